Context: an optimization exercise on an open-source flow, tuned for small area, a short achievable clock period and few clock cycles per item. The choices shown serve that exercise and are no tape-out recipe. Only simulation tests tie the RTL to the original design; equivalence was not proved. Runs are listed by start time; runs that overlapped did not see each other's results, and the first one shown may already differ from the original design. Not every run is shown, and edits may drop behaviour that the tests do not exercise.

`config.mk`:
```
export PLATFORM = sky130hd
export DESIGN_NAME = cbv_encoder
export DESIGN_NICKNAME = cbv_encoder
export VERILOG_FILES = /design/flow/design.v
export SDC_FILE = /design/flow/constraint.sdc
export NUM_CORES = 8
export LEC_CHECK = 0
export CAP_MARGIN = 20
export CORE_MARGIN = 2
export CORE_UTILIZATION = 25
export SLEW_MARGIN = 20
```
`constraint.sdc`:
```
create_clock -name core_clock -period 12.0 [get_ports {clk}]
set_input_delay 2.4000 -clock core_clock [delete_from_list [all_inputs] [get_ports {clk}]]
set_output_delay 2.4000 -clock core_clock [all_outputs]
set_load 0.01 [all_outputs]
```
`design.v`:
```
module cbv_encoder (
    input  wire        clk,
    input  wire        rst,
    input  wire        cfg_we,
    input  wire [3:0]  cfg_idx,
    input  wire [63:0] cfg_value,
    input  wire [15:0] cfg_len,
    input  wire [1:0]  cfg_kind,
    input  wire        start,
    input  wire [31:0] total_bits,
    input  wire [4:0]  alpha_n,
    output reg         src_re,
    output reg  [10:0] src_addr,
    input  wire [31:0] src_rdata,
    output reg         busy,
    output reg         done,
    output reg         sym_valid,
    output reg  [3:0]  sym,
    output reg         err,
    output reg  [7:0]  err_code,
    output reg  [31:0] err_info,
    output reg  [31:0] nsym,
    output reg  [31:0] total_rank,
    output wire [32:0] stream_bits,
    input  wire [3:0]  usage_sel,
    output wire [31:0] usage_q
);
    localparam [31:0] CAP_SRC_BITS = 32'd65536;
    localparam [1:0] KIND_FIN  = 2'd0;
    localparam [1:0] KIND_RUN0 = 2'd1;
    localparam [1:0] KIND_RUN1 = 2'd2;
    localparam [7:0] ERR_CONSTRUCTION_OVERFLOW = 8'h04;
    localparam [7:0] ERR_ENCODE_NO_MATCH       = 8'h05;
    localparam [1:0] S_IDLE   = 2'd0;
    localparam [1:0] S_FETCH  = 2'd1;
    localparam [1:0] S_DECIDE = 2'd2;
    reg [63:0] a_value [0:15];
    reg [15:0] a_len   [0:15];
    reg [1:0]  a_kind  [0:15];
    reg [6:0]  a_pop   [0:15];    
    reg [6:0] cfg_pop;
    integer p;
    always @(*) begin
        cfg_pop = 7'd0;
        for (p = 0; p < 64; p = p + 1)
            cfg_pop = cfg_pop + {6'd0, cfg_value[p]};
    end
    always @(posedge clk) begin
        if (cfg_we && !busy) begin
            a_value[cfg_idx] <= cfg_value;
            a_len[cfg_idx]   <= cfg_len;
            a_kind[cfg_idx]  <= cfg_kind;
            a_pop[cfg_idx]   <= cfg_pop;
        end
    end
    reg [1:0]  state;
    reg [16:0] total_r;       
    reg [4:0]  n_r;           
    reg [15:0] maxlen0;       
    reg [15:0] maxlen1;       
    reg [16:0] cur;           
    reg [12:0] rd_word;       
    reg [12:0] data_word;     
    reg        rv;            
    reg [12:0] rw;            
    wire       rhit = rv && (rw == data_word);
    reg [1:0]  proc_k;        
    reg [95:0] win;           
    reg        b0;            
    reg [16:0] run;           
    reg        brk;           
    reg [16:0] stream_r;      
    reg [31:0] usage [0:15];
    assign stream_bits = {16'd0, stream_r};
    assign usage_q     = usage[usage_sel];
    reg [15:0] t0 [0:30];
    reg [15:0] t1 [0:30];
    integer m;
    always @(*) begin
        for (m = 0; m < 16; m = m + 1) begin
            t0[m] = (m < alpha_n && a_kind[m] == KIND_RUN0) ? a_len[m] : 16'd0;
            t1[m] = (m < alpha_n && a_kind[m] == KIND_RUN1) ? a_len[m] : 16'd0;
        end
        for (m = 0; m < 15; m = m + 1) begin
            t0[16 + m] = (t0[2 * m] > t0[2 * m + 1]) ? t0[2 * m] : t0[2 * m + 1];
            t1[16 + m] = (t1[2 * m] > t1[2 * m + 1]) ? t1[2 * m] : t1[2 * m + 1];
        end
    end
    wire [15:0] ml0 = t0[30];
    wire [15:0] ml1 = t1[30];
    reg [31:0] valid_mask;
    always @(*) begin
        if (data_word < {1'b0, total_r[16:5]})
            valid_mask = 32'hFFFF_FFFF;
        else if (data_word == {1'b0, total_r[16:5]})
            valid_mask = ~(32'hFFFF_FFFF << total_r[4:0]);
        else
            valid_mask = 32'd0;
    end
    wire [31:0] masked  = src_rdata & valid_mask;
    wire        first_w = (proc_k == 2'd0);
    wire [31:0] shifted = first_w ? (masked >> cur[4:0]) : masked;
    wire [5:0]  avail   = first_w ? (6'd32 - {1'b0, cur[4:0]}) : 6'd32;
    wire        cur_b0  = first_w ? shifted[0] : b0;
    wire [31:0] same    = cur_b0 ? shifted : ~shifted;
    reg [5:0] ones;
    integer t;
    always @(*) begin
        ones = 6'd32;
        for (t = 31; t >= 0; t = t - 1)
            if (!same[t]) ones = t[5:0];
    end
    wire [5:0]  cnt      = (ones > avail) ? avail : ones;
    wire        past_end = (data_word > {1'b0, total_r[16:5]}) ||
                           (data_word == {1'b0, total_r[16:5]} && total_r[4:0] == 5'd0);
    wire        endless  = !first_w && !brk && !cur_b0 && past_end;
    wire        brk_new  = (!first_w && brk) || (cnt < avail);
    wire [16:0] run_new  = first_w ? {11'd0, cnt} :
                           brk     ? run :
                           endless ? 17'h1FFFF : run + {11'd0, cnt};
    wire [15:0] maxlen_b = cur_b0 ? maxlen1 : maxlen0;
    wire        need_more = (proc_k < 2'd2) ||
                            (!brk_new && !endless && (run_new < {1'b0, maxlen_b}));
    wire [63:0] w64 = win[{2'b00, cur[4:0]} +: 64];
    reg [15:0] hit;
    integer i;
    reg [63:0] fmask;
    always @(*) begin
        for (i = 0; i < 16; i = i + 1) begin
            if (a_len[i] >= 16'd64)
                fmask = 64'hFFFF_FFFF_FFFF_FFFF;
            else
                fmask = ~(64'hFFFF_FFFF_FFFF_FFFF << a_len[i][5:0]);
            hit[i] = 1'b0;
            if (i < n_r) begin
                case (a_kind[i])
                    KIND_FIN:  hit[i] = (((w64 ^ a_value[i]) & fmask) == 64'd0);
                    KIND_RUN0: hit[i] = !b0 && (run >= {1'b0, a_len[i]});
                    KIND_RUN1: hit[i] =  b0 && (run >= {1'b0, a_len[i]});
                    default:   hit[i] = 1'b0;
                endcase
            end
        end
    end
    reg [3:0] sel;
    reg       any_hit;
    integer j;
    always @(*) begin
        sel = 4'd0;
        any_hit = 1'b0;
        for (j = 15; j >= 0; j = j - 1)
            if (hit[j]) begin
                sel = j[3:0];
                any_hit = 1'b1;
            end
    end
    wire [15:0] sel_len  = a_len[sel];
    wire [1:0]  sel_kind = a_kind[sel];
    wire [16:0] sel_rank = (sel_kind == KIND_FIN)  ? {10'd0, a_pop[sel]} :
                           (sel_kind == KIND_RUN1) ? {1'b0, sel_len} : 17'd0;
    wire [16:0] next_cur = cur + {1'b0, sel_len};
    reg [12:0] rw_req;        
    always @(posedge clk) begin
        if (rst) begin
            rv <= 1'b0;
        end else begin
            rv <= src_re;
            rw <= rw_req;
        end
    end
    integer u;
    always @(posedge clk) begin
        if (rst) begin
            state     <= S_IDLE;
            busy      <= 1'b0;
            done      <= 1'b0;
            sym_valid <= 1'b0;
            src_re    <= 1'b0;
        end else begin
            done      <= 1'b0;
            sym_valid <= 1'b0;
            src_re    <= 1'b0;
            case (state)
                S_IDLE: begin
                    if (start) begin
                        for (u = 0; u < 16; u = u + 1)
                            usage[u] <= 32'd0;
                        nsym       <= 32'd0;
                        total_rank <= 32'd0;
                        stream_r   <= 17'd0;
                        err        <= 1'b0;
                        err_code   <= 8'd0;
                        err_info   <= 32'd0;
                        n_r        <= alpha_n;
                        maxlen0    <= ml0;
                        maxlen1    <= ml1;
                        cur        <= 17'd0;
                        if (total_bits > CAP_SRC_BITS) begin
                            err      <= 1'b1;
                            err_code <= ERR_CONSTRUCTION_OVERFLOW;
                            err_info <= total_bits;
                            done     <= 1'b1;
                        end else if (total_bits == 32'd0) begin
                            done     <= 1'b1;
                        end else begin
                            total_r   <= total_bits[16:0];
                            busy      <= 1'b1;
                            src_re    <= 1'b1;
                            src_addr  <= 11'd0;
                            rw_req    <= 13'd0;
                            rd_word   <= 13'd1;
                            data_word <= 13'd0;
                            proc_k    <= 2'd0;
                            state     <= S_FETCH;
                        end
                    end
                end
                S_FETCH: begin
                    if (rd_word - data_word < 13'd3) begin
                        src_re   <= 1'b1;
                        src_addr <= rd_word[10:0];
                        rw_req   <= rd_word;
                        rd_word  <= rd_word + 13'd1;
                    end
                    if (rhit) begin
                        if (proc_k != 2'd3)
                            win[proc_k*32 +: 32] <= masked;
                        if (first_w)
                            b0 <= cur_b0;
                        run       <= run_new;
                        brk       <= brk_new;
                        data_word <= data_word + 13'd1;
                        if (proc_k != 2'd3)
                            proc_k <= proc_k + 2'd1;
                        if (!need_more) begin
                            src_re <= 1'b0;
                            state  <= S_DECIDE;
                        end
                    end
                end
                S_DECIDE: begin
                    if (!any_hit) begin
                        err      <= 1'b1;
                        err_code <= ERR_ENCODE_NO_MATCH;
                        err_info <= {15'd0, cur};
                        busy     <= 1'b0;
                        done     <= 1'b1;
                        state    <= S_IDLE;
                    end else begin
                        sym_valid   <= 1'b1;
                        sym         <= sel;
                        usage[sel]  <= usage[sel] + 32'd1;
                        nsym        <= nsym + 32'd1;
                        total_rank  <= total_rank + {15'd0, sel_rank};
                        cur         <= next_cur;
                        if (next_cur >= total_r) begin
                            stream_r <= next_cur;
                            busy     <= 1'b0;
                            done     <= 1'b1;
                            state    <= S_IDLE;
                        end else begin
                            src_re    <= 1'b1;
                            src_addr  <= next_cur[15:5];
                            rw_req    <= {1'b0, next_cur[16:5]};
                            rd_word   <= {1'b0, next_cur[16:5]} + 13'd1;
                            data_word <= {1'b0, next_cur[16:5]};
                            proc_k    <= 2'd0;
                            state     <= S_FETCH;
                        end
                    end
                end
                default: state <= S_IDLE;
            endcase
        end
    end
endmodule
```
`run.sh`:
```
#!/bin/bash
# synth_recipe.tcl (not shown) runs the flow's synth.tcl, then flattens the netlist and writes it again
# the make line also repeats each setting of config.mk as NAME=value (left out here)
make -C /OpenROAD-flow-scripts/flow DESIGN_CONFIG=/design/flow/config.mk WORK_HOME=/design/flow/orfs CLKGATE_MAP_FILE= SYNTH_SCRIPT=/design/flow/synth_recipe.tcl finish
```
==> metrics.md, run 1 <==
| Metric | Value |
|---|---|
| Max Cap Viol | `0` |
| Vias | `between 100k and 150k` |
| Grt total ovfl | `0` |
| DR iter-0 viols | `roughly 25,000` |
| Share of layout cells above drive strength 1 | `between 20% and 30%` |
| CP Capture Type | `register` |
| Yosys cell types | `~110` |
| Cts hold-fix bufs | `0` |
| # DRC | `0` |
| Area Overhead vs Synth | `25.8%` |
| Max stage delay cell, worst path | `nor4_4` |
| Final #Nets | `about 19,000` |
| Wire per inst | `between 30 and 40 µm` |
| Most frequent cells in the layout | `buf_4, edfxtp_1, nand2_1` |
| CTS root buf | `clkbuf_16` |
| Mux share of post-synthesis cell area | `under 10%` |
| Seq/Total Area, Yosys | `44.6%` |
| Critical path data required time | `between 10 and 15 ns` |
| Port Buf Inserts | `329` |
| Global-route wire length before repair | `1,100,000 µm` |
| Main combinational cell family by area after synthesis | `compound AO/OA/AOI/OAI gates` |
| Syn Area/Cell | `just over 10 µm²` |
| Adder-Cell Fraction of Synth Area | `8.31%` |
| Setup CP Type | `register to register` |
| CP peak stage delay | `between 0.8 and 0.9 ns` |
| Post-synth EDFFs | `approximately 2,300` |
| Htree depth | `5` |
| Normalized max-slew margin | `between 10 and 15%` |
| Period utilization | `between 90% and 100%` |
| Synth Flop Type | `edfxtp_1` |
| Final wirelength | `approximately 820,000 µm` |
| FMAX | `about 85 MHz` |
| Boundary Pins | `352` |
| Arr. time, crit path | `roughly 12 ns` |
| Compound-Gate Fraction of Synth Area | `14.8%` |
| Worst Tran Pin Value | `between 1 and 1.5 ns` |
| Worst-path fanout max | `16` |
| Largest net degree at the start of global routing | `~110` |
| Fin util | `a little under a third` |
| 1st-pass router iterations | `8` |
| Mapped Cells | `about 15,000` |
| Max Buffers Root-to-Sink | `4` |
| Worst-path clk slew | `about 0.060 ns` |
| Die ar. | `625,000 µm²` |
| Core area | `~620,000 µm²` |
| Seq cells post-synth | `2,301` |
| Post-DP HPWL | `a little under 600,000 µm` |
| Clock skew | `slightly above 0.08 ns` |
| Vias in the first global route | `approximately 130k` |
| Tmin final | `approximately 12 ns` |
| GRT Total Usage | `between 20% and 30%` |
| Placer congestion estimate | `1.01` |
| TritonCTS clock tree | `done` |
| Fillcell total | `63,100` |
| Yosys warning count | `3` |
| Simple-Gate Fraction of Synth Area | `14.2%` |
| Slew Viols, Final | `0` |
| Startpoint Class | `register` |
| Starting density of the core | `around 25%` |
| Antenna violations before repair | `135` |
| Via density per instance | `5.57` |
| Clock Latency Late Sink | `about 1.0 ns` |
| Status | `no timing/DRC/antenna violations` |
| Core Rows | `roughly 290` |
| Die height | `around 790 µm` |
| CTS buffer count | `about 270` |
| Commonest non-fill, non-tap cell in the layout | `buf_4` |
| Die width | `between 700 and 800 µm` |
| Final hold viol count | `0` |
| Endpoints failing setup | `0` |
| Syn Std Cell Area | `about 150,000 µm²` |
| Antenna-violating nets left | `0` |
| Xor/xnor share of the synthesized area | `6.28%` |
| Hold crit path type | `register to register` |
| Sink Count | `approximately 2,300` |
| Async SR Flop Fraction | `0%` |
registers in the layout, indices dropped and copies added, names as in the netlist, 32 cells and up:
| signal | cells |
|---|---|
| a_pop | 112 |
| err_info | 32 |
| a_len | 256 |
| nsym | 32 |
| a_value | 1024 |
| win | 95 |
| a_kind | 32 |
| total_rank | 32 |
| usage | 512 |
per-stage QoR:
step / hold WS [ns] / setup TNS (ns) / cells / cell area [µm²] / setup WS, ns
2_1_floorplan: 0.400 / -0.0221 / 15300 / 155000 / -0.0104
3_3_place_gp: 0.404 / -63.96 / 25200 / 184000 / -1.94
3_5_place_dp: 0.406 / -52.17 / 25200 / 184000 / -1.21
4_1_cts: 0.411 / 0 / 25700 / 193000 / 0.00349
5_1_grt: 0.438 / -0.700 / 25800 / 194000 / -0.0588
6_report: 0.422 / 0 / 25900 / 195000 / 0.256
path summary, 6_finish.rpt:
check	startpoint	to	slack [ns]	depth (start not counted)
setup / recovery	cur[1]$_DFFE_PP_	proc_k[0]$_SDFFCE_PN0P_	0.26	54
hold / removal	rw_req[12]$_DFFE_PP_	rw[12]$_DFFE_PN_	0.42	0
setup reg to reg	cur[1]$_DFFE_PP_	proc_k[0]$_SDFFCE_PN0P_	0.26	54
hold reg to reg	rw_req[12]$_DFFE_PP_	rw[12]$_DFFE_PN_	0.42	0
logic make-up after synthesis:
group | count (synthesis)
other cells | 1
buf+inv | 1795
compound gates | 3674
fa+ha+maj | 993
simple gates | 4677
xor+xnor | 1109
flops | 2301
mux | 761
worst max-delay path, delay by kind of cell, from the launching register on:
kind / cells / cell delay (ns)
AOI/OAI and AO/OA: 27 / 4.56
and+or+nand+nor: 9 / 2.85
buffers and inverters: 13 / 2.40
adders and majority gates: 2 / 0.52
DFF: 1 / 0.43
muxes: 1 / 0.34
xor gates and xnor gates: 2 / 0.32
area by class of cell:
| type | instances | area, µm² | share of cell area, % |
|---|---|---|---|
| antenna | 98 | 245 | 0.126 |
| clock buffer | 301 | 6960 | 3.58 |
| clock inverter | 187 | 2000 | 1.03 |
| inverter | 815 | 3080 | 1.58 |
| multi-input combinational | 11200 | 79900 | 41.1 |
| sequential | 2301 | 69000 | 35.5 |
| tap | 8120 | 10200 | 5.22 |
| timing repair buffer | 2803 | 23100 | 11.9 |
per-layer routing:
layer	GRT usage, %	wire [µm]
met1	33.1	317000
met2	35.9	335000
met3	7.17	107000
met4	14.9	58800
met5	0.0763	455
timing repair:
action | in CTS | in global routing
cloned | 1 | 8
setup endpoints to repair | 95 | 110
resized for setup | 30 | 229
setup buffers | 15 | 40
pin swaps | 5 | 34
synth_stat cells (all sizes together), types with 220 or more instances:
cell	instances	area [µm²]
a21o	228	1710
a21oi	1140	5820
buf	289	1640
clkbuf	691	2590
edfxtp	2294	68900
ha	933	11700
inv	784	2940
mux2i	316	3160
mux4	251	5650
nand2	1552	5830
nand3	291	1460
nand4	220	1380
nor2	1302	4900
nor3	251	1370
o21ai	842	4210
o22ai	477	2980
xnor2	611	5350
xor2	498	4360
Testbench counts, summed over its fixed seeds: cycles 240,146, bits 332,171.
Power of run 1 is not shown: the default activity estimate is doubtful for this run.
==> inputs of run 2 (changes only) <==
==> design.v (replaced) <==
module cbv_encoder (
    input  wire        clk,
    input  wire        rst,
    input  wire        cfg_we,
    input  wire [3:0]  cfg_idx,
    input  wire [63:0] cfg_value,
    input  wire [15:0] cfg_len,
    input  wire [1:0]  cfg_kind,
    input  wire        start,
    input  wire [31:0] total_bits,
    input  wire [4:0]  alpha_n,
    output reg         src_re,
    output wire [10:0] src_addr,
    input  wire [31:0] src_rdata,
    output wire        busy,
    output reg         done,
    output reg         sym_valid,
    output reg  [3:0]  sym,
    output wire        err,
    output wire [7:0]  err_code,
    output wire [31:0] err_info,
    output wire [31:0] nsym,
    output wire [31:0] total_rank,
    output wire [32:0] stream_bits,
    input  wire [3:0]  usage_sel,
    output wire [31:0] usage_q
);
    localparam NS = 5;                     
    localparam [1:0] S_IDLE = 2'd0;
    localparam [1:0] S_RUN  = 2'd1;
    localparam [1:0] S_JUMP = 2'd3;
    reg [63:0] av [0:15];
    reg [5:0]  al [0:15];
    reg        lg [0:15];
    reg        kb [0:15];
    wire [15:0] cfg_lm1  = cfg_len - 16'd1;
    wire        cfg_long = (cfg_kind != 2'd0) && (cfg_len > 16'd64);
    wire [63:0] cfg_av   = cfg_long            ? {54'd0, cfg_lm1[15:6]} :
                           (cfg_kind == 2'd0)  ? cfg_value :
                           (cfg_kind == 2'd2)  ? 64'hFFFF_FFFF_FFFF_FFFF : 64'd0;
    reg [1:0] state;
    assign busy = (state != S_IDLE);
    always @(posedge clk) begin
        if (cfg_we && !busy) begin
            av[cfg_idx] <= cfg_av;
            al[cfg_idx] <= cfg_lm1[5:0];
            lg[cfg_idx] <= cfg_long;
            kb[cfg_idx] <= cfg_kind[1];
        end
    end
    reg [16:0] total_r;
    reg [4:0]  n_r;
    reg [16:0] cur;             
    reg [16:0] nsym_r;          
    reg [16:0] rank_r;
    reg        err_r, enm_r;    
    reg [16:0] usage [0:15];
    reg [31:0] wb [0:NS-1];     
    reg [NS-1:0] vb;
    reg [11:0] rp;              
    reg [11:0] rq;              
    reg        rv;              
    reg [11:0] rw;              
    reg [1:0]  qcls;            
    reg [1:0]  rcls;            
    reg [16:0] re;              
    reg        rinf;            
    reg        rbit;            
    reg [9:0]  jl;              
    reg [15:0] lh;              
    reg        lh_ok;           
    reg [11:0] cw;              
    reg [11:0] sp;              
    reg [31:0] sx;              
    reg        sxv;
    reg [16:0] rs;              
    reg        rb;              
    reg        sdone;           
    reg        qv, qinf, qb;    
    reg [16:0] qe;              
    assign src_addr    = rq[10:0];
    assign stream_bits = {16'd0, cur};
    assign nsym        = {15'd0, nsym_r};
    assign total_rank  = {15'd0, rank_r};
    assign err         = err_r;
    assign err_code    = {5'd0, err_r, 1'b0, err_r & enm_r};
    assign err_info    = err_r ? {(enm_r ? 15'd0 : nsym_r[14:0]), cur} : 32'd0;
    assign usage_q     = {15'd0, usage[usage_sel]};
    wire [11:0] base = cur[16:5];
    reg [15:0] inuse;
    reg has0, has1;
    integer i, k, a, b;
    always @(*) begin
        has0 = 1'b0;
        has1 = 1'b0;
        for (i = 0; i < 16; i = i + 1) begin
            inuse[i] = (i < n_r);
            if (inuse[i] && lg[i] && !kb[i]) has0 = 1'b1;
            if (inuse[i] && lg[i] &&  kb[i]) has1 = 1'b1;
        end
    end
    wire [11:0] tw    = total_r[16:5];
    wire [31:0] lmask = ~(32'hFFFF_FFFF << total_r[4:0]);
    wire [31:0] rdat  = src_rdata & (rcls[1] ? 32'hFFFF_FFFF : rcls[0] ? lmask : 32'd0);
    wire [11:0] ridx  = rw - base;
    reg [31:0] mw [0:NS-1];
    reg [NS-1:0] mv;
    always @(*) begin
        for (k = 0; k < NS; k = k + 1) begin
            if (rv && ridx == k) begin
                mw[k] = rdat;
                mv[k] = 1'b1;
            end else begin
                mw[k] = wb[k];
                mv[k] = vb[k];
            end
        end
    end
    wire [95:0] buf3  = {wb[2], wb[1], wb[0]};
    wire [63:0] w     = buf3[cur[4:0] +: 64];
    wire        winok = vb[0] & vb[1] & (vb[2] | (cur[4:0] == 5'd0));
    wire        active = (cur < total_r);
    wire        allb  = (w == 64'd0) || (w == 64'hFFFF_FFFF_FFFF_FFFF);
    wire        rpos  = rinf || (re > cur);             
    reg [15:0] hit;
    reg [63:0] x;
    reg [7:0]  lt, eq, le, G, P;
    reg        fok;
    always @(*) begin
        for (i = 0; i < 16; i = i + 1) begin
            x = ~(w ^ av[i]);
            for (a = 0; a < 8; a = a + 1) begin
                lt[a] = (a < al[i][5:3]);
                eq[a] = (a == al[i][5:3]);
                le[a] = (a <= al[i][2:0]);
            end
            fok = 1'b1;
            for (a = 0; a < 8; a = a + 1) begin
                G[a] = &x[8*a +: 8];
                P[a] = 1'b1;
                for (b = 0; b < 8; b = b + 1)
                    P[a] = P[a] & (x[8*a+b] | !le[b]);
                fok = fok & (!lt[a] | G[a]) & (!eq[a] | P[a]);
            end
            hit[i] = lg[i] ? (lh[i] && lh_ok) : (inuse[i] && fok);
        end
    end
    wire any_und = !rpos && allb && (w[0] ? has1 : has0);
    wire lstale  = !lh_ok && rpos && allb && (rbit ? has1 : has0);
    reg [15:0] oh;
    reg [15:0] seen;
    always @(*) begin
        for (i = 0; i < 16; i = i + 1) begin
            seen[i] = (i == 0) ? 1'b0 : (seen[i-1] | hit[i-1]);
            oh[i]   = hit[i] & !seen[i];
        end
    end
    wire any_hit = |hit;
    reg [6:0] offs;     
    reg [9:0] jsel_l;   
    reg       jsel;     
    reg [3:0] ssel;
    always @(*) begin
        offs   = 7'd0;
        jsel_l = 10'd0;
        jsel   = 1'b0;
        ssel   = 4'd0;
        for (i = 0; i < 16; i = i + 1) begin
            offs   = offs   | ({7{oh[i]}} & ({2'd0, cur[4:0]} + {1'b0, al[i]} + 7'd1));
            jsel_l = jsel_l | ({10{oh[i] & lg[i]}} & av[i][9:0]);
            jsel   = jsel   | (oh[i] & lg[i]);
            ssel   = ssel   | ({4{oh[i]}} & i[3:0]);
        end
    end
    wire [1:0]  dsh   = offs[6:5];
    wire [11:0] base1 = base + 12'd1;
    wire [11:0] base2 = base + 12'd2;
    wire [11:0] nbase = dsh[1] ? base2 : dsh[0] ? base1 : base;
    wire dec  = (state == S_RUN) && active && winok && !lstale;
    wire emit = dec && !any_und && any_hit;
    wire qlive = qinf || (qe > cur);
    wire cap   = dec && any_und && qv && qlive;
    wire qpop  = qv && (cap || !qlive);
    wire [11:0] jbase = {cur[16:6] + {1'b0, jl}, cur[5]};
    wire [12:0] jin   = {1'b0, re[16:5]} - {1'b0, jbase};
    wire [2:0]  fq    = rinf ? NS : jin[12] ? 3'd0 : (jin[11:0] >= NS) ? NS : jin[2:0];
    wire        jmp   = (state == S_JUMP);
    wire [16:0] lcur  = jmp ? {jbase[11:1], cur[5:0]} : cur;
    wire [16:0] lend  = rpos ? re : qe;
    wire        linf  = rpos ? rinf : qinf;
    wire        lbit  = rpos ? rbit : qb;
    wire [17:0] lrem  = {1'b0, lend} - {1'b0, lcur};
    reg  [15:0] lh_n;
    always @(*) begin
        for (i = 0; i < 16; i = i + 1)
            lh_n[i] = inuse[i] && lg[i] && (lbit == kb[i]) &&
                      (linf || (!lrem[17] && lrem[16:0] > {1'b0, av[i][9:0], al[i]}));
    end
    wire [31:0] sdiff  = sx ^ {32{rb}};
    reg  [4:0]  sctz;
    always @(*) begin
        sctz = 5'd0;
        for (k = 31; k >= 0; k = k - 1)
            if (sdiff[k]) sctz = k[4:0];
    end
    wire [31:0] tdiff  = sx ^ {32{sx[31]}};
    reg  [5:0]  stail;
    always @(*) begin
        stail = 6'd0;
        for (k = 0; k < 32; k = k + 1)
            if (tdiff[k]) stail = k[5:0] + 6'd1;
    end
    wire        snz    = (sdiff != 32'd0);
    wire [17:0] sd0    = {1'b0, cw, 5'd0} - {1'b0, rs};      
    wire        slong  = !sd0[17] && ((sd0[16:6] != 11'd0) || ({1'b0, sd0[5:0]} + {2'd0, sctz} >= 7'd64));
    wire        srel   = rb ? has1 : has0;
    wire        sbeyond = ({cw, 5'd0} >= {1'b0, total_r});
    wire        sfin   = sbeyond && !rb;                      
    wire        srec   = srel && (sfin || (snz && slong));
    wire        sarr   = busy && sxv && !sdone;
    wire        sblock = srec && qv && !qpop;
    wire        sproc  = sarr && !sblock;
    wire [11:0] cw_n   = sproc ? cw + 12'd1 : cw;
    wire [5:0] pcnt;
    assign pcnt = sx[0]+sx[1]+sx[2]+sx[3]+sx[4]+sx[5]+sx[6]+sx[7]+
                  sx[8]+sx[9]+sx[10]+sx[11]+sx[12]+sx[13]+sx[14]+sx[15]+
                  sx[16]+sx[17]+sx[18]+sx[19]+sx[20]+sx[21]+sx[22]+sx[23]+
                  sx[24]+sx[25]+sx[26]+sx[27]+sx[28]+sx[29]+sx[30]+sx[31];
    wire [11:0] rdist = rp - base;
    wire        rlt0  = (rdist < NS);
    wire        breq  = (state == S_RUN) && active && rlt0;
    wire [11:0] sp_e  = (sp < cw) ? cw : sp;
    wire        sreq  = busy && !breq && !sdone;
    wire [1:0]  bcls  = (rp < tw) ? 2'd2 : (rp == tw) ? 2'd1 : 2'd0;
    wire [1:0]  scls  = (sp_e < tw) ? 2'd2 : (sp_e == tw) ? 2'd1 : 2'd0;
    wire ovf = (total_bits[31:17] != 15'd0) || (total_bits[16] && total_bits[15:0] != 16'd0);
    wire scomplete = ({cw, 5'd0} >= {1'b0, total_r});
    integer u;
    always @(posedge clk) begin
        if (rst) begin
            state     <= S_IDLE;
            done      <= 1'b0;
            sym_valid <= 1'b0;
            src_re    <= 1'b0;
            rv        <= 1'b0;
            sxv       <= 1'b0;
        end else begin
            done      <= 1'b0;
            sym_valid <= 1'b0;
            rv        <= src_re;
            rw        <= rq;
            rcls      <= qcls;
            src_re    <= breq || sreq;
            if (breq) begin
                rq   <= rp;
                qcls <= bcls;
                rp   <= rp + 12'd1;
            end else if (sreq) begin
                rq   <= sp_e;
                qcls <= scls;
                sp   <= sp_e + 12'd1;
            end
            sx  <= rdat;
            sxv <= rv && (rw == cw_n);
            if (sproc)
                rank_r <= rank_r + {11'd0, pcnt};
            if (qpop) qv <= 1'b0;
            if (sarr && sblock) sp <= cw;
            cw <= cw_n;
            if (sproc) begin
                if (srec) begin
                    qv   <= 1'b1;
                    qinf <= sfin;
                    qe   <= {cw, sctz};
                    qb   <= rb;
                end
                if (sfin)
                    sdone <= 1'b1;
                else if (snz) begin
                    rs <= {cw, 5'd0} + {11'd0, stail};
                    rb <= sx[31];
                end
            end
            for (k = 0; k < NS; k = k + 1) begin
                wb[k] <= mw[k];
                vb[k] <= mv[k];
            end
            if (jmp || (state == S_RUN && !emit)) begin
                lh    <= lh_n;
                lh_ok <= jmp || rpos || cap;
            end else if (emit && lh != 16'd0) begin
                lh_ok <= 1'b0;
            end
            case (state)
                S_IDLE: begin
                    if (start) begin
                        for (u = 0; u < 16; u = u + 1)
                            usage[u] <= 17'd0;
                        nsym_r  <= 17'd0;
                        rank_r  <= 17'd0;
                        err_r   <= 1'b0;
                        enm_r   <= 1'b0;
                        cur     <= 17'd0;
                        n_r     <= alpha_n;
                        re      <= 17'd0;
                        rinf    <= 1'b0;
                        lh      <= 16'd0;
                        lh_ok   <= 1'b1;
                        vb      <= {NS{1'b0}};
                        cw      <= 12'd0;
                        sp      <= 12'd0;
                        sxv     <= 1'b0;
                        rs      <= 17'd0;
                        rb      <= 1'b0;
                        sdone   <= 1'b0;
                        qv      <= 1'b0;
                        total_r <= total_bits[16:0];
                        rq      <= 12'd0;
                        qcls    <= (total_bits[16:5] != 12'd0) ? 2'd2 : 2'd1;
                        rp      <= 12'd1;
                        if (ovf) begin
                            err_r  <= 1'b1;
                            cur    <= total_bits[16:0];
                            nsym_r <= {2'd0, total_bits[31:17]};
                            done   <= 1'b1;
                        end else if (total_bits == 32'd0) begin
                            done   <= 1'b1;
                        end else begin
                            src_re <= 1'b1;
                            state  <= S_RUN;
                        end
                    end
                end
                S_RUN: begin
                    if (!active) begin
                        if (scomplete) begin
                            done  <= 1'b1;
                            state <= S_IDLE;
                        end
                    end else if (cap) begin
                        re   <= qe;
                        rinf <= qinf;
                        rbit <= qb;
                    end else if (dec && !any_und && !any_hit) begin
                        err_r <= 1'b1;
                        enm_r <= 1'b1;
                        done  <= 1'b1;
                        state <= S_IDLE;
                    end else if (emit) begin
                        sym_valid <= 1'b1;
                        sym       <= ssel;
                        for (u = 0; u < 16; u = u + 1)
                            if (oh[u]) usage[u] <= usage[u] + 17'd1;
                        nsym_r <= nsym_r + 17'd1;
                        cur    <= {nbase, offs[4:0]};
                        if (jsel) begin
                            jl    <= jsel_l;
                            vb    <= {NS{1'b0}};
                            state <= S_JUMP;
                        end else begin
                            for (k = 0; k < NS; k = k + 1) begin
                                if (k + dsh < NS) begin
                                    wb[k] <= mw[k + dsh];
                                    vb[k] <= mv[k + dsh];
                                end else begin
                                    vb[k] <= 1'b0;
                                end
                            end
                        end
                    end
                end
                S_JUMP: begin
                    cur[16:6] <= cur[16:6] + {1'b0, jl};
                    for (k = 0; k < NS; k = k + 1) begin
                        wb[k] <= {32{rbit}};
                        vb[k] <= (k < fq);
                    end
                    rp    <= jbase + {9'd0, fq};
                    state <= S_RUN;
                end
                default: state <= S_IDLE;
            endcase
        end
    end
endmodule
--- a/config.mk
+++ b/config.mk
@@ -7,5 +7,6 @@
 export LEC_CHECK = 0
-export CAP_MARGIN = 20
+export CAP_MARGIN = 30
 export CORE_MARGIN = 2
-export CORE_UTILIZATION = 25
+export CORE_UTILIZATION = 50
+export SETUP_SLACK_MARGIN = 5
 export SLEW_MARGIN = 20
==> metrics.md, run 2 <==
| Metric | Value |
|---|---|
| Normalized max-slew margin | `14.6% (+3.4 points)` |
| Crit Reg-Reg Endpoint | `wb[0][13]$_DFFE_PN_` |
| # DRC | `0 (unchanged)` |
| Antenna-violating nets left | `0 (unchanged)` |
| RSZ-0062 raised after global routing | `true` |
| Antenna violations before repair | `42 (-69%)` |
| 1st-pass router iterations | `12 (+4)` |
| Syn Std Cell Area | `123,000 µm² (-21%)` |
| CP Capture Type | `register` |
| Htree depth | `4 (-1)` |
| Startpoint Class | `register` |
| Max stage delay cell, worst path | `o211ai_1` |
| Critical path data required time | `12.63 ns (-0.07 ns)` |
| CTS buffer count | `201 (-25%)` |
| Grt total ovfl | `0 (unchanged)` |
| Worst-path fanout max | `10 (-6)` |
| Hold crit path type | `register to register` |
| R2r startpoint | `cur[1]$_DFFE_PP_` |
| Endpoints failing setup | `0 (unchanged)` |
| Multi-input logic area | `67,800 µm² (-15%)` |
| Area Overhead vs Synth | `22.1%` |
| Status | `no timing/DRC/antenna violations` |
| Final #Nets | `13,400 (-28%)` |
| Most frequent cells in the layout | `edfxtp_1, nor2_1, nand2_1` |
| Max reg flops | `1,024 (unchanged)` |
| Die ar. | `249,000 µm² (-60%)` |
| Yosys cell types | `119 (+5.3%)` |
| Setup CP Type | `register to register` |
| Port Buf Inserts | `284 (-14%)` |
| Fillcell total | `19,400 (-69%)` |
| Mapped Cells | `11,800 (-23%)` |
| Largest regs | `av (1024), usage (272), wb (160)` |
| Vias | `114,000 (-21%)` |
| CTS root buf | `clkbuf_16` |
| Core Rows | `181 (-37%)` |
| Vias in the first global route | `103,000 (-23%)` |
| Slew Viols, Final | `0 (unchanged)` |
| Worst Tran Pin Value | `1.27 ns (-0.0647 ns)` |
| Max Cap Viol | `0 (unchanged)` |
| Commonest cells post-synth | `edfxtp_1, nor2_1, xnor2_1` |
| Clock skew | `0.0819 ns (-0.00117 ns)` |
| Setup TNS Final | `0 ns (unchanged)` |
| Final wirelength | `619,000 µm (-24%)` |
| Crit path capture | `wb[0][13]$_DFFE_PN_` |
| Final hold viol count | `0 (unchanged)` |
| Flop-to-flop setup slack | `4.61 ns (+4.35 ns)` |
| Synth top area share | `45.3% (+0.77 points)` |
| Core area | `243,000 µm² (-60%)` |
| TritonCTS clock tree | `done` |
| Synth Flop Type | `edfxtp_1` |
| Clock Latency Late Sink | `0.93 ns (-0.08 ns)` |
| Placer congestion estimate | `1.11 (+9.3%)` |
| Async SR Flop Fraction | `0% (unchanged)` |
| Seq/Total Area, Yosys | `45.4% (+0.79 points)` |
| Starting density of the core | `50.3% (+25 points)` |
| Most frequent cell after synthesis | `edfxtp_1` |
| Seq cells post-synth | `1,856 (-19%)` |
| Tmin final | `7.39 ns (-4.35 ns)` |
| Boundary Pins | `352 (unchanged)` |
| GRT Total Usage | `46.9% (+22 points)` |
| Post-synth EDFFs | `1,849 (-19%)` |
| Die height | `499 µm (-37%)` |
| Wire per inst | `38.5 µm (+22%)` |
| Worst-path clk slew | `0.07 ns (about the same)` |
| Global-route wire length before repair | `819,000 µm (-25%)` |
| FF/Latch Area | `55,700 µm² (-19%)` |
| Worst R2R Path Depth | `29 (-46%)` |
| Arr. time, crit path | `8.02 ns (-4.43 ns)` |
| Share of layout cells above drive strength 1 | `18.7% (-2.7 points)` |
| Via density per instance | `7.11 (+28%)` |
| Max Buffers Root-to-Sink | `3 (-1)` |
| CP peak stage delay | `0.71 ns (-0.17 ns)` |
| Commonest non-fill, non-tap cell in the layout | `edfxtp_1` |
| Synth top area cells | `edfxtp_1, ha_1, xnor2_1` |
| Top reg by flops | `av` |
| CP startpoint | `cur[1]$_DFFE_PP_` |
| Yosys warning count | `4 (+1)` |
| Period utilization | `61.6% (-36 points)` |
| FMAX | `135 MHz (+59%)` |
| Cell taking the most area after synthesis | `edfxtp_1` |
| Post-DP HPWL | `437,000 µm (-25%)` |
| Cell mode on critical path | `buf_12` |
| Die width | `499 µm (-37%)` |
| Sink Count | `1,856 (-19%)` |
| Syn Area/Cell | `10.4 µm² (+2.9%)` |
| Hold Slack | `0.480 ns (+0.0583 ns)` |
| DR iter-0 viols | `21,400 (-14%)` |
| Largest net degree at the start of global routing | `153 (+38%)` |
-- run 2: routing by layer --
layer	vias to the layer above	track usage (%)	share of wire, %
met5	-	0	0.038
met4	18	31.8	9.2
met3	2547	15.9	15
met2	10300	65.9	40
met1	55400	61.0	36
li1	45800	-	-
-- run 2: layout make-up --
class / instances / area share (%)
clock buffers: 237 / 3.48
well taps: 3202 / 2.68
multi-input cells: 8756 / 45.3
repair buffers: 1255 / 8.93
diodes: 42 / 0.0703
inverters: 570 / 1.45
clock inverters: 132 / 0.861
flip-flops and latches: 1856 / 37.2
-- run 2: critical path, delay by kind of cell (launching register included) --
family | cells | cell delay (ns)
compound gates | 9 | 2.83
buf+inv | 11 | 2.02
simple gates | 6 | 0.96
mux | 2 | 0.73
flops | 1 | 0.38
xor+xnor | 1 | 0.15
-- run 2: cells by family after synthesis --
kind of cell               count (synthesis)  share of synthesized area [%]
and+or+nand+nor                         3334                           13.4
AOI/OAI and AO/OA                       2882                           15.7
DFF                                     1856                           45.4
xor gates and xnor gates                1448                           10.4
buffers and inverters                   1256                           4.57
adders and majority gates                605                           6.48
muxes                                    404                           4.07
other                                      1                        0.00306
-- run 2: timing repair --
action                                  in CTS  in global routing
setup buffers                              270                218
gates cloned                                28                 33
endpoints found under the setup margin     617                573
gates resized for setup                    633                714
pin swaps                                  124                390
hold buffers                                 0                  0
-- run 2: worst min-delay path by stage --
stage	from	depth (start not counted)	endpoint
4_1_cts	rq[11]$_DFFE_PN_	0	rw[11]$_DFFE_PN_
5_1_grt	src_re$_SDFF_PP0_	1	rv$_SDFF_PP0_
6_report	src_re$_SDFF_PP0_	1	rv$_SDFF_PP0_
3_3_place_gp	rq[11]$_DFFE_PN_	0	rw[11]$_DFFE_PN_
2_1_floorplan	qcls[0]$_DFFE_PN_	0	rcls[0]$_DFFE_PN_
3_5_place_dp	rq[11]$_DFFE_PN_	0	rw[11]$_DFFE_PN_
-- run 2: stage by stage --
step	std cells	setup WS, ns	instance area (µm²)	utilization (%)
final	16100	4.61	150000	61.5
after global routing	16000	4.62	150000	61.4
after floorplan	11900	3.84	123000	-
after global placement	15000	1.38	130000	53.6
after detailed placement	15100	2.15	131000	53.8
after CTS	15700	4.95	143000	58.9
Testbench counts for the RTL of run 2, summed over its fixed seeds: cycles 44,922, bits 332,171.
Power of run 2 is not shown: the default activity estimate is doubtful for this run.
==> inputs of run 3 (changes only) <==
--- a/design.v
+++ b/design.v
@@ -69,4 +69,6 @@
     reg [9:0]  jl;              
-    reg [15:0] lh;              
+    reg        lhv;             
+    reg [3:0]  lhi;             
     reg        lh_ok;           
+    reg [4:0]  lp;              
     reg [11:0] cw;              
@@ -144,3 +146,3 @@
             end
-            hit[i] = lg[i] ? (lh[i] && lh_ok) : (inuse[i] && fok);
+            hit[i] = lg[i] ? (lhv && lh_ok && rpos && lhi == i) : (inuse[i] && fok);
         end
@@ -192,8 +194,20 @@
     wire [17:0] lrem  = {1'b0, lend} - {1'b0, lcur};
-    reg  [15:0] lh_n;
+    reg  [15:0] lcm, lseen, lcoh;
+    reg  [15:0] llen;
+    reg  [3:0]  lci;
     always @(*) begin
-        for (i = 0; i < 16; i = i + 1)
-            lh_n[i] = inuse[i] && lg[i] && (lbit == kb[i]) &&
-                      (linf || (!lrem[17] && lrem[16:0] > {1'b0, av[i][9:0], al[i]}));
+        llen = 16'd0;
+        lci  = 4'd0;
+        for (i = 0; i < 16; i = i + 1) begin
+            lcm[i]   = inuse[i] && lg[i] && (kb[i] == lbit) && (!rpos || i >= lp);
+            lseen[i] = (i == 0) ? 1'b0 : (lseen[i-1] | lcm[i-1]);
+            lcoh[i]  = lcm[i] & !lseen[i];
+            llen     = llen | ({16{lcoh[i]}} & {av[i][9:0], al[i]});
+            lci      = lci  | ({4{lcoh[i]}} & i[3:0]);
+        end
     end
+    wire        lcany = |lcm;
+    wire        lmore = |(lcm & ~lcoh);      
+    wire        lfit  = linf || (!lrem[17] && lrem[16:0] > {1'b0, llen});
+    wire        leval = jmp || (state == S_RUN && !emit && (!lh_ok || cap));
     wire [31:0] sdiff  = sx ^ {32{rb}};
@@ -287,7 +301,20 @@
             end
-            if (jmp || (state == S_RUN && !emit)) begin
-                lh    <= lh_n;
-                lh_ok <= jmp || rpos || cap;
-            end else if (emit && lh != 16'd0) begin
+            if (leval) begin
+                if (!lcany || (!lfit && !lmore)) begin
+                    lhv   <= 1'b0;
+                    lh_ok <= 1'b1;
+                end else if (lfit) begin
+                    lhv   <= 1'b1;
+                    lhi   <= lci;
+                    lh_ok <= 1'b1;
+                end else begin
+                    lh_ok <= 1'b0;
+                    lp    <= {1'b0, lci} + 5'd1;
+                end
+            end else if (emit && jsel) begin
+                lh_ok <= 1'b0;
+                lp    <= {1'b0, ssel};
+            end else if (emit && lhv && lh_ok) begin
                 lh_ok <= 1'b0;
+                lp    <= {1'b0, lhi};
             end
@@ -306,4 +333,5 @@
                         rinf    <= 1'b0;
-                        lh      <= 16'd0;
+                        lhv     <= 1'b0;
                         lh_ok   <= 1'b1;
+                        lp      <= 5'd0;
                         vb      <= {NS{1'b0}};
==> metrics.md, run 3 <==
| Metric | Value |
|---|---|
| Simple-Gate Fraction of Synth Area | `13.7% (+0.23 points)` |
| Mapped Cells | `11,300 (-3.8%)` |
| Commonest cells post-synth | `edfxtp_1, nor2_1, xor2_1` |
| Final WS setup | `4.02 ns (-0.592 ns)` |
| Max Cap Viol | `0 (unchanged)` |
| Boundary Pins | `352 (unchanged)` |
| FF/Latch Area | `55,500 µm² (-0.32%)` |
| Core area | `236,000 µm² (-3.2%)` |
| Period utilization | `66.5% (+4.9 points)` |
| Endpoints failing setup | `0 (unchanged)` |
| Adder-Cell Fraction of Synth Area | `4.18% (-2.3 points)` |
| Arr. time, crit path | `8.71 ns (+0.69 ns)` |
| Yosys warning count | `4 (unchanged)` |
| Normalized max-slew margin | `5.93% (-8.7 points)` |
| Main combinational cell family by area after synthesis | `compound AO/OA/AOI/OAI gates` |
| Clock Latency Late Sink | `0.95 ns (+0.02 ns)` |
| Async SR Flop Fraction | `0% (unchanged)` |
| Worst Tran Pin Value | `1.41 ns (+0.144 ns)` |
| Tmin final | `7.98 ns (+0.592 ns)` |
| Synth top area cells | `edfxtp_1, xor2_1, xnor2_1` |
| Antenna violations before repair | `46 (+9.5%)` |
| Sink Count | `1,850 (-0.32%)` |
| Finished Layout Cells | `15,600 (-2.9%)` |
| TritonCTS clock tree | `done` |
| Syn Std Cell Area | `119,000 µm² (-3.1%)` |
| Vias in the first global route | `102,000 (-0.46%)` |
| Placer congestion estimate | `1.13 (+2.1%)` |
| Final #Nets | `12,700 (-4.9%)` |
| Synth Flop Type | `edfxtp_1` |
| Hold crit path type | `register to register` |
| Mux share of post-synthesis cell area | `4.09% (+0.024 points)` |
| Synth top area share | `46.6% (+1.3 points)` |
| Seq/Total Area, Yosys | `46.7% (+1.3 points)` |
| Die width | `491 µm (-1.6%)` |
| 1st-pass router iterations | `15 (+3)` |
| Post-synth EDFFs | `1,843 (-0.32%)` |
| Commonest non-fill, non-tap cell in the layout | `edfxtp_1` |
| Dpl cells | `14,600 (-3.3%)` |
| Yosys cell types | `113 (-5.0%)` |
| Global-route wire length before repair | `805,000 µm (-1.6%)` |
| Compound-Gate Fraction of Synth Area | `16.8% (+1.1 points)` |
| Fillcell total | `19,000 (-2.2%)` |
| Top reg by flops | `av` |
| Multi-input logic area | `64,600 µm² (-4.7%)` |
| Worst-path fanout max | `17 (+7)` |
| Startpoint Class | `register` |
| Max reg flops | `1,024 (unchanged)` |
| CP Capture Type | `register` |
| Xor/xnor share of the synthesized area | `10.6% (+0.27 points)` |
| Most frequent cells in the layout | `edfxtp_1, nor2_1, xor2_1` |
| FMAX | `125 MHz (-7.4%)` |
| Htree depth | `4 (unchanged)` |
| CTS buffer count | `208 (+3.5%)` |
| Most frequent cell after synthesis | `edfxtp_1` |
| Via density per instance | `7.18 (+0.93%)` |
| CTS root buf | `clkbuf_16` |
| GRT Total Usage | `47.1% (+0.24 points)` |
| Slew Viols, Final | `0 (unchanged)` |
| Die ar. | `241,000 µm² (-3.1%)` |
| Post-DP HPWL | `424,000 µm (-3.0%)` |
| Wire per inst | `38.4 µm (-0.39%)` |
| RSZ-0062 raised after global routing | `true` |
| Max Buffers Root-to-Sink | `3 (unchanged)` |
| Max stage delay cell, worst path | `nor4b_4` |
| Port Buf Inserts | `284 (unchanged)` |
| Largest regs | `av (1024), usage (272), wb (160)` |
| Antenna-violating nets left | `0 (unchanged)` |
| Final wirelength | `598,000 µm (-3.3%)` |
| Critical path data required time | `12.73 ns (+0.10 ns)` |
| Largest net degree at the start of global routing | `163 (+6.5%)` |
| Final hold viol count | `0 (unchanged)` |
| Syn Area/Cell | `10.5 µm² (+0.72%)` |
| Vias | `112,000 (-2.0%)` |
| Setup TNS Final | `0 ns (unchanged)` |
| Core Rows | `178 (-1.7%)` |
| # DRC | `0 (unchanged)` |
| Share of layout cells above drive strength 1 | `18.8% (+0.16 points)` |
| Cell taking the most area after synthesis | `edfxtp_1` |
| Clock skew | `0.124 ns (+0.0423 ns)` |
| Area Overhead vs Synth | `23.5%` |
| Pre-CTS setup slack | `2.27 ns (+0.122 ns)` |
| CP peak stage delay | `0.45 ns (-0.26 ns)` |
| DR iter-0 viols | `19,700 (-7.9%)` |
| Die height | `491 µm (-1.6%)` |
| Starting density of the core | `50.4% (about the same)` |
| Status | `no timing/DRC/antenna violations` |
| Grt total ovfl | `0 (unchanged)` |
| Setup CP Type | `register to register` |
| Worst-path clk slew | `0.06 ns (about the same)` |
| Seq cells post-synth | `1,850 (-0.32%)` |
| Cell mode on critical path | `o21a_1` |
## run 3: changes by cell type in the layout (fill, tap and decap cells not counted), sizes merged, moves of 64 or more
cell,change
ha,-239
xnor2,-153
xor2,+142
nand4,-69
nand3,-64
inv,-192
buf,+69
## run 3: cells by family after synthesis
family / count (synthesis)
AND/OR/NAND/NOR: 3242
AO/OA/AOI/OAI: 2952
flip-flops: 1850
XOR/XNOR: 1438
buffers and inverters: 1100
multiplexers: 385
adder cells (fa/ha/maj): 368
other: 1
## run 3: routing by layer
metal	vias to the layer above	GRT usage, %	wire length [µm]
met3	2583	17.3	89000
met2	9940	67.4	245000
met4	40	34.3	57300
met5	-	0.258	542
met1	54500	58.4	206000
li1	44700	-	-
## run 3: repair_timing
item | in CTS | in global routing
hold buffers | 0 | 0
pin swaps | 159 | 174
cloned | 30 | 22
setup buffers | 357 | 169
setup endpoints to repair | 588 | 555
resized for setup | 849 | 447
## run 3: through the flow
stage / util, % / hold WS (ns) / cell area (µm²)
4_1_cts: 60.4 / 0.470 / 142000
6_report: 62.2 / 0.470 / 147000
3_3_place_gp: 53.8 / 0.444 / 127000
2_1_floorplan: - / 0.424 / 119000
3_5_place_dp: 54.0 / 0.454 / 127000
5_1_grt: 62.2 / 0.497 / 147000
## run 3: final cells by class
class	instances	area share (%)
tap	3150	2.69
clock buffer	252	3.68
multi-input combinational	8461	44.1
inverter	378	1.00
timing repair buffer	1317	9.36
antenna	33	0.0563
clock inverter	138	1.26
sequential	1850	37.9
## run 3: final timing paths
| path | slack, ns | cells after the start | to | startpoint |
|---|---|---|---|---|
| min | 0.47 | 0 | rw[11]$_DFFE_PN_ | rq[11]$_DFFE_PN_ |
| max | 4.02 | 40 | lp[4]$_DFFE_PN_ | cur[1]$_DFFE_PP_ |
| max reg2reg | 4.02 | 40 | lp[4]$_DFFE_PN_ | cur[1]$_DFFE_PP_ |
| min reg2reg | 0.47 | 0 | rw[11]$_DFFE_PN_ | rq[11]$_DFFE_PN_ |
## run 3: worst max-delay path: cells and delay by family, from the launching register on
kind	cells	cell delay [ns]
and+or+nand+nor	10	1.72
AOI/OAI and AO/OA	21	3.89
muxes	1	0.30
buffers and inverters	6	1.01
DFF	1	0.41
adders and majority gates	2	0.50
Testbench counts for the RTL of run 3, summed over its fixed seeds: cycles 44,922, bits 332,171.
Power of run 3 is not shown: the default activity estimate is doubtful for this run.
==> inputs of run 4 (changes only) <==
--- a/design.v
+++ b/design.v
@@ -53,2 +53,4 @@
     reg [16:0] cur;             
+    reg [3:0]  sb;              
+    reg [7:0]  sa;              
     reg [16:0] nsym_r;          
@@ -77,3 +79,4 @@
     reg        sxv;
-    reg [16:0] rs;              
+    reg [5:0]  rs;              
+    reg [1:0]  rn;              
     reg        rb;              
@@ -121,3 +124,14 @@
     wire [95:0] buf3  = {wb[2], wb[1], wb[0]};
-    wire [63:0] w     = buf3[cur[4:0] +: 64];
+    reg  [91:0] wt;
+    reg  [63:0] w;
+    always @(*) begin
+        for (k = 0; k < 92; k = k + 1)
+            wt[k] = (sb[0] & buf3[k]) | (sb[1] & buf3[k+1]) |
+                    (sb[2] & buf3[k+2]) | (sb[3] & buf3[k+3]);
+        for (k = 0; k < 64; k = k + 1)
+            w[k] = (sa[0] & wt[k])    | (sa[1] & wt[k+4])  |
+                   (sa[2] & wt[k+8])  | (sa[3] & wt[k+12]) |
+                   (sa[4] & wt[k+16]) | (sa[5] & wt[k+20]) |
+                   (sa[6] & wt[k+24]) | (sa[7] & wt[k+28]);
+    end
     wire        winok = vb[0] & vb[1] & (vb[2] | (cur[4:0] == 5'd0));
@@ -190,6 +204,3 @@
     wire [16:0] lcur  = jmp ? {jbase[11:1], cur[5:0]} : cur;
-    wire [16:0] lend  = rpos ? re : qe;
-    wire        linf  = rpos ? rinf : qinf;
-    wire        lbit  = rpos ? rbit : qb;
-    wire [17:0] lrem  = {1'b0, lend} - {1'b0, lcur};
+    wire [17:0] lrem  = {1'b0, re} - {1'b0, lcur};
     reg  [15:0] lcm, lseen, lcoh;
@@ -201,3 +212,3 @@
         for (i = 0; i < 16; i = i + 1) begin
-            lcm[i]   = inuse[i] && lg[i] && (kb[i] == lbit) && (!rpos || i >= lp);
+            lcm[i]   = inuse[i] && lg[i] && (kb[i] == rbit) && (i >= lp);
             lseen[i] = (i == 0) ? 1'b0 : (lseen[i-1] | lcm[i-1]);
@@ -210,4 +221,4 @@
     wire        lmore = |(lcm & ~lcoh);      
-    wire        lfit  = linf || (!lrem[17] && lrem[16:0] > {1'b0, llen});
-    wire        leval = jmp || (state == S_RUN && !emit && (!lh_ok || cap));
+    wire        lfit  = rinf || (!lrem[17] && lrem[16:0] > {1'b0, llen});
+    wire        leval = jmp || (state == S_RUN && !emit && !cap && !lh_ok);
     wire [31:0] sdiff  = sx ^ {32{rb}};
@@ -227,4 +238,3 @@
     wire        snz    = (sdiff != 32'd0);
-    wire [17:0] sd0    = {1'b0, cw, 5'd0} - {1'b0, rs};      
-    wire        slong  = !sd0[17] && ((sd0[16:6] != 11'd0) || ({1'b0, sd0[5:0]} + {2'd0, sctz} >= 7'd64));
+    wire        slong  = rn[1] || (rn[0] && ({1'b0, sctz} >= rs));
     wire        srel   = rb ? has1 : has0;
@@ -244,3 +254,6 @@
     wire        rlt0  = (rdist < NS);
-    wire        breq  = (state == S_RUN) && active && rlt0;
+    wire        rlt1  = (rdist < NS + 1);
+    wire        rlt2  = (rdist < NS + 2);
+    wire        breq  = (state == S_RUN) && active &&
+                        (rlt0 || (emit && !jsel && (dsh[1] ? rlt2 : dsh[0] ? rlt1 : 1'b0)));
     wire [11:0] sp_e  = (sp < cw) ? cw : sp;
@@ -253,2 +266,7 @@
     always @(posedge clk) begin
+        rw   <= rq;
+        rcls <= qcls;
+        sx   <= rdat;
+    end
+    always @(posedge clk) begin
         if (rst) begin
@@ -264,4 +282,2 @@
             rv        <= src_re;
-            rw        <= rq;
-            rcls      <= qcls;
             src_re    <= breq || sreq;
@@ -276,3 +292,2 @@
             end
-            sx  <= rdat;
             sxv <= rv && (rw == cw_n);
@@ -293,4 +308,7 @@
                 else if (snz) begin
-                    rs <= {cw, 5'd0} + {11'd0, stail};
+                    rs <= stail;
+                    rn <= 2'd0;
                     rb <= sx[31];
+                end else if (!rn[1]) begin
+                    rn <= rn + 2'd1;
                 end
@@ -313,2 +331,5 @@
                 end
+            end else if (cap) begin
+                lh_ok <= 1'b0;
+                lp    <= 5'd0;
             end else if (emit && jsel) begin
@@ -320,2 +341,7 @@
             end
+            if (sym_valid) begin
+                nsym_r <= nsym_r + 17'd1;
+                for (u = 0; u < 16; u = u + 1)
+                    if (sym == u) usage[u] <= usage[u] + 17'd1;
+            end
             case (state)
@@ -330,2 +356,4 @@
                         cur     <= 17'd0;
+                        sb      <= 4'b0001;
+                        sa      <= 8'b0000_0001;
                         n_r     <= alpha_n;
@@ -340,3 +368,4 @@
                         sxv     <= 1'b0;
-                        rs      <= 17'd0;
+                        rs      <= 6'd32;
+                        rn      <= 2'd0;
                         rb      <= 1'b0;
@@ -379,6 +408,5 @@
                         sym       <= ssel;
-                        for (u = 0; u < 16; u = u + 1)
-                            if (oh[u]) usage[u] <= usage[u] + 17'd1;
-                        nsym_r <= nsym_r + 17'd1;
                         cur    <= {nbase, offs[4:0]};
+                        for (k = 0; k < 4; k = k + 1) sb[k] <= (offs[1:0] == k);
+                        for (k = 0; k < 8; k = k + 1) sa[k] <= (offs[4:2] == k);
                         if (jsel) begin
==> metrics.md, run 4 <==
| Metric | Value |
|---|---|
| Async SR Flop Fraction | `0% (unchanged)` |
| Most frequent cell after synthesis | `edfxtp_1` |
| Synth Flop Type | `edfxtp_1` |
| Startpoint Class | `register` |
| Final wirelength | `648,000 µm (+8.4%)` |
| Syn Area/Cell | `10.1 µm² (-3.9%)` |
| Antenna violations before repair | `56 (+22%)` |
| DR iter-0 viols | `23,600 (+20%)` |
| Status | `no timing/DRC/antenna violations` |
| Area Overhead vs Synth | `19.3%` |
| Largest net degree at the start of global routing | `190 (+17%)` |
| Most frequent cells in the layout | `edfxtp_1, o21ai_0, nor2_1` |
| Hold path startpoint | `qb$_DFFE_PP_` |
| Max reg flops | `1,024 (unchanged)` |
| Delay-heaviest family, CP | `simple AND/OR/NAND/NOR gates` |
| CTS buffer count | `205 (-1.4%)` |
| 1st-pass router iterations | `13 (-2)` |
| Tmin final | `7.55 ns (-0.432 ns)` |
| Slew Viols, Final | `0 (unchanged)` |
| Clock Latency Late Sink | `0.94 ns (about the same)` |
| Period utilization | `62.9% (-3.6 points)` |
| Post-synth EDFFs | `1,800 (-2.3%)` |
| Max Cap Viol | `0 (unchanged)` |
| Worst R2R Path Depth | `21 (-48%)` |
| CP startpoint | `al[15][1]$_DFFE_PP_` |
| Seq/Total Area, Yosys | `46.0% (-0.78 points)` |
| Yosys warning count | `4 (unchanged)` |
| Antenna-violating nets left | `0 (unchanged)` |
| Arr. time, crit path | `8.21 ns (-0.50 ns)` |
| CP Buf/Inv Count | `4 (-2)` |
| Commonest non-fill, non-tap cell in the layout | `edfxtp_1` |
| FMAX | `132 MHz (+5.7%)` |
| Final hold viol count | `0 (unchanged)` |
| Critical path data required time | `12.66 ns (-0.07 ns)` |
| Top reg by flops | `av` |
| Worst-path fanout max | `13 (-4)` |
| Worst Tran Pin Value | `1.25 ns (-0.158 ns)` |
| Max stage delay cell, worst path | `inv_1` |
| Worst-path cell chain | `buf_4 > inv_1 > nand2_1 > nor2_2 > nor3_1 > a22oi_1 > o211ai_1 > or4_1 > a2111oi_2 > a31oi_2 > nor3b_1 > a2bb2oi_2 > a21boi_4 > a211oi_4 > buf_12 > buf_4 > a31oi_4 > a21oi_2 > nor4_1 > mux2i_1 > o21ai_0` |
| Worst-path clk slew | `0.07 ns (about the same)` |
| Mapped Cells | `11,900 (+5.1%)` |
| GRT Total Usage | `50.6% (+3.5 points)` |
| Via density per instance | `7.46 (+3.9%)` |
| Top Metal Used | `met5` |
| Placer congestion estimate | `1.15 (+1.9%)` |
| RSZ-0062 raised after global routing | `true` |
| Commonest cells post-synth | `edfxtp_1, o21ai_0, nor2_1` |
| Met1 WL | `221,000 µm (+7.1%)` |
| TritonCTS clock tree | `done` |
| Cell taking the most area after synthesis | `edfxtp_1` |
| Sink Count | `1,853 (+0.16%)` |
| Wire per inst | `40.2 µm (+4.8%)` |
| Die width | `494 µm (+0.50%)` |
| Grt total ovfl | `0 (unchanged)` |
| Cell mode on critical path | `buf_4` |
| Synth top area cells | `edfxtp_1, xnor2_1, o21ai_0` |
| Vias | `120,000 (+7.5%)` |
| Largest regs | `av (1024), usage (272), wb (160)` |
| Core area | `238,000 µm² (+1.1%)` |
| Die ar. | `244,000 µm² (+1.0%)` |
| Met3 Wirelength | `106,000 µm (+19%)` |
| Htree depth | `4 (unchanged)` |
| Core Rows | `179 (+0.56%)` |
| Met2 routed WL | `257,000 µm (+4.6%)` |
| Worst Hold Depth | `0 (unchanged)` |
| Max Buffers Root-to-Sink | `3 (unchanged)` |
| Boundary Pins | `352 (unchanged)` |
| Clock skew | `0.0868 ns (-0.0374 ns)` |
| Syn Std Cell Area | `120,000 µm² (+1.0%)` |
| CP peak stage delay | `0.80 ns (+0.35 ns)` |
| Starting density of the core | `50.3% (-0.057 points)` |
| Setup CP Type | `register to register` |
| Normalized max-slew margin | `16.1% (+10 points)` |
| Hold crit path type | `register to register` |
| Die height | `494 µm (+0.50%)` |
| Endpoints failing setup | `0 (unchanged)` |
| Yosys cell types | `115 (+1.8%)` |
| Final #Nets | `13,200 (+3.8%)` |
| Post-DP HPWL | `465,000 µm (+9.6%)` |
| # DRC | `0 (unchanged)` |
| Seq cells post-synth | `1,853 (+0.16%)` |
| CTS root buf | `clkbuf_16` |
| Port Buf Inserts | `284 (unchanged)` |
| Synth top area share | `45.1% (-1.5 points)` |
| Share of layout cells above drive strength 1 | `14.6% (-4.2 points)` |
| R2r startpoint | `al[15][1]$_DFFE_PP_` |
| Crit. path cell count | `21 (-48%)` |
| Global-route wire length before repair | `861,000 µm (+6.9%)` |
| Vias in the first global route | `108,000 (+5.1%)` |
| Cts hold-fix bufs | `0 (unchanged)` |
| Setup TNS Final | `0 ns (unchanged)` |
| CP Capture Type | `register` |
-- run 4: cell count changes after synthesis, sizes merged, moves of 71 or more --
cell / before / now
a21oi: 508 / 600
a22o: 33 / 218
o22ai: 235 / 149
xor2: 828 / 532
nor3: 179 / 292
mux4: 71 / 0
a22oi: 192 / 272
o211ai: 161 / 75
or3: 66 / 223
o21ai: 688 / 1072
a21boi: 38 / 119
-- run 4: layout make-up --
type	count	area, µm²
antenna	49	123
timing repair buffer	1203	11600
sequential	1853	55100
multi-input combinational	9094	63800
clock buffer	241	5340
clock inverter	143	1720
fill	19600	95200
inverter	364	1380
tap	3167	3960
-- run 4: timing repair --
item / in CTS / in global routing
endpoints found under the hold margin: 0 / 0
endpoints found under the setup margin: 336 / 283
setup buffers: 328 / 137
resized for setup: 455 / 408
pin swaps: 158 / 104
cloned: 9 / 24
-- run 4: through the flow --
step                util [%]  cell area, µm²  cells  hold WS [ns]  setup WS [ns]
detailed placement      53.6          128000  15200         0.402           1.84
global placement        53.4          127000  15100         0.407           1.76
CTS                     58.6          140000  15900         0.420           5.00
floorplan                  -          120000  12000         0.348           1.20
finish                  60.0          143000  16100         0.419           4.45
global route            60.0          143000  16100         0.437           4.63
-- run 4: cells by family after synthesis --
logic type | synth area share [%]
AOI/OAI and AO/OA | 20.1
xor gates and xnor gates | 8.77
adders and majority gates | 3.96
buffers and inverters | 3.77
DFF | 46.0
muxes | 1.74
other | 0.00313
and+or+nand+nor | 15.7
-- run 4: per-layer routing --
| layer | GRT usage [%] | vias to the layer above |
|---|---|---|
| met2 | 70.1 | 11800 |
| met3 | 22.1 | 3076 |
| met1 | 62.0 | 58000 |
| met5 | 0.626 | - |
| met4 | 37.6 | 30 |
| li1 | - | 47300 |
-- run 4: path summary, 6_finish.rpt --
kind / endpoint / slack (ns)
max reg2reg: rp[8]$_DFFE_PN_ / 4.45
max: rp[8]$_DFFE_PN_ / 4.45
min: rbit$_DFFE_PP_ / 0.42
min reg2reg: rbit$_DFFE_PP_ / 0.42
Testbench counts for the RTL of run 4, summed over its fixed seeds: cycles 44,794, bits 332,171.
Power of run 4 is not shown: the default activity estimate is doubtful for this run.
==> inputs of run 5 (changes only) <==
--- a/config.mk
+++ b/config.mk
@@ -11,2 +11,2 @@
 export SETUP_SLACK_MARGIN = 5
-export SLEW_MARGIN = 20
+export SLEW_MARGIN = 50
==> metrics.md, run 5 <==
| Metric | Value |
|---|---|
| Max Buffers Root-to-Sink | `3 (unchanged)` |
| Startpoint Class | `register` |
| Starting density of the core | `50.3% (unchanged)` |
| Most frequent cells in the layout | `edfxtp_1, o21ai_0, nor2_1` |
| Finished Layout Cells | `16,200 (+0.27%)` |
| Antenna-violating nets left | `0 (unchanged)` |
| Normalized max-slew margin | `38.9% (+23 points)` |
| Hold crit path type | `register to register` |
| Met2 Usage GRT | `70.3% (+0.21 points)` |
| Port Buf Inserts | `284 (unchanged)` |
| Grt total ovfl | `0 (unchanged)` |
| Yosys cell types | `115 (unchanged)` |
| Synth top area cells | `edfxtp_1, xnor2_1, o21ai_0` |
| Cell taking the most area after synthesis | `edfxtp_1` |
| Grt met1 use | `61.9% (-0.075 points)` |
| RSZ-0062 raised after global routing | `true` |
| Syn Area/Cell | `10.1 µm² (unchanged)` |
| Most frequent cell after synthesis | `edfxtp_1` |
| Flop-to-flop setup slack | `4.71 ns (+0.26 ns)` |
| Seq cells post-synth | `1,853 (unchanged)` |
| Htree depth | `4 (unchanged)` |
| Yosys warning count | `4 (unchanged)` |
| CP Capture Type | `register` |
| Wire per inst | `40.2 µm (-0.19%)` |
| Die height | `494 µm (unchanged)` |
| Final hold viol count | `0 (unchanged)` |
| Commonest cells post-synth | `edfxtp_1, o21ai_0, nor2_1` |
| Fin util | `61.2% (+1.2 points)` |
| Post-synth EDFFs | `1,800 (unchanged)` |
| Final #Nets | `13,300 (+0.42%)` |
| Sink Count | `1,853 (unchanged)` |
| Worst R2R Path Depth | `28 (+33%)` |
| Global-route wire length before repair | `860,000 µm (-0.17%)` |
| Hold Slack | `0.413 ns (-0.00565 ns)` |
| FMAX | `137 MHz (+3.5%)` |
| Worst-path fanout max | `15 (+2)` |
| Crit Reg-Reg Endpoint | `wb[1][9]$_DFFE_PN_` |
| Top Usage Layer GRT | `met2` |
| Final wirelength | `649,000 µm (about the same)` |
| Core area | `238,000 µm² (unchanged)` |
| Setup TNS Final | `0 ns (unchanged)` |
| Die width | `494 µm (unchanged)` |
| Endpoints failing setup | `0 (unchanged)` |
| Cell mode on critical path | `buf_6` |
| CP peak stage delay | `0.44 ns (-0.36 ns)` |
| Met3 GRT Util | `21.9% (-0.17 points)` |
| Core Rows | `179 (unchanged)` |
| Max Cap Viol | `0 (unchanged)` |
| Arr. time, crit path | `7.90 ns (-0.31 ns)` |
| Hold path startpoint | `qb$_DFFE_PP_` |
| Slew Viols, Final | `0 (unchanged)` |
| DR iter-0 viols | `22,700 (-3.8%)` |
| Vias in the first global route | `108,000 (-0.11%)` |
| Async SR Flop Fraction | `0% (unchanged)` |
| Area Overhead vs Synth | `21.6%` |
| Syn Std Cell Area | `120,000 µm² (unchanged)` |
| TritonCTS clock tree | `done` |
| Placer congestion estimate | `1.15 (unchanged)` |
| Max reg flops | `1,024 (unchanged)` |
| Status | `no timing/DRC/antenna violations` |
| Synth Flop Type | `edfxtp_1` |
| Boundary Pins | `352 (unchanged)` |
| Antenna violations before repair | `43 (-23%)` |
| Period utilization | `60.8% (-2.2 points)` |
| R2r startpoint | `sb[2]$_SDFFCE_PN0P_` |
| CTS root buf | `clkbuf_16` |
| CTS buffer count | `205 (unchanged)` |
| Commonest non-fill, non-tap cell in the layout | `edfxtp_1` |
| Vias | `120,000 (+0.043%)` |
| Crit path capture | `wb[1][9]$_DFFE_PN_` |
| GRT Total Usage | `50.5% (-0.11 points)` |
| 1st-pass router iterations | `11 (-2)` |
| Dpl cells | `15,200 (+0.19%)` |
| Clock Latency Late Sink | `0.96 ns (+0.02 ns)` |
| Largest regs | `av (1024), usage (272), wb (160)` |
| Tmin final | `7.29 ns (-0.259 ns)` |
| Seq/Total Area, Yosys | `46.0% (unchanged)` |
| Clock skew | `0.0818 ns (-0.00494 ns)` |
| # DRC | `0 (unchanged)` |
| CP startpoint | `sb[2]$_SDFFCE_PN0P_` |
| Die ar. | `244,000 µm² (unchanged)` |
| Largest net degree at the start of global routing | `108 (-43%)` |
| Worst Tran Pin Value | `0.916 ns (-0.337 ns)` |
| Post-DP HPWL | `466,000 µm (+0.30%)` |
| Top reg by flops | `av` |
| Setup CP Type | `register to register` |
| Share of layout cells above drive strength 1 | `17.1% (+2.5 points)` |
| Critical path data required time | `12.60 ns (-0.06 ns)` |
| Mapped Cells | `11,900 (unchanged)` |
| Worst-path clk slew | `0.07 ns (about the same)` |
| Max stage delay cell, worst path | `a2bb2oi_2` |
| Synth top area share | `45.1% (unchanged)` |
| Via density per instance | `7.44 (-0.23%)` |
==> run 5: cells by family (layout without fill, tap and decap cells) <==
logic type                 count (synthesis)  count (layout)  share of synthesized area [%]
adders and majority gates                351             351                           3.96
DFF                                     1853            1853                           46.0
xor gates and xnor gates                1201            1201                           8.77
muxes                                    203             203                           1.74
buffers and inverters                   1042            2009                           3.77
AOI/OAI and AO/OA                       3613            3617                           20.1
and+or+nand+nor                         3653            3654                           15.7
other                                      1             103                        0.00313
==> run 5: what timing repair did <==
action,CTS,global route
resized for setup,448,680
setup buffers,284,196
endpoints found under the setup margin,313,294
pin swaps,164,231
gates cloned,10,31
hold buffers,0,0
==> run 5: area by class of cell <==
cell class	instances	area, µm²
diodes	36	90.1
clock buffers	241	5310
clock inverters	144	1750
fillers	19300	92500
inverters	364	1390
multi-input cells	9093	65300
flip-flops and latches	1853	55100
well taps	3167	3960
repair buffers	1260	12900
==> run 5: worst min-delay path by stage <==
stage | cells past startpoint | to | slack [ns]
final | 0 | rbit$_DFFE_PP_ | 0.41
after global placement | 0 | rbit$_DFFE_PP_ | 0.41
after floorplan | 0 | rcls[1]$_DFF_P_ | 0.35
after CTS | 0 | rbit$_DFFE_PP_ | 0.41
after global routing | 0 | rbit$_DFFE_PP_ | 0.43
after detailed placement | 0 | rw[11]$_DFF_P_ | 0.40
==> run 5: metrics by stage <==
step           cell area (µm²)  worst slack (ns)
6_report                146000              4.71
5_1_grt                 146000              4.70
4_1_cts                 140000              4.97
3_5_place_dp            129000              2.39
3_3_place_gp            127000              1.76
2_1_floorplan           120000              1.20
==> run 5: worst max-delay path: cells and delay by family, from the launching register on <==
family / cells / cell delay (ns)
AOI/OAI and AO/OA: 9 / 2.64
and+or+nand+nor: 8 / 1.92
buffers and inverters: 10 / 1.69
DFF: 1 / 0.40
xor gates and xnor gates: 1 / 0.24
==> run 5: per-layer routing <==
layer,up-vias,share of wire [%]
met5,-,0.097
met4,32,10
met3,3106,16
met2,11500,40
met1,58000,34
li1,47500,-
Power of run 5 is not shown: the default activity estimate is doubtful for this run.
==> inputs of run 6 (changes only) <==
--- a/config.mk
+++ b/config.mk
@@ -9,3 +9,3 @@
 export CORE_MARGIN = 2
-export CORE_UTILIZATION = 50
+export CORE_UTILIZATION = 40
 export SETUP_SLACK_MARGIN = 5
==> metrics.md, run 6 <==
| Metric | Value |
|---|---|
| Normalized max-slew margin | `40.8% (+1.8 points)` |
| Clock Latency Late Sink | `0.98 ns (+0.02 ns)` |
| Commonest non-fill, non-tap cell in the layout | `edfxtp_1` |
| Setup TNS Final | `0 ns (unchanged)` |
| Core Rows | `201 (+12%)` |
| Post-DP HPWL | `513,000 µm (+10%)` |
| GRT Total Usage | `43.0% (-7.5 points)` |
| Final hold viol count | `0 (unchanged)` |
| Sink Count | `1,853 (unchanged)` |
| FF/Latch Area | `55,100 µm² (about the same)` |
| Core area | `299,000 µm² (+25%)` |
| Worst-path clk slew | `0.06 ns (about the same)` |
| FMAX | `139 MHz (+1.1%)` |
| Critical path data required time | `12.68 ns (+0.08 ns)` |
| Max stage delay cell, worst path | `o31ai_2` |
| Syn Area/Cell | `10.1 µm² (unchanged)` |
| TritonCTS clock tree | `done` |
| Die height | `552 µm (+12%)` |
| Share of layout cells above drive strength 1 | `16.9% (-0.14 points)` |
| Cts hold-fix bufs | `0 (unchanged)` |
| CTS root buf | `clkbuf_16` |
| Synth Flop Type | `edfxtp_1` |
| Die ar. | `304,000 µm² (+25%)` |
| CTS buffer count | `223 (+8.8%)` |
| # DRC | `0 (unchanged)` |
| Yosys warning count | `4 (unchanged)` |
| Die width | `552 µm (+12%)` |
| Seq/Total Area, Yosys | `46.0% (unchanged)` |
| Vias | `115,000 (-3.9%)` |
| Clock skew | `0.0849 ns (+0.00303 ns)` |
| CP Capture Type | `register` |
| Worst Hold Depth | `0 (unchanged)` |
| Final #Nets | `13,300 (+0.25%)` |
| Area Overhead vs Synth | `22.3%` |
| RSZ-0062 raised after global routing | `true` |
| Dpl cells | `16,100 (+5.9%)` |
| Arr. time, crit path | `7.89 ns (about the same)` |
| Final wirelength | `682,000 µm (+5.2%)` |
| Status | `no timing/DRC/antenna violations` |
| Seq cells post-synth | `1,853 (unchanged)` |
| Yosys cell types | `115 (unchanged)` |
| Largest regs | `av (1024), usage (272), wb (160)` |
| Multi-input logic area | `65,000 µm² (-0.50%)` |
| Htree depth | `4 (unchanged)` |
| Port Buf Inserts | `284 (unchanged)` |
| Delay-heaviest family, CP | `compound AO/OA/AOI/OAI gates` |
| Endpoints failing setup | `0 (unchanged)` |
| Syn Std Cell Area | `120,000 µm² (unchanged)` |
| Async SR Flop Fraction | `0% (unchanged)` |
| Wire per inst | `40.2 µm (about the same)` |
| Finished Layout Cells | `17,000 (+5.1%)` |
| Cell taking the most area after synthesis | `edfxtp_1` |
| Slew Viols, Final | `0 (unchanged)` |
| Crit. path cell count | `29 (+3.6%)` |
| 1st-pass router iterations | `14 (+3)` |
| Period utilization | `60.1% (-0.68 points)` |
| Mapped Cells | `11,900 (unchanged)` |
| Max Buffers Root-to-Sink | `4 (+1)` |
| Synth top area share | `45.1% (unchanged)` |
| Worst Tran Pin Value | `0.888 ns (-0.0276 ns)` |
| Tmin final | `7.21 ns (-0.0822 ns)` |
| Most frequent cell after synthesis | `edfxtp_1` |
| Global-route wire length before repair | `900,000 µm (+4.7%)` |
| Top reg by flops | `av` |
| Max reg flops | `1,024 (unchanged)` |
| Commonest cells post-synth | `edfxtp_1, o21ai_0, nor2_1` |
| Cell mode on critical path | `buf_4` |
| Setup CP Type | `register to register` |
| Max Cap Viol | `0 (unchanged)` |
| Boundary Pins | `352 (unchanged)` |
| Synth top area cells | `edfxtp_1, xnor2_1, o21ai_0` |
| CP peak stage delay | `0.55 ns (+0.11 ns)` |
| Fillcell total | `27,300 (+41%)` |
| Placer congestion estimate | `1.10 (-4.9%)` |
| Antenna-violating nets left | `0 (unchanged)` |
| Via density per instance | `6.80 (-8.6%)` |
| Grt total ovfl | `0 (unchanged)` |
| Worst R2R Path Depth | `29 (+3.6%)` |
| Startpoint Class | `register` |
| Largest net degree at the start of global routing | `103 (-4.6%)` |
| DR iter-0 viols | `18,200 (-20%)` |
| CP Buf/Inv Count | `11 (+1)` |
| Vias in the first global route | `105,000 (-2.1%)` |
| Worst-path fanout max | `13 (-2)` |
| Hold Slack | `0.409 ns (-0.00376 ns)` |
| Most frequent cells in the layout | `edfxtp_1, o21ai_0, nor2_1` |
| Starting density of the core | `40.1% (-10 points)` |
| Antenna violations before repair | `41 (-4.7%)` |
| Fin util | `49.0% (-12 points)` |
| Post-synth EDFFs | `1,800 (unchanged)` |
| Hold crit path type | `register to register` |
-- run 6: metal layers --
layer,vias up,track usage (%),wire length (µm)
met5,-,0,176
met4,28,27.2,54000
met2,8410,63.4,286000
met3,1880,13.4,84900
met1,57600,54.5,257000
li1,47500,-,-
-- run 6: worst register-to-register path: cells and delay by family (launching register included) --
kind	cells	cell delay, ns
flip-flops	1	0.51
buffers and inverters	11	1.96
AO/OA/AOI/OAI	11	2.66
AND/OR/NAND/NOR	7	1.81
-- run 6: final cells by class --
type | instances | share of cell area [%]
tap | 3958 | 3.38
antenna | 24 | 0.0410
clock inverter | 125 | 0.962
sequential | 1853 | 37.6
multi-input combinational | 9091 | 44.3
clock buffer | 284 | 4.04
timing repair buffer | 1277 | 8.73
inverter | 364 | 0.940
-- run 6: worst paths after layout --
check                      start                   to  slack [ns]
max          sb[1]$_SDFFCE_PN0P_  wb[2][15]$_DFFE_PN_        4.79
min             rq[11]$_DFFE_PN_       rw[11]$_DFF_P_        0.41
max reg2reg  sb[1]$_SDFFCE_PN0P_  wb[2][15]$_DFFE_PN_        4.79
min reg2reg     rq[11]$_DFFE_PN_       rw[11]$_DFF_P_        0.41
-- run 6: cells by family after synthesis --
group	count (synthesis)	synth area share, %
AO/OA/AOI/OAI	3613	20.1
flip-flops	1853	46.0
other	1	0.00313
buffers and inverters	1042	3.77
AND/OR/NAND/NOR	3653	15.7
multiplexers	203	1.74
adder cells (fa/ha/maj)	351	3.96
XOR/XNOR	1201	8.77
-- run 6: stage by stage --
stage | cell area (µm²) | setup slack (ns)
after floorplan | 120000 | 1.20
after global placement | 129000 | 1.46
after detailed placement | 131000 | 2.93
after CTS | 143000 | 4.93
after global routing | 147000 | 4.81
final | 147000 | 4.79
-- run 6: what timing repair did --
action | in CTS | in global routing
setup buffers | 310 | 105
cloned | 13 | 16
gates resized for setup | 594 | 501
setup endpoints to repair | 303 | 293
pin swaps | 163 | 120
Power of run 6 is not shown: the default activity estimate is doubtful for this run.
==> inputs of run 7 (changes only) <==
--- a/config.mk
+++ b/config.mk
@@ -11,2 +11,2 @@
 export SETUP_SLACK_MARGIN = 5
-export SLEW_MARGIN = 50
+export SLEW_MARGIN = 70
==> metrics.md, run 7 <==
| Metric | Value |
|---|---|
| Status | `no timing/DRC/antenna violations` |
| Antenna-violating nets left | `0 (unchanged)` |
| Syn Std Cell Area | `120,000 µm² (unchanged)` |
| Largest regs | `av (1024), usage (272), wb (160)` |
| FMAX | `139 MHz (about the same)` |
| Setup TNS Final | `0 ns (unchanged)` |
| Hold path startpoint | `rq[11]$_DFFE_PN_` |
| Top reg by flops | `av` |
| Via density per instance | `6.78 (-0.34%)` |
| Global-route wire length before repair | `909,000 µm (+0.94%)` |
| Grt total ovfl | `0 (unchanged)` |
| Post-synth EDFFs | `1,800 (unchanged)` |
| Most frequent cell after synthesis | `edfxtp_1` |
| Clock Latency Late Sink | `0.99 ns (about the same)` |
| Post-DP HPWL | `526,000 µm (+2.5%)` |
| Commonest non-fill, non-tap cell in the layout | `edfxtp_1` |
| Clock skew | `0.0850 ns (+0.000123 ns)` |
| Met2 Usage GRT | `64.0% (+0.51 points)` |
| Final wirelength | `689,000 µm (+0.98%)` |
| Sink Count | `1,853 (unchanged)` |
| Slew Viols, Final | `0 (unchanged)` |
| Largest net degree at the start of global routing | `65 (-37%)` |
| Async SR Flop Fraction | `0% (unchanged)` |
| Die height | `552 µm (unchanged)` |
| Htree depth | `4 (unchanged)` |
| Cell taking the most area after synthesis | `edfxtp_1` |
| Tmin final | `7.22 ns (+0.00672 ns)` |
| Most frequent cells in the layout | `edfxtp_1, buf_4, o21ai_0` |
| Cts hold-fix bufs | `0 (unchanged)` |
| Vias in the first global route | `107,000 (+2.0%)` |
| Core Rows | `201 (unchanged)` |
| Die width | `552 µm (unchanged)` |
| Hold crit path type | `register to register` |
| Share of layout cells above drive strength 1 | `23.1% (+6.2 points)` |
| Yosys cell types | `115 (unchanged)` |
| Antenna violations before repair | `44 (+7.3%)` |
| GRT Total Usage | `43.2% (+0.27 points)` |
| Core area | `299,000 µm² (unchanged)` |
| 1st-pass router iterations | `10 (-4)` |
| Arr. time, crit path | `7.89 ns (about the same)` |
| Met3 GRT Util | `13.6% (+0.14 points)` |
| Max reg flops | `1,024 (unchanged)` |
| Max Buffers Root-to-Sink | `4 (unchanged)` |
| Critical path data required time | `12.67 ns (about the same)` |
| Synth Flop Type | `edfxtp_1` |
| Die ar. | `304,000 µm² (unchanged)` |
| Hold Slack | `0.413 ns (+0.00428 ns)` |
| RSZ-0062 raised after global routing | `true` |
| Area Overhead vs Synth | `28.7%` |
| Synth top area cells | `edfxtp_1, xnor2_1, o21ai_0` |
| Starting density of the core | `40.1% (unchanged)` |
| # DRC | `0 (unchanged)` |
| R2r startpoint | `sb[1]$_SDFFCE_PN0P_` |
| Seq/Total Area, Yosys | `46.0% (unchanged)` |
| Max Cap Viol | `0 (unchanged)` |
| DR iter-0 viols | `19,200 (+5.6%)` |
| CP Capture Type | `register` |
| Vias | `118,000 (+2.4%)` |
| CTS buffer count | `221 (-0.90%)` |
| Worst Tran Pin Value | `0.583 ns (-0.305 ns)` |
| Seq cells post-synth | `1,853 (unchanged)` |
| Final hold viol count | `0 (unchanged)` |
| Startpoint Class | `register` |
| Worst-path clk slew | `0.07 ns (about the same)` |
| Hold EP | `rw[11]$_DFF_P_` |
| Syn Area/Cell | `10.1 µm² (unchanged)` |
| Top Usage Layer GRT | `met2` |
| Yosys warning count | `4 (unchanged)` |
| CTS root buf | `clkbuf_16` |
| Boundary Pins | `352 (unchanged)` |
| Crit Reg-Reg Endpoint | `cur[15]$_DFFE_PP_` |
| Period utilization | `60.2% (about the same)` |
| Final WS setup | `4.78 ns (-0.00672 ns)` |
| Pre-CTS setup slack | `3.37 ns (+0.443 ns)` |
| Worst R2R Path Depth | `24 (-17%)` |
| Port Buf Inserts | `284 (unchanged)` |
| Synth top area share | `45.1% (unchanged)` |
| Wire per inst | `39.5 µm (-1.7%)` |
| Flop-to-flop setup slack | `4.78 ns (about the same)` |
| Normalized max-slew margin | `60.8% (+20 points)` |
| Mapped Cells | `11,900 (unchanged)` |
| CP startpoint | `sb[1]$_SDFFCE_PN0P_` |
| TritonCTS clock tree | `done` |
| Grt met1 use | `54.9% (+0.47 points)` |
| Final #Nets | `13,800 (+3.6%)` |
| Placer congestion estimate | `1.10 (unchanged)` |
| Worst Hold Depth | `0 (unchanged)` |
| Setup CP Type | `register to register` |
| Commonest cells post-synth | `edfxtp_1, o21ai_0, nor2_1` |
| Worst-path fanout max | `10 (-3)` |
| Endpoints failing setup | `0 (unchanged)` |
## run 7: final cells by class
cell class,count,area (µm²)
Fill cell,26700,145000
Multi-Input combinational cell,9091,68100
Sequential cell,1853,55100
Timing Repair Buffer,1759,17500
Clock buffer,267,5840
Tap cell,3958,4950
Clock inverter,135,1460
Inverter,364,1390
Antenna cell,19,47.5
## run 7: per-stage QoR
stage               util, %  area, µm²  instances
detailed placement     45.9     137000      16500
floorplan                 -     120000      12000
CTS                    49.9     149000      17200
global route           51.6     154000      17400
global placement       43.2     129000      16000
finish                 51.6     154000      17400
## run 7: worst max-delay path, stage by stage (launching register included)
cell,delay (ns)
edfxtp_1,0.44
buf_6,0.16
buf_6,0.13
bufbuf_16,0.27
a22o_1,0.24
o21ai_0,0.25
nand4_1,0.33
nor2_2,0.21
buf_6,0.30
xor2_1,0.28
nand4b_1,0.20
nor4_4,0.39
a2bb2oi_1,0.21
nand4_1,0.32
o31a_4,0.46
buf_6,0.15
nor4bb_4,0.15
o31a_1,0.24
nand4b_1,0.27
buf_6,0.20
a211o_4,0.37
mux2i_4,0.25
or4_4,0.55
xnor2_2,0.15
a221o_1,0.32
## run 7: cells by family (layout without fill, tap and decap cells)
group	count (synthesis)	count (layout)	synth area share, %
fa+ha+maj	351	351	3.96
flops	1853	1853	46.0
simple gates	3653	3655	15.7
mux	203	203	1.74
compound gates	3613	3614	20.1
xor+xnor	1201	1201	8.77
buf+inv	1042	2525	3.77
other cells	1	86	0.00313
## run 7: timing repair
action | 4_1_cts | 5_1_grt
gates resized for setup | 704 | 565
pin swaps | 158 | 276
setup buffers | 246 | 157
cloned | 15 | 24
setup endpoints to repair | 281 | 270
## run 7: worst max-delay path by stage
stage,end,slack (ns)
2_1_floorplan,cw[0]$_DFFE_PN_,1.20
3_3_place_gp,sb[1]$_SDFFCE_PN0P_,1.46
3_5_place_dp,wb[2][28]$_DFFE_PN_,3.37
4_1_cts,vb[0]$_DFFE_PN_,4.92
5_1_grt,wb[3][19]$_DFFE_PN_,4.80
6_report,cur[15]$_DFFE_PP_,4.78
## run 7: routing by layer
metal	vias to the layer above	routed length [µm]
li1	48500	-
met1	58800	261000
met2	8837	289000
met3	2036	84700
met4	32	53900
met5	-	354
Power of run 7 is not shown: the default activity estimate is doubtful for this run.
==> inputs of run 8 (changes only) <==
--- a/config.mk
+++ b/config.mk
@@ -9,4 +9,4 @@
 export CORE_MARGIN = 2
-export CORE_UTILIZATION = 40
+export CORE_UTILIZATION = 30
 export SETUP_SLACK_MARGIN = 5
-export SLEW_MARGIN = 70
+export SLEW_MARGIN = 50
==> metrics.md, run 8 <==
| Metric | Value |
|---|---|
| Endpoints failing setup | `0 (unchanged)` |
| Final #Nets | `13,300 (-4.0%)` |
| Htree depth | `4 (unchanged)` |
| Synth Flop Type | `edfxtp_1` |
| RSZ-0062 raised after global routing | `true` |
| Commonest non-fill, non-tap cell in the layout | `edfxtp_1` |
| Post-DP HPWL | `475,000 µm (-9.5%)` |
| Antenna-violating nets left | `0 (unchanged)` |
| CP peak stage delay | `0.55 ns (about the same)` |
| Largest net degree at the start of global routing | `95 (+46%)` |
| Period utilization | `60.8% (+0.60 points)` |
| Max Buffers Root-to-Sink | `4 (unchanged)` |
| Starting density of the core | `30.1% (-10 points)` |
| Normalized max-slew margin | `39.5% (-21 points)` |
| Top reg by flops | `av` |
| Synth top area share | `45.1% (unchanged)` |
| Clock skew | `0.141 ns (+0.0561 ns)` |
| Die ar. | `405,000 µm² (+33%)` |
| GRT Total Usage | `30.8% (-12 points)` |
| Syn Area/Cell | `10.1 µm² (unchanged)` |
| Tmin final | `7.29 ns (+0.0724 ns)` |
| Max Cap Viol | `0 (unchanged)` |
| Critical path data required time | `12.66 ns (about the same)` |
| Die height | `636 µm (+15%)` |
| Worst-path clk slew | `0.06 ns (about the same)` |
| Delay-heaviest family, CP | `compound AO/OA/AOI/OAI gates` |
| Setup CP Type | `register to register` |
| Syn Std Cell Area | `120,000 µm² (unchanged)` |
| Port Buf Inserts | `284 (unchanged)` |
| Arr. time, crit path | `7.95 ns (+0.06 ns)` |
| Yosys cell types | `115 (unchanged)` |
| Status | `no timing/DRC/antenna violations` |
| Antenna violations before repair | `51 (+16%)` |
| Async SR Flop Fraction | `0% (unchanged)` |
| # DRC | `0 (unchanged)` |
| Most frequent cell after synthesis | `edfxtp_1` |
| CP Capture Type | `register` |
| Worst Tran Pin Value | `0.898 ns (+0.315 ns)` |
| Seq cells post-synth | `1,853 (unchanged)` |
| Final hold viol count | `0 (unchanged)` |
| Met3 GRT Util | `8.90% (-4.7 points)` |
| Post-synth EDFFs | `1,800 (unchanged)` |
| Hold crit path type | `register to register` |
| Vias in the first global route | `104,000 (-3.3%)` |
| Seq/Total Area, Yosys | `46.0% (unchanged)` |
| CTS root buf | `clkbuf_16` |
| Area Overhead vs Synth | `23.2%` |
| Cell taking the most area after synthesis | `edfxtp_1` |
| Worst-path fanout max | `37 (+27)` |
| Via density per instance | `6.32 (-6.8%)` |
| Die width | `636 µm (+15%)` |
| Vias | `115,000 (-2.7%)` |
| Mapped Cells | `11,900 (unchanged)` |
| Startpoint Class | `register` |
| Core Rows | `232 (+15%)` |
| CTS buffer count | `218 (-1.4%)` |
| Grt met1 use | `38.5% (-16 points)` |
| Met2 Usage GRT | `45.5% (-18 points)` |
| FMAX | `137 MHz (-0.99%)` |
| DR iter-0 viols | `19,000 (-1.1%)` |
| Boundary Pins | `352 (unchanged)` |
| Most frequent cells in the layout | `edfxtp_1, o21ai_0, nor2_1` |
| Grt total ovfl | `0 (unchanged)` |
| Fillcell total | `39,500 (+48%)` |
| Share of layout cells above drive strength 1 | `16.2% (-7.0 points)` |
| Largest regs | `av (1024), usage (272), wb (160)` |
| Slew Viols, Final | `0 (unchanged)` |
| Sink Count | `1,853 (unchanged)` |
| Synth top area cells | `edfxtp_1, xnor2_1, o21ai_0` |
| Wire per inst | `36.1 µm (-8.7%)` |
| Global-route wire length before repair | `876,000 µm (-3.7%)` |
| Placer congestion estimate | `1.08 (-1.1%)` |
| Clock Latency Late Sink | `1.04 ns (+0.05 ns)` |
| Core area | `399,000 µm² (+33%)` |
| Yosys warning count | `4 (unchanged)` |
| Setup TNS Final | `0 ns (unchanged)` |
| TritonCTS clock tree | `done` |
| Final wirelength | `657,000 µm (-4.6%)` |
| Cts hold-fix bufs | `0 (unchanged)` |
| CP Buf/Inv Count | `8 (+2)` |
| 1st-pass router iterations | `14 (+4)` |
| Commonest cells post-synth | `edfxtp_1, o21ai_0, nor2_1` |
| Max reg flops | `1,024 (unchanged)` |
| Max stage delay cell, worst path | `nor4_4` |
| Top Usage Layer GRT | `met2` |
[run 8: cell counts after synthesis]
No cell type changed its count.
[run 8: cell families (layout without fill, tap and decap cells)]
family          Yosys count  count (layout)  synth area share [%]
fa+ha+maj               351             351                  3.96
other cells               1              94               0.00313
flops                  1853            1853                  46.0
xor+xnor               1201            1201                  8.77
buf+inv                1042            1981                  3.77
simple gates           3653            3654                  15.7
compound gates         3613            3615                  20.1
mux                     203             203                  1.74
[run 8: stage by stage]
step / cell area (µm²) / hold WS [ns] / worst slack (ns) / instances / util (%)
floorplan: 120000 / 0.348 / 1.20 / 12000 / -
global placement: 130000 / 0.384 / 1.73 / 17300 / 32.7
detailed placement: 132000 / 0.372 / 2.53 / 17300 / 33.1
CTS: 144000 / 0.397 / 5.00 / 18000 / 36.2
global route: 148000 / 0.418 / 4.71 / 18200 / 37.0
finish: 148000 / 0.392 / 4.71 / 18200 / 37.1
[run 8: final timing paths]
check                                         start                   to  slack [ns]  cells past startpoint
worst max register to register  sb[3]$_SDFFCE_PN0P_  wb[0][22]$_DFFE_PN_        4.71                     26
worst min register to register     rq[11]$_DFFE_PN_       rw[11]$_DFF_P_        0.39                      0
worst max-delay path            sb[3]$_SDFFCE_PN0P_  wb[0][22]$_DFFE_PN_        4.71                     26
worst min-delay path               rq[11]$_DFFE_PN_       rw[11]$_DFF_P_        0.39                      0
[run 8: metal layers]
| metal | wire, µm | vias to the layer above |
|---|---|---|
| li1 | - | 47400 |
| met1 | 240000 | 56300 |
| met2 | 274000 | 9125 |
| met3 | 83900 | 2241 |
| met4 | 58900 | 36 |
| met5 | 228 | - |
[run 8: area by class of cell]
class / count / area, µm² / area share (%)
Tap cell: 5265 / 6590 / 4.46
Clock inverter: 155 / 1770 / 1.20
Inverter: 364 / 1410 / 0.956
Timing Repair inverter: 2 / 17.5 / 0.0119
Multi-Input combinational cell: 9091 / 64700 / 43.8
Timing Repair Buffer: 1210 / 12300 / 8.36
Sequential cell: 1853 / 55100 / 37.3
Antenna cell: 27 / 67.6 / 0.0457
Clock buffer: 250 / 5700 / 3.86
[run 8: timing repair]
item                       CTS  global route
gates resized for setup    535           453
setup endpoints to repair  328           291
cloned                      20            18
setup buffers              300           117
pin swaps                  157           151
Power of run 8 is not shown: the default activity estimate is doubtful for this run.
==> inputs of run 9 (changes only) <==
--- a/design.v
+++ b/design.v
@@ -281,3 +281,3 @@
             sym_valid <= 1'b0;
-            rv        <= src_re;
+            rv        <= src_re && busy;      
             src_re    <= breq || sreq;
--- a/config.mk
+++ b/config.mk
@@ -9,3 +9,3 @@
 export CORE_MARGIN = 2
-export CORE_UTILIZATION = 30
+export CORE_UTILIZATION = 40
 export SETUP_SLACK_MARGIN = 5
==> metrics.md, run 9 <==
| Metric | Value |
|---|---|
| Core area | `300,000 µm² (-25%)` |
| Most frequent cell after synthesis | `edfxtp_1` |
| Clock Latency Late Sink | `1.02 ns (-0.02 ns)` |
| Adder-Cell Fraction of Synth Area | `3.92% (-0.034 points)` |
| Period utilization | `64.1% (+3.4 points)` |
| Grt total ovfl | `0 (unchanged)` |
| Status | `no timing/DRC/antenna violations` |
| Tmin final | `7.70 ns (+0.406 ns)` |
| CP Capture Type | `register` |
| Clock skew | `0.131 ns (-0.00959 ns)` |
| Post-synth EDFFs | `1,800 (unchanged)` |
| Synth Flop Type | `edfxtp_1` |
| Die height | `553 µm (-13%)` |
| Seq/Total Area, Yosys | `45.7% (-0.23 points)` |
| Delay-heaviest family, CP | `compound AO/OA/AOI/OAI gates` |
| RSZ-0062 raised after global routing | `true` |
| Max Cap Viol | `0 (unchanged)` |
| Core Rows | `201 (-13%)` |
| Worst Hold Depth | `0 (unchanged)` |
| Hold path startpoint | `rq[11]$_DFFE_PN_` |
| Xor/xnor share of the synthesized area | `8.16% (-0.61 points)` |
| Most frequent cells in the layout | `edfxtp_1, o21ai_0, buf_4` |
| Yosys warning count | `4 (unchanged)` |
| Worst-path fanout max | `24 (-35%)` |
| Startpoint Class | `register` |
| Max Buffers Root-to-Sink | `4 (unchanged)` |
| Antenna violations before repair | `97 (+90%)` |
| FMAX | `130 MHz (-5.3%)` |
| Cts hold-fix bufs | `0 (unchanged)` |
| Commonest cells post-synth | `edfxtp_1, o21ai_0, nor2_1` |
| Global-route wire length before repair | `972,000 µm (+11%)` |
| Async SR Flop Fraction | `0% (unchanged)` |
| Htree depth | `4 (unchanged)` |
| Area Overhead vs Synth | `24.8%` |
| Setup TNS Final | `0 ns (unchanged)` |
| Endpoints failing setup | `0 (unchanged)` |
| Via density per instance | `7.05 (+12%)` |
| CP peak stage delay | `0.83 ns (+0.28 ns)` |
| Final #Nets | `13,500 (+1.5%)` |
| Worst-path clk slew | `0.06 ns (about the same)` |
| CP startpoint | `sb[0]$_SDFFCE_PN1P_` |
| Syn Std Cell Area | `121,000 µm² (+0.49%)` |
| Synth top area share | `44.8% (-0.22 points)` |
| CTS buffer count | `222 (+1.8%)` |
| Vias in the first global route | `111,000 (+6.5%)` |
| Share of layout cells above drive strength 1 | `19.6% (+3.4 points)` |
| Mux share of post-synthesis cell area | `2.24% (+0.50 points)` |
| Top reg by flops | `av` |
| Final hold viol count | `0 (unchanged)` |
| Boundary Pins | `352 (unchanged)` |
| Largest regs | `av (1024), usage (272), wb (160)` |
| Antenna-violating nets left | `0 (unchanged)` |
| Synth top area cells | `edfxtp_1, xnor2_1, o21ai_0` |
| Yosys cell types | `113 (-1.7%)` |
| CTS root buf | `clkbuf_16` |
| Arr. time, crit path | `8.35 ns (+0.40 ns)` |
| R2r startpoint | `sb[0]$_SDFFCE_PN1P_` |
| Hold crit path type | `register to register` |
| Final wirelength | `740,000 µm (+13%)` |
| Setup CP Type | `register to register` |
| Seq cells post-synth | `1,853 (unchanged)` |
| Worst Tran Pin Value | `0.931 ns (+0.0332 ns)` |
| Starting density of the core | `40.2% (+10 points)` |
| Mapped Cells | `11,900 (-0.12%)` |
| Die width | `553 µm (-13%)` |
| # DRC | `0 (unchanged)` |
| Port Buf Inserts | `284 (unchanged)` |
| Slew Viols, Final | `0 (unchanged)` |
| CP Buf/Inv Count | `10 (+2)` |
| Critical path data required time | `12.66 ns (about the same)` |
| TritonCTS clock tree | `done` |
| Cell taking the most area after synthesis | `edfxtp_1` |
| Main combinational cell family by area after synthesis | `compound AO/OA/AOI/OAI gates` |
| Fillcell total | `27,100 (-31%)` |
| Post-DP HPWL | `542,000 µm (+14%)` |
| Commonest non-fill, non-tap cell in the layout | `edfxtp_1` |
| Die ar. | `306,000 µm² (-24%)` |
| Max stage delay cell, worst path | `nor3b_1` |
| Normalized max-slew margin | `37.8% (-1.7 points)` |
| Sink Count | `1,853 (unchanged)` |
| Largest net degree at the start of global routing | `105 (+11%)` |
| Compound-Gate Fraction of Synth Area | `20.6% (+0.46 points)` |
| 1st-pass router iterations | `10 (-4)` |
| Multi-input logic area | `66,900 µm² (+3.5%)` |
| Simple-Gate Fraction of Synth Area | `15.6% (-0.093 points)` |
| FF/Latch Area | `55,100 µm² (about the same)` |
| Syn Area/Cell | `10.1 µm² (+0.61%)` |
| Vias | `121,000 (+5.1%)` |
| Crit. path cell count | `28 (+7.7%)` |
| Placer congestion estimate | `1.12 (+3.4%)` |
| Worst R2R Path Depth | `28 (+7.7%)` |
| Wire per inst | `43.2 µm (+20%)` |
| DR iter-0 viols | `20,600 (+8.3%)` |
| Max reg flops | `1,024 (unchanged)` |
| GRT Total Usage | `46.3% (+15 points)` |
-- run 9: cell count changes after synthesis, sizes merged, moves of 40 or more --
cell    previous run  this run
xor2             532       444
a21boi           119       167
nor3             292       332
o22a              30        94
a21oi            600       542
nor2             922       837
-- run 9: per-layer routing --
metal	share of wire, %	wire length, µm	global-route usage (%)
met5	0.034	255	0
met3	13	97600	14.9
met2	41	306000	66.8
met1	36	270000	58.0
met4	9.0	66900	33.5
-- run 9: final cells by class --
class / instances / area share (%)
Antenna cell: 72 / 0.120
Tap cell: 3958 / 3.29
Sequential cell: 1853 / 36.6
Clock inverter: 130 / 0.932
Timing Repair Buffer: 1408 / 9.65
Clock buffer: 278 / 3.97
Inverter: 359 / 0.901
Multi-Input combinational cell: 9094 / 44.5
-- run 9: kinds of logic after synthesis --
family,count (synthesis)
compound gates,3652
xor+xnor,1122
fa+ha+maj,349
buf+inv,1026
flops,1853
mux,262
other cells,1
simple gates,3638
-- run 9: path summary, 6_finish.rpt --
kind	endpoint	slack (ns)
worst min-delay path	rw[11]$_DFF_P_	0.40
worst max-delay path	wb[0][25]$_DFFE_PN_	4.30
worst min register to register	rw[11]$_DFF_P_	0.40
worst max register to register	wb[0][25]$_DFFE_PN_	4.30
-- run 9: timing repair --
action | 4_1_cts | 5_1_grt
gates cloned | 37 | 17
pin swaps | 217 | 210
setup buffers | 351 | 128
endpoints found under the setup margin | 326 | 327
resized for setup | 864 | 470
-- run 9: worst reg2reg max path, delay by kind of cell, from the launching register on --
kind / cells / cell delay [ns]
buffers and inverters: 10 / 1.68
muxes: 1 / 0.48
and+or+nand+nor: 7 / 2.36
DFF: 1 / 0.43
AOI/OAI and AO/OA: 10 / 2.49
-- run 9: stage by stage --
step | instance area [µm²] | setup slack [ns] | instances | hold WS, ns | util, %
floorplan | 121000 | 0.928 | 12000 | 0.348 | -
global placement | 130000 | 1.55 | 16000 | 0.388 | 43.4
detailed placement | 132000 | 2.67 | 16100 | 0.373 | 44.0
CTS | 146000 | 4.70 | 16900 | 0.393 | 48.9
global route | 150000 | 4.29 | 17100 | 0.409 | 50.1
finish | 150000 | 4.30 | 17200 | 0.403 | 50.2
Testbench counts for the RTL of run 9, summed over its fixed seeds: cycles 44,794, bits 332,171.
Power of run 9 is not shown: the default activity estimate is doubtful for this run.
==> inputs of run 10 (changes only) <==
--- a/config.mk
+++ b/config.mk
@@ -10,2 +10,4 @@
 export CORE_UTILIZATION = 40
+export CTS_CLUSTER_DIAMETER = 100
+export CTS_CLUSTER_SIZE = 20
 export SETUP_SLACK_MARGIN = 5
==> metrics.md, run 10 <==
| Metric | Value |
|---|---|
| Startpoint Class | `register` |
| Final #Nets | `13,400 (-0.36%)` |
| Top reg by flops | `av` |
| Crit Reg-Reg Endpoint | `sp[7]$_DFFE_PN_` |
| RSZ-0062 raised after global routing | `true` |
| Setup TNS Final | `0 ns (unchanged)` |
| Grt total ovfl | `0 (unchanged)` |
| Core area | `300,000 µm² (unchanged)` |
| Hold path startpoint | `rq[11]$_DFFE_PN_` |
| Seq/Total Area, Yosys | `45.7% (unchanged)` |
| Hold EP | `rw[11]$_DFF_P_` |
| Synth top area cells | `edfxtp_1, xnor2_1, o21ai_0` |
| Mapped Cells | `11,900 (unchanged)` |
| Setup CP Type | `register to register` |
| Worst-path fanout max | `15 (-38%)` |
| Post-synth EDFFs | `1,800 (unchanged)` |
| Commonest non-fill, non-tap cell in the layout | `edfxtp_1` |
| Flop-to-flop setup slack | `4.43 ns (+0.13 ns)` |
| CTS buffer count | `135 (-39%)` |
| Async SR Flop Fraction | `0% (unchanged)` |
| Hold crit path type | `register to register` |
| Htree depth | `4 (unchanged)` |
| Cell taking the most area after synthesis | `edfxtp_1` |
| Max Buffers Root-to-Sink | `4 (unchanged)` |
| Via density per instance | `7.12 (+0.94%)` |
| Area Overhead vs Synth | `22.6%` |
| Die height | `553 µm (unchanged)` |
| Cts hold-fix bufs | `0 (unchanged)` |
| Port Buf Inserts | `284 (unchanged)` |
| Arr. time, crit path | `8.19 ns (-0.16 ns)` |
| Fillcell total | `27,200 (+0.53%)` |
| GRT Total Usage | `46.2% (about the same)` |
| Post-DP HPWL | `542,000 µm (unchanged)` |
| Sink Count | `1,853 (unchanged)` |
| Yosys cell types | `113 (unchanged)` |
| TritonCTS clock tree | `done` |
| Vias | `121,000 (-0.0083%)` |
| DR iter-0 viols | `21,000 (+1.9%)` |
| 1st-pass router iterations | `11 (+1)` |
| Wire per inst | `43.6 µm (+0.97%)` |
| Seq cells post-synth | `1,853 (unchanged)` |
| Largest regs | `av (1024), usage (272), wb (160)` |
| Most frequent cells in the layout | `edfxtp_1, buf_4, o21ai_0` |
| Most frequent cell after synthesis | `edfxtp_1` |
| Final hold viol count | `0 (unchanged)` |
| Commonest cells post-synth | `edfxtp_1, o21ai_0, nor2_1` |
| Placer congestion estimate | `1.12 (unchanged)` |
| Synth top area share | `44.8% (unchanged)` |
| Worst-path clk slew | `0.09 ns (+0.03 ns)` |
| CTS root buf | `clkbuf_16` |
| Worst Hold Depth | `0 (unchanged)` |
| Syn Std Cell Area | `121,000 µm² (unchanged)` |
| Critical path data required time | `12.62 ns (-0.04 ns)` |
| Synth Flop Type | `edfxtp_1` |
| FMAX | `132 MHz (+1.7%)` |
| Worst R2R Path Depth | `24 (-14%)` |
| Global-route wire length before repair | `971,000 µm (-0.15%)` |
| Die ar. | `306,000 µm² (unchanged)` |
| Vias in the first global route | `110,000 (-0.69%)` |
| Status | `no timing/DRC/antenna violations` |
| Slew Viols, Final | `0 (unchanged)` |
| Final wirelength | `740,000 µm (about the same)` |
| Antenna-violating nets left | `0 (unchanged)` |
| Starting density of the core | `40.2% (unchanged)` |
| Endpoints failing setup | `0 (unchanged)` |
| Clock Latency Late Sink | `0.94 ns (-0.08 ns)` |
| Syn Area/Cell | `10.1 µm² (unchanged)` |
| # DRC | `0 (unchanged)` |
| Die width | `553 µm (unchanged)` |
| R2r startpoint | `al[0][2]$_DFFE_PP_` |
| Tmin final | `7.57 ns (-0.131 ns)` |
| CP Capture Type | `register` |
| Yosys warning count | `4 (unchanged)` |
| Max reg flops | `1,024 (unchanged)` |
| Boundary Pins | `352 (unchanged)` |
| Core Rows | `201 (unchanged)` |
| Period utilization | `63.0% (-1.1 points)` |
| Normalized max-slew margin | `41.2% (+3.4 points)` |
| Max Cap Viol | `0 (unchanged)` |
| Largest net degree at the start of global routing | `105 (unchanged)` |
| Share of layout cells above drive strength 1 | `19.0% (-0.63 points)` |
| Antenna violations before repair | `90 (-7.2%)` |
| Clock skew | `0.0746 ns (-0.0569 ns)` |
| Worst Tran Pin Value | `0.857 ns (-0.0734 ns)` |
run 10: cell count changes in the layout (fill, tap and decap cells not counted), moves of 15 or more:
cell and delta:
buf_12 +16, buf_4 +15, buf_6 +20, bufinv_16 -20, clkbuf_1 -26, clkbuf_16 -87, clkinv_1 -27, clkinv_2 -49
run 10: cell families (layout without fill, tap and decap cells):
kind of cell             after synthesis  after routing  share of synthesized area [%]
AO/OA/AOI/OAI                       3652           3653                           20.6
AND/OR/NAND/NOR                     3638           3640                           15.6
flip-flops                          1853           1853                           45.7
XOR/XNOR                            1122           1122                           8.16
buffers and inverters               1026           2008                           3.77
adder cells (fa/ha/maj)              349            349                           3.92
multiplexers                         262            262                           2.24
other                                  1            146                        0.00311
run 10: routing by layer:
layer | GRT usage (%) | part of all wire (%)
met1 | 58.0 | 36
met3 | 15.0 | 13
met5 | 0.344 | 0.047
met2 | 66.9 | 41
met4 | 32.6 | 9.0
run 10: final cells by class:
type / instances / area, µm² / area share, %
tap: 3958 / 4950 / 3.35
inverter: 359 / 1360 / 0.921
sequential: 1853 / 55100 / 37.3
timing repair buffer: 1448 / 15100 / 10.2
antenna: 79 / 198 / 0.134
clock inverter: 48 / 643 / 0.435
multi-input combinational: 9093 / 66900 / 45.3
clock buffer: 153 / 3530 / 2.39
run 10: what timing repair did:
item / CTS / global route
endpoints found under the setup margin: 326 / 300
gates resized for setup: 912 / 426
setup buffers: 367 / 143
hold endpoints to repair: 0 / 0
gates cloned: 45 / 18
pin swaps: 222 / 177
run 10: worst max-delay path: stages, from the launching register on:
cell       delay, ns
edfxtp_1        0.37
buf_4           0.24
inv_1           0.53
nand2_1         0.66
nor2_1          0.82
nor3_1          0.15
a2111o_1        0.43
o31ai_1         0.32
o2111ai_2       0.25
a22oi_2         0.21
buf_4           0.21
buf_12          0.13
a211oi_4        0.14
a311oi_4        0.53
o221ai_2        0.18
a31o_4          0.29
or4_4           0.59
a21oi_4         0.18
buf_12          0.15
o211ai_4        0.18
buf_8           0.24
buf_12          0.13
buf_16          0.13
nand4_1         0.08
o221ai_2        0.09
run 10: metrics by stage:
step           area, µm²  std cells  utilization, %  hold WS [ns]  worst slack [ns]
6_report          148000      17000            49.3         0.410              4.43
5_1_grt           148000      16900            49.3         0.413              4.39
4_1_cts           144000      16700            48.0         0.398              4.70
3_5_place_dp      132000      16100            44.0         0.373              2.67
3_3_place_gp      130000      16000            43.4         0.388              1.55
2_1_floorplan     121000      12000               -         0.348             0.928
run 10: how the worst max path moves through the flow:
stage / start / to / slack (ns) / cells past startpoint
after floorplan: rst / cw[0]$_DFFE_PN_ / 0.93 / 2
after CTS: sb[2]$_SDFFCE_PN0P_ / rp[6]$_DFFE_PN_ / 4.70 / 24
after detailed placement: sb[1]$_SDFFCE_PN0P_ / wb[2][18]$_DFFE_PN_ / 2.67 / 23
after global placement: sb[1]$_SDFFCE_PN0P_ / sp[3]$_DFFE_PN_ / 1.55 / 24
final: al[0][2]$_DFFE_PP_ / sp[7]$_DFFE_PN_ / 4.43 / 24
after global routing: sb[0]$_SDFFCE_PN1P_ / rp[4]$_DFFE_PN_ / 4.39 / 26
Power of run 10 is not shown: the default activity estimate is doubtful for this run.
==> inputs of run 11 (changes only) <==
--- a/design.v
+++ b/design.v
@@ -72,2 +72,4 @@
     reg        lhv;             
+    reg [17:0] lhT;             
+    reg        lhm;             
     reg [3:0]  lhi;             
@@ -139,3 +141,4 @@
     wire        allb  = (w == 64'd0) || (w == 64'hFFFF_FFFF_FFFF_FFFF);
-    wire        rpos  = rinf || (re > cur);             
+    wire        rpos  = rinf || (re > cur);
+    wire        cfit  = rinf || (!lhT[17] && {1'b0, cur} <= lhT);
     reg [15:0] hit;
@@ -160,3 +163,3 @@
             end
-            hit[i] = lg[i] ? (lhv && lh_ok && rpos && lhi == i) : (inuse[i] && fok);
+            hit[i] = lg[i] ? (lhv && lh_ok && cfit && lneed && lhi == i) : (inuse[i] && fok);
         end
@@ -164,3 +167,4 @@
     wire any_und = !rpos && allb && (w[0] ? has1 : has0);
-    wire lstale  = !lh_ok && rpos && allb && (rbit ? has1 : has0);
+    wire lneed   = rpos && allb && (w[0] == rbit);
+    wire lstale  = lneed && (!lh_ok || (lhv && !cfit && lhm));
     reg [15:0] oh;
@@ -196,5 +200,4 @@
     wire emit = dec && !any_und && any_hit;
-    wire qlive = qinf || (qe > cur);
-    wire cap   = dec && any_und && qv && qlive;
-    wire qpop  = qv && (cap || !qlive);
+    wire rload = (state == S_RUN) && qv && !rpos;
+    wire qpop  = rload;
     wire [11:0] jbase = {cur[16:6] + {1'b0, jl}, cur[5]};
@@ -202,5 +205,2 @@
     wire [2:0]  fq    = rinf ? NS : jin[12] ? 3'd0 : (jin[11:0] >= NS) ? NS : jin[2:0];
-    wire        jmp   = (state == S_JUMP);
-    wire [16:0] lcur  = jmp ? {jbase[11:1], cur[5:0]} : cur;
-    wire [17:0] lrem  = {1'b0, re} - {1'b0, lcur};
     reg  [15:0] lcm, lseen, lcoh;
@@ -221,4 +221,4 @@
     wire        lmore = |(lcm & ~lcoh);      
-    wire        lfit  = rinf || (!lrem[17] && lrem[16:0] > {1'b0, llen});
-    wire        leval = jmp || (state == S_RUN && !emit && !cap && !lh_ok);
+    wire [17:0] lT    = {1'b0, re} - {2'b0, llen} - 18'd1;    
+    wire        lnext = lh_ok && lstale;                         
     wire [31:0] sdiff  = sx ^ {32{rb}};
@@ -319,23 +319,17 @@
             end
-            if (leval) begin
-                if (!lcany || (!lfit && !lmore)) begin
-                    lhv   <= 1'b0;
-                    lh_ok <= 1'b1;
-                end else if (lfit) begin
-                    lhv   <= 1'b1;
-                    lhi   <= lci;
-                    lh_ok <= 1'b1;
-                end else begin
-                    lh_ok <= 1'b0;
-                    lp    <= {1'b0, lci} + 5'd1;
-                end
-            end else if (cap) begin
+            if (rload) begin
+                re    <= qe;
+                rinf  <= qinf;
+                rbit  <= qb;
                 lh_ok <= 1'b0;
                 lp    <= 5'd0;
-            end else if (emit && jsel) begin
-                lh_ok <= 1'b0;
-                lp    <= {1'b0, ssel};
-            end else if (emit && lhv && lh_ok) begin
+            end else if (lnext) begin
                 lh_ok <= 1'b0;
-                lp    <= {1'b0, lhi};
+                lp    <= {1'b0, lhi} + 5'd1;
+            end else if (busy && !lh_ok) begin
+                lhv   <= lcany;
+                lhi   <= lci;
+                lhT   <= lT;
+                lhm   <= lmore;
+                lh_ok <= 1'b1;
             end
@@ -396,6 +390,2 @@
                         end
-                    end else if (cap) begin
-                        re   <= qe;
-                        rinf <= qinf;
-                        rbit <= qb;
                     end else if (dec && !any_und && !any_hit) begin
==> metrics.md, run 11 <==
| Metric | Value |
|---|---|
| Synth top area cells | `edfxtp_1, xnor2_1, o21ai_0` |
| CTS buffer count | `121 (-10%)` |
| Setup CP Type | `register to register` |
| Antenna-violating nets left | `0 (unchanged)` |
| Antenna violations before repair | `76 (-16%)` |
| Worst-path fanout max | `13 (-2)` |
| Syn Area/Cell | `10.3 µm² (+1.5%)` |
| Global-route wire length before repair | `941,000 µm (-3.1%)` |
| Grt total ovfl | `0 (unchanged)` |
| Cts hold-fix bufs | `0 (unchanged)` |
| Hold Slack | `0.382 ns (-0.0280 ns)` |
| Area Overhead vs Synth | `22.0%` |
| Async SR Flop Fraction | `0% (unchanged)` |
| Core area | `300,000 µm² (about the same)` |
| Largest net degree at the start of global routing | `104 (-0.95%)` |
| Hold crit path type | `register to register` |
| Vias | `117,000 (-2.9%)` |
| Final wirelength | `718,000 µm (-3.0%)` |
| RSZ-0062 raised after global routing | `true` |
| Seq cells post-synth | `1,872 (+1.0%)` |
| Mapped Cells | `11,700 (-1.6%)` |
| Seq/Total Area, Yosys | `46.3% (+0.55 points)` |
| # DRC | `0 (unchanged)` |
| Critical path data required time | `12.67 ns (+0.05 ns)` |
| Post-synth EDFFs | `1,819 (+1.1%)` |
| Die ar. | `305,000 µm² (-0.17%)` |
| Largest regs | `av (1024), usage (272), wb (160)` |
| FF/Latch Area | `55,700 µm² (+1.0%)` |
| Die height | `552 µm (about the same)` |
| Endpoints failing setup | `0 (unchanged)` |
| Synth Flop Type | `edfxtp_1` |
| Final hold viol count | `0 (unchanged)` |
| Max Cap Viol | `0 (unchanged)` |
| Die width | `552 µm (about the same)` |
| Max stage delay cell, worst path | `o21ai_0` |
| CP Capture Type | `register` |
| Fillcell total | `27,100 (-0.43%)` |
| Cell taking the most area after synthesis | `edfxtp_1` |
| Final WS setup | `4.56 ns (+0.129 ns)` |
| 1st-pass router iterations | `13 (+2)` |
| DR iter-0 viols | `19,100 (-9.3%)` |
| GRT Total Usage | `44.9% (-1.4 points)` |
| Slew Viols, Final | `0 (unchanged)` |
| Share of layout cells above drive strength 1 | `19.2% (+0.20 points)` |
| Post-DP HPWL | `539,000 µm (-0.56%)` |
| Commonest cells post-synth | `edfxtp_1, o21ai_0, xnor2_1` |
| Cell mode on critical path | `buf_4` |
| Placer congestion estimate | `1.11 (-1.1%)` |
| Boundary Pins | `352 (unchanged)` |
| Htree depth | `3 (-1)` |
| Syn Std Cell Area | `120,000 µm² (-0.17%)` |
| Starting density of the core | `40.2% (about the same)` |
| FMAX | `134 MHz (+1.7%)` |
| Wire per inst | `42.8 µm (-1.9%)` |
| Vias in the first global route | `107,000 (-2.9%)` |
| Status | `no timing/DRC/antenna violations` |
| CP peak stage delay | `0.60 ns (-0.22 ns)` |
| Setup TNS Final | `0 ns (unchanged)` |
| Worst-path clk slew | `0.08 ns (about the same)` |
| Top reg by flops | `av` |
| Pre-CTS setup slack | `2.42 ns (-0.250 ns)` |
| Via density per instance | `6.99 (-1.8%)` |
| Startpoint Class | `register` |
| Yosys warning count | `4 (unchanged)` |
| Multi-input logic area | `65,800 µm² (-1.6%)` |
| Port Buf Inserts | `284 (unchanged)` |
| Sink Count | `1,872 (+1.0%)` |
| Most frequent cells in the layout | `edfxtp_1, buf_4, xnor2_1` |
| Commonest non-fill, non-tap cell in the layout | `edfxtp_1` |
| Clock skew | `0.0456 ns (-0.0290 ns)` |
| CTS root buf | `clkbuf_16` |
| Synth top area share | `45.4% (+0.55 points)` |
| Arr. time, crit path | `8.11 ns (-0.08 ns)` |
| Most frequent cell after synthesis | `edfxtp_1` |
| Max reg flops | `1,024 (unchanged)` |
| Normalized max-slew margin | `43.6% (+2.4 points)` |
| Clock Latency Late Sink | `0.96 ns (+0.02 ns)` |
| TritonCTS clock tree | `done` |
| Max Buffers Root-to-Sink | `4 (unchanged)` |
| Tmin final | `7.44 ns (-0.129 ns)` |
| Final #Nets | `13,200 (-1.3%)` |
| Yosys cell types | `111 (-1.8%)` |
| Worst Tran Pin Value | `0.842 ns (-0.0158 ns)` |
| Core Rows | `201 (unchanged)` |
| Period utilization | `62.0% (-1.1 points)` |
-- run 11: cell count changes after synthesis, sizes merged, moves of 45 or more --
cell	previous run	this run
a221o	25	100
nand2	735	658
nand3	285	240
nor2	837	769
o22a	94	22
o22ai	136	197
xnor2	677	814
-- run 11: worst max-delay path, delay by kind of cell (launching register included) --
kind                      cells  cell delay (ns)
AOI/OAI and AO/OA             9             2.18
xor gates and xnor gates      1             0.10
buffers and inverters        12             2.05
DFF                           1             0.48
muxes                         1             0.22
and+or+nand+nor               7             2.06
-- run 11: timing repair --
action,CTS,global route
setup buffers,431,157
gates cloned,21,18
resized for setup,848,543
endpoints found under the setup margin,317,266
pin swaps,217,179
-- run 11: final timing paths --
kind / from / end / slack [ns] / cells after the start
max: sb[0]$_SDFFCE_PN1P_ / sp[1]$_DFFE_PN_ / 4.56 / 30
min: rq[11]$_DFFE_PN_ / rw[11]$_DFF_P_ / 0.38 / 0
max reg2reg: sb[0]$_SDFFCE_PN1P_ / sp[1]$_DFFE_PN_ / 4.56 / 30
min reg2reg: rq[11]$_DFFE_PN_ / rw[11]$_DFF_P_ / 0.38 / 0
-- run 11: cell type report --
| class | count | area share [%] |
|---|---|---|
| tap | 3958 | 3.37 |
| antenna | 41 | 0.0699 |
| clock inverter | 44 | 0.382 |
| multi-input combinational | 8879 | 44.8 |
| clock buffer | 142 | 2.15 |
| timing repair buffer | 1503 | 10.4 |
| inverter | 345 | 0.891 |
| sequential | 1872 | 37.9 |
-- run 11: cell families (layout without fill, tap and decap cells) --
logic type	Yosys count	count (layout)	synth area share [%]
buffers and inverters	1024	2034	3.81
DFF	1872	1872	46.3
adders and majority gates	342	342	3.85
other	1	108	0.00312
muxes	273	273	2.34
AOI/OAI and AO/OA	3539	3540	19.8
and+or+nand+nor	3424	3425	15.0
xor gates and xnor gates	1232	1232	8.97
-- run 11: per-stage QoR --
stage	std cells	cell area, µm²	util [%]
4_1_cts	16600	143000	47.7
6_report	16800	147000	49.0
2_1_floorplan	11800	121000	-
3_5_place_dp	15900	132000	44.0
3_3_place_gp	15900	130000	43.4
5_1_grt	16800	147000	49.0
-- run 11: per-layer routing --
layer,track usage [%],part of all wire [%]
met2,65.0,41
met4,31.6,8.8
met5,0.0938,0.086
met3,15.5,13
met1,55.7,36
Testbench counts for the RTL of run 11, summed over its fixed seeds: cycles 44,331, bits 332,171.
Power of run 11 is not shown: the default activity estimate is doubtful for this run.
==> inputs of run 12 (changes only) <==
--- a/config.mk
+++ b/config.mk
@@ -9,3 +9,3 @@
 export CORE_MARGIN = 2
-export CORE_UTILIZATION = 40
+export CORE_UTILIZATION = 45
 export CTS_CLUSTER_DIAMETER = 100
@@ -13,2 +13,2 @@
 export SETUP_SLACK_MARGIN = 5
-export SLEW_MARGIN = 50
+export SLEW_MARGIN = 40
==> metrics.md, run 12 <==
| Metric | Value |
|---|---|
| Yosys warning count | `4 (unchanged)` |
| CTS buffer count | `114 (-5.8%)` |
| Die ar. | `272,000 µm² (-11%)` |
| Final hold viol count | `0 (unchanged)` |
| Normalized max-slew margin | `26.7% (-17 points)` |
| Largest regs | `av (1024), usage (272), wb (160)` |
| Syn Area/Cell | `10.3 µm² (unchanged)` |
| Global-route wire length before repair | `931,000 µm (-1.0%)` |
| Boundary Pins | `352 (unchanged)` |
| Grt total ovfl | `0 (unchanged)` |
| CP Capture Type | `register` |
| Mapped Cells | `11,700 (unchanged)` |
| TritonCTS clock tree | `done` |
| Synth top area share | `45.4% (unchanged)` |
| Max reg flops | `1,024 (unchanged)` |
| Syn Std Cell Area | `120,000 µm² (unchanged)` |
| Seq/Total Area, Yosys | `46.3% (unchanged)` |
| Setup TNS Final | `0 ns (unchanged)` |
| Max Buffers Root-to-Sink | `3 (-1)` |
| Slew Viols, Final | `0 (unchanged)` |
| Most frequent cells in the layout | `edfxtp_1, buf_4, xnor2_1` |
| Most frequent cell after synthesis | `edfxtp_1` |
| Wire per inst | `43.8 µm (+2.3%)` |
| Die height | `521 µm (-5.7%)` |
| Period utilization | `63.5% (+1.5 points)` |
| Top Usage Layer GRT | `met2` |
| Starting density of the core | `45.3% (+5.1 points)` |
| # DRC | `0 (unchanged)` |
| Placer congestion estimate | `1.16 (+4.4%)` |
| Placed Area | `130,000 µm² (-1.4%)` |
| Async SR Flop Fraction | `0% (unchanged)` |
| Sink Count | `1,872 (unchanged)` |
| Antenna violations before repair | `97 (+28%)` |
| Finished Layout Cells | `16,300 (-2.8%)` |
| Core Rows | `189 (-6.0%)` |
| Dpl cells | `15,400 (-3.3%)` |
| Via density per instance | `7.41 (+6.0%)` |
| Seq cells post-synth | `1,872 (unchanged)` |
| Top reg by flops | `av` |
| Largest net degree at the start of global routing | `205 (+97%)` |
| Tmin final | `7.62 ns (+0.185 ns)` |
| Die width | `521 µm (-5.7%)` |
| Hold crit path type | `register to register` |
| Synth Flop Type | `edfxtp_1` |
| CP peak stage delay | `0.71 ns (+0.11 ns)` |
| Max Cap Viol | `0 (unchanged)` |
| Post-synth EDFFs | `1,819 (unchanged)` |
| Core area | `266,000 µm² (-11%)` |
| Arr. time, crit path | `8.24 ns (+0.13 ns)` |
| GRT Total Usage | `50.1% (+5.2 points)` |
| Worst-path clk slew | `0.09 ns (about the same)` |
| Area Overhead vs Synth | `21.4%` |
| Met2 Usage GRT | `69.6% (+4.6 points)` |
| Final std cell area, no fill | `146,000 µm² (-0.52%)` |
| Critical path data required time | `12.62 ns (-0.05 ns)` |
| 1st-pass router iterations | `11 (-2)` |
| Htree depth | `3 (unchanged)` |
| Met3 GRT Util | `22.9% (+7.4 points)` |
| DR iter-0 viols | `22,800 (+20%)` |
| Cell taking the most area after synthesis | `edfxtp_1` |
| Worst Tran Pin Value | `1.10 ns (+0.258 ns)` |
| Post-DP HPWL | `508,000 µm (-5.7%)` |
| Clock Latency Late Sink | `0.91 ns (-0.05 ns)` |
| Synth top area cells | `edfxtp_1, xnor2_1, o21ai_0` |
| Port Buf Inserts | `284 (unchanged)` |
| CTS root buf | `clkbuf_16` |
| Commonest cells post-synth | `edfxtp_1, o21ai_0, xnor2_1` |
| RSZ-0062 raised after global routing | `true` |
| Max stage delay cell, worst path | `nand4_1` |
| Startpoint Class | `register` |
| Worst-path fanout max | `11 (-2)` |
| Cts hold-fix bufs | `0 (unchanged)` |
| Final #Nets | `13,200 (-0.45%)` |
| Antenna-violating nets left | `0 (unchanged)` |
| Vias | `121,000 (+3.0%)` |
| Status | `no timing/DRC/antenna violations` |
| Clock skew | `0.0626 ns (+0.0170 ns)` |
| Fillcell total | `22,900 (-15%)` |
| Endpoints failing setup | `0 (unchanged)` |
| Final wirelength | `714,000 µm (-0.53%)` |
| Commonest non-fill, non-tap cell in the layout | `edfxtp_1` |
| Setup CP Type | `register to register` |
| Yosys cell types | `111 (unchanged)` |
| Vias in the first global route | `107,000 (+0.54%)` |
| Share of layout cells above drive strength 1 | `18.8% (-0.40 points)` |
| Hold Slack | `0.415 ns (+0.0334 ns)` |
| Grt met1 use | `59.8% (+4.1 points)` |
| FMAX | `131 MHz (-2.4%)` |
run 12: stage by stage:
stage          worst slack [ns]  utilization, %
3_5_place_dp               2.50            48.9
2_1_floorplan             0.927               -
6_report                   4.38            55.0
3_3_place_gp               1.46            48.5
4_1_cts                    4.79            53.1
5_1_grt                    4.65            55.0
run 12: path summary, 6_finish.rpt:
kind,startpoint,endpoint,slack (ns),depth (start not counted)
hold reg to reg,rq[11]$_DFFE_PN_,rw[11]$_DFF_P_,0.42,0
setup reg to reg,sb[0]$_SDFFCE_PN1P_,rp[10]$_DFFE_PN_,4.38,26
setup / recovery,sb[0]$_SDFFCE_PN1P_,rp[10]$_DFFE_PN_,4.38,26
hold / removal,rq[11]$_DFFE_PN_,rw[11]$_DFF_P_,0.42,0
run 12: cell families (layout without fill, tap and decap cells):
kind of cell	Yosys count	after routing	share of synthesized area, %
AO/OA/AOI/OAI	3539	3539	19.8
AND/OR/NAND/NOR	3424	3426	15.0
flip-flops	1872	1872	46.3
XOR/XNOR	1232	1232	8.97
buffers and inverters	1024	1969	3.81
adder cells (fa/ha/maj)	342	342	3.85
multiplexers	273	273	2.34
other	1	136	0.00312
run 12: cell type report:
cell class	count	area (µm²)	share of cell area, %
Antenna cell	69	173	0.118
Clock buffer	133	2960	2.02
Clock inverter	40	389	0.266
Inverter	345	1300	0.889
Multi-Input combinational cell	8879	66000	45.2
Sequential cell	1872	55700	38.1
Tap cell	3533	4420	3.03
Timing Repair Buffer	1451	15100	10.4
run 12: timing repair:
item,CTS,global route
resized for setup,805,650
pin swaps,230,222
gates cloned,34,21
endpoints found under the setup margin,303,270
setup buffers,431,190
run 12: per-layer routing:
| metal | wire (µm) | vias up | part of all wire (%) |
|---|---|---|---|
| li1 | - | 47000 | - |
| met1 | 243000 | 58800 | 34 |
| met2 | 282000 | 11700 | 40 |
| met3 | 115000 | 3355 | 16 |
| met4 | 73400 | 60 | 10 |
| met5 | 847 | - | 0.12 |
run 12: critical path: cells and delay by family (launching register included):
family                 cells  cell delay, ns
AO/OA/AOI/OAI             10            2.74
flip-flops                 1            0.47
AND/OR/NAND/NOR            8            2.66
buffers and inverters      8            1.47
Power of run 12 is not shown: the default activity estimate is doubtful for this run.
==> inputs of run 13 (changes only) <==
--- a/config.mk
+++ b/config.mk
@@ -9,6 +9,7 @@
 export CORE_MARGIN = 2
-export CORE_UTILIZATION = 45
+export CORE_UTILIZATION = 40
 export CTS_CLUSTER_DIAMETER = 100
 export CTS_CLUSTER_SIZE = 20
+export PLACE_DENSITY = 0.7
 export SETUP_SLACK_MARGIN = 5
-export SLEW_MARGIN = 40
+export SLEW_MARGIN = 50
==> metrics.md, run 13 <==
| Metric | Value |
|---|---|
| Syn Area/Cell | `10.3 µm² (unchanged)` |
| Share of layout cells above drive strength 1 | `20.8% (+2.0 points)` |
| Vias | `118,000 (-2.5%)` |
| Largest net degree at the start of global routing | `156 (-24%)` |
| Largest regs | `av (1024), usage (272), wb (160)` |
| Mapped Cells | `11,700 (unchanged)` |
| Async SR Flop Fraction | `0% (unchanged)` |
| Simple-Gate Fraction of Synth Area | `15.0% (unchanged)` |
| Worst-path fanout max | `9 (-2)` |
| Mux share of post-synthesis cell area | `2.34% (unchanged)` |
| Top reg by flops | `av` |
| Max reg flops | `1,024 (unchanged)` |
| Max Cap Viol | `0 (unchanged)` |
| Period utilization | `63.2% (-0.33 points)` |
| Clock Latency Late Sink | `1.03 ns (+0.12 ns)` |
| Via density per instance | `7.02 (-5.3%)` |
| Worst-path clk slew | `0.09 ns (about the same)` |
| TritonCTS clock tree | `done` |
| Hold crit path type | `register to register` |
| 1st-pass router iterations | `10 (-1)` |
| Xor/xnor share of the synthesized area | `8.97% (unchanged)` |
| Synth top area share | `45.4% (unchanged)` |
| Yosys warning count | `4 (unchanged)` |
| Max stage delay cell, worst path | `a2111oi_0` |
| Core Rows | `201 (+6.3%)` |
| Most frequent cells in the layout | `edfxtp_1, buf_4, xnor2_1` |
| Starting density of the core | `40.2% (-5.1 points)` |
| Antenna-violating nets left | `0 (unchanged)` |
| Port Buf Inserts | `284 (unchanged)` |
| Core area | `300,000 µm² (+13%)` |
| Final wirelength | `713,000 µm (-0.10%)` |
| Status | `no timing/DRC/antenna violations` |
| Compound-Gate Fraction of Synth Area | `19.8% (unchanged)` |
| FMAX | `132 MHz (+0.53%)` |
| Fin util | `49.7% (-5.3 points)` |
| Final hold viol count | `0 (unchanged)` |
| Cell mode on critical path | `buf_12` |
| Normalized max-slew margin | `34.2% (+7.6 points)` |
| DR iter-0 viols | `21,100 (-7.6%)` |
| Commonest non-fill, non-tap cell in the layout | `edfxtp_1` |
| Syn Std Cell Area | `120,000 µm² (unchanged)` |
| Post-DP HPWL | `526,000 µm (+3.6%)` |
| Die height | `552 µm (+6.0%)` |
| Cell taking the most area after synthesis | `edfxtp_1` |
| Synth Flop Type | `edfxtp_1` |
| Seq/Total Area, Yosys | `46.3% (unchanged)` |
| Met1 WL | `258,000 µm (+6.2%)` |
| CP Capture Type | `register` |
| Boundary Pins | `352 (unchanged)` |
| CTS buffer count | `125 (+9.6%)` |
| Htree depth | `3 (unchanged)` |
| Most frequent cell after synthesis | `edfxtp_1` |
| Global-route wire length before repair | `933,000 µm (+0.26%)` |
| Die ar. | `305,000 µm² (+12%)` |
| Max Buffers Root-to-Sink | `4 (+1)` |
| Commonest cells post-synth | `edfxtp_1, o21ai_0, xnor2_1` |
| GRT Total Usage | `44.4% (-5.6 points)` |
| RSZ-0062 raised after global routing | `true` |
| Post-synth EDFFs | `1,819 (unchanged)` |
| Grt total ovfl | `0 (unchanged)` |
| Yosys cell types | `111 (unchanged)` |
| Final #Nets | `13,200 (+0.63%)` |
| Clock skew | `0.109 ns (+0.0469 ns)` |
| Placed Area | `132,000 µm² (+1.5%)` |
| Vias in the first global route | `106,000 (-1.6%)` |
| Worst Tran Pin Value | `0.973 ns (-0.127 ns)` |
| Wire per inst | `42.4 µm (-3.0%)` |
| Antenna violations before repair | `79 (-19%)` |
| CP peak stage delay | `0.70 ns (about the same)` |
| Critical path data required time | `12.65 ns (+0.03 ns)` |
| Setup TNS Final | `0 ns (unchanged)` |
| Area Overhead vs Synth | `23.6%` |
| Endpoints failing setup | `0 (unchanged)` |
| Adder-Cell Fraction of Synth Area | `3.85% (unchanged)` |
| Tmin final | `7.58 ns (-0.0401 ns)` |
| # DRC | `0 (unchanged)` |
| Startpoint Class | `register` |
| Seq cells post-synth | `1,872 (unchanged)` |
| Sink Count | `1,872 (unchanged)` |
| Top Metal Used | `met5` |
| Slew Viols, Final | `0 (unchanged)` |
| Final std cell area, no fill | `149,000 µm² (+1.8%)` |
| Setup CP Type | `register to register` |
| Met2 routed WL | `290,000 µm (+2.6%)` |
| Met3 Wirelength | `99,900 µm (-13%)` |
| Placer congestion estimate | `1.12 (-2.9%)` |
| Arr. time, crit path | `8.23 ns (about the same)` |
| Cts hold-fix bufs | `0 (unchanged)` |
| CTS root buf | `clkbuf_16` |
| Die width | `552 µm (+6.0%)` |
| Synth top area cells | `edfxtp_1, xnor2_1, o21ai_0` |
| Main combinational cell family by area after synthesis | `compound AO/OA/AOI/OAI gates` |
run 13: layout make-up:
cell class                 instances  area [µm²]
clock inverter                    45         599
sequential                      1872       55700
multi-input combinational       8878       67000
inverter                         345        1300
antenna                           43         108
tap                             3958        4950
timing repair buffer            1524       15800
clock buffer                     143        3280
fill                           27200      151000
run 13: logic make-up (layout without fill, tap and decap cells):
logic type,count (synthesis),count (layout)
mux,273,273
simple gates,3424,3424
buf+inv,1024,2057
xor+xnor,1232,1232
flops,1872,1872
other cells,1,110
fa+ha+maj,342,342
compound gates,3539,3540
run 13: layer usage:
layer	vias to the layer above	global-route usage, %
li1	47200	-
met1	58100	55.1
met2	10100	63.4
met3	2523	16.6
met4	60	31.6
met5	-	0
run 13: through the flow:
stage	worst slack, ns	hold WS [ns]	cells
finish	4.42	0.409	16800
detailed placement	2.53	0.360	15900
global placement	2.02	0.366	15900
global route	4.60	0.408	16800
floorplan	0.927	0.348	11800
CTS	4.83	0.395	16600
run 13: critical path, delay by kind of cell (launching register included):
| kind | cells | cell delay [ns] |
|---|---|---|
| AND/OR/NAND/NOR | 10 | 2.61 |
| AO/OA/AOI/OAI | 7 | 2.25 |
| buffers and inverters | 11 | 1.83 |
| flip-flops | 1 | 0.42 |
| XOR/XNOR | 1 | 0.11 |
run 13: final timing paths:
kind	to	cells after the start	slack (ns)	start
worst max register to register	wb[0][0]$_DFFE_PN_	29	4.42	sb[3]$_SDFFCE_PN0P_
worst min register to register	rcls[0]$_DFF_P_	0	0.41	qcls[0]$_DFFE_PN_
worst min-delay path	rcls[0]$_DFF_P_	0	0.41	qcls[0]$_DFFE_PN_
worst max-delay path	wb[0][0]$_DFFE_PN_	29	4.42	sb[3]$_SDFFCE_PN0P_
run 13: timing repair:
item                                    4_1_cts  5_1_grt
pin swaps                                   259      296
endpoints found under the setup margin      316      265
resized for setup                           955      658
gates cloned                                 25       25
setup buffers                               460      138
Power of run 13 is not shown: the default activity estimate is doubtful for this run.
==> inputs of run 14 (changes only) <==
--- a/config.mk
+++ b/config.mk
@@ -9,6 +9,5 @@
 export CORE_MARGIN = 2
-export CORE_UTILIZATION = 40
+export CORE_UTILIZATION = 35
 export CTS_CLUSTER_DIAMETER = 100
 export CTS_CLUSTER_SIZE = 20
-export PLACE_DENSITY = 0.7
 export SETUP_SLACK_MARGIN = 5
==> metrics.md, run 14 <==
| Metric | Value |
|---|---|
| Slew Viols, Final | `0 (unchanged)` |
| FF/Latch Area | `55,700 µm² (unchanged)` |
| Max Cap Viol | `0 (unchanged)` |
| Htree depth | `3 (unchanged)` |
| Hold Slack | `0.424 ns (+0.0153 ns)` |
| Worst-path fanout max | `23 (+14)` |
| Critical path data required time | `12.74 ns (+0.09 ns)` |
| GRT Total Usage | `37.9% (-6.5 points)` |
| Global-route wire length before repair | `907,000 µm (-2.8%)` |
| Syn Std Cell Area | `120,000 µm² (unchanged)` |
| Largest regs | `av (1024), usage (272), wb (160)` |
| CP Capture Type | `register` |
| DR iter-0 viols | `18,600 (-12%)` |
| Sink Count | `1,872 (unchanged)` |
| Setup CP Type | `register to register` |
| Dpl cells | `16,500 (+3.4%)` |
| CTS root buf | `clkbuf_16` |
| Boundary Pins | `352 (unchanged)` |
| Cell mode on critical path | `buf_6` |
| Largest net degree at the start of global routing | `123 (-21%)` |
| Vias | `115,000 (-2.4%)` |
| Final hold viol count | `0 (unchanged)` |
| Wire per inst | `39.9 µm (-6.1%)` |
| # DRC | `0 (unchanged)` |
| Die ar. | `348,000 µm² (+14%)` |
| Mapped Cells | `11,700 (unchanged)` |
| Starting density of the core | `35.1% (-5.0 points)` |
| Synth top area share | `45.4% (unchanged)` |
| Final #Nets | `13,200 (-0.20%)` |
| Placer congestion estimate | `1.13 (+0.64%)` |
| Finished Layout Cells | `17,400 (+3.3%)` |
| Vias in the first global route | `103,000 (-2.6%)` |
| Commonest cells post-synth | `edfxtp_1, o21ai_0, xnor2_1` |
| TritonCTS clock tree | `done` |
| Seq/Total Area, Yosys | `46.3% (unchanged)` |
| Yosys warning count | `4 (unchanged)` |
| Arr. time, crit path | `8.10 ns (-0.13 ns)` |
| Multi-input logic area | `65,900 µm² (-1.6%)` |
| Period utilization | `61.3% (-1.9 points)` |
| Most frequent cells in the layout | `edfxtp_1, buf_4, xnor2_1` |
| RSZ-0062 raised after global routing | `true` |
| Synth Flop Type | `edfxtp_1` |
| Port Buf Inserts | `284 (unchanged)` |
| CTS buffer count | `123 (-1.6%)` |
| Fillcell total | `32,700 (+21%)` |
| Grt total ovfl | `0 (unchanged)` |
| Die width | `590 µm (+6.9%)` |
| Endpoints failing setup | `0 (unchanged)` |
| Max Buffers Root-to-Sink | `4 (unchanged)` |
| Antenna violations before repair | `76 (-3.8%)` |
| Tmin final | `7.35 ns (-0.226 ns)` |
| Final WS setup | `4.65 ns (+0.226 ns)` |
| Post-DP HPWL | `518,000 µm (-1.7%)` |
| CP peak stage delay | `0.55 ns (-0.15 ns)` |
| Status | `no timing/DRC/antenna violations` |
| Area Overhead vs Synth | `22.7%` |
| Syn Area/Cell | `10.3 µm² (unchanged)` |
| Yosys cell types | `111 (unchanged)` |
| Synth top area cells | `edfxtp_1, xnor2_1, o21ai_0` |
| Via density per instance | `6.63 (-5.5%)` |
| Share of layout cells above drive strength 1 | `19.6% (-1.1 points)` |
| Worst-path clk slew | `0.10 ns (about the same)` |
| Pre-CTS setup slack | `2.20 ns (-0.336 ns)` |
| Worst Tran Pin Value | `0.907 ns (-0.0658 ns)` |
| Die height | `590 µm (+6.9%)` |
| Async SR Flop Fraction | `0% (unchanged)` |
| Core area | `342,000 µm² (+14%)` |
| FMAX | `136 MHz (+3.1%)` |
| 1st-pass router iterations | `17 (+7)` |
| Startpoint Class | `register` |
| Cts hold-fix bufs | `0 (unchanged)` |
| Core Rows | `215 (+7.0%)` |
| Post-synth EDFFs | `1,819 (unchanged)` |
| Max reg flops | `1,024 (unchanged)` |
| Clock Latency Late Sink | `1.07 ns (+0.04 ns)` |
| Hold crit path type | `register to register` |
| Normalized max-slew margin | `39.1% (+4.9 points)` |
| Antenna-violating nets left | `0 (unchanged)` |
| Commonest non-fill, non-tap cell in the layout | `edfxtp_1` |
| Setup TNS Final | `0 ns (unchanged)` |
| Clock skew | `0.130 ns (+0.0206 ns)` |
| Seq cells post-synth | `1,872 (unchanged)` |
| Top reg by flops | `av` |
| Cell taking the most area after synthesis | `edfxtp_1` |
| Most frequent cell after synthesis | `edfxtp_1` |
| Final wirelength | `692,000 µm (-3.0%)` |
| Max stage delay cell, worst path | `xor2_1` |
==> run 14: cell types whose count changed in the layout (fill, tap and decap cells not counted), sizes merged, moves of 2 or more <==
cell,change
diode,-19
clkinv,+11
dlymetal6s2s,+2
inv,-9
bufbuf,+2
buf,-22
clkbuf,-10
==> run 14: final cells by class <==
class                   count  area share [%]
diodes                     24          0.0407
well taps                4557            3.86
repair buffers           1500            10.3
clock buffers             137            2.14
clock inverters            47           0.391
inverters                 345           0.884
multi-input cells        8878            44.7
flip-flops and latches   1872            37.7
==> run 14: cells by family after synthesis <==
family / count (synthesis) / share of synthesized area [%]
other: 1 / 0.00312
AOI/OAI and AO/OA: 3539 / 19.8
and+or+nand+nor: 3424 / 15.0
DFF: 1872 / 46.3
adders and majority gates: 342 / 3.85
muxes: 273 / 2.34
buffers and inverters: 1024 / 3.81
xor gates and xnor gates: 1232 / 8.97
==> run 14: worst paths after layout <==
kind | startpoint | endpoint | slack [ns] | cells past startpoint
min | rq[4]$_DFFE_PN_ | rw[4]$_DFF_P_ | 0.42 | 0
max | sb[0]$_SDFFCE_PN1P_ | rp[10]$_DFFE_PN_ | 4.65 | 29
min reg2reg | rq[4]$_DFFE_PN_ | rw[4]$_DFF_P_ | 0.42 | 0
max reg2reg | sb[0]$_SDFFCE_PN1P_ | rp[10]$_DFFE_PN_ | 4.65 | 29
==> run 14: routing by layer <==
layer  global-route usage [%]  up-vias  routed length (µm)
met2                     54.8     8760              284000
met5                        0        -                 349
li1                         -    47100                   -
met1                     47.9    57200              259000
met3                     13.1     2043               90100
met4                     24.8       50               57800
==> run 14: repair_timing <==
action | CTS | global route
setup endpoints to repair | 318 | 266
setup buffers | 471 | 184
resized for setup | 926 | 486
pin swaps | 252 | 142
cloned | 11 | 14
==> run 14: critical path, delay by kind of cell, from the launching register on <==
family / cells / cell delay, ns
buffers and inverters: 11 / 1.91
AOI/OAI and AO/OA: 8 / 2.25
xor gates and xnor gates: 1 / 0.55
and+or+nand+nor: 9 / 1.88
DFF: 1 / 0.45
==> run 14: per-stage QoR <==
stage | utilization, % | area (µm²)
global placement | 38.0 | 130000
floorplan | - | 121000
global route | 43.1 | 148000
CTS | 41.9 | 144000
finish | 43.1 | 148000
detailed placement | 38.5 | 132000
Power of run 14 is not shown: the default activity estimate is doubtful for this run.
==> inputs of run 15 (changes only) <==
--- a/config.mk
+++ b/config.mk
@@ -9,5 +9,3 @@
 export CORE_MARGIN = 2
-export CORE_UTILIZATION = 35
-export CTS_CLUSTER_DIAMETER = 100
-export CTS_CLUSTER_SIZE = 20
+export CORE_UTILIZATION = 40
 export SETUP_SLACK_MARGIN = 5
==> metrics.md, run 15 <==
| Metric | Value |
|---|---|
| Worst R2R Path Depth | `20 (-31%)` |
| Via density per instance | `6.98 (+5.3%)` |
| Crit Reg-Reg Endpoint | `wb[2][13]$_DFFE_PN_` |
| Flop-to-flop setup slack | `4.54 ns (-0.10 ns)` |
| Die height | `552 µm (-6.4%)` |
| RSZ-0062 raised after global routing | `true` |
| Max Cap Viol | `0 (unchanged)` |
| Met3 Wirelength | `98,700 µm (+9.6%)` |
| Synth top area share | `45.4% (unchanged)` |
| Antenna violations before repair | `69 (-9.2%)` |
| Die width | `552 µm (-6.4%)` |
| Antenna-violating nets left | `0 (unchanged)` |
| Worst-path fanout max | `8 (-65%)` |
| Cell taking the most area after synthesis | `edfxtp_1` |
| Seq cells post-synth | `1,872 (unchanged)` |
| Final #Nets | `13,400 (+1.2%)` |
| Crit path capture | `wb[2][13]$_DFFE_PN_` |
| Most frequent cells in the layout | `edfxtp_1, buf_4, xnor2_1` |
| Max Buffers Root-to-Sink | `4 (unchanged)` |
| Core Rows | `201 (-6.5%)` |
| Post-synth EDFFs | `1,819 (unchanged)` |
| Clock skew | `0.0709 ns (-0.0592 ns)` |
| Mapped Cells | `11,700 (unchanged)` |
| Final wirelength | `724,000 µm (+4.7%)` |
| Core area | `300,000 µm² (-13%)` |
| Tmin final | `7.46 ns (+0.103 ns)` |
| Fin util | `50.7% (+7.6 points)` |
| CP peak stage delay | `0.88 ns (+0.33 ns)` |
| Vias | `119,000 (+3.4%)` |
| Met2 routed WL | `297,000 µm (+4.5%)` |
| Seq/Total Area, Yosys | `46.3% (unchanged)` |
| Largest net degree at the start of global routing | `104 (-15%)` |
| Pre-CTS setup slack | `2.42 ns (+0.220 ns)` |
| FMAX | `134 MHz (-1.4%)` |
| Worst-path clk slew | `0.07 ns (-0.03 ns)` |
| Setup TNS Final | `0 ns (unchanged)` |
| Arr. time, crit path | `8.20 ns (+0.10 ns)` |
| Async SR Flop Fraction | `0% (unchanged)` |
| Finished Layout Cells | `17,000 (-1.8%)` |
| Clock Latency Late Sink | `0.98 ns (-0.09 ns)` |
| Final hold viol count | `0 (unchanged)` |
| Slew Viols, Final | `0 (unchanged)` |
| Cell mode on critical path | `buf_12` |
| DR iter-0 viols | `19,800 (+6.5%)` |
| CP Capture Type | `register` |
| Commonest non-fill, non-tap cell in the layout | `edfxtp_1` |
| Yosys cell types | `111 (unchanged)` |
| Startpoint Class | `register` |
| TritonCTS clock tree | `done` |
| CTS root buf | `clkbuf_16` |
| Htree depth | `4 (+1)` |
| Max stage delay cell, worst path | `nand3_1` |
| Endpoints failing setup | `0 (unchanged)` |
| Most frequent cell after synthesis | `edfxtp_1` |
| Worst Tran Pin Value | `0.937 ns (+0.0302 ns)` |
| Final WS setup | `4.54 ns (-0.103 ns)` |
| Grt total ovfl | `0 (unchanged)` |
| Area Overhead vs Synth | `26.2%` |
| Yosys warning count | `4 (unchanged)` |
| Met1 WL | `261,000 µm (+0.83%)` |
| GRT Total Usage | `45.1% (+7.2 points)` |
| Boundary Pins | `352 (unchanged)` |
| Synth Flop Type | `edfxtp_1` |
| Setup CP Type | `register to register` |
| Hold crit path type | `register to register` |
| Sink Count | `1,872 (unchanged)` |
| Dpl cells | `15,900 (-3.3%)` |
| # DRC | `0 (unchanged)` |
| Fillcell total | `26,700 (-19%)` |
| Worst-path cell chain | `inv_1 > nand3_1 > a221oi_4 > o211ai_1 > a32o_2 > or4_4 > o22a_1 > or4b_4 > a2111oi_4 > o31ai_4 > buf_6 > and3_4 > buf_12 > buf_12 > buf_16 > xnor2_4 > clkbuf_16 > o21ba_4 > a21oi_2 > o221ai_1` |
| Period utilization | `62.2% (+0.86 points)` |
| Share of layout cells above drive strength 1 | `21.3% (+1.6 points)` |
| Top reg by flops | `av` |
| Synth top area cells | `edfxtp_1, xnor2_1, o21ai_0` |
| Post-DP HPWL | `539,000 µm (+4.1%)` |
| Placer congestion estimate | `1.11 (-2.0%)` |
| Syn Area/Cell | `10.3 µm² (unchanged)` |
| Top Metal Used | `met5` |
| R2r startpoint | `al[15][0]$_DFFE_PP_` |
| Vias in the first global route | `108,000 (+4.9%)` |
| CP startpoint | `al[15][0]$_DFFE_PP_` |
| 1st-pass router iterations | `12 (-5)` |
| Max reg flops | `1,024 (unchanged)` |
| Status | `no timing/DRC/antenna violations` |
| Wire per inst | `42.5 µm (+6.6%)` |
| Starting density of the core | `40.2% (+5.0 points)` |
| Largest regs | `av (1024), usage (272), wb (160)` |
| Global-route wire length before repair | `945,000 µm (+4.2%)` |
| Commonest cells post-synth | `edfxtp_1, o21ai_0, xnor2_1` |
| Cts hold-fix bufs | `0 (unchanged)` |
| Syn Std Cell Area | `120,000 µm² (unchanged)` |
| Normalized max-slew margin | `37.3% (-1.8 points)` |
| Die ar. | `305,000 µm² (-12%)` |
| Critical path data required time | `12.74 ns (about the same)` |
| CTS buffer count | `222 (+80%)` |
| Port Buf Inserts | `284 (unchanged)` |
run 15: cell count changes in the layout (fill, tap and decap cells not counted), sizes merged:
cell	previous run	this run
clkbuf	154	308
buf	1196	1245
clkinv	37	101
bufinv	4	14
clkinvlp	2	9
nor2	769	770
o21ai	1051	1052
bufbuf	9	5
o2111ai	31	30
dlymetal6s2s	2	0
diode	24	39
inv	349	341
run 15: repair_timing:
action,4_1_cts,5_1_grt
setup endpoints to repair,317,265
resized for setup,843,828
pin swaps,221,266
setup buffers,397,235
cloned,21,25
run 15: layout make-up:
type	count	area, µm²	share of cell area [%]
multi-input cells	8879	66800	44.0
flip-flops and latches	1872	55700	36.7
repair buffers	1555	16000	10.6
clock buffers	279	5920	3.90
well taps	3958	4950	3.26
inverters	345	1310	0.864
clock inverters	120	1030	0.677
diodes	39	97.6	0.0643
run 15: metal layers:
| layer | vias to the layer above | track usage (%) |
|---|---|---|
| li1 | 47600 | - |
| met1 | 59200 | 55.5 |
| met2 | 9771 | 64.7 |
| met3 | 2478 | 16.5 |
| met4 | 40 | 32.6 |
| met5 | - | 0.0938 |
run 15: worst min-delay path by stage:
stage                      start         endpoint  slack [ns]  depth (start not counted)
2_1_floorplan  qcls[1]$_DFFE_PN_  rcls[1]$_DFF_P_        0.35                          0
5_1_grt         rq[11]$_DFFE_PN_   rw[11]$_DFF_P_        0.40                          0
6_report        rq[11]$_DFFE_PN_   rw[11]$_DFF_P_        0.37                          0
3_3_place_gp    rq[11]$_DFFE_PN_   rw[11]$_DFF_P_        0.36                          0
4_1_cts         rq[11]$_DFFE_PN_   rw[11]$_DFF_P_        0.37                          0
3_5_place_dp    rq[11]$_DFFE_PN_   rw[11]$_DFF_P_        0.36                          0
run 15: critical path, delay by kind of cell, from the launching register on:
family                 cells  cell delay (ns)
AND/OR/NAND/NOR            4             2.23
AO/OA/AOI/OAI              9             2.46
flip-flops                 1             0.62
buffers and inverters      6             1.51
XOR/XNOR                   1             0.41
run 15: through the flow:
step                      area (µm²)  hold WS, ns
after detailed placement      132000        0.358
after global placement        130000        0.362
after floorplan               121000        0.348
after CTS                     146000        0.372
final                         152000        0.371
after global routing          152000        0.396
run 15: kinds of logic after synthesis:
group / count (synthesis) / share of synthesized area, %
multiplexers: 273 / 2.34
adder cells (fa/ha/maj): 342 / 3.85
flip-flops: 1872 / 46.3
AO/OA/AOI/OAI: 3539 / 19.8
buffers and inverters: 1024 / 3.81
AND/OR/NAND/NOR: 3424 / 15.0
XOR/XNOR: 1232 / 8.97
other: 1 / 0.00312
Power of run 15 is not shown: the default activity estimate is doubtful for this run.
==> inputs of run 16 (changes only) <==
--- a/config.mk
+++ b/config.mk
@@ -9,3 +9,5 @@
 export CORE_MARGIN = 2
-export CORE_UTILIZATION = 40
+export CORE_UTILIZATION = 30
+export CTS_CLUSTER_DIAMETER = 100
+export CTS_CLUSTER_SIZE = 20
 export SETUP_SLACK_MARGIN = 5
==> metrics.md, run 16 <==
| Metric | Value |
|---|---|
| Final wirelength | `693,000 µm (-4.3%)` |
| 1st-pass router iterations | `11 (-1)` |
| Synth top area share | `45.4% (unchanged)` |
| Period utilization | `62.8% (+0.68 points)` |
| Cell taking the most area after synthesis | `edfxtp_1` |
| Seq cells post-synth | `1,872 (unchanged)` |
| Most frequent cell after synthesis | `edfxtp_1` |
| CTS root buf | `clkbuf_16` |
| Syn Area/Cell | `10.3 µm² (unchanged)` |
| Vias | `116,000 (-2.7%)` |
| Sink Count | `1,872 (unchanged)` |
| Finished Layout Cells | `18,100 (+6.0%)` |
| Final hold viol count | `0 (unchanged)` |
| Cell mode on critical path | `buf_12` |
| Final #Nets | `13,200 (-1.3%)` |
| Die width | `637 µm (+15%)` |
| Worst-path fanout max | `8 (unchanged)` |
| DR iter-0 viols | `19,100 (-3.6%)` |
| RSZ-0062 raised after global routing | `true` |
| Dpl cells | `17,200 (+7.9%)` |
| Commonest non-fill, non-tap cell in the layout | `edfxtp_1` |
| Normalized max-slew margin | `37.5% (+0.17 points)` |
| Hold crit path type | `register to register` |
| CP Capture Type | `register` |
| Max stage delay cell, worst path | `or4_1` |
| Main combinational cell family by area after synthesis | `compound AO/OA/AOI/OAI gates` |
| Via density per instance | `6.41 (-8.3%)` |
| Max Cap Viol | `0 (unchanged)` |
| Area Overhead vs Synth | `24.1%` |
| Clock skew | `0.156 ns (+0.0850 ns)` |
| Die ar. | `406,000 µm² (+33%)` |
| Boundary Pins | `352 (unchanged)` |
| Synth top area cells | `edfxtp_1, xnor2_1, o21ai_0` |
| Setup TNS Final | `0 ns (unchanged)` |
| Share of layout cells above drive strength 1 | `20.0% (-1.2 points)` |
| Largest regs | `av (1024), usage (272), wb (160)` |
| Fin util | `37.4% (-13 points)` |
| Cts hold-fix bufs | `0 (unchanged)` |
| Max Buffers Root-to-Sink | `4 (unchanged)` |
| Setup CP Type | `register to register` |
| Port Buf Inserts | `284 (unchanged)` |
| Antenna violations before repair | `77 (+12%)` |
| Yosys cell types | `111 (unchanged)` |
| Worst-path clk slew | `0.10 ns (+0.03 ns)` |
| Worst Tran Pin Value | `0.929 ns (-0.00820 ns)` |
| Commonest cells post-synth | `edfxtp_1, o21ai_0, xnor2_1` |
| Antenna-violating nets left | `0 (unchanged)` |
| Die height | `637 µm (+15%)` |
| Critical path data required time | `12.71 ns (-0.03 ns)` |
| Mapped Cells | `11,700 (unchanged)` |
| Wire per inst | `38.3 µm (-9.7%)` |
| Yosys warning count | `4 (unchanged)` |
| Syn Std Cell Area | `120,000 µm² (unchanged)` |
| Fillcell total | `39,400 (+48%)` |
| R2r startpoint | `sb[0]$_SDFFCE_PN1P_` |
| Startpoint Class | `register` |
| Htree depth | `3 (-1)` |
| Vias in the first global route | `105,000 (-3.0%)` |
| Hold path startpoint | `rq[11]$_DFFE_PN_` |
| Post-synth EDFFs | `1,819 (unchanged)` |
| Core Rows | `232 (+15%)` |
| Placer congestion estimate | `1.14 (+3.0%)` |
| Async SR Flop Fraction | `0% (unchanged)` |
| TritonCTS clock tree | `done` |
| Global-route wire length before repair | `914,000 µm (-3.2%)` |
| Post-DP HPWL | `510,000 µm (-5.3%)` |
| GRT Total Usage | `32.5% (-13 points)` |
| Largest net degree at the start of global routing | `89 (-14%)` |
| Most frequent cells in the layout | `edfxtp_1, buf_4, xnor2_1` |
| Starting density of the core | `30.1% (-10 points)` |
| Clock Latency Late Sink | `1.02 ns (+0.04 ns)` |
| Grt total ovfl | `0 (unchanged)` |
| FMAX | `133 MHz (-1.1%)` |
| CP peak stage delay | `0.56 ns (-0.32 ns)` |
| Compound-Gate Fraction of Synth Area | `19.8% (unchanged)` |
| Arr. time, crit path | `8.25 ns (+0.05 ns)` |
| # DRC | `0 (unchanged)` |
| Slew Viols, Final | `0 (unchanged)` |
| CP startpoint | `sb[0]$_SDFFCE_PN1P_` |
| Seq/Total Area, Yosys | `46.3% (unchanged)` |
| Hold Slack | `0.373 ns (+0.00213 ns)` |
| Xor/xnor share of the synthesized area | `8.97% (unchanged)` |
| Top reg by flops | `av` |
| Simple-Gate Fraction of Synth Area | `15.0% (unchanged)` |
| Tmin final | `7.54 ns (+0.0822 ns)` |
| Synth Flop Type | `edfxtp_1` |
| Adder-Cell Fraction of Synth Area | `3.85% (unchanged)` |
| Endpoints failing setup | `0 (unchanged)` |
| Mux share of post-synthesis cell area | `2.34% (unchanged)` |
| Max reg flops | `1,024 (unchanged)` |
| Core area | `399,000 µm² (+33%)` |
| Status | `no timing/DRC/antenna violations` |
| CTS buffer count | `120 (-46%)` |
[run 16: layout make-up]
cell class                      count  area [µm²]  area share, %
Inverter                          345        1300          0.871
Antenna cell                       52         130         0.0872
Sequential cell                  1872       55700           37.3
Clock inverter                     36         398          0.266
Multi-Input combinational cell   8880       67000           44.9
Timing Repair Buffer             1487       15000           10.1
Tap cell                         5265        6590           4.41
Clock buffer                      139        3140           2.10
[run 16: critical path, delay by kind of cell (launching register included)]
family	cells	cell delay [ns]
flip-flops	1	0.41
AND/OR/NAND/NOR	7	2.61
AO/OA/AOI/OAI	9	2.34
buffers and inverters	11	1.79
XOR/XNOR	1	0.09
[run 16: per-layer routing]
| layer | share of wire [%] | up-vias | GRT usage, % |
|---|---|---|---|
| met5 | 0.093 | - | 0.0473 |
| li1 | - | 47100 | - |
| met2 | 41 | 9050 | 47.1 |
| met4 | 9.2 | 50 | 23.8 |
| met1 | 36 | 57300 | 39.0 |
| met3 | 13 | 2321 | 12.7 |
[run 16: timing repair]
action,CTS,global route
setup buffers,478,129
cloned,33,9
endpoints found under the setup margin,309,273
resized for setup,1013,595
pin swaps,296,285
[run 16: path summary, 6_finish.rpt]
check                                      endpoint  slack (ns)  depth (start not counted)
worst max register to register  wb[0][10]$_DFFE_PN_        4.46                         28
worst max-delay path            wb[0][10]$_DFFE_PN_        4.46                         28
worst min register to register       rw[11]$_DFF_P_        0.37                          0
worst min-delay path                 rw[11]$_DFF_P_        0.37                          0
[run 16: logic make-up after synthesis]
group / count (synthesis)
simple gates: 3424
xor+xnor: 1232
flops: 1872
compound gates: 3539
buf+inv: 1024
mux: 273
fa+ha+maj: 342
other cells: 1
[run 16: per-stage QoR]
step	setup WS, ns	instance area (µm²)
2_1_floorplan	0.927	121000
3_3_place_gp	1.01	131000
3_5_place_dp	2.37	133000
4_1_cts	4.72	145000
5_1_grt	4.51	149000
6_report	4.46	149000
Power of run 16 is not shown: the default activity estimate is doubtful for this run.
==> inputs of run 17 (changes only) <==
--- a/config.mk
+++ b/config.mk
@@ -9,3 +9,3 @@
 export CORE_MARGIN = 2
-export CORE_UTILIZATION = 30
+export CORE_UTILIZATION = 35
 export CTS_CLUSTER_DIAMETER = 100
@@ -13,2 +13,2 @@
 export SETUP_SLACK_MARGIN = 5
-export SLEW_MARGIN = 50
+export SLEW_MARGIN = 40
==> metrics.md, run 17 <==
| Metric | Value |
|---|---|
| Share of layout cells above drive strength 1 | `20.3% (+0.25 points)` |
| Final hold viol count | `0 (unchanged)` |
| Final #Nets | `13,200 (+0.28%)` |
| Synth top area cells | `edfxtp_1, xnor2_1, o21ai_0` |
| CP Capture Type | `register` |
| Status | `no timing/DRC/antenna violations` |
| # DRC | `0 (unchanged)` |
| DR iter-0 viols | `18,900 (-1.1%)` |
| Slew Viols, Final | `0 (unchanged)` |
| Wire per inst | `40.1 µm (+4.5%)` |
| Period utilization | `61.9% (-0.94 points)` |
| Port Buf Inserts | `284 (unchanged)` |
| Arr. time, crit path | `8.10 ns (-0.15 ns)` |
| Synth top area share | `45.4% (unchanged)` |
| Global-route wire length before repair | `911,000 µm (-0.34%)` |
| Seq/Total Area, Yosys | `46.3% (unchanged)` |
| Htree depth | `3 (unchanged)` |
| Worst Tran Pin Value | `1.06 ns (+0.133 ns)` |
| Top reg by flops | `av` |
| Setup TNS Final | `0 ns (unchanged)` |
| Largest regs | `av (1024), usage (272), wb (160)` |
| Core area | `342,000 µm² (-14%)` |
| Startpoint Class | `register` |
| Tmin final | `7.43 ns (-0.112 ns)` |
| Max reg flops | `1,024 (unchanged)` |
| Max Cap Viol | `0 (unchanged)` |
| Setup CP Type | `register to register` |
| Core Rows | `215 (-7.3%)` |
| GRT Total Usage | `38.0% (+5.5 points)` |
| Sink Count | `1,872 (unchanged)` |
| Max stage delay cell, worst path | `o21ai_0` |
| CP peak stage delay | `0.71 ns (+0.15 ns)` |
| TritonCTS clock tree | `done` |
| Vias in the first global route | `103,000 (-1.4%)` |
| Placer congestion estimate | `1.13 (-0.95%)` |
| Die ar. | `348,000 µm² (-14%)` |
| Hold crit path type | `register to register` |
| Most frequent cells in the layout | `edfxtp_1, buf_4, xnor2_1` |
| Vias | `116,000 (+0.23%)` |
| Finished Layout Cells | `17,400 (-3.7%)` |
| Normalized max-slew margin | `29.1% (-8.4 points)` |
| Max Buffers Root-to-Sink | `4 (unchanged)` |
| Dpl cells | `16,400 (-4.5%)` |
| Hold Slack | `0.418 ns (+0.0455 ns)` |
| Clock Latency Late Sink | `0.99 ns (-0.03 ns)` |
| Boundary Pins | `352 (unchanged)` |
| Commonest cells post-synth | `edfxtp_1, o21ai_0, xnor2_1` |
| Via density per instance | `6.67 (+4.1%)` |
| Worst-path fanout max | `7 (-1)` |
| Yosys cell types | `111 (unchanged)` |
| Cell mode on critical path | `buf_6` |
| Clock skew | `0.0853 ns (-0.0706 ns)` |
| Critical path data required time | `12.68 ns (-0.03 ns)` |
| Seq cells post-synth | `1,872 (unchanged)` |
| Yosys warning count | `4 (unchanged)` |
| Starting density of the core | `35.1% (+5.0 points)` |
| Post-DP HPWL | `516,000 µm (+1.2%)` |
| CTS buffer count | `123 (+2.5%)` |
| Fin util | `43.4% (+6.0 points)` |
| Cell taking the most area after synthesis | `edfxtp_1` |
| Mapped Cells | `11,700 (unchanged)` |
| Antenna-violating nets left | `0 (unchanged)` |
| FMAX | `135 MHz (+1.5%)` |
| Final wirelength | `697,000 µm (+0.57%)` |
| Syn Std Cell Area | `120,000 µm² (unchanged)` |
| Commonest non-fill, non-tap cell in the layout | `edfxtp_1` |
| Die width | `590 µm (-7.4%)` |
| Grt total ovfl | `0 (unchanged)` |
| Endpoints failing setup | `0 (unchanged)` |
| RSZ-0062 raised after global routing | `true` |
| Most frequent cell after synthesis | `edfxtp_1` |
| CTS root buf | `clkbuf_16` |
| Syn Area/Cell | `10.3 µm² (unchanged)` |
| Largest net degree at the start of global routing | `183 (+110%)` |
| Area Overhead vs Synth | `23.6%` |
| Synth Flop Type | `edfxtp_1` |
| Antenna violations before repair | `69 (-10%)` |
| 1st-pass router iterations | `12 (+1)` |
| Die height | `590 µm (-7.4%)` |
| Async SR Flop Fraction | `0% (unchanged)` |
| Post-synth EDFFs | `1,819 (unchanged)` |
| Worst-path clk slew | `0.09 ns (about the same)` |
-- run 17: cell counts after synthesis --
No cell type changed its count.
-- run 17: stage by stage --
step	setup WS (ns)	cell area, µm²
2_1_floorplan	0.927	121000
3_3_place_gp	1.59	130000
3_5_place_dp	2.12	131000
4_1_cts	4.89	143000
5_1_grt	4.72	149000
6_report	4.57	149000
-- run 17: routing by layer --
layer | vias up | GRT usage [%] | wire length [µm]
met5 | - | 0 | 205
met4 | 32 | 24.1 | 57900
met3 | 2057 | 12.9 | 92800
met2 | 8999 | 55.5 | 288000
met1 | 57700 | 48.0 | 259000
li1 | 47200 | - | -
-- run 17: cells by family after synthesis --
kind of cell | Yosys count | share of synthesized area [%]
other | 1 | 0.00312
XOR/XNOR | 1232 | 8.97
AO/OA/AOI/OAI | 3539 | 19.8
multiplexers | 273 | 2.34
adder cells (fa/ha/maj) | 342 | 3.85
buffers and inverters | 1024 | 3.81
AND/OR/NAND/NOR | 3424 | 15.0
flip-flops | 1872 | 46.3
-- run 17: what timing repair did --
item,CTS,global route
hold buffers,0,0
pin swaps,249,232
setup buffers,492,214
cloned,13,25
setup endpoints to repair,328,265
gates resized for setup,967,760
-- run 17: critical path: cells and delay by family, from the launching register on --
family | cells | cell delay [ns]
flops | 1 | 0.44
simple gates | 8 | 1.10
compound gates | 9 | 3.29
buf+inv | 13 | 2.10
xor+xnor | 1 | 0.19
-- run 17: final timing paths --
path / start / endpoint / slack, ns / depth (start not counted)
worst max-delay path: sb[0]$_SDFFCE_PN1P_ / rp[10]$_DFFE_PN_ / 4.57 / 31
worst min-delay path: rq[11]$_DFFE_PN_ / rw[11]$_DFF_P_ / 0.42 / 0
worst max register to register: sb[0]$_SDFFCE_PN1P_ / rp[10]$_DFFE_PN_ / 4.57 / 31
worst min register to register: rq[11]$_DFFE_PN_ / rw[11]$_DFF_P_ / 0.42 / 0
-- run 17: final cells by class --
cell class,instances,area (µm²)
diodes,40,100
clock buffers,139,3180
clock inverters,46,484
fillers,32600,194000
inverters,345,1310
multi-input cells,8884,66700
flip-flops and latches,1872,55700
well taps,4557,5700
repair buffers,1517,15500
Power of run 17 is not shown: the default activity estimate is doubtful for this run.

static timing again, ports no longer ideal:
The flow's constraints put no driver on any port. The routed layouts listed below were extracted and timed again, unchanged, in two steps. Step 1, drivers: a clkbuf_16 drives clk and a buf_2 each remaining input, both assumed. Step 2 adds t to the input delays and takes it off the output delays; t is the mean of the earliest and latest rising clock arrival at the registers after step 1. Input paths then give back, and output paths get back, about the clock's delay inside the block. Slacks: no drivers / after step 1 / after step 2; pairs: no drivers / after step 1.
run	t (ns)	setup slack, ns	clock arrival spread, ns	worst data-port slew with drivers (ns)	cell pins on the clock port's net
run 1	1.114	0.256 / 0.256 / -0.629	0.087 / 0.087	0.26	1
run 2	0.994	4.608 / 4.608 / 4.147	0.081 / 0.082	0.18	1
run 3	1.000	4.016 / 4.016 / 4.016	0.125 / 0.125	0.16	1
run 4	1.014	4.448 / 4.448 / 4.188	0.106 / 0.106	0.09	1
run 5	1.016	4.706 / 4.706 / 4.706	0.092 / 0.091	0.09	1
run 6	1.052	4.788 / 4.788 / 4.788	0.085 / 0.086	0.15	1
run 7	1.048	4.782 / 4.782 / 4.782	0.086 / 0.086	0.13	1
run 8	1.078	4.709 / 4.709 / 4.709	0.148 / 0.147	0.16	1
run 9	1.079	4.304 / 4.304 / 4.304	0.139 / 0.139	0.16	1
run 10	1.016	4.435 / 4.435 / 4.435	0.077 / 0.077	0.17	1
run 11	1.046	4.564 / 4.564 / 4.564	0.047 / 0.047	0.07	1
run 12	0.988	4.379 / 4.379 / 4.379	0.068 / 0.069	0.05	1
run 13	1.092	4.420 / 4.420 / 4.420	0.111 / 0.110	0.17	1
run 14	1.108	4.645 / 4.645 / 4.645	0.154 / 0.154	0.16	1
run 15	1.039	4.542 / 4.542 / 4.542	0.083 / 0.083	0.07	1
run 16	1.061	4.460 / 4.460 / 4.460	0.160 / 0.160	0.46	1
run 17	1.063	4.572 / 4.572 / 4.572	0.086 / 0.085	0.15	1
Met with ideal ports but missed after step 2: setup timing in run 1. For run 1, which loses most, drivers alone change the setup slack by 0.000 ns; drivers and shift together by -0.885 ns.
